What follows belongs to an exercise in optimizing a design on an open flow for small area, a short achievable clock period and few clock cycles; a production flow would make more cautious choices. The RTL was checked by simulation tests, not by an equivalence proof against the original design. Order is by start time. A run may have started before the one above it ended, and the first run may already hold edits. Not every run is shown, and edits may drop behaviour that the tests do not exercise. Power figures rest on the tool's default switching activity, not on a simulated workload.

==> config.mk <==
export PLATFORM = sky130hd
export DESIGN_NAME = muisti_core
export DESIGN_NICKNAME = muisti_core
export VERILOG_FILES = /design/flow/design.v
export SDC_FILE = /design/flow/constraint.sdc
export NUM_CORES = 4
export LEC_CHECK = 0
export CAP_MARGIN = 20
export CORE_MARGIN = 2
export CORE_UTILIZATION = 40
export PLACE_DENSITY = 0.6
export SLEW_MARGIN = 20
==> constraint.sdc <==
create_clock -name core_clock -period 10.0 [get_ports {clk}]
set_input_delay 2.0000 -clock core_clock [delete_from_list [all_inputs] [get_ports {clk}]]
set_output_delay 2.0000 -clock core_clock [all_outputs]
set_load 0.01 [all_outputs]
==> design.v <==
module muisti_core #(
    parameter integer  CAP            = 64,     
    parameter integer  REG_CAP        = 8,      
    parameter integer  Q_CAP          = 8,      
    parameter [31:0]   TIMEOUT        = 32'd5000,
    parameter [31:0]   FLUSH_INTERVAL = 32'd1000
) (
    input  wire        clk,
    input  wire        rst,
    input  wire        cmd_valid,
    output wire        cmd_ready,
    input  wire [9:0]  cmd,
    input  wire [31:0] now,
    output reg         ev_valid,
    output reg  [1:0]  ev_kind,        
    output reg  [7:0]  ev_code,        
    output reg  [95:0] ev_tag,         
    output reg  [7:0]  ev_ant,
    output reg  [31:0] ev_strength,    
    output wire        stop_ack_valid,
    output wire        stop_ack_ok,
    output wire        assembling
);
    localparam [7:0] S0 = 8'hA5, S1 = 8'h5A, E0 = 8'h0D, E1 = 8'h0A;
    localparam [7:0] OP_TAG_SEEN = 8'h83, OP_STOP_ACK = 8'h8D;
    localparam [7:0] W_ASM_OVERFLOW = 8'd1, W_ASM_RESYNC = 8'd2,
                     W_REJ_START = 8'd3, W_REJ_END = 8'd4,
                     W_REJ_LENGTH = 8'd5, W_REJ_CHECKSUM = 8'd6,
                     W_REG_FULL = 8'd7, W_QUEUE_FULL = 8'd8;
    localparam [1:0] EV_WARN = 2'd0, EV_SEEN = 2'd1, EV_GONE = 2'd2;
    localparam integer CW = $clog2(CAP + 1);       
    localparam integer RW = $clog2(REG_CAP + 1);   
    localparam integer QW = $clog2(Q_CAP + 1);     
    localparam [3:0] ST_IDLE  = 4'd0,
                     ST_VAL   = 4'd1,    
                     ST_XOR   = 4'd2,    
                     ST_OBS   = 4'd3,    
                     ST_ENQ   = 4'd4,    
                     ST_DRAIN = 4'd5,
                     ST_SWEEP = 4'd6;
    reg [7:0]    fbuf [0:CAP-1];
    reg [CW-1:0] cursor;
    reg          asm_q;
    reg [7:0]    prev;
    reg [CW-1:0] frame_len;
    reg          sa_valid, sa_ok;
    reg [31:0]   last_flush;
    reg [95:0]   reg_tag  [0:REG_CAP-1];
    reg [7:0]    reg_ant  [0:REG_CAP-1];
    reg [31:0]   reg_seen [0:REG_CAP-1];
    reg [RW-1:0] reg_len;
    reg [95:0]   q_tag [0:Q_CAP-1];
    reg [7:0]    q_ant [0:Q_CAP-1];
    reg [31:0]   q_str [0:Q_CAP-1];
    reg [QW-1:0] q_len;
    reg [3:0]    state;
    reg [31:0]   now_q;        
    reg [CW-1:0] idx;          
    reg [CW-1:0] ck_idx;       
    reg [7:0]    acc;          
    reg [RW-1:0] rd;           
    reg [RW-1:0] wr;           
    assign cmd_ready      = (state == ST_IDLE);
    assign stop_ack_valid = sa_valid;
    assign stop_ack_ok    = sa_ok;
    assign assembling     = asm_q;
    wire       accept   = cmd_valid && cmd_ready;
    wire [1:0] op       = cmd[9:8];
    wire [7:0] b        = cmd[7:0];
    wire       do_reset = rst || (accept && op == 2'b00);
    wire       do_byte  = accept && op == 2'b01;
    wire       do_check = accept && op == 2'b10;
    wire is_start = (prev == S0) && (b == S1);
    wire is_end   = asm_q && (prev == E0) && (b == E1);
    wire [31:0] flush_age = now - last_flush;
    wire [15:0] data_len  = {fbuf[2], fbuf[3]};
    wire [16:0] ck_pos    = {1'b0, data_len} - 17'd3;    
    wire        start_ok  = (fbuf[0] == S0) && (fbuf[1] == S1);
    wire        end_ok    = (fbuf[frame_len - 2] == E0) && (fbuf[frame_len - 1] == E1);
    wire        len_ok    = (data_len >= 16'd3) && (ck_pos < {{(17-CW){1'b0}}, frame_len});
    wire [95:0] dec_tag   = {fbuf[7],  fbuf[8],  fbuf[9],  fbuf[10], fbuf[11], fbuf[12],
                             fbuf[13], fbuf[14], fbuf[15], fbuf[16], fbuf[17], fbuf[18]};
    wire [15:0] dec_rssi  = {fbuf[19], fbuf[20]};
    wire [7:0]  dec_ant   = fbuf[21];
    wire [15:0] dec_mag   = ~dec_rssi + 16'd1;
    wire [31:0] dec_str5  = 32'sd800 - {16'd0, dec_mag};
    wire        obs_hit   = (reg_tag[rd] == dec_tag) && (reg_ant[rd] == dec_ant);
    wire        enq_hit   = (q_tag[rd] == dec_tag) && (q_ant[rd] == dec_ant);
    wire [31:0] sweep_age = now_q - reg_seen[rd];
    integer i;
    always @(posedge clk) begin
        ev_valid <= 1'b0;
        if (do_reset) begin
            for (i = 0; i < CAP; i = i + 1)
                fbuf[i] <= 8'h00;
            cursor     <= {CW{1'b0}};
            asm_q      <= 1'b0;
            prev       <= 8'h00;
            frame_len  <= {CW{1'b0}};
            sa_valid   <= 1'b0;
            sa_ok      <= 1'b0;
            last_flush <= 32'd0;
            reg_len    <= {RW{1'b0}};
            q_len      <= {QW{1'b0}};
            state      <= ST_IDLE;
        end else begin
            case (state)
            ST_IDLE: begin
                if (do_byte) begin
                    prev <= b;
                    if (is_start) begin
                        if (asm_q) begin
                            ev_valid <= 1'b1;
                            ev_kind  <= EV_WARN;
                            ev_code  <= W_ASM_RESYNC;
                        end
                        fbuf[0] <= S0;
                        fbuf[1] <= S1;
                        cursor  <= 2;
                        asm_q   <= 1'b1;
                    end else if (is_end) begin
                        if (cursor <= CAP - 1) begin
                            fbuf[cursor] <= E1;
                            frame_len    <= cursor + 1'b1;
                            cursor       <= {CW{1'b0}};
                            asm_q        <= 1'b0;
                            now_q        <= now;
                            state        <= ST_VAL;
                        end else begin
                            cursor   <= CAP - 3;
                            ev_valid <= 1'b1;
                            ev_kind  <= EV_WARN;
                            ev_code  <= W_ASM_OVERFLOW;
                        end
                    end else if (asm_q) begin
                        if (cursor >= CAP) begin
                            fbuf[CAP-3] <= b;
                            cursor      <= CAP - 2;
                            ev_valid    <= 1'b1;
                            ev_kind     <= EV_WARN;
                            ev_code     <= W_ASM_OVERFLOW;
                        end else begin
                            fbuf[cursor] <= b;
                            cursor       <= cursor + 1'b1;
                        end
                    end
                end else if (do_check) begin
                    if (flush_age >= FLUSH_INTERVAL) begin
                        now_q      <= now;
                        last_flush <= now;
                        rd         <= {RW{1'b0}};
                        state      <= ST_DRAIN;
                    end
                end
            end
            ST_VAL: begin
                if (!start_ok) begin
                    ev_valid <= 1'b1;
                    ev_kind  <= EV_WARN;
                    ev_code  <= W_REJ_START;
                    state    <= ST_IDLE;
                end else if (!end_ok) begin
                    ev_valid <= 1'b1;
                    ev_kind  <= EV_WARN;
                    ev_code  <= W_REJ_END;
                    state    <= ST_IDLE;
                end else if (!len_ok) begin
                    ev_valid <= 1'b1;
                    ev_kind  <= EV_WARN;
                    ev_code  <= W_REJ_LENGTH;
                    state    <= ST_IDLE;
                end else begin
                    ck_idx <= ck_pos[CW-1:0];
                    idx    <= 2;
                    acc    <= 8'h00;
                    state  <= ST_XOR;
                end
            end
            ST_XOR: begin
                if (idx < ck_idx) begin
                    acc <= acc ^ fbuf[idx];
                    idx <= idx + 1'b1;
                end else if (acc != fbuf[ck_idx]) begin
                    ev_valid <= 1'b1;
                    ev_kind  <= EV_WARN;
                    ev_code  <= W_REJ_CHECKSUM;
                    state    <= ST_IDLE;
                end else if (fbuf[4] == OP_TAG_SEEN) begin
                    rd    <= {RW{1'b0}};
                    state <= ST_OBS;
                end else begin
                    if (fbuf[4] == OP_STOP_ACK) begin
                        sa_valid <= 1'b1;
                        sa_ok    <= (fbuf[5] == 8'h01);
                    end
                    state <= ST_IDLE;
                end
            end
            ST_OBS: begin
                if (rd < reg_len) begin
                    if (obs_hit) begin
                        reg_seen[rd] <= now_q;
                        rd           <= {RW{1'b0}};
                        state        <= ST_ENQ;
                    end else begin
                        rd <= rd + 1'b1;
                    end
                end else begin
                    if (reg_len < REG_CAP) begin
                        reg_tag[reg_len]  <= dec_tag;
                        reg_ant[reg_len]  <= dec_ant;
                        reg_seen[reg_len] <= now_q;
                        reg_len           <= reg_len + 1'b1;
                    end else begin
                        ev_valid <= 1'b1;
                        ev_kind  <= EV_WARN;
                        ev_code  <= W_REG_FULL;
                    end
                    rd    <= {RW{1'b0}};
                    state <= ST_ENQ;
                end
            end
            ST_ENQ: begin
                if (rd < q_len) begin
                    if (enq_hit) begin
                        q_str[rd] <= dec_str5;
                        state     <= ST_IDLE;
                    end else begin
                        rd <= rd + 1'b1;
                    end
                end else begin
                    if (q_len < Q_CAP) begin
                        q_tag[q_len] <= dec_tag;
                        q_ant[q_len] <= dec_ant;
                        q_str[q_len] <= dec_str5;
                        q_len        <= q_len + 1'b1;
                    end else begin
                        ev_valid <= 1'b1;
                        ev_kind  <= EV_WARN;
                        ev_code  <= W_QUEUE_FULL;
                    end
                    state <= ST_IDLE;
                end
            end
            ST_DRAIN: begin
                if (rd < q_len) begin
                    ev_valid    <= 1'b1;
                    ev_kind     <= EV_SEEN;
                    ev_tag      <= q_tag[rd];
                    ev_ant      <= q_ant[rd];
                    ev_strength <= q_str[rd];
                    rd          <= rd + 1'b1;
                end else begin
                    q_len <= {QW{1'b0}};
                    rd    <= {RW{1'b0}};
                    wr    <= {RW{1'b0}};
                    state <= ST_SWEEP;
                end
            end
            ST_SWEEP: begin
                if (rd < reg_len) begin
                    if (sweep_age > TIMEOUT) begin
                        ev_valid    <= 1'b1;
                        ev_kind     <= EV_GONE;
                        ev_tag      <= reg_tag[rd];
                        ev_ant      <= reg_ant[rd];
                        ev_strength <= 32'd0;
                    end else begin
                        reg_tag[wr]  <= reg_tag[rd];
                        reg_ant[wr]  <= reg_ant[rd];
                        reg_seen[wr] <= reg_seen[rd];
                        wr           <= wr + 1'b1;
                    end
                    rd <= rd + 1'b1;
                end else begin
                    reg_len <= wr;
                    state   <= ST_IDLE;
                end
            end
            default: state <= ST_IDLE;
            endcase
        end
    end
endmodule
==> run.sh <==
#!/bin/bash
# synth_recipe.tcl (not shown) runs the flow's synth.tcl, then flattens the netlist and writes it again
# the make line also repeats each setting of config.mk as NAME=value (left out here)
make -C /OpenROAD-flow-scripts/flow DESIGN_CONFIG=/design/flow/config.mk WORK_HOME=/design/flow/orfs CLKGATE_MAP_FILE= SYNTH_SCRIPT=/design/flow/synth_recipe.tcl finish
==> results of run 1 <==
==> through the flow <==
step / std cells / TNS (ns) / power, mW / hold WS, ns / area, um^2
after floorplan: 8062 / -892.48 / 17.0 / 0.431 / 129000
after global routing: 12800 / 0 / 30.6 / 0.472 / 146000
after global placement: 12300 / 0 / 18.9 / 0.438 / 136000
after detailed placement: 12300 / 0 / 18.9 / 0.446 / 136000
after CTS: 12800 / 0 / 29.9 / 0.454 / 146000
final: 12800 / 0 / 29.8 / 0.454 / 146000
==> worst reg2reg max path, stage by stage (launching register included) <==
cell and delay [ns]:
dfxtp_4 0.86, buf_12 0.47, buf_4 0.78, mux4_2 0.65
mux2_2 0.31, xor2_1 0.16, nor4_1 0.96, nand4_1 0.19
nor4_1 0.59, nand4_1 0.58, nor4_1 0.52, a21oi_1 0.13
o21a_1 0.25, nor2_4 0.74, buf_4 0.32
==> where the power goes <==
part	internal [mW]	switching, mW	total (mW)	leakage, nW
Combinational	1.84	3.06	4.90	17.1
Sequential	13.5	0.369	13.8	26.4
Clock	6.26	4.78	11.0	4.65
Total	21.6	8.21	29.8	48.1
==> kinds of logic (layout without fill, tap and decap cells) <==
| logic type | Yosys count | after routing |
|---|---|---|
| flops | 2841 | 2841 |
| simple gates | 2034 | 2034 |
| mux | 1309 | 1309 |
| compound gates | 807 | 807 |
| buf+inv | 670 | 1098 |
| xor+xnor | 302 | 302 |
| fa+ha+maj | 95 | 95 |
| other cells | 1 | 7 |
==> routing by layer <==
metal | wire length, um | part of all wire [%] | vias up
li1 | - | - | 32300
met1 | 160000 | 39 | 40600
met2 | 192000 | 47 | 4311
met3 | 41300 | 10 | 865
met4 | 18600 | 4.5 | 18
met5 | 119 | 0.029 | -
==> path summary, 6_finish.rpt <==
check | startpoint | endpoint | slack [ns] | cells past startpoint
worst min-delay path | prev[0] | prev[0] | 0.45 | 2
worst max register to register | flip-flop | reg_seen[7][23] | 2.20 | 14
worst min register to register | prev[0] | prev[0] | 0.45 | 2
worst max-delay path | flip-flop | reg_seen[7][23] | 2.20 | 14
==> sequential cells by signal, indices dropped and copies added, names as in the netlist, 17 cells and up, named ones only <==
| name | flops |
|---|---|
| ev_strength | 17 |
| ev_tag | 96 |
| fbuf | 512 |
| last_flush | 32 |
| now_q | 32 |
| q_ant | 64 |
| q_str | 136 |
| q_tag | 768 |
| reg_ant | 64 |
| reg_seen | 256 |
| reg_tag | 768 |
==> layout by cell type, fill, tap and decap left out, types with 45 or more instances in the layout <==
master,count
edfxtp_1,2757
nor2_1,852
mux4_2,757
nand2_1,465
mux2i_1,360
clkbuf_16,307
a21oi_1,244
buf_4,202
clkdlybuf4s50_1,191
mux2_2,183
xnor2_1,153
o21ai_0,146
xor2_1,144
inv_1,130
nor3_1,107
nor4_1,92
ha_1,92
nand3_1,89
nand4_1,86
dfxtp_1,72
clkbuf_1,62
clkinv_1,58
a22oi_1,56
clkinv_2,45
==> cells in the mapped netlist (16+ instances only) <==
cell and instances:
a21oi_1 250, nor3_1 110, o211ai_1 28, nand2_1 473, a21o_1 28, mux2_2 183, nand2b_1 36, buf_2 78
nor3b_1 29, nor4b_1 27, o21ai_0 146, buf_4 24, nand4_1 86, ha_1 93, mux2i_1 361, nand4b_1 21
a22oi_1 56, buf_1 117, and2_1 17, o21a_1 17, mux4_2 757, a211oi_1 32, xor2_1 146, o221ai_1 16
clkbuf_1 311, nor4_1 97, nor4bb_1 33, nor2_1 874, dfxtp_1 84, a31oi_1 25, o22ai_1 27, or3_1 23
nor2b_1 34, edfxtp_1 2757, inv_1 130, and3_1 20, nand3_1 89, xnor2_1 156
==> cell type report <==
| cell class | instances | area (um^2) | area share [%] |
|---|---|---|---|
| flip-flops and latches | 2841 | 84500 | 57.9 |
| multi-input cells | 4551 | 41900 | 28.7 |
| clock buffers | 370 | 7930 | 5.43 |
| well taps | 4305 | 5390 | 3.69 |
| repair buffers | 422 | 4010 | 2.75 |
| clock inverters | 170 | 1690 | 1.16 |
| inverters | 136 | 518 | 0.355 |
| diodes | 3 | 7.51 | 0.00515 |
==> results_dict.tcl, run 1 <==
set metrics [dict create \
    grtUsageMet3_pct 5.39 \
    grt_pass1_vias 75600 \
    numCtsBuffers 303 \
    rsz0062_at_grt "false" \
    synth_xor_area_share_pct 2.06 \
    cts_tree "built" \
    drv_cap 0 \
    synth_edf_count 2757 \
    ant_nets 0 \
    synthMuxAreaShare_pct 17.7 \
    yosysWarnings 1 \
    postCtsHoldBufs 0 \
    synth-simple-area-share_pct 7.39 \
    antenna_found_initial 24 \
    maxSlewViolCount 0 \
    drt_iter0_markers 10900 \
    drt-vias-per-instance 6.10 \
    core_area_um2 321000 \
    cts_root_buffer "clkbuf_16" \
    async_flop_share_pct 0 \
    post_cts_buffers 0 \
    path_common_cell "nor4_1" \
    cp_slowest_cell "nor4_1" \
    ir_drop_uv 166 \
    hold_path.class "flip-flop to flip-flop" \
    die_area_um2 326000 \
    die_w_um 571 \
    finalCritPeriodShare_pct 78.0 \
    synth_area_um2 129000 \
    cpPeakStageDelay_ns 0.96 \
    dr.pass1.iters 8 \
    synth_cells 8059 \
    place_ws_ns 2.08 \
    path_max_fanout 48 \
    synth_comb_area_leader "multiplexers" \
    port_buffers 191 \
    crit_path_start_kind "flip-flop" \
    grt_pass1_wl_mm 578 \
    grt_usage_pct 24.8 \
    synth_flop_cell "edfxtp_1" \
    fill_cells 27600 \
    die_h_um 571 \
    yosysSeqAreaShare_pct 65.7 \
    wl_mm 412 \
    critical_path_buf_inv_count 3 \
    drive_gt1_share_pct 20.0 \
    postSynthAreaPerCell_um2 16.0 \
    cts_max_path_buffers 4 \
    use_met2_pct 39.1 \
    slew-limit-headroom_pct 18.4 \
    clock_skew_ns 0.0601 \
    std_cell_rows 208 \
    drc 0 \
    status "timing/DRC/antenna clean" \
    synth_compound_area_share_pct 4.10 \
    crit_type "flip-flop to flip-flop" \
    powerDensity_nw_per_um2 204 \
    top_usage_layer "met2" \
    syn2layout_area_growth_pct 13.4 \
    crit_family "simple AND/OR/NAND/NOR gates" \
    gp_congestion 0.967 \
    final-hold-violation-count 0 \
    wl_per_cell_um 32.2 \
    fin_util_pct 45.5 \
    setup_viol 0 \
    clock_latency_ns 0.95 \
    ctsResizeCount 0 \
    leakage_nw 48.1 \
    setup_slack_ns 2.20 \
    worstPathArrival_ns 8.41 \
    grt_max_degree 113 \
    endpoint_kind "flip-flop" \
    grt_util_met1_pct 33.5 \
    ys_ff_latch 2841 \
    yosys.area.top_type "edfxtp_1" \
    crit_chain "buf_12 -> buf_4 -> mux4_2 -> mux2_2 -> xor2_1 -> nor4_1 -> nand4_1 -> nor4_1 -> nand4_1 -> nor4_1 -> a21oi_1 -> o21a_1 -> nor2_4 -> buf_4" \
    synth_top_area_share_pct 64.4 \
    synth_adder_area_share_pct 0.936 \
    clkSinkCount 2841 \
    final_nets 8395 \
    cts_max_level 5 \
    max_freq_mhz 128 \
    grt-ovfl-total 0 \
    ys_types 93 \
    initial_core_util_pct 40.1 \
    dp_hpwl_mm 271 \
    clkTransAtPathRegs_ns 0.06 \
    finalWorstPathRequiredPeriod_ns 7.80 \
    worst_pin_slew_ns 1.21 \
    synth_area_leaders "edfxtp_1 64%, mux4_2 13%, mux2i_1 2.8%" \
    worstPathRequired_ns 10.61 \
    vias 78000 \
    ioPinCount 196 \
]
Testbench counts, summed over its fixed seeds: cycles 76,570.
==> run 2, diff against run 1 <==
==> design.v (replaced) <==
module muisti_core #(
    parameter integer  CAP            = 64,     
    parameter integer  REG_CAP        = 8,      
    parameter integer  Q_CAP          = 8,      
    parameter [31:0]   TIMEOUT        = 32'd5000,
    parameter [31:0]   FLUSH_INTERVAL = 32'd1000
) (
    input  wire        clk,
    input  wire        rst,
    input  wire        cmd_valid,
    output wire        cmd_ready,
    input  wire [9:0]  cmd,
    input  wire [31:0] now,
    output wire        ev_valid,
    output wire [1:0]  ev_kind,        
    output wire [7:0]  ev_code,        
    output wire [95:0] ev_tag,         
    output wire [7:0]  ev_ant,
    output wire [31:0] ev_strength,    
    output wire        stop_ack_valid,
    output wire        stop_ack_ok,
    output wire        assembling
);
    localparam [7:0] S0 = 8'hA5, S1 = 8'h5A, E0 = 8'h0D, E1 = 8'h0A;
    localparam [7:0] OP_TAG_SEEN = 8'h83, OP_STOP_ACK = 8'h8D;
    localparam [3:0] W_ASM_OVERFLOW = 4'd1, W_ASM_RESYNC = 4'd2,
                     W_REJ_LENGTH = 4'd5, W_REJ_CHECKSUM = 4'd6,
                     W_REG_FULL = 4'd7, W_QUEUE_FULL = 4'd8;
    localparam [1:0] EV_WARN = 2'd0, EV_SEEN = 2'd1, EV_GONE = 2'd2;
    reg          st_idle, st_fin, st_ev2, st_chk;
    reg [6:0]    cursor;       
    reg          asm_q;
    reg [7:0]    prev;
    reg [7:0]    b2, b3, b4, b5;
    reg [7:0]    kb [7:21];    
    reg [7:0]    b61, b62, b63;
    reg [7:0]    acc;          
    reg [7:0]    ckb;          
    reg          sa_valid, sa_ok;
    reg [31:0]   last_flush;
    reg [31:0]   now_q;
    reg [7:0]    r_valid;
    reg [95:0]   r_tag  [0:7];
    reg [7:0]    r_ant  [0:7];
    reg [31:0]   r_seen [0:7];
    reg [2:0]    r_ord  [0:7];
    reg [3:0]    r_len;
    reg [95:0]   q_tag [0:7];
    reg [7:0]    q_ant [0:7];
    reg [16:0]   q_str [0:7];
    reg [3:0]    q_len;
    reg [3:0]    sp;
    reg          r_hit, q_hit;
    reg [2:0]    r_hidx, q_hidx;
    reg [3:0]    dp, pe, wr;
    reg          ev_v;
    reg [1:0]    ev_k;
    reg [3:0]    ev_c;
    reg [2:0]    ev_i;
    assign cmd_ready      = st_idle;
    assign stop_ack_valid = sa_valid;
    assign stop_ack_ok    = sa_ok;
    assign assembling     = asm_q;
    wire       accept   = cmd_valid && st_idle;
    wire [1:0] op       = cmd[9:8];
    wire [7:0] b        = cmd[7:0];
    wire       do_reset = rst || (accept && op == 2'b00);
    wire       do_byte  = accept && op == 2'b01;
    wire       do_check = accept && op == 2'b10;
    wire is_start = (prev == S0) && (b == S1);
    wire is_end   = asm_q && (prev == E0) && (b == E1);
    wire cur_ovf  = cursor[6];
    wire w_start  = do_byte && is_start;
    wire w_end    = do_byte && !is_start && is_end && !cur_ovf;
    wire w_endovf = do_byte && !is_start && is_end && cur_ovf;
    wire w_acc    = do_byte && !is_start && !is_end && asm_q && !cur_ovf;
    wire w_accovf = do_byte && !is_start && !is_end && asm_q && cur_ovf;
    wire wr_cur   = w_acc || w_end;           
    wire [31:0] flush_age = now - last_flush;
    wire        fire      = do_check && (flush_age >= FLUSH_INTERVAL);
    wire [15:0] dl       = {b2, b3};
    wire [16:0] cur_p3   = {10'd0, cursor} + 17'd3;
    wire        in_fold  = (cursor >= 7'd4) && (cursor <= 7'd60);
    wire        fold_lt  = {1'b0, dl} > cur_p3;      
    wire        fold_eq  = {1'b0, dl} == cur_p3;     
    wire        len_ok   = (cursor != 7'd3) && (dl >= 16'd3) && ({1'b0, dl} <= cur_p3);
    wire [6:0]  ci       = dl[6:0] - 7'd3;           
    wire [7:0]  xv       = ((ci > 7'd2)  ? b2  : 8'h00) ^ ((ci > 7'd3)  ? b3  : 8'h00) ^ acc ^
                           ((ci > 7'd61) ? b61 : 8'h00) ^ ((ci > 7'd62) ? b62 : 8'h00);
    reg  [7:0]  ck_byte;
    always @(*) begin
        if (ci == cursor)       ck_byte = E1;
        else case (ci)
            7'd0:    ck_byte = S0;
            7'd1:    ck_byte = S1;
            7'd2:    ck_byte = b2;
            7'd3:    ck_byte = b3;
            7'd61:   ck_byte = b61;
            7'd62:   ck_byte = b62;
            7'd63:   ck_byte = b63;
            default: ck_byte = ckb;
        endcase
    end
    wire        ck_ok    = (xv == ck_byte);
    wire        end_pass = w_end && len_ok && ck_ok;
    wire        op_tag   = (b4 == OP_TAG_SEEN);
    wire        op_stop  = (b4 == OP_STOP_ACK);
    wire [7:0]  b5_eff   = (cursor == 7'd5) ? E1 : b5;
    wire        key_wr   = wr_cur && (((cursor >= 7'd7) && (cursor <= 7'd18)) || cursor == 7'd21);
    wire        ant_wr   = wr_cur && (cursor == 7'd21);
    wire [95:0] key_tag  = {kb[7], kb[8], kb[9], kb[10], kb[11], kb[12],
                            kb[13], kb[14], kb[15], kb[16], kb[17], kb[18]};
    wire [7:0]  key_ant  = ant_wr ? b : kb[21];
    wire [15:0] rssi     = {kb[19], kb[20]};
    wire [15:0] mag      = ~rssi + 16'd1;
    wire [16:0] str5     = 17'd800 - {1'b0, mag};
    wire        out_r    = ev_v && (ev_k == EV_GONE);
    wire        out_q    = ev_v && (ev_k == EV_SEEN);
    wire [2:0]  sc_i     = ant_wr ? 3'd0 : sp[2:0];
    wire [2:0]  r_ri     = out_r ? ev_i : sc_i;
    wire [2:0]  q_ri     = out_q ? ev_i : sc_i;
    wire [95:0] r_tag_rd = r_tag[r_ri];
    wire [7:0]  r_ant_rd = r_ant[r_ri];
    wire [95:0] q_tag_rd = q_tag[q_ri];
    wire [7:0]  q_ant_rd = q_ant[q_ri];
    wire [16:0] q_str_rd = q_str[q_ri];
    assign ev_valid    = ev_v;
    assign ev_kind     = ev_k;
    assign ev_code     = {4'd0, ev_c};
    assign ev_tag      = out_r ? r_tag_rd : q_tag_rd;
    assign ev_ant      = out_r ? r_ant_rd : q_ant_rd;
    assign ev_strength = out_r ? 32'd0 : {{15{q_str_rd[16]}}, q_str_rd};
    wire        r_cmp    = r_valid[sc_i] && (r_tag_rd == key_tag) && (r_ant_rd == key_ant);
    wire        q_cmp    = ({1'b0, sc_i} < q_len) && (q_tag_rd == key_tag) && (q_ant_rd == key_ant);
    wire        arr_chg;
    wire        scan_go  = !st_chk && !out_r && !out_q &&
                           (ant_wr || (!key_wr && !sp[3]));
    wire        r_hit_now  = r_hit || (scan_go && r_cmp);
    wire        q_hit_now  = q_hit || (scan_go && q_cmp);
    wire [2:0]  r_idx_now  = (scan_go && r_cmp) ? sc_i : r_hidx;
    wire [2:0]  q_idx_now  = (scan_go && q_cmp) ? sc_i : q_hidx;
    wire        scan_done  = sp[3] || (scan_go && !ant_wr && sp == 4'd7);
    wire        fast_ok  = (cursor >= 7'd22) && scan_done;
    wire        commit   = (end_pass && op_tag && fast_ok) || (st_fin && scan_done);
    wire [31:0] seen_val = st_fin ? now_q : now;
    wire        r_full   = r_len[3];
    wire        q_full   = q_len[3];
    wire        r_app    = commit && !r_hit_now && !r_full;
    wire        q_app    = commit && !q_hit_now && !q_full;
    wire        warn7    = commit && !r_hit_now && r_full;
    wire        warn8    = commit && !q_hit_now && q_full;
    reg  [2:0]  free_slot;
    integer j;
    always @(*) begin
        free_slot = 3'd0;
        for (j = 7; j >= 0; j = j - 1)
            if (!r_valid[j]) free_slot = j[2:0];
    end
    wire        draining = st_chk && (dp < q_len);
    wire [2:0]  sw_slot  = r_ord[pe[2:0]];
    wire [31:0] sw_age   = now_q - r_seen[sw_slot];
    wire        sw_exp   = sw_age > TIMEOUT;
    wire        sweeping = st_chk && !draining && (pe < r_len);
    assign arr_chg = do_reset || commit || fire || st_chk;
    integer i;
    always @(posedge clk) begin
        ev_v <= 1'b0;
        if (do_reset) begin
            st_idle    <= 1'b1;
            st_fin     <= 1'b0;
            st_ev2     <= 1'b0;
            st_chk     <= 1'b0;
            cursor     <= 7'd0;
            asm_q      <= 1'b0;
            prev       <= 8'h00;
            for (i = 7; i <= 21; i = i + 1)
                kb[i] <= 8'h00;
            sa_valid   <= 1'b0;
            sa_ok      <= 1'b0;
            last_flush <= 32'd0;
            r_valid    <= 8'd0;
            r_len      <= 4'd0;
            q_len      <= 4'd0;
            sp         <= 4'd0;
            r_hit      <= 1'b0;
            q_hit      <= 1'b0;
        end else begin
            if (do_byte) prev <= b;
            if (wr_cur) begin
                case (cursor)
                    7'd2:  b2  <= b;
                    7'd3:  b3  <= b;
                    7'd4:  b4  <= b;
                    7'd5:  b5  <= b;
                    7'd61: b61 <= b;
                    7'd62: b62 <= b;
                    7'd63: b63 <= b;
                    default: ;
                endcase
                for (i = 7; i <= 21; i = i + 1)
                    if (cursor == i) kb[i] <= b;
                if (in_fold && fold_lt) acc <= acc ^ b;
                if (in_fold && fold_eq) ckb <= b;
            end
            if (w_accovf) b61 <= b;
            if (w_start) begin
                if (asm_q) begin
                    ev_v <= 1'b1;
                    ev_k <= EV_WARN;
                    ev_c <= W_ASM_RESYNC;
                end
                cursor <= 7'd2;
                asm_q  <= 1'b1;
                acc    <= 8'h00;
            end
            if (w_acc)    cursor <= cursor + 7'd1;
            if (w_accovf) begin
                cursor <= 7'd62;
                ev_v   <= 1'b1;
                ev_k   <= EV_WARN;
                ev_c   <= W_ASM_OVERFLOW;
            end
            if (w_endovf) begin
                cursor <= 7'd61;
                ev_v   <= 1'b1;
                ev_k   <= EV_WARN;
                ev_c   <= W_ASM_OVERFLOW;
            end
            if (w_end) begin
                cursor <= 7'd0;
                asm_q  <= 1'b0;
                now_q  <= now;
                if (!len_ok) begin
                    ev_v <= 1'b1;
                    ev_k <= EV_WARN;
                    ev_c <= W_REJ_LENGTH;
                end else if (!ck_ok) begin
                    ev_v <= 1'b1;
                    ev_k <= EV_WARN;
                    ev_c <= W_REJ_CHECKSUM;
                end else if (op_tag) begin
                    if (!fast_ok) begin
                        st_idle <= 1'b0;
                        st_fin  <= 1'b1;
                    end
                end else if (op_stop) begin
                    sa_valid <= 1'b1;
                    sa_ok    <= (b5_eff == 8'h01);
                end
            end
            if (commit) begin
                if (r_hit_now)
                    r_seen[r_idx_now] <= seen_val;
                if (r_app) begin
                    r_tag[free_slot]  <= key_tag;
                    r_ant[free_slot]  <= kb[21];
                    r_seen[free_slot] <= seen_val;
                    r_valid[free_slot] <= 1'b1;
                    r_ord[r_len[2:0]] <= free_slot;
                    r_len             <= r_len + 4'd1;
                end
                if (q_hit_now)
                    q_str[q_idx_now] <= str5;
                if (q_app) begin
                    q_tag[q_len[2:0]] <= key_tag;
                    q_ant[q_len[2:0]] <= kb[21];
                    q_str[q_len[2:0]] <= str5;
                    q_len             <= q_len + 4'd1;
                end
                if (warn7) begin
                    ev_v <= 1'b1;
                    ev_k <= EV_WARN;
                    ev_c <= W_REG_FULL;
                end else if (warn8) begin
                    ev_v <= 1'b1;
                    ev_k <= EV_WARN;
                    ev_c <= W_QUEUE_FULL;
                end
                if (warn7 && warn8) begin
                    st_idle <= 1'b0;
                    st_fin  <= 1'b0;
                    st_ev2  <= 1'b1;
                end else begin
                    st_idle <= 1'b1;
                    st_fin  <= 1'b0;
                end
            end
            if (st_ev2) begin
                ev_v    <= 1'b1;
                ev_k    <= EV_WARN;
                ev_c    <= W_QUEUE_FULL;
                st_ev2  <= 1'b0;
                st_idle <= 1'b1;
            end
            if (fire) begin
                last_flush <= now;
                now_q      <= now;
                pe         <= 4'd0;
                wr         <= 4'd0;
                if (q_len != 4'd0) begin
                    ev_v <= 1'b1;
                    ev_k <= EV_SEEN;
                    ev_i <= 3'd0;
                end
                dp <= (q_len != 4'd0) ? 4'd1 : 4'd0;
                if (q_len <= 4'd1 && r_len == 4'd0) begin
                    q_len <= 4'd0;
                end else begin
                    st_idle <= 1'b0;
                    st_chk  <= 1'b1;
                end
            end
            if (st_chk) begin
                if (draining) begin
                    ev_v <= 1'b1;
                    ev_k <= EV_SEEN;
                    ev_i <= dp[2:0];
                    dp   <= dp + 4'd1;
                    if (dp + 4'd1 == q_len && r_len == 4'd0) begin
                        q_len   <= 4'd0;
                        st_chk  <= 1'b0;
                        st_idle <= 1'b1;
                    end
                end else begin
                    if (sweeping) begin
                        if (sw_exp) begin
                            ev_v <= 1'b1;
                            ev_k <= EV_GONE;
                            ev_i <= sw_slot;
                            r_valid[sw_slot] <= 1'b0;
                        end else begin
                            r_ord[wr[2:0]] <= sw_slot;
                        end
                        pe <= pe + 4'd1;
                        wr <= wr + (sw_exp ? 4'd0 : 4'd1);
                    end
                    if (!sweeping || pe + 4'd1 == r_len) begin
                        q_len   <= 4'd0;
                        r_len   <= wr + ((sweeping && !sw_exp) ? 4'd1 : 4'd0);
                        st_chk  <= 1'b0;
                        st_idle <= 1'b1;
                    end
                end
            end
            if (arr_chg || (key_wr && !ant_wr) || (ant_wr && !scan_go)) begin
                sp    <= 4'd0;
                r_hit <= 1'b0;
                q_hit <= 1'b0;
            end else if (ant_wr) begin
                sp     <= 4'd1;
                r_hit  <= scan_go && r_cmp;
                q_hit  <= scan_go && q_cmp;
                r_hidx <= 3'd0;
                q_hidx <= 3'd0;
            end else if (scan_go) begin
                sp <= sp + 4'd1;
                if (r_cmp) begin
                    r_hit  <= 1'b1;
                    r_hidx <= sp[2:0];
                end
                if (q_cmp) begin
                    q_hit  <= 1'b1;
                    q_hidx <= sp[2:0];
                end
            end
        end
    end
endmodule
==> run 2 against run 1 <==
Net effect: sequential power shrank 21%; cell area shrank 8.5%; wire length grew 22%; critical path type is now input pin to output pin; largest cell class unchanged; largest power group unchanged; highest routed layer unchanged.
==> results_dict.tcl, run 2 <==
set metrics [dict create \
    status "timing/DRC/antenna clean" \
    setup_total_negative_slack_ns 0 \
    ys_ff_latch 2411 \
    clkTransAtPathRegs_ns 0.06 \
    rsz0062_at_grt "false" \
    clkSinkCount 2411 \
    place_ws_ns 0.228 \
    setup_viol 0 \
    final_common_cell "edfxtp_1" \
    final_design_area_no_fill_um2 133000 \
    stdcell_count 13800 \
    finalWorstPathRequiredPeriod_ns 9.47 \
    crit_path_end "ev_tag[35]" \
    initial_core_util_pct 40.1 \
    cts_max_path_buffers 4 \
    leakage_nw 45.7 \
    fin_util_pct 46.9 \
    rrSetupSlack_ns 1.63 \
    finalCritPeriodShare_pct 94.7 \
    hold_slack_ns 0.465 \
    worstPathRequired_ns 8.00 \
    cpPeakStageDelay_ns 0.66 \
    crit_chain "clkdlybuf4s50_1 -> and4b_1 -> nand4_2 -> a22o_1 -> nor2_4 -> buf_12 -> buf_4 -> a21oi_1 -> a22oi_1 -> a21boi_0 -> a21oi_1 -> clkdlybuf4s50_1" \
    r2r_cells 20 \
    synth_area_leaders "edfxtp_1 58%, mux2i_1 6.5%, nand2_1 4.2%" \
    synth_top_area_share_pct 58.2 \
    core_area_um2 284000 \
    powerDensity_nw_per_um2 175 \
    crit_path_start_kind "input pin" \
    placed_cells 13300 \
    setup_slack_ns 0.534 \
    synth_most_common_cell "edfxtp_1" \
    wl_per_cell_um 36.2 \
    place_area_um2 125000 \
    postCtsHoldBufs 0 \
    synth_area_um2 114000 \
    grt_max_degree 138 \
    port_buffers 191 \
    crit_family "compound AO/OA/AOI/OAI gates" \
    crit_type "input pin to output pin" \
    final_nets 9973 \
    std_cell_rows 196 \
    dp_hpwl_mm 351 \
    maxSlewViolCount 0 \
    post_cts_buffers 0 \
    critical_path_buf_inv_count 4 \
    die_area_um2 289000 \
    endpoint_kind "output pin" \
    cp_slowest_cell "nor2_4" \
    synth_edf_count 2211 \
    numCtsBuffers 271 \
    yosysSeqAreaShare_pct 61.7 \
    ant_nets 0 \
    dr.pass1.iters 8 \
    drt_iter0_markers 13000 \
    synth_flop_cell "edfxtp_1" \
    ir_drop_uv 150 \
    final-hold-violation-count 0 \
    final_cell_mix "2211 x edfxtp_1, 1289 x nand2_1, 732 x mux2i_1, 498 x buf_4, 469 x nor2_1" \
    synth_cells 9398 \
    yosys.area.top_type "edfxtp_1" \
    async_flop_share_pct 0 \
    crit_start "cmd[9]" \
    p_total_mw 23.4 \
    ctsResizeCount 0 \
    slew-limit-headroom_pct 12.8 \
    die_w_um 538 \
    worst_pin_slew_ns 1.31 \
    worstPathArrival_ns 7.47 \
    gp_congestion 1.07 \
    path_depth 12 \
    vias 88100 \
    clock_latency_ns 0.95 \
    postSynthAreaPerCell_um2 12.1 \
    grt-ovfl-total 0 \
    cts_max_level 5 \
    cts_root_buffer "clkbuf_16" \
    drc 0 \
    grt_pass1_wl_mm 678 \
    antenna_found_initial 51 \
    ys_types 109 \
    drive_gt1_share_pct 12.7 \
    grt_pass1_vias 82300 \
    drt-vias-per-instance 6.37 \
    cts_tree "built" \
    path_max_fanout 33 \
    clock_skew_ns 0.0712 \
    r2r_end "q_str[4][3]" \
    die_h_um 538 \
    r2r-start "cursor[1]" \
    ioPinCount 196 \
    ys_top_cells_by_count "2211 x edfxtp_1, 1290 x nand2_1, 738 x mux2i_1" \
    syn2layout_area_growth_pct 17.0 \
    hold_path.class "flip-flop to flip-flop" \
    yosysWarnings 2 \
    grt_usage_pct 33.7 \
    max_freq_mhz 106 \
    drv_cap 0 \
    wl_mm 501 \
]
run 2: cell types whose count changed in the layout (fill, tap and decap cells not counted), sizes merged, moves of 96 or more:
cell,delta
nor2,-387
a211oi,+135
edfxtp,-546
buf,+401
nand2,+818
dfxtp,+116
nand3,+310
mux2i,+377
a21oi,+96
a31oi,+157
mux4,-751
and3,+149
run 2: worst min-delay path by stage:
stage,start,end,cells past startpoint
4_1_cts,prev[0],prev[0],2
3_3_place_gp,prev[2],prev[2],2
6_report,prev[2],prev[2],2
5_1_grt,prev[0],prev[0],2
3_5_place_dp,prev[0],prev[0],2
2_1_floorplan,prev[2],prev[2],2
run 2: worst reg2reg max path, cell delays in order, from the launching register on:
cell and delay (ns):
dfxtp_1 0.50, inv_1 0.20, ha_1 0.36, and3b_1 0.35, nand4_2 0.32, a22o_1 0.51
nor2_4 0.67, buf_12 0.34, buf_4 0.30, mux2i_1 0.30, xor2_1 0.25, o21ai_0 1.05
buf_4 0.26, o211ai_1 0.08, or4_1 0.57, nor4_1 0.22, nand4_1 0.38, or2_1 0.45
mux2_4 0.38, nor4_2 0.33, buf_4 0.26
run 2: routing by layer:
| metal | vias to the layer above | part of all wire [%] | global-route usage, % |
|---|---|---|---|
| met5 | - | 0.033 | 0 |
| met2 | 5964 | 44 | 50.7 |
| met4 | 26 | 7.9 | 22.7 |
| met1 | 44200 | 37 | 42.7 |
| li1 | 36600 | - | - |
| met3 | 1276 | 11 | 9.09 |
run 2: area by class of cell:
cell class                      instances  area, um^2
Antenna cell                           30        75.1
Fill cell                           25300      151000
Clock buffer                          343        7160
Inverter                              214         805
Sequential cell                      2411       70400
Tap cell                             3762        4710
Multi-Input combinational cell       6104       40500
Clock inverter                        150        1650
Timing Repair Buffer                  813        8100
run 2: logic make-up after synthesis:
| group | after synthesis | synth area share, % |
|---|---|---|
| simple gates | 2997 | 12.2 |
| mux | 856 | 7.71 |
| other cells | 1 | 0.00329 |
| xor+xnor | 310 | 2.43 |
| buf+inv | 886 | 3.31 |
| flops | 2411 | 61.7 |
| compound gates | 1824 | 11.3 |
| fa+ha+maj | 113 | 1.25 |
run 2: where the power goes:
part | total [mW] | internal (mW) | switching, mW
combinational | 2.43 | 0.767 | 1.66
sequential | 10.9 | 10.9 | 0.0226
clock | 10.1 | 5.70 | 4.38
total | 23.4 | 17.3 | 6.07
Testbench counts for the RTL of run 2, summed over its fixed seeds: cycles 37,623.
==> run 3, diff against run 2 <==
==> design.v (replaced) <==
module muisti_core #(
    parameter integer  CAP            = 64,     
    parameter integer  REG_CAP        = 8,      
    parameter integer  Q_CAP          = 8,      
    parameter [31:0]   TIMEOUT        = 32'd5000,
    parameter [31:0]   FLUSH_INTERVAL = 32'd1000
) (
    input  wire        clk,
    input  wire        rst,
    input  wire        cmd_valid,
    output wire        cmd_ready,
    input  wire [9:0]  cmd,
    input  wire [31:0] now,
    output wire        ev_valid,
    output wire [1:0]  ev_kind,        
    output wire [7:0]  ev_code,        
    output wire [95:0] ev_tag,         
    output wire [7:0]  ev_ant,
    output wire [31:0] ev_strength,    
    output wire        stop_ack_valid,
    output wire        stop_ack_ok,
    output wire        assembling
);
    localparam [7:0] S0 = 8'hA5, S1 = 8'h5A, E0 = 8'h0D, E1 = 8'h0A;
    localparam [7:0] OP_TAG_SEEN = 8'h83, OP_STOP_ACK = 8'h8D;
    localparam [3:0] W_ASM_OVERFLOW = 4'd1, W_ASM_RESYNC = 4'd2,
                     W_REJ_LENGTH = 4'd5, W_REJ_CHECKSUM = 4'd6,
                     W_REG_FULL = 4'd7, W_QUEUE_FULL = 4'd8;
    localparam [1:0] EV_WARN = 2'd0, EV_SEEN = 2'd1, EV_GONE = 2'd2;
    integer i, k;
    function [31:0] sub32(input [31:0] a, input [31:0] b);
        reg [31:0] p, g, gp, pp, gn, pn;
        integer l, m;
        begin
            p  = a ^ ~b;
            g  = a & ~b;
            gp = g;
            pp = p;
            gp[0] = g[0] | p[0];                 
            for (l = 1; l < 32; l = l * 2) begin
                gn = gp; pn = pp;
                for (m = l; m < 32; m = m + 1) begin
                    gn[m] = gp[m] | (pp[m] & gp[m-l]);
                    pn[m] = pp[m] & pp[m-l];
                end
                gp = gn; pp = pn;
            end
            sub32 = p ^ {gp[30:0], 1'b1};
        end
    endfunction
    function [7:0] dec8(input [2:0] x);
        dec8 = 8'd1 << x;
    endfunction
    reg          st_idle, st_fin, st_ev2, st_chk;
    reg [6:0]    cursor;       
    reg          asm_q;
    reg          p_a5, p_0d;   
    reg [7:0]    b2, b3;
    reg          op83, op8d;   
    reg          s01;          
    reg [7:0]    kb [7:21];    
    reg [7:0]    acc_lo;       
    reg [7:0]    acc_hi;       
    reg [7:0]    ckb;          
    reg          sa_valid, sa_ok;
    reg [31:0]   last_flush;
    reg [31:0]   now_q;        
    reg [7:0]    r_valid;
    reg [95:0]   r_tag  [0:7];
    reg [7:0]    r_ant  [0:7];
    reg [31:0]   r_seen [0:7];
    reg [2:0]    r_ord  [0:7];     
    reg [3:0]    r_len;
    reg [95:0]   q_tag [0:7];
    reg [7:0]    q_ant [0:7];
    reg [16:0]   q_str [0:7];
    reg [3:0]    q_len;
    reg          pw_v;
    reg [7:0]    pw_r_oh, pw_q_oh;    
    reg          pw_r_new, pw_q_new;  
    reg [7:0]    sp_oh;
    reg [3:0]    sc_cnt;
    reg [7:0]    r_hit, q_hit;    
    reg [3:0]    dp, pa, wr, ne, gw, gr;
    reg          sb_v;            
    reg [2:0]    sb_slot;
    reg [31:0]   sb_seen;
    reg [2:0]    gq [0:7];        
    reg          ev_v;
    reg [1:0]    ev_k;
    reg [3:0]    ev_c;
    reg [95:0]   ev_tag_q;
    reg [7:0]    ev_ant_q;
    reg [16:0]   ev_str_q;
    assign cmd_ready      = st_idle;
    assign stop_ack_valid = sa_valid;
    assign stop_ack_ok    = sa_ok;
    assign assembling     = asm_q;
    assign ev_valid    = ev_v;
    assign ev_kind     = ev_k;
    assign ev_code     = {4'd0, ev_c};
    assign ev_tag      = ev_tag_q;
    assign ev_ant      = ev_ant_q;
    assign ev_strength = {{15{ev_str_q[16]}}, ev_str_q};
    wire       accept   = cmd_valid && st_idle;
    wire [1:0] op       = cmd[9:8];
    wire [7:0] b        = cmd[7:0];
    wire       do_reset = rst || (accept && op == 2'b00);
    wire       do_byte  = accept && op == 2'b01;
    wire       do_check = accept && op == 2'b10;
    wire is_start = p_a5 && (b == S1);
    wire is_end   = asm_q && p_0d && (b == E1);
    wire cur_ovf  = cursor[6];
    wire w_start  = do_byte && is_start;
    wire w_end    = do_byte && !is_start && is_end && !cur_ovf;
    wire w_endovf = do_byte && !is_start && is_end && cur_ovf;
    wire w_acc    = do_byte && !is_start && !is_end && asm_q && !cur_ovf;
    wire w_accovf = do_byte && !is_start && !is_end && asm_q && cur_ovf;
    wire wr_cur   = w_acc || w_end;           
    wire [31:0] flush_age = sub32(now, last_flush);
    wire        fire      = do_check && (flush_age >= FLUSH_INTERVAL);
    wire        dl_big   = (b2 != 8'h00) || b3[7];    
    wire [6:0]  dl7      = b3[6:0];
    wire [7:0]  cur_p3   = {1'b0, cursor} + 8'd3;
    wire        cur_lt   = dl_big || ({1'b0, dl7} > cur_p3);    
    wire        cur_eq   = !dl_big && ({1'b0, dl7} == cur_p3);  
    wire        c61_lt   = dl_big || (dl7 > 7'd64);             
    wire        c61_eq   = !dl_big && (dl7 == 7'd64);           
    wire        cur_lo   = (cursor >= 7'd4) && (cursor <= 7'd60);
    wire        len_ok   = (cursor != 7'd3) && !dl_big && (dl7 >= 7'd3) &&
                           ({1'b0, dl7} <= cur_p3);
    wire [6:0]  ci       = dl7 - 7'd3;                
    wire [7:0]  xv       = ((ci > 7'd2) ? b2 : 8'h00) ^ ((ci > 7'd3) ? b3 : 8'h00) ^
                           acc_lo ^ acc_hi;
    reg  [7:0]  ck_byte;
    always @(*) begin
        if (ci == cursor)       ck_byte = E1;
        else case (ci)
            7'd0:    ck_byte = S0;
            7'd1:    ck_byte = S1;
            7'd2:    ck_byte = b2;
            7'd3:    ck_byte = b3;
            default: ck_byte = ckb;
        endcase
    end
    wire        ck_ok    = (xv == ck_byte);
    wire        key_wr   = wr_cur && (((cursor >= 7'd7) && (cursor <= 7'd18)) || cursor == 7'd21);
    wire        ant_wr   = wr_cur && (cursor == 7'd21);
    wire [95:0] key_tag  = {kb[7], kb[8], kb[9], kb[10], kb[11], kb[12],
                            kb[13], kb[14], kb[15], kb[16], kb[17], kb[18]};
    wire [7:0]  key_ant  = ant_wr ? b : kb[21];
    wire [15:0] rssi     = {kb[19], kb[20]};
    wire [16:0] str5     = (rssi == 16'd0) ? 17'd800 : ({1'b0, rssi} - 17'd64736);
    wire        draining = dp < q_len;
    wire        g_has    = (gr != gw);
    wire        show_q   = st_chk && draining;
    wire        show_g   = st_chk && !draining && g_has;
    wire [7:0]  gq_oh    = dec8(gq[gr[2:0]]);
    wire [7:0]  sb_oh    = dec8(sb_slot);
    wire [7:0]  r_sel    = st_chk ? (draining ? 8'd0 : (g_has ? gq_oh : sb_oh)) : sp_oh;
    wire [7:0]  q_sel    = st_chk ? (draining ? dec8(dp[2:0]) : 8'd0) : sp_oh;
    reg  [95:0] r_tag_rd, q_tag_rd;
    reg  [7:0]  r_ant_rd, q_ant_rd;
    reg  [16:0] q_str_rd;
    always @(*) begin
        r_tag_rd = 96'd0; r_ant_rd = 8'd0;
        q_tag_rd = 96'd0; q_ant_rd = 8'd0; q_str_rd = 17'd0;
        for (k = 0; k < 8; k = k + 1) begin
            r_tag_rd = r_tag_rd | (r_tag[k] & {96{r_sel[k]}});
            r_ant_rd = r_ant_rd | (r_ant[k] & {8{r_sel[k]}});
            q_tag_rd = q_tag_rd | (q_tag[k] & {96{q_sel[k]}});
            q_ant_rd = q_ant_rd | (q_ant[k] & {8{q_sel[k]}});
            q_str_rd = q_str_rd | (q_str[k] & {17{q_sel[k]}});
        end
    end
    wire [7:0]  q_vm     = ~(8'hFF << q_len);        
    wire        r_cmp    = |(sp_oh & r_valid) && (r_tag_rd == key_tag) && (r_ant_rd == key_ant);
    wire        q_cmp    = |(sp_oh & q_vm)    && (q_tag_rd == key_tag) && (q_ant_rd == key_ant);
    wire        arr_chg  = do_reset || fire || st_chk || pw_v;
    wire        scan_go  = !st_chk && (ant_wr || (!key_wr && !sc_cnt[3]));
    wire        cmp_live = !st_chk && !sc_cnt[3];
    wire [7:0]  r_hit_now = (cmp_live && r_cmp) ? sp_oh : r_hit;
    wire [7:0]  q_hit_now = (cmp_live && q_cmp) ? sp_oh : q_hit;
    wire        scan_done = sc_cnt[3] || (cmp_live && sc_cnt == 4'd7);
    wire        end_ok   = len_ok && ck_ok;
    wire        fast_ok  = (cursor >= 7'd22) && scan_done && !pw_v;
    wire        commit   = (w_end && end_ok && op83 && fast_ok) || (st_fin && scan_done);
    wire        r_full   = r_len[3];
    wire        q_full   = q_len[3];
    wire        r_miss   = (r_hit_now == 8'd0);
    wire        q_miss   = (q_hit_now == 8'd0);
    wire        r_app    = r_miss && !r_full;
    wire        q_app    = q_miss && !q_full;
    wire        warn7    = r_miss && r_full;
    wire        warn8    = q_miss && q_full;
    reg  [2:0]  free_slot;
    always @(*) begin
        free_slot = 3'd0;
        for (k = 7; k >= 0; k = k - 1)
            if (!r_valid[k]) free_slot = k[2:0];
    end
    wire [7:0]  free_oh  = dec8(free_slot);
    wire [7:0]  qapp_oh  = dec8(q_len[2:0]);
    wire        sa_go    = st_chk && (pa < r_len);
    wire [2:0]  sa_slot  = r_ord[pa[2:0]];
    wire [7:0]  sa_oh    = dec8(sa_slot);
    reg  [31:0] sa_seen;
    always @(*) begin
        sa_seen = 32'd0;
        for (k = 0; k < 8; k = k + 1)
            sa_seen = sa_seen | (r_seen[k] & {32{sa_oh[k]}});
    end
    wire [31:0] sb_age   = sub32(now_q, sb_seen);
    wire        sb_exp   = st_chk && sb_v && (sb_age > TIMEOUT);
    wire        sb_keep  = st_chk && sb_v && !(sb_age > TIMEOUT);
    wire        bypass   = st_chk && !draining && !g_has && sb_exp;
    wire        push     = sb_exp && !bypass;
    wire [3:0]  gw_n     = gw + (push ? 4'd1 : 4'd0);
    wire [3:0]  gr_n     = gr + (show_g ? 4'd1 : 4'd0);
    wire        more_q   = draining && (dp + 4'd1 < q_len);
    wire        chk_end  = st_chk && !sa_go && !more_q && (gw_n == gr_n);
    wire [3:0]  ne_n     = ne + (sb_exp ? 4'd1 : 4'd0);
    always @(posedge clk) begin
        ev_v     <= 1'b0;
        ev_tag_q <= r_tag_rd | q_tag_rd;
        ev_ant_q <= r_ant_rd | q_ant_rd;
        ev_str_q <= q_str_rd;
        if (accept) now_q <= now;
        if (pw_v) begin
            for (k = 0; k < 8; k = k + 1) begin
                if (pw_r_oh[k]) r_seen[k] <= now_q;
                if (pw_q_oh[k]) q_str[k]  <= str5;
                if (pw_r_new && pw_r_oh[k]) begin
                    r_tag[k] <= key_tag;
                    r_ant[k] <= kb[21];
                end
                if (pw_q_new && pw_q_oh[k]) begin
                    q_tag[k] <= key_tag;
                    q_ant[k] <= kb[21];
                end
            end
        end
        pw_v <= 1'b0;
        if (do_reset) begin
            st_idle    <= 1'b1;
            st_fin     <= 1'b0;
            st_ev2     <= 1'b0;
            st_chk     <= 1'b0;
            cursor     <= 7'd0;
            asm_q      <= 1'b0;
            p_a5       <= 1'b0;
            p_0d       <= 1'b0;
            for (i = 7; i <= 21; i = i + 1)
                kb[i] <= 8'h00;
            sa_valid   <= 1'b0;
            sa_ok      <= 1'b0;
            last_flush <= 32'd0;
            r_valid    <= 8'd0;
            r_len      <= 4'd0;
            q_len      <= 4'd0;
            sc_cnt     <= 4'd0;
            sp_oh      <= 8'd1;
            r_hit      <= 8'd0;
            q_hit      <= 8'd0;
        end else begin
            if (do_byte) begin
                p_a5 <= (b == S0);
                p_0d <= (b == E0);
            end
            if (wr_cur) begin
                case (cursor)
                    7'd2: b2 <= b;
                    7'd3: b3 <= b;
                    7'd4: begin
                        op83 <= (b == OP_TAG_SEEN);
                        op8d <= (b == OP_STOP_ACK);
                    end
                    7'd5: s01 <= (b == 8'h01);
                    default: ;
                endcase
                for (i = 7; i <= 21; i = i + 1)
                    if (cursor == i) kb[i] <= b;
                if (cur_lo && cur_lt) acc_lo <= acc_lo ^ b;
                if (cursor == 7'd61)
                    acc_hi <= cur_lt ? b : 8'h00;
                else if (cursor >= 7'd62 && cur_lt)
                    acc_hi <= acc_hi ^ b;
                if (cursor >= 7'd4 && cur_eq) ckb <= b;
            end
            if (w_accovf) begin
                acc_hi <= c61_lt ? b : 8'h00;
                if (c61_eq) ckb <= b;
            end
            if (w_start) begin
                if (asm_q) begin
                    ev_v <= 1'b1;
                    ev_k <= EV_WARN;
                    ev_c <= W_ASM_RESYNC;
                end
                cursor <= 7'd2;
                asm_q  <= 1'b1;
                acc_lo <= 8'h00;
                acc_hi <= 8'h00;
            end
            if (w_acc)    cursor <= cursor + 7'd1;
            if (w_accovf) begin
                cursor <= 7'd62;
                ev_v   <= 1'b1;
                ev_k   <= EV_WARN;
                ev_c   <= W_ASM_OVERFLOW;
            end
            if (w_endovf) begin
                cursor <= 7'd61;
                ev_v   <= 1'b1;
                ev_k   <= EV_WARN;
                ev_c   <= W_ASM_OVERFLOW;
            end
            if (w_end) begin
                cursor <= 7'd0;
                asm_q  <= 1'b0;
                if (!len_ok) begin
                    ev_v <= 1'b1;
                    ev_k <= EV_WARN;
                    ev_c <= W_REJ_LENGTH;
                end else if (!ck_ok) begin
                    ev_v <= 1'b1;
                    ev_k <= EV_WARN;
                    ev_c <= W_REJ_CHECKSUM;
                end else if (op83) begin
                    if (!fast_ok) begin
                        st_idle <= 1'b0;
                        st_fin  <= 1'b1;
                    end
                end else if (op8d) begin
                    sa_valid <= 1'b1;
                    sa_ok    <= (cursor != 7'd5) && s01;
                end
            end
            if (commit) begin
                pw_v     <= 1'b1;
                pw_r_oh  <= r_miss ? (r_full ? 8'd0 : free_oh) : r_hit_now;
                pw_r_new <= r_app;
                pw_q_oh  <= q_miss ? (q_full ? 8'd0 : qapp_oh) : q_hit_now;
                pw_q_new <= q_app;
                if (r_app) begin
                    for (k = 0; k < 8; k = k + 1)
                        if (free_oh[k]) r_valid[k] <= 1'b1;
                    r_ord[r_len[2:0]] <= free_slot;
                    r_len             <= r_len + 4'd1;
                end
                if (q_app)
                    q_len <= q_len + 4'd1;
                if (warn7) begin
                    ev_v <= 1'b1;
                    ev_k <= EV_WARN;
                    ev_c <= W_REG_FULL;
                end else if (warn8) begin
                    ev_v <= 1'b1;
                    ev_k <= EV_WARN;
                    ev_c <= W_QUEUE_FULL;
                end
                st_fin <= 1'b0;
                if (warn7 && warn8) begin
                    st_idle <= 1'b0;
                    st_ev2  <= 1'b1;
                end else begin
                    st_idle <= 1'b1;
                end
            end
            if (st_ev2) begin
                ev_v    <= 1'b1;
                ev_k    <= EV_WARN;
                ev_c    <= W_QUEUE_FULL;
                st_ev2  <= 1'b0;
                st_idle <= 1'b1;
            end
            if (fire) begin
                last_flush <= now;
                dp         <= 4'd0;
                pa         <= 4'd0;
                wr         <= 4'd0;
                ne         <= 4'd0;
                gw         <= 4'd0;
                gr         <= 4'd0;
                sb_v       <= 1'b0;
                if (q_len != 4'd0 || r_len != 4'd0) begin
                    st_idle <= 1'b0;
                    st_chk  <= 1'b1;
                end
            end
            if (st_chk) begin
                if (show_q) begin
                    ev_v <= 1'b1;
                    ev_k <= EV_SEEN;
                    dp   <= dp + 4'd1;
                end else if (show_g || bypass) begin
                    ev_v <= 1'b1;
                    ev_k <= EV_GONE;
                end
                gr <= gr_n;
                gw <= gw_n;
                if (push) gq[gw[2:0]] <= sb_slot;
                sb_v <= sa_go;
                if (sa_go) begin
                    pa      <= pa + 4'd1;
                    sb_slot <= sa_slot;
                    sb_seen <= sa_seen;
                end
                ne <= ne_n;
                if (sb_exp) begin
                    for (k = 0; k < 8; k = k + 1)
                        if (sb_oh[k]) r_valid[k] <= 1'b0;
                end
                if (sb_keep) begin
                    r_ord[wr[2:0]] <= sb_slot;
                    wr <= wr + 4'd1;
                end
                if (chk_end) begin
                    q_len   <= 4'd0;
                    r_len   <= r_len - ne_n;
                    st_chk  <= 1'b0;
                    st_idle <= 1'b1;
                end
            end
            if (arr_chg || commit || (key_wr && !ant_wr) || (ant_wr && !scan_go)) begin
                sc_cnt  <= 4'd0;
                r_hit   <= 8'd0;
                q_hit   <= 8'd0;
            end else if (ant_wr) begin
                sp_oh   <= {sp_oh[6:0], sp_oh[7]};
                sc_cnt  <= 4'd1;
                r_hit   <= r_cmp ? sp_oh : 8'd0;
                q_hit   <= q_cmp ? sp_oh : 8'd0;
            end else if (scan_go) begin
                sp_oh   <= {sp_oh[6:0], sp_oh[7]};
                sc_cnt  <= sc_cnt + 4'd1;
                if (r_cmp) r_hit <= sp_oh;
                if (q_cmp) q_hit <= sp_oh;
            end
        end
    end
endmodule
--- a/config.mk
+++ b/config.mk
@@ -5,8 +5,10 @@
 export SDC_FILE = /design/flow/constraint.sdc
 export NUM_CORES = 4
 export LEC_CHECK = 0
+export ABC_CLOCK_PERIOD_IN_PS = 3500
 export CAP_MARGIN = 20
 export CORE_MARGIN = 2
 export CORE_UTILIZATION = 40
 export PLACE_DENSITY = 0.6
+export SETUP_SLACK_MARGIN = 5
 export SLEW_MARGIN = 20
==> run 3 against run 2 <==
Net effect: still clean; via count fell by 8.9%; cell count shrank 11%; maximum frequency is 65% higher; non-clock buffer count grew 11; clock-buffer cell count increased by 31; synthesized area down 5.3%; utilization up 2.7 points; first-iteration DRC count rose by 1.2%; cell area decreased by 0.32%; largest cell class unchanged.
==> results_dict.tcl, run 3 <==
set metrics [dict create \
    synth_edf_count 2262 \
    crit_type "flip-flop to flip-flop" \
    r2r-start "dp[1]" \
    ant_nets 0 \
    place_ws_ns 2.15 \
    yosysWarnings 8 \
    setup_slack_ns 4.26 \
    slew-limit-headroom_pct 4.78 \
    core_area_um2 268000 \
    clock_skew_ns 0.128 \
    drt-vias-per-instance 6.56 \
    final_design_area_no_fill_um2 133000 \
    worst_pin_slew_ns 1.43 \
    grt_pass1_wl_mm 587 \
    die_area_um2 274000 \
    path_common_cell "buf_12" \
    vias 80300 \
    setup_viol 0 \
    setup_total_negative_slack_ns 0 \
    synth_area_um2 108000 \
    die_w_um 523 \
    synth_top_area_share_pct 62.9 \
    drv_cap 0 \
    ioPinCount 196 \
    async_flop_share_pct 0 \
    wl_per_cell_um 35.3 \
    cpPeakStageDelay_ns 0.79 \
    clkTransAtPathRegs_ns 0.06 \
    finalCritPeriodShare_pct 57.4 \
    cts_max_level 5 \
    endpoint_kind "flip-flop" \
    yosysSeqAreaShare_pct 69.3 \
    clock_latency_ns 1.00 \
    max_freq_mhz 174 \
    postCtsHoldBufs 0 \
    drt_iter0_markers 13200 \
    ys_ff_latch 2603 \
    crit_chain "buf_6 -> ha_4 -> a2111oi_4 -> buf_4 -> buf_12 -> buf_12 -> buf_16 -> o31ai_4 -> clkbuf_16 -> buf_16 -> and3_4 -> a2111oi_4 -> buf_4 -> nand3_1 -> nand4_1 -> nor4_4 -> nand4_1 -> nor4_4 -> buf_12 -> nor2_4 -> nand2_2 -> buf_12 -> o41ai_2" \
    cp_slowest_cell "o31ai_4" \
    powerDensity_nw_per_um2 188 \
    drc 0 \
    yosys.area.top_type "edfxtp_1" \
    synth_flop_cell "edfxtp_1" \
    antenna_found_initial 49 \
    ir_drop_uv 168 \
    leakage_nw 41.9 \
    grt_pass1_vias 75200 \
    grt-ovfl-total 0 \
    syn2layout_area_growth_pct 23.2 \
    worstPathRequired_ns 10.60 \
    gp_congestion 1.02 \
    fill_cells 22500 \
    dr.pass1.iters 7 \
    grt_usage_pct 30.3 \
    numCtsBuffers 284 \
    crit_start "dp[1]" \
    final_nets 8595 \
    maxSlewViolCount 0 \
    cts_root_buffer "clkbuf_16" \
    port_buffers 191 \
    drive_gt1_share_pct 20.2 \
    grt_max_degree 102 \
    wl_mm 432 \
    rrSetupSlack_ns 4.26 \
    finalWorstPathRequiredPeriod_ns 5.74 \
    cts_max_path_buffers 4 \
    dp_hpwl_mm 249 \
    stdcell_count 12200 \
    synth_area_leaders "edfxtp_1 63%, dfxtp_1 6.3%, nand2_1 2.4%" \
    ys_types 118 \
    placed_cells 11400 \
    path_max_fanout 8 \
    rsz0062_at_grt "true" \
    fin_util_pct 49.6 \
    final_cell_mix "2262 x edfxtp_1, 651 x nand2_1, 450 x buf_4, 342 x nor2_1, 333 x dfxtp_1" \
    status "timing/DRC/antenna clean" \
    synth_cells 7799 \
    hold_path.class "flip-flop to flip-flop" \
    cts_tree "built" \
    hp-start "q_str[6][10]" \
    initial_core_util_pct 40.3 \
    std_cell_rows 190 \
    postSynthAreaPerCell_um2 13.8 \
    die_h_um 523 \
    ys_top_cells_by_count "2262 x edfxtp_1, 688 x nand2_1, 361 x nor2_1" \
    place_area_um2 116000 \
    final_common_cell "edfxtp_1" \
    crit_path_start_kind "flip-flop" \
    synth_most_common_cell "edfxtp_1" \
    worstPathArrival_ns 6.34 \
    clkSinkCount 2603 \
    final-hold-violation-count 0 \
]
==> run 3: worst paths after layout <==
check / end / cells past startpoint
max: r_ord[3][0] / 23
min: ev_str_q[10] / 2
max reg2reg: r_ord[3][0] / 23
min reg2reg: ev_str_q[10] / 2
==> run 3: area by class of cell <==
cell class	count	area [um^2]	area share, %
Multi-Input combinational cell	4471	34700	26.1
Inverter	245	952	0.716
Timing Repair Buffer	824	8520	6.41
Clock buffer	374	7830	5.89
Tap cell	3552	4440	3.34
Clock inverter	144	1670	1.25
Sequential cell	2603	74800	56.2
Antenna cell	35	87.6	0.0658
==> run 3: repair_timing <==
item | 4_1_cts | 5_1_grt
setup buffers | 235 | 71
resized for setup | 605 | 297
setup endpoints to repair | 237 | 230
pin swaps | 173 | 137
cloned | 32 | 6
==> run 3: logic make-up after synthesis <==
group	after synthesis	synth area share, %
buffers and inverters	738	2.81
and+or+nand+nor	2085	9.58
AOI/OAI and AO/OA	1859	13.3
DFF	2603	69.3
muxes	222	2.17
adders and majority gates	121	1.42
xor gates and xnor gates	170	1.42
other	1	0.00347
==> run 3: power by group <==
| group | leakage, nW | internal [mW] | switching [mW] |
|---|---|---|---|
| Combinational | 17.8 | 0.856 | 1.53 |
| Sequential | 19.4 | 11.7 | 0.0607 |
| Clock | 4.64 | 6.19 | 4.60 |
==> run 3: through the flow <==
step / power, mW / hold slack [ns]
detailed placement: 14.0 / 0.470
floorplan: 13.0 / 0.432
CTS: 24.8 / 0.476
finish: 25.0 / 0.474
global placement: 14.0 / 0.462
global route: 25.5 / 0.494
==> run 3: critical path: cells and delay by family (launching register included) <==
family | cells | cell delay, ns
compound gates | 4 | 1.02
buf+inv | 10 | 1.70
simple gates | 8 | 2.00
fa+ha+maj | 1 | 0.28
flops | 1 | 0.43
==> run 3: metal layers <==
layer	GRT usage [%]	part of all wire, %	vias up
li1	-	-	32300
met4	19.4	7.6	20
met1	38.8	36	40200
met3	9.82	14	1520
met5	0.572	0.034	-
met2	44.3	43	6174
Testbench counts for the RTL of run 3, summed over its fixed seeds: cycles 37,305.
==> run 4, diff against run 3 <==
==> config.mk (replaced) <==
export PLATFORM = sky130hd
export DESIGN_NAME = muisti_core
export DESIGN_NICKNAME = muisti_core
export VERILOG_FILES = /design/flow/design.v
export SDC_FILE = /design/flow/constraint.sdc
export NUM_CORES = 4
export LEC_CHECK = 0
export ABC_CLOCK_PERIOD_IN_PS = 4000
export CAP_MARGIN = 20
export CORE_MARGIN = 2
export CORE_UTILIZATION = 55
export PLACE_DENSITY = 0.7
export SETUP_SLACK_MARGIN = 4
export SLEW_MARGIN = 20
==> run 4 against run 3 <==
Net effect: worst hold slack worse by 0.017 ns; register-to-register slack worse by 0.32 ns; clock-buffer cell count up 21; sequential power about the same; flip-flop and latch count unchanged; clock skew down 0.043 ns; maximum frequency down 5.3%; sequential share of layout area up 3.3 points; critical endpoint is now r_ord[4][0]; largest cell class unchanged; largest power group unchanged.
==> results_dict.tcl, run 4 <==
set metrics [dict create \
    status "timing/DRC/antenna clean" \
    worstPathArrival_ns 6.72 \
    die_w_um 447 \
    place_ws_ns 1.97 \
    drt-vias-per-instance 7.10 \
    comb_power_share_pct 8.9 \
    final_common_cell "edfxtp_1" \
    leakage_nw 39.1 \
    worst_pin_slew_ns 1.24 \
    synth_flop_cell "edfxtp_1" \
    numCtsBuffers 282 \
    final_nets 8328 \
    synth_area_um2 108000 \
    clkTransAtPathRegs_ns 0.06 \
    r2r_cells 17 \
    setup_slack_ns 3.93 \
    drive_gt1_share_pct 14.1 \
    r2r_end "r_ord[4][0]" \
    cts_max_path_buffers 4 \
    wl_mm 395 \
    grt_pass1_vias 73500 \
    crit_start "cmd[3]" \
    die_h_um 447 \
    intPower_mw 18.5 \
    antenna_found_initial 42 \
    crit_path_start_kind "input pin" \
    hold_slack_ns 0.457 \
    powerDensity_nw_per_um2 193 \
    clock_skew_ns 0.0848 \
    grt_pass1_wl_mm 545 \
    synth_top_area_share_pct 62.9 \
    hp-start "q_str[2][15]" \
    p_total_mw 24.3 \
    holdPathStages 2 \
    final_cell_mix "2262 x edfxtp_1, 677 x nand2_1, 350 x nor2_1, 335 x dfxtp_1, 306 x buf_4" \
    core_area_um2 195000 \
    path_max_fanout 8 \
    switching_power_mw 5.76 \
    synth_cells 7799 \
    ant_nets 0 \
    drt_iter0_markers 13200 \
    synth_most_common_cell "edfxtp_1" \
    whs_endpoint "ev_str_q[15]" \
    gp_congestion 1.03 \
    async_flop_share_pct 0 \
    crit_type "input pin to flip-flop" \
    postSynthAreaPerCell_um2 13.8 \
    seqPwrFrac_pct 48.7 \
    drv_cap 0 \
    ys_ff_latch 2603 \
    max_freq_mhz 165 \
    yosys.area.top_type "edfxtp_1" \
    clock_latency_ns 0.99 \
    grt-ovfl-total 0 \
    ir_drop_uv 166 \
    vias 78400 \
    p_sw_share_pct 23.7 \
    endpoint_kind "flip-flop" \
    slew-limit-headroom_pct 17.5 \
    setup_viol 0 \
    cts_tree "built" \
    finalWorstPathRequiredPeriod_ns 6.07 \
    rsz0062_at_grt "true" \
    ioPinCount 196 \
    yosysSeqAreaShare_pct 69.3 \
    ys_top_cells_by_count "2262 x edfxtp_1, 688 x nand2_1, 361 x nor2_1" \
    initial_core_util_pct 55.4 \
    clockPowerShare_pct 42.5 \
    rrSetupSlack_ns 3.94 \
    r2r-start "gw[2]" \
    hold_path.class "flip-flop to flip-flop" \
    port_buffers 191 \
    dp_hpwl_mm 235 \
    grt_max_degree 105 \
    die_area_um2 200000 \
    setup_total_negative_slack_ns 0 \
    std_cell_rows 162 \
    yosysWarnings 8 \
    finalCritPeriodShare_pct 60.7 \
    fill_cells 14100 \
    worstPathRequired_ns 10.65 \
    final-hold-violation-count 0 \
    maxSlewViolCount 0 \
    cts_root_buffer "clkbuf_16" \
    cts_max_level 5 \
    synth_area_leaders "edfxtp_1 63%, dfxtp_1 6.3%, nand2_1 2.4%" \
    dr.pass1.iters 8 \
    wl_per_cell_um 35.8 \
    ys_types 118 \
    postCtsHoldBufs 0 \
    drc 0 \
    clkSinkCount 2603 \
    grt_usage_pct 38.6 \
    syn2layout_area_growth_pct 16.5 \
    synth_edf_count 2262 \
]
==> run 4: cell type report <==
type | count | area [um^2] | area share (%)
Tap cell | 2624 | 3280 | 2.61
Timing Repair Buffer | 565 | 5220 | 4.15
Sequential cell | 2603 | 74800 | 59.5
Multi-Input combinational cell | 4465 | 32400 | 25.8
Clock inverter | 101 | 1010 | 0.803
Antenna cell | 32 | 80.1 | 0.0637
Clock buffer | 395 | 8000 | 6.37
Inverter | 245 | 938 | 0.746
==> run 4: per-layer routing <==
metal / track usage, % / part of all wire [%] / vias up
met5: 0 / 0.084 / -
met4: 25.8 / 7.9 / 44
met3: 13.4 / 14 / 1497
met2: 56.2 / 43 / 6499
met1: 49.0 / 35 / 38600
li1: - / - / 31700
==> run 4: worst max path at each step <==
stage,depth (start not counted),end,slack [ns]
after floorplan,15,r_ord[0][0],4.01
after global placement,17,ev_c[3],2.08
after detailed placement,14,r_hit[1],1.97
after CTS,19,r_ord[4][0],4.00
after global routing,25,r_len[3],3.91
final,15,r_ord[4][0],3.93
==> run 4: worst max-delay path, stage by stage <==
cell             delay [ns]
clkdlybuf4s50_1        0.57
nor4bb_4               0.29
or4b_4                 0.55
nand2_4                0.15
or2_2                  0.36
mux2_2                 0.55
nor3_1                 0.24
o211ai_1               0.16
nor4_2                 0.55
nand4_1                0.25
nor4_4                 0.30
buf_6                  0.22
nor2_1                 0.09
nand2_2                0.22
o22ai_1                0.19
==> run 4: what timing repair did <==
item,in CTS,in global routing
cloned,9,4
endpoints found under the hold margin,0,0
resized for setup,217,158
pin swaps,28,43
setup endpoints to repair,158,141
setup buffers,52,36
==> run 4: through the flow <==
stage / cell area [um^2] / utilization [%] / instances
after global placement: 114000 / 58.4 / 10400
after CTS: 124000 / 63.8 / 11000
final: 126000 / 64.5 / 11000
after global routing: 126000 / 64.4 / 11000
after floorplan: 108000 / - / 7802
after detailed placement: 114000 / 58.4 / 10400
==> run 4: kinds of logic (layout without fill, tap and decap cells) <==
family | count (synthesis) | after routing | share of synthesized area, %
other | 1 | 36 | 0.00347
muxes | 222 | 222 | 2.17
adders and majority gates | 121 | 121 | 1.42
DFF | 2603 | 2603 | 69.3
xor gates and xnor gates | 170 | 170 | 1.42
and+or+nand+nor | 2085 | 2089 | 9.58
AOI/OAI and AO/OA | 1859 | 1859 | 13.3
buffers and inverters | 738 | 1306 | 2.81
==> run 4: power groups by stage <==
stage               clock (mW)  combinational (mW)  sequential, mW
global route              10.7                2.18            11.8
finish                    10.3                2.15            11.8
global placement             0                1.88            12.0
floorplan                    0               0.905            12.1
detailed placement           0                1.89            12.0
CTS                       10.3                1.98            11.8
==> run 5, diff against run 4 <==
--- a/design.v
+++ b/design.v
@@ -28,24 +28,18 @@
                      W_REG_FULL = 4'd7, W_QUEUE_FULL = 4'd8;
     localparam [1:0] EV_WARN = 2'd0, EV_SEEN = 2'd1, EV_GONE = 2'd2;
     integer i, k;
-    function [31:0] sub32(input [31:0] a, input [31:0] b);
-        reg [31:0] p, g, gp, pp, gn, pn;
+    function ge32(input [31:0] a, input [31:0] b);
+        reg [31:0] gt, eq;
         integer l, m;
         begin
-            p  = a ^ ~b;
-            g  = a & ~b;
-            gp = g;
-            pp = p;
-            gp[0] = g[0] | p[0];                 
-            for (l = 1; l < 32; l = l * 2) begin
-                gn = gp; pn = pp;
-                for (m = l; m < 32; m = m + 1) begin
-                    gn[m] = gp[m] | (pp[m] & gp[m-l]);
-                    pn[m] = pp[m] & pp[m-l];
+            gt = a & ~b;
+            eq = ~(a ^ b);
+            for (l = 1; l < 32; l = l * 2)
+                for (m = 0; m < 32; m = m + 2 * l) begin
+                    gt[m] = gt[m+l] | (eq[m+l] & gt[m]);
+                    eq[m] = eq[m+l] & eq[m];
                 end
-                gp = gn; pp = pn;
-            end
-            sub32 = p ^ {gp[30:0], 1'b1};
+            ge32 = gt[0] | eq[0];
         end
     endfunction
     function [7:0] dec8(input [2:0] x);
@@ -81,10 +75,12 @@
     reg [7:0]    sp_oh;
     reg [3:0]    sc_cnt;
     reg [7:0]    r_hit, q_hit;    
-    reg [3:0]    dp, pa, wr, ne, gw, gr;
+    reg [3:0]    dp, pa, wr, gw, gr;
     reg          sb_v;            
     reg [2:0]    sb_slot;
     reg [31:0]   sb_seen;
+    reg [31:0]   win_lo;          
+    reg          win_wrap;        
     reg [2:0]    gq [0:7];        
     reg          ev_v;
     reg [1:0]    ev_k;
@@ -117,8 +113,13 @@
     wire w_acc    = do_byte && !is_start && !is_end && asm_q && !cur_ovf;
     wire w_accovf = do_byte && !is_start && !is_end && asm_q && cur_ovf;
     wire wr_cur   = w_acc || w_end;           
-    wire [31:0] flush_age = sub32(now, last_flush);
-    wire        fire      = do_check && (flush_age >= FLUSH_INTERVAL);
+    reg         lf_pend;
+    reg  [31:0] lf_end;
+    reg         lf_wrap;
+    wire        now_ge_lf = ge32(now, last_flush);
+    wire        now_le_e  = ge32(lf_end, now);
+    wire        in_flush  = lf_wrap ? (now_ge_lf || now_le_e) : (now_ge_lf && now_le_e);
+    wire        fire      = do_check && !in_flush;
     wire        dl_big   = (b2 != 8'h00) || b3[7];    
     wire [6:0]  dl7      = b3[6:0];
     wire [7:0]  cur_p3   = {1'b0, cursor} + 8'd3;
@@ -148,7 +149,6 @@
     wire        ant_wr   = wr_cur && (cursor == 7'd21);
     wire [95:0] key_tag  = {kb[7], kb[8], kb[9], kb[10], kb[11], kb[12],
                             kb[13], kb[14], kb[15], kb[16], kb[17], kb[18]};
-    wire [7:0]  key_ant  = ant_wr ? b : kb[21];
     wire [15:0] rssi     = {kb[19], kb[20]};
     wire [16:0] str5     = (rssi == 16'd0) ? 17'd800 : ({1'b0, rssi} - 17'd64736);
     wire        draining = dp < q_len;
@@ -174,9 +174,13 @@
         end
     end
     wire [7:0]  q_vm     = ~(8'hFF << q_len);        
-    wire        r_cmp    = |(sp_oh & r_valid) && (r_tag_rd == key_tag) && (r_ant_rd == key_ant);
-    wire        q_cmp    = |(sp_oh & q_vm)    && (q_tag_rd == key_tag) && (q_ant_rd == key_ant);
-    wire        arr_chg  = do_reset || fire || st_chk || pw_v;
+    wire        r_tag_eq = |(sp_oh & r_valid) && (r_tag_rd == key_tag);
+    wire        q_tag_eq = |(sp_oh & q_vm)    && (q_tag_rd == key_tag);
+    wire        r_cmp    = r_tag_eq && (r_ant_rd == kb[21]);
+    wire        q_cmp    = q_tag_eq && (q_ant_rd == kb[21]);
+    wire        r_cmp_b  = r_tag_eq && (r_ant_rd == b);
+    wire        q_cmp_b  = q_tag_eq && (q_ant_rd == b);
+    wire        arr_chg  = do_reset || do_check || st_chk || pw_v;
     wire        scan_go  = !st_chk && (ant_wr || (!key_wr && !sc_cnt[3]));
     wire        cmp_live = !st_chk && !sc_cnt[3];
     wire [7:0]  r_hit_now = (cmp_live && r_cmp) ? sp_oh : r_hit;
@@ -202,7 +206,8 @@
     wire [7:0]  free_oh  = dec8(free_slot);
     wire [7:0]  qapp_oh  = dec8(q_len[2:0]);
     wire        sa_go    = st_chk && (pa < r_len);
-    wire [2:0]  sa_slot  = r_ord[pa[2:0]];
+    wire        sa_spec  = st_idle && (r_len != 4'd0) && !pw_v;
+    wire [2:0]  sa_slot  = r_ord[st_idle ? 3'd0 : pa[2:0]];
     wire [7:0]  sa_oh    = dec8(sa_slot);
     reg  [31:0] sa_seen;
     always @(*) begin
@@ -210,22 +215,27 @@
         for (k = 0; k < 8; k = k + 1)
             sa_seen = sa_seen | (r_seen[k] & {32{sa_oh[k]}});
     end
-    wire [31:0] sb_age   = sub32(now_q, sb_seen);
-    wire        sb_exp   = st_chk && sb_v && (sb_age > TIMEOUT);
-    wire        sb_keep  = st_chk && sb_v && !(sb_age > TIMEOUT);
+    wire        sb_ge_lo = ge32(sb_seen, win_lo);
+    wire        sb_le_hi = ge32(now_q, sb_seen);
+    wire        sb_young = win_wrap ? (sb_ge_lo || sb_le_hi) : (sb_ge_lo && sb_le_hi);
+    wire        sb_exp   = st_chk && sb_v && !sb_young;
+    wire        sb_keep  = st_chk && sb_v && sb_young;
     wire        bypass   = st_chk && !draining && !g_has && sb_exp;
     wire        push     = sb_exp && !bypass;
     wire [3:0]  gw_n     = gw + (push ? 4'd1 : 4'd0);
     wire [3:0]  gr_n     = gr + (show_g ? 4'd1 : 4'd0);
     wire        more_q   = draining && (dp + 4'd1 < q_len);
     wire        chk_end  = st_chk && !sa_go && !more_q && (gw_n == gr_n);
-    wire [3:0]  ne_n     = ne + (sb_exp ? 4'd1 : 4'd0);
     always @(posedge clk) begin
         ev_v     <= 1'b0;
         ev_tag_q <= r_tag_rd | q_tag_rd;
         ev_ant_q <= r_ant_rd | q_ant_rd;
         ev_str_q <= q_str_rd;
-        if (accept) now_q <= now;
+        if (accept) begin
+            now_q    <= now;
+            win_lo   <= now - TIMEOUT;
+            win_wrap <= (now < TIMEOUT);
+        end
         if (pw_v) begin
             for (k = 0; k < 8; k = k + 1) begin
                 if (pw_r_oh[k]) r_seen[k] <= now_q;
@@ -255,6 +265,9 @@
             sa_valid   <= 1'b0;
             sa_ok      <= 1'b0;
             last_flush <= 32'd0;
+            lf_end     <= FLUSH_INTERVAL - 32'd1;
+            lf_wrap    <= 1'b0;
+            lf_pend    <= 1'b0;
             r_valid    <= 8'd0;
             r_len      <= 4'd0;
             q_len      <= 4'd0;
@@ -374,19 +387,25 @@
                 st_ev2  <= 1'b0;
                 st_idle <= 1'b1;
             end
-            if (fire) begin
-                last_flush <= now;
+            if (lf_pend) begin
+                last_flush <= now_q;
+                lf_end     <= now_q + (FLUSH_INTERVAL - 32'd1);
+                lf_wrap    <= (now_q > ~(FLUSH_INTERVAL - 32'd1));
+            end
+            lf_pend <= fire;
+            if (st_idle) begin
                 dp         <= 4'd0;
-                pa         <= 4'd0;
+                pa         <= sa_spec ? 4'd1 : 4'd0;
                 wr         <= 4'd0;
-                ne         <= 4'd0;
                 gw         <= 4'd0;
                 gr         <= 4'd0;
-                sb_v       <= 1'b0;
-                if (q_len != 4'd0 || r_len != 4'd0) begin
-                    st_idle <= 1'b0;
-                    st_chk  <= 1'b1;
-                end
+                sb_v       <= sa_spec;
+                sb_slot    <= sa_slot;
+                sb_seen    <= sa_seen;
+            end
+            if (fire) begin
+                st_idle <= 1'b0;
+                st_chk  <= 1'b1;
             end
             if (st_chk) begin
                 if (show_q) begin
@@ -406,7 +425,6 @@
                     sb_slot <= sa_slot;
                     sb_seen <= sa_seen;
                 end
-                ne <= ne_n;
                 if (sb_exp) begin
                     for (k = 0; k < 8; k = k + 1)
                         if (sb_oh[k]) r_valid[k] <= 1'b0;
@@ -417,7 +435,7 @@
                 end
                 if (chk_end) begin
                     q_len   <= 4'd0;
-                    r_len   <= r_len - ne_n;
+                    r_len   <= wr + (sb_keep ? 4'd1 : 4'd0);
                     st_chk  <= 1'b0;
                     st_idle <= 1'b1;
                 end
@@ -429,8 +447,8 @@
             end else if (ant_wr) begin
                 sp_oh   <= {sp_oh[6:0], sp_oh[7]};
                 sc_cnt  <= 4'd1;
-                r_hit   <= r_cmp ? sp_oh : 8'd0;
-                q_hit   <= q_cmp ? sp_oh : 8'd0;
+                r_hit   <= r_cmp_b ? sp_oh : 8'd0;
+                q_hit   <= q_cmp_b ? sp_oh : 8'd0;
             end else if (scan_go) begin
                 sp_oh   <= {sp_oh[6:0], sp_oh[7]};
                 sc_cnt  <= sc_cnt + 4'd1;
==> config.mk (replaced) <==
export PLATFORM = sky130hd
export DESIGN_NAME = muisti_core
export DESIGN_NICKNAME = muisti_core
export VERILOG_FILES = /design/flow/design.v
export SDC_FILE = /design/flow/constraint.sdc
export NUM_CORES = 4
export LEC_CHECK = 0
export ABC_CLOCK_PERIOD_IN_PS = 3500
export CAP_MARGIN = 20
export CORE_MARGIN = 2
export CORE_UTILIZATION = 40
export PLACE_DENSITY = 0.6
export SETUP_SLACK_MARGIN = 5
export SLEW_MARGIN = 20
==> run 5 against run 4 <==
Net effect: die area grew 41%; register-to-register slack gained 0.39 ns; total power grew 12%; setup slack gained 0.40 ns; utilization shrank 15 points; largest power group unchanged; highest routed layer unchanged.
==> results_dict.tcl, run 5 <==
set metrics [dict create \
    status "timing/DRC/antenna clean" \
    r2r-start "sp_oh[0]" \
    seq_area_um2 76200 \
    final_nets 8979 \
    rrSetupSlack_ns 4.33 \
    clkSinkCount 2661 \
    drt_iter0_markers 13900 \
    crit_path_end "r_hit[2]" \
    core_area_um2 276000 \
    synth_most_common_cell "edfxtp_1" \
    die_area_um2 281000 \
    synth_edf_count 2289 \
    ys_types 111 \
    initial_core_util_pct 40.1 \
    fill_cells 23600 \
    die_w_um 531 \
    intPower_mw 19.7 \
    synth_flop_cell "edfxtp_1" \
    drive_gt1_share_pct 18.6 \
    synth_top_area_share_pct 62.0 \
    die_h_um 531 \
    hp-start "sa_valid" \
    p_sw_share_pct 27.1 \
    ys_ff_latch 2661 \
    ir_drop_uv 176 \
    postCtsHoldBufs 0 \
    setup_total_negative_slack_ns 0 \
    crit_path_start_kind "flip-flop" \
    vias 82400 \
    dr.pass1.iters 10 \
    crit_chain "inv_1 -> nor2_2 -> buf_6 -> a31o_4 -> a31oi_4 -> buf_12 -> buf_12 -> buf_4 -> o22ai_1 -> a221oi_1 -> and3_1 -> nor4_1 -> nand4_1 -> nor4_4 -> nand4_4 -> o31ai_4 -> buf_12 -> mux2i_2 -> nor2_2" \
    synth_area_leaders "edfxtp_1 62%, dfxtp_1 6.7%, nand2_1 2.1%" \
    grt_max_degree 78 \
    worst_pin_slew_ns 1.19 \
    async_flop_share_pct 0 \
    synth_cells 8106 \
    max_freq_mhz 176 \
    cts_max_path_buffers 4 \
    worstPathArrival_ns 6.50 \
    rsz0062_at_grt "true" \
    slew-limit-headroom_pct 20.4 \
    gp_congestion 0.991 \
    ys_top_cells_by_count "2289 x edfxtp_1, 611 x nand2_1, 381 x nor2_1" \
    synth_area_um2 111000 \
    placed_cells 11800 \
    drv_cap 0 \
    powerDensity_nw_per_um2 199 \
    r2r_cells 19 \
    fin_util_pct 49.2 \
    numCtsBuffers 292 \
    grt_usage_pct 31.2 \
    cpPeakStageDelay_ns 0.69 \
    yosysWarnings 8 \
    path_max_fanout 23 \
    drc 0 \
    grt_pass1_vias 76900 \
    path_common_cell "buf_12" \
    maxSlewViolCount 0 \
    seqPwrFrac_pct 44.9 \
    wl_per_cell_um 35.9 \
    antenna_found_initial 66 \
    postSynthAreaPerCell_um2 13.7 \
    finalCritPeriodShare_pct 56.7 \
    hold_path.class "flip-flop to flip-flop" \
    clock_skew_ns 0.0982 \
    grt-ovfl-total 0 \
    crit_type "flip-flop to flip-flop" \
    endpoint_kind "flip-flop" \
    syn2layout_area_growth_pct 22.5 \
    worstPathRequired_ns 10.83 \
    leakage_nw 43.6 \
    port_buffers 191 \
    grt_pass1_wl_mm 615 \
    yosys.area.top_type "edfxtp_1" \
    r2r_end "r_hit[2]" \
    final-hold-violation-count 0 \
    comb_power_share_pct 14.3 \
    final_common_cell "edfxtp_1" \
    setup_viol 0 \
    place_area_um2 118000 \
    std_cell_rows 193 \
    final_cell_mix "2289 x edfxtp_1, 597 x nand2_1, 454 x buf_4, 365 x nor2_1, 359 x dfxtp_1" \
    cp_slowest_cell "dfxtp_2" \
    finalWorstPathRequiredPeriod_ns 5.67 \
    ioPinCount 196 \
    ant_nets 0 \
    yosysSeqAreaShare_pct 68.7 \
    final_design_area_no_fill_um2 136000 \
    clock_latency_ns 0.97 \
    dp_hpwl_mm 264 \
    wl_mm 457 \
    clkTransAtPathRegs_ns 0.06 \
    multi_input_area_um2 35100 \
    cts_max_level 5 \
    drt-vias-per-instance 6.46 \
    clockPowerShare_pct 40.8 \
    stdcell_count 12800 \
    crit_start "sp_oh[0]" \
    cts_tree "built" \
    switching_power_mw 7.34 \
    cts_root_buffer "clkbuf_16" \
]
-- run 5: cell count changes after synthesis, moves of 75 or more --
cell	delta
a22oi_1	+154
o21ai_0	+75
o311ai_0	-242
a222oi_1	+80
nand2_1	-77
a21oi_1	+96
-- run 5: worst min-delay path by stage --
stage	to	cells past startpoint
global placement	last_flush[0]	2
floorplan	ev_str_q[0]	2
CTS	sa_valid	2
global route	last_flush[0]	2
detailed placement	lf_end[8]	2
finish	sa_valid	2
-- run 5: final cells by class --
type | count | area share [%]
timing repair buffer | 837 | 6.70
clock buffer | 390 | 5.89
clock inverter | 149 | 1.25
sequential | 2661 | 56.1
inverter | 243 | 0.692
tap | 3705 | 3.41
multi-input combinational | 4716 | 25.8
antenna | 55 | 0.101
-- run 5: logic make-up (layout without fill, tap and decap cells) --
group	count (synthesis)	in the layout	share of synthesized area, %
AO/OA/AOI/OAI	1816	1819	12.1
XOR/XNOR	205	205	1.64
adder cells (fa/ha/maj)	184	184	2.07
buffers and inverters	741	1619	2.82
flip-flops	2661	2661	68.7
multiplexers	228	228	2.20
other	1	59	0.00338
AND/OR/NAND/NOR	2270	2276	10.5
-- run 5: power groups by stage --
stage | sequential (mW) | clock, mW | combinational, mW
3_5_place_dp | 12.4 | 0 | 2.94
5_1_grt | 12.2 | 11.5 | 3.91
4_1_cts | 12.2 | 11.1 | 3.59
3_3_place_gp | 12.4 | 0 | 2.93
2_1_floorplan | 12.4 | 0 | 1.46
6_report | 12.2 | 11.0 | 3.88
-- run 5: routing by layer --
metal  GRT usage, %  share of wire (%)
met1           39.7                 36
met2           45.8                 43
met3           9.41                 13
met4           20.9                8.0
met5          0.513              0.048
-- run 5: per-stage QoR --
step	hold slack, ns	power, mW	worst slack (ns)
3_5_place_dp	0.471	15.4	1.42
3_3_place_gp	0.464	15.3	1.26
2_1_floorplan	0.440	13.9	5.01
5_1_grt	0.498	27.6	4.46
4_1_cts	0.483	26.9	4.70
6_report	0.482	27.1	4.33
-- run 5: repair_timing --
action / CTS / global route
pin swaps: 140 / 68
setup endpoints to repair: 252 / 118
setup buffers: 274 / 58
cloned: 41 / 10
resized for setup: 574 / 188
-- run 5: worst max-delay path: cells and delay by family, from the launching register on --
family	cells	cell delay, ns
and+or+nand+nor	7	1.78
DFF	1	0.69
AOI/OAI and AO/OA	5	1.45
muxes	1	0.22
buffers and inverters	6	1.37
Testbench counts for the RTL of run 5, summed over its fixed seeds: cycles 37,213.
==> run 6, diff against run 5 <==
--- a/design.v
+++ b/design.v
@@ -73,6 +73,7 @@
     reg [7:0]    pw_r_oh, pw_q_oh;    
     reg          pw_r_new, pw_q_new;  
     reg [7:0]    sp_oh;
+    reg [7:0]    rs_oh, qs_oh;
     reg [3:0]    sc_cnt;
     reg [7:0]    r_hit, q_hit;    
     reg [3:0]    dp, pa, wr, gw, gr;
@@ -155,10 +156,9 @@
     wire        g_has    = (gr != gw);
     wire        show_q   = st_chk && draining;
     wire        show_g   = st_chk && !draining && g_has;
-    wire [7:0]  gq_oh    = dec8(gq[gr[2:0]]);
     wire [7:0]  sb_oh    = dec8(sb_slot);
-    wire [7:0]  r_sel    = st_chk ? (draining ? 8'd0 : (g_has ? gq_oh : sb_oh)) : sp_oh;
-    wire [7:0]  q_sel    = st_chk ? (draining ? dec8(dp[2:0]) : 8'd0) : sp_oh;
+    wire [7:0]  r_sel    = rs_oh;
+    wire [7:0]  q_sel    = qs_oh;
     reg  [95:0] r_tag_rd, q_tag_rd;
     reg  [7:0]  r_ant_rd, q_ant_rd;
     reg  [16:0] q_str_rd;
@@ -226,7 +226,23 @@
     wire [3:0]  gr_n     = gr + (show_g ? 4'd1 : 4'd0);
     wire        more_q   = draining && (dp + 4'd1 < q_len);
     wire        chk_end  = st_chk && !sa_go && !more_q && (gw_n == gr_n);
+    wire        sc_restart = arr_chg || commit || (key_wr && !ant_wr) || (ant_wr && !scan_go);
+    wire [7:0]  sp_oh_n  = do_reset ? 8'd1 :
+                           (!sc_restart && (ant_wr || scan_go)) ? {sp_oh[6:0], sp_oh[7]} : sp_oh;
+    wire        st_chk_n = !do_reset && (fire || (st_chk && !chk_end));
+    wire [3:0]  dp_n     = st_idle ? 4'd0 : (show_q ? dp + 4'd1 : dp);
+    wire [3:0]  q_len_n  = (do_reset || chk_end) ? 4'd0 :
+                           (commit && q_app) ? q_len + 4'd1 : q_len;
+    wire        drain_n  = dp_n < q_len_n;
+    wire [2:0]  gq_head_n = (push && gw[2:0] == gr_n[2:0]) ? sb_slot : gq[gr_n[2:0]];
+    wire        g_has_n  = st_chk && (gr_n != gw_n);
+    wire [2:0]  sb_slot_n = (st_idle || sa_go) ? sa_slot : sb_slot;
+    wire [7:0]  qs_oh_n  = st_chk_n ? (drain_n ? dec8(dp_n[2:0]) : 8'd0) : sp_oh_n;
+    wire [7:0]  rs_oh_n  = st_chk_n ? (drain_n ? 8'd0 :
+                                       (g_has_n ? dec8(gq_head_n) : dec8(sb_slot_n))) : sp_oh_n;
     always @(posedge clk) begin
+        qs_oh    <= qs_oh_n;
+        rs_oh    <= rs_oh_n;
         ev_v     <= 1'b0;
         ev_tag_q <= r_tag_rd | q_tag_rd;
         ev_ant_q <= r_ant_rd | q_ant_rd;
--- a/config.mk
+++ b/config.mk
@@ -8,7 +8,7 @@
 export ABC_CLOCK_PERIOD_IN_PS = 3500
 export CAP_MARGIN = 20
 export CORE_MARGIN = 2
-export CORE_UTILIZATION = 40
-export PLACE_DENSITY = 0.6
+export CORE_UTILIZATION = 55
+export PLACE_DENSITY = 0.7
 export SETUP_SLACK_MARGIN = 5
 export SLEW_MARGIN = 20
==> run 6 against run 5 <==
Net effect: worst hold slack worse by 0.019 ns; synthesized cell count shrank 13%; flip-flop and latch count grew 13; wire length fell by 35%; cell area is 11% lower; synthesized area fell by 4.9%; first-iteration DRC count decreased by 34%; critical path depth is 1 higher; maximum frequency down 4.4%; sequential power about the same; total power decreased by 11%; clock power fell by 6%; critical path type unchanged; critical endpoint is now qs_oh[7]; highest routed layer unchanged.
==> results_dict.tcl, run 6 <==
set metrics [dict create \
    initial_core_util_pct 55.4 \
    grt_pass1_wl_mm 432 \
    status "timing/DRC/antenna clean" \
    synth_area_leaders "edfxtp_1 65%, dfxtp_1 7.3%, a22oi_1 6.5%" \
    drv_cap 0 \
    path_max_fanout 72 \
    final_common_cell "edfxtp_1" \
    ys_ff_latch 2674 \
    worstPathRequired_ns 10.80 \
    std_cell_rows 160 \
    synth_flop_cell "edfxtp_1" \
    die_w_um 442 \
    cts_max_path_buffers 4 \
    stdcell_count 10100 \
    worst_pin_slew_ns 1.19 \
    r2r-start "qs_oh[1]" \
    leakage_nw 43.7 \
    clkSinkCount 2674 \
    crit_type "flip-flop to flip-flop" \
    ys_types 98 \
    antenna_found_initial 15 \
    rsz0062_at_grt "true" \
    dr.pass1.iters 6 \
    final-hold-violation-count 0 \
    slew-limit-headroom_pct 20.2 \
    final_nets 7608 \
    drt-vias-per-instance 6.58 \
    postCtsHoldBufs 0 \
    setup_viol 0 \
    numCtsBuffers 284 \
    syn2layout_area_growth_pct 14.2 \
    ir_drop_uv 185 \
    vias 66600 \
    fill_cells 13500 \
    cts_root_buffer "clkbuf_16" \
    final_design_area_no_fill_um2 120000 \
    setup_total_negative_slack_ns 0 \
    postSynthAreaPerCell_um2 14.9 \
    clock_latency_ns 0.95 \
    hold_path.class "flip-flop to flip-flop" \
    setup_slack_ns 4.07 \
    clkTransAtPathRegs_ns 0.06 \
    grt_pass1_vias 64200 \
    die_area_um2 195000 \
    placed_cells 9554 \
    wl_per_cell_um 29.6 \
    ant_nets 0 \
    async_flop_share_pct 0 \
    gp_congestion 0.888 \
    synth_cells 7090 \
    dp_hpwl_mm 173 \
    finalWorstPathRequiredPeriod_ns 5.93 \
    drt_iter0_markers 9123 \
    synth_area_um2 105000 \
    port_buffers 191 \
    grt_max_degree 175 \
    powerDensity_nw_per_um2 201 \
    clock_skew_ns 0.0820 \
    grt_usage_pct 29.8 \
    drive_gt1_share_pct 11.4 \
    place_area_um2 110000 \
    max_freq_mhz 169 \
    endpoint_kind "flip-flop" \
    yosysSeqAreaShare_pct 72.5 \
    synth_edf_count 2289 \
    place_ws_ns 2.78 \
    drc 0 \
    crit_path_end "qs_oh[7]" \
    crit_path_start_kind "flip-flop" \
    cts_tree "built" \
    core_area_um2 190000 \
    synth_top_area_share_pct 65.2 \
    yosys.area.top_type "edfxtp_1" \
    final_cell_mix "2289 x edfxtp_1, 914 x a22oi_1, 368 x dfxtp_1, 365 x nor2_1, 362 x nand2_1" \
    wl_mm 299 \
    grt-ovfl-total 0 \
    cts_max_level 5 \
    ioPinCount 196 \
    crit_start "qs_oh[1]" \
    finalCritPeriodShare_pct 59.3 \
    r2r_end "qs_oh[7]" \
    worstPathArrival_ns 6.74 \
    yosysWarnings 8 \
    synth_most_common_cell "edfxtp_1" \
    die_h_um 442 \
    maxSlewViolCount 0 \
    hold_slack_ns 0.463 \
    rrSetupSlack_ns 4.07 \
    r2r_cells 20 \
    ys_top_cells_by_count "2289 x edfxtp_1, 914 x a22oi_1, 385 x dfxtp_1" \
]
run 6: critical path, cell delays in order (launching register included):
cell,delay (ns)
dfxtp_4,0.71
buf_12,0.48
a22oi_1,0.17
nand4_1,0.18
xor2_1,0.16
nor4_2,0.57
nand4_1,0.35
nor4_1,0.47
nand4_1,0.14
buf_4,0.24
nand4_1,0.25
inv_1,0.16
a21oi_1,0.20
a21oi_2,0.05
nand2b_1,0.14
ha_1,0.29
a21o_1,0.19
a211oi_4,0.25
o2111ai_2,0.20
a31o_4,0.31
o32ai_2,0.24
run 6: layout make-up:
| cell class | count | area (um^2) | area share [%] |
|---|---|---|---|
| Multi-Input combinational cell | 3846 | 27300 | 22.7 |
| Clock buffer | 382 | 7910 | 6.57 |
| Timing Repair Buffer | 403 | 3820 | 3.17 |
| Tap cell | 2511 | 3140 | 2.61 |
| Inverter | 173 | 651 | 0.540 |
| Clock inverter | 113 | 1110 | 0.925 |
| Sequential cell | 2674 | 76500 | 63.5 |
| Antenna cell | 9 | 22.5 | 0.0187 |
run 6: cells by family after synthesis:
| family | synth area share [%] |
|---|---|
| compound gates | 10.6 |
| other cells | 0.00356 |
| xor+xnor | 2.70 |
| buf+inv | 2.14 |
| flops | 72.5 |
| simple gates | 7.34 |
| mux | 2.62 |
| fa+ha+maj | 2.15 |
run 6: worst min-delay path by stage:
stage          cells after the start     start  endpoint
6_report                           2     sa_ok     sa_ok
5_1_grt                            2    st_fin    st_fin
4_1_cts                            2     sa_ok     sa_ok
3_5_place_dp                       2     sa_ok     sa_ok
3_3_place_gp                       2  sa_valid  sa_valid
2_1_floorplan                      2    st_fin    st_fin
run 6: per-stage QoR:
step	utilization (%)	power, mW
2_1_floorplan	-	13.3
3_3_place_gp	58.0	14.0
3_5_place_dp	58.0	14.1
4_1_cts	63.0	24.2
5_1_grt	63.3	24.8
6_report	63.3	24.2
run 6: what timing repair did:
item / CTS / global route
setup buffers: 26 / 22
pin swaps: 22 / 15
hold endpoints to repair: 0 / 0
gates resized for setup: 29 / 24
gates cloned: 2 / 1
endpoints found under the setup margin: 126 / 71
run 6: routing by layer:
layer | track usage [%] | vias to the layer above | share of wire, %
li1 | - | 28300 | -
met2 | 46.4 | 4237 | 46
met1 | 41.6 | 33400 | 38
met3 | 5.64 | 679 | 11
met5 | 0 | - | 0.013
met4 | 12.3 | 6 | 4.2
run 6: report_power, final:
group / leakage (nW) / switching, mW / internal [mW]
logic: 12.9 / 1.04 / 0.590
clock network: 4.40 / 4.24 / 6.06
registers: 26.5 / 0.162 / 12.1
Testbench counts for the RTL of run 6, summed over its fixed seeds: cycles 37,213.
==> run 7, diff against run 6 <==
--- a/design.v
+++ b/design.v
@@ -229,17 +229,19 @@
     wire        sc_restart = arr_chg || commit || (key_wr && !ant_wr) || (ant_wr && !scan_go);
     wire [7:0]  sp_oh_n  = do_reset ? 8'd1 :
                            (!sc_restart && (ant_wr || scan_go)) ? {sp_oh[6:0], sp_oh[7]} : sp_oh;
-    wire        st_chk_n = !do_reset && (fire || (st_chk && !chk_end));
-    wire [3:0]  dp_n     = st_idle ? 4'd0 : (show_q ? dp + 4'd1 : dp);
-    wire [3:0]  q_len_n  = (do_reset || chk_end) ? 4'd0 :
-                           (commit && q_app) ? q_len + 4'd1 : q_len;
-    wire        drain_n  = dp_n < q_len_n;
+    wire        st_chk_n = fire || (st_chk && !chk_end);
+    wire [3:0]  dp_n     = dp + (show_q ? 4'd1 : 4'd0);
+    wire        drain_n  = dp_n < q_len;
     wire [2:0]  gq_head_n = (push && gw[2:0] == gr_n[2:0]) ? sb_slot : gq[gr_n[2:0]];
-    wire        g_has_n  = st_chk && (gr_n != gw_n);
-    wire [2:0]  sb_slot_n = (st_idle || sa_go) ? sa_slot : sb_slot;
-    wire [7:0]  qs_oh_n  = st_chk_n ? (drain_n ? dec8(dp_n[2:0]) : 8'd0) : sp_oh_n;
-    wire [7:0]  rs_oh_n  = st_chk_n ? (drain_n ? 8'd0 :
-                                       (g_has_n ? dec8(gq_head_n) : dec8(sb_slot_n))) : sp_oh_n;
+    wire        g_has_n  = gr_n != gw_n;
+    wire [2:0]  sb_slot_n = sa_go ? sa_slot : sb_slot;
+    wire        q_some   = (q_len != 4'd0);
+    wire [7:0]  qs_chk   = st_idle ? {7'd0, q_some} :
+                           (drain_n ? dec8(dp_n[2:0]) : 8'd0);
+    wire [7:0]  rs_chk   = st_idle ? (q_some ? 8'd0 : dec8(sa_slot)) :
+                           (drain_n ? 8'd0 : (g_has_n ? dec8(gq_head_n) : dec8(sb_slot_n)));
+    wire [7:0]  qs_oh_n  = do_reset ? 8'd1 : (st_chk_n ? qs_chk : sp_oh_n);
+    wire [7:0]  rs_oh_n  = do_reset ? 8'd1 : (st_chk_n ? rs_chk : sp_oh_n);
     always @(posedge clk) begin
         qs_oh    <= qs_oh_n;
         rs_oh    <= rs_oh_n;
--- a/config.mk
+++ b/config.mk
@@ -9,6 +9,8 @@
 export CAP_MARGIN = 20
 export CORE_MARGIN = 2
 export CORE_UTILIZATION = 55
+export CTS_CLUSTER_DIAMETER = 100
+export CTS_CLUSTER_SIZE = 30
 export PLACE_DENSITY = 0.7
 export SETUP_SLACK_MARGIN = 5
 export SLEW_MARGIN = 20
==> run 7 against run 6 <==
Net effect: largest power group unchanged; register-to-register slack improved by 0.63 ns; sequential share of layout area rose by 2.7 points; via count rose by 0.84%; non-clock buffer count rose by 35; synthesized area rose by 0.64%; critical path depth rose by 4; critical endpoint is now rs_oh[4]; setup slack improved by 0.63 ns; flip-flop and latch count did not move; die area rose by 0.63%.
==> results_dict.tcl, run 7 <==
set metrics [dict create \
    final-hold-violation-count 0 \
    placed_cells 9727 \
    drt-vias-per-instance 6.70 \
    ant_nets 0 \
    die_w_um 443 \
    synth_top_area_share_pct 64.8 \
    max_freq_mhz 189 \
    initial_core_util_pct 55.2 \
    place_ws_ns 3.32 \
    die_h_um 443 \
    vias 67100 \
    endpoint_kind "flip-flop" \
    final_nets 7622 \
    drive_gt1_share_pct 8.62 \
    place_area_um2 111000 \
    grt_pass1_wl_mm 437 \
    wl_per_cell_um 30.4 \
    ys_types 100 \
    cpPeakStageDelay_ns 0.55 \
    dr.pass1.iters 6 \
    clkTransAtPathRegs_ns 0.11 \
    numCtsBuffers 103 \
    clock_latency_ns 0.83 \
    drv_cap 0 \
    postCtsHoldBufs 0 \
    synth_most_common_cell "edfxtp_1" \
    wl_mm 304 \
    fill_cells 14500 \
    stdcell_count 10000 \
    drc 0 \
    worst_pin_slew_ns 1.20 \
    powerDensity_nw_per_um2 163 \
    grt_pass1_vias 64400 \
    synth_flop_cell "edfxtp_1" \
    crit_path_start_kind "flip-flop" \
    hold_path.class "flip-flop to flip-flop" \
    port_buffers 191 \
    crit_type "flip-flop to flip-flop" \
    p_total_mw 18.8 \
    ir_drop_uv 160 \
    fin_util_pct 60.1 \
    ioPinCount 196 \
    drt_iter0_markers 10400 \
    die_area_um2 197000 \
    synth_edf_count 2289 \
    hold_slack_ns 0.466 \
    rsz0062_at_grt "true" \
    maxSlewViolCount 0 \
    grt_max_degree 104 \
    worstPathArrival_ns 6.04 \
    path_max_fanout 6 \
    slew-limit-headroom_pct 20.0 \
    synth_area_um2 106000 \
    setup_total_negative_slack_ns 0 \
    leakage_nw 40.9 \
    cp_slowest_cell "or4_4" \
    async_flop_share_pct 0 \
    gp_congestion 0.913 \
    ys_top_cells_by_count "2289 x edfxtp_1, 906 x a22oi_1, 473 x nand2_1" \
    yosys.area.top_type "edfxtp_1" \
    grt-ovfl-total 0 \
    crit_chain "inv_1 -> ha_1 -> a21o_1 -> a21o_1 -> a211oi_2 -> a31oi_4 -> or4_4 -> maj3_2 -> or2_4 -> nor2_4 -> ha_4 -> ha_4 -> xnor2_2 -> xor2_1 -> nand4_1 -> a2111o_2 -> nand2_2 -> o31ai_4 -> a21oi_2 -> buf_6 -> buf_6 -> nor4b_4 -> or4b_4 -> o211ai_1" \
    ys_ff_latch 2674 \
    finalWorstPathRequiredPeriod_ns 5.30 \
    status "timing/DRC/antenna clean" \
    final_common_cell "edfxtp_1" \
    final_design_area_no_fill_um2 116000 \
    cts_tree "built" \
    cts_max_level 3 \
    syn2layout_area_growth_pct 8.88 \
    finalCritPeriodShare_pct 53.0 \
    synth_cells 7255 \
    synth_area_leaders "edfxtp_1 65%, dfxtp_1 7.3%, a22oi_1 6.4%" \
    setup_viol 0 \
    cts_max_path_buffers 3 \
    clkSinkCount 2674 \
    worstPathRequired_ns 10.73 \
    core_area_um2 192000 \
    clock_skew_ns 0.0564 \
    grt_usage_pct 30.1 \
    yosysSeqAreaShare_pct 72.0 \
    std_cell_rows 161 \
    dp_hpwl_mm 177 \
    setup_slack_ns 4.70 \
    yosysWarnings 8 \
    final_cell_mix "2289 x edfxtp_1, 905 x a22oi_1, 466 x nand2_1, 366 x dfxtp_1, 299 x nor2_1" \
    antenna_found_initial 8 \
    cts_root_buffer "clkbuf_16" \
    postSynthAreaPerCell_um2 14.6 \
]
run 7: cell count changes in the layout (fill, tap and decap cells not counted), moves of 21 or more:
cell / change
clkbuf_16: -190
nand2_1: +104
nand3_1: +71
a21oi_1: +67
nor2_1: -66
mux2i_1: -52
clkinv_1: -36
clkinv_2: -35
xnor2_1: -26
mux2_2: -24
nand2b_1: +23
nand4_1: +21
run 7: final cells by class:
class / count / area, um^2 / share of cell area (%)
Sequential cell: 2674 / 76500 / 66.2
Multi-Input combinational cell: 3997 / 28000 / 24.2
Tap cell: 2526 / 3160 / 2.74
Antenna cell: 2 / 5.00 / 0.00433
Inverter: 180 / 678 / 0.587
Clock buffer: 180 / 2910 / 2.52
Timing Repair Buffer: 438 / 4060 / 3.51
Clock inverter: 16 / 248 / 0.214
run 7: per-layer routing:
layer,wire length [um],track usage [%],vias up
met3,33100,4.71,636
met5,115,0,-
met4,14000,11.7,8
met2,141000,47.8,4153
li1,-,-,28500
met1,116000,42.1,33800
run 7: path summary, 6_finish.rpt:
check	startpoint	slack [ns]	to	cells past startpoint
min	kb[10][6]	0.47	kb[10][6]	2
max reg2reg	sb_seen[9]	4.70	rs_oh[4]	24
min reg2reg	kb[10][6]	0.47	kb[10][6]	2
max	sb_seen[9]	4.70	rs_oh[4]	24
run 7: cells by family (layout without fill, tap and decap cells):
group / Yosys count / count (layout) / synth area share, %
muxes: 196 / 196 / 2.02
DFF: 2674 / 2674 / 72.0
buffers and inverters: 588 / 814 / 2.28
xor gates and xnor gates: 302 / 302 / 2.51
AOI/OAI and AO/OA: 1630 / 1630 / 10.9
adders and majority gates: 184 / 184 / 2.17
and+or+nand+nor: 1680 / 1681 / 8.10
other: 1 / 6 / 0.00353
run 7: worst max-delay path, delay by kind of cell, from the launching register on:
family / cells / cell delay (ns)
compound gates: 8 / 1.13
xor+xnor: 2 / 0.24
fa+ha+maj: 4 / 1.00
buf+inv: 3 / 0.33
flops: 1 / 0.42
simple gates: 7 / 2.14
run 7: power by group:
group          switching, mW  total, mW  internal, mW  leakage (nW)
Combinational          0.754       1.21         0.452          12.5
Sequential             0.119       12.2          12.1          26.8
Clock                   3.38       5.44          2.06          1.50
Total                   4.25       18.8          14.6          40.9
run 7: what timing repair did:
action                     CTS  global route
setup endpoints to repair  263           150
gates resized for setup     78            43
setup buffers               57            28
pin swaps                   36            22
cloned                       1             2
Testbench counts for the RTL of run 7, summed over its fixed seeds: cycles 37,213.
==> run 8, diff against run 7 <==
--- a/design.v
+++ b/design.v
@@ -80,6 +80,9 @@
     reg          sb_v;            
     reg [2:0]    sb_slot;
     reg [31:0]   sb_seen;
+    reg          sc_v;            
+    reg          sc_young;
+    reg [2:0]    sc_slot;
     reg [31:0]   win_lo;          
     reg          win_wrap;        
     reg [2:0]    gq [0:7];        
@@ -156,7 +159,7 @@
     wire        g_has    = (gr != gw);
     wire        show_q   = st_chk && draining;
     wire        show_g   = st_chk && !draining && g_has;
-    wire [7:0]  sb_oh    = dec8(sb_slot);
+    wire [7:0]  sc_oh    = dec8(sc_slot);
     wire [7:0]  r_sel    = rs_oh;
     wire [7:0]  q_sel    = qs_oh;
     reg  [95:0] r_tag_rd, q_tag_rd;
@@ -218,28 +221,25 @@
     wire        sb_ge_lo = ge32(sb_seen, win_lo);
     wire        sb_le_hi = ge32(now_q, sb_seen);
     wire        sb_young = win_wrap ? (sb_ge_lo || sb_le_hi) : (sb_ge_lo && sb_le_hi);
-    wire        sb_exp   = st_chk && sb_v && !sb_young;
-    wire        sb_keep  = st_chk && sb_v && sb_young;
-    wire        bypass   = st_chk && !draining && !g_has && sb_exp;
-    wire        push     = sb_exp && !bypass;
+    wire        sc_exp   = st_chk && sc_v && !sc_young;
+    wire        sc_keep  = st_chk && sc_v && sc_young;
+    wire        push     = sc_exp;
     wire [3:0]  gw_n     = gw + (push ? 4'd1 : 4'd0);
     wire [3:0]  gr_n     = gr + (show_g ? 4'd1 : 4'd0);
     wire        more_q   = draining && (dp + 4'd1 < q_len);
-    wire        chk_end  = st_chk && !sa_go && !more_q && (gw_n == gr_n);
+    wire        chk_end  = st_chk && !sa_go && !sb_v && !more_q && (gw_n == gr_n);
     wire        sc_restart = arr_chg || commit || (key_wr && !ant_wr) || (ant_wr && !scan_go);
     wire [7:0]  sp_oh_n  = do_reset ? 8'd1 :
                            (!sc_restart && (ant_wr || scan_go)) ? {sp_oh[6:0], sp_oh[7]} : sp_oh;
     wire        st_chk_n = fire || (st_chk && !chk_end);
     wire [3:0]  dp_n     = dp + (show_q ? 4'd1 : 4'd0);
     wire        drain_n  = dp_n < q_len;
-    wire [2:0]  gq_head_n = (push && gw[2:0] == gr_n[2:0]) ? sb_slot : gq[gr_n[2:0]];
+    wire [2:0]  gq_head_n = (push && gw[2:0] == gr_n[2:0]) ? sc_slot : gq[gr_n[2:0]];
     wire        g_has_n  = gr_n != gw_n;
-    wire [2:0]  sb_slot_n = sa_go ? sa_slot : sb_slot;
     wire        q_some   = (q_len != 4'd0);
     wire [7:0]  qs_chk   = st_idle ? {7'd0, q_some} :
                            (drain_n ? dec8(dp_n[2:0]) : 8'd0);
-    wire [7:0]  rs_chk   = st_idle ? (q_some ? 8'd0 : dec8(sa_slot)) :
-                           (drain_n ? 8'd0 : (g_has_n ? dec8(gq_head_n) : dec8(sb_slot_n)));
+    wire [7:0]  rs_chk   = (st_idle || drain_n || !g_has_n) ? 8'd0 : dec8(gq_head_n);
     wire [7:0]  qs_oh_n  = do_reset ? 8'd1 : (st_chk_n ? qs_chk : sp_oh_n);
     wire [7:0]  rs_oh_n  = do_reset ? 8'd1 : (st_chk_n ? rs_chk : sp_oh_n);
     always @(posedge clk) begin
@@ -418,6 +418,7 @@
                 gw         <= 4'd0;
                 gr         <= 4'd0;
                 sb_v       <= sa_spec;
+                sc_v       <= 1'b0;
                 sb_slot    <= sa_slot;
                 sb_seen    <= sa_seen;
             end
@@ -430,30 +431,33 @@
                     ev_v <= 1'b1;
                     ev_k <= EV_SEEN;
                     dp   <= dp + 4'd1;
-                end else if (show_g || bypass) begin
+                end else if (show_g) begin
                     ev_v <= 1'b1;
                     ev_k <= EV_GONE;
                 end
                 gr <= gr_n;
                 gw <= gw_n;
-                if (push) gq[gw[2:0]] <= sb_slot;
+                if (push) gq[gw[2:0]] <= sc_slot;
                 sb_v <= sa_go;
                 if (sa_go) begin
                     pa      <= pa + 4'd1;
                     sb_slot <= sa_slot;
                     sb_seen <= sa_seen;
                 end
-                if (sb_exp) begin
+                sc_v     <= sb_v;
+                sc_young <= sb_young;
+                sc_slot  <= sb_slot;
+                if (sc_exp) begin
                     for (k = 0; k < 8; k = k + 1)
-                        if (sb_oh[k]) r_valid[k] <= 1'b0;
+                        if (sc_oh[k]) r_valid[k] <= 1'b0;
                 end
-                if (sb_keep) begin
-                    r_ord[wr[2:0]] <= sb_slot;
+                if (sc_keep) begin
+                    r_ord[wr[2:0]] <= sc_slot;
                     wr <= wr + 4'd1;
                 end
                 if (chk_end) begin
                     q_len   <= 4'd0;
-                    r_len   <= wr + (sb_keep ? 4'd1 : 4'd0);
+                    r_len   <= wr + (sc_keep ? 4'd1 : 4'd0);
                     st_chk  <= 1'b0;
                     st_idle <= 1'b1;
                 end
--- a/config.mk
+++ b/config.mk
@@ -8,9 +8,9 @@
 export ABC_CLOCK_PERIOD_IN_PS = 3500
 export CAP_MARGIN = 20
 export CORE_MARGIN = 2
-export CORE_UTILIZATION = 55
+export CORE_UTILIZATION = 68
 export CTS_CLUSTER_DIAMETER = 100
 export CTS_CLUSTER_SIZE = 30
-export PLACE_DENSITY = 0.7
+export PLACE_DENSITY = 0.78
 export SETUP_SLACK_MARGIN = 5
 export SLEW_MARGIN = 20
==> run 8 against run 7 <==
Net effect: still clean on timing, DRC and antenna; critical path depth fell by 12; total power rose by 0.64%; global-route usage rose by 6.4 points; clock power fell by 4.2%; non-clock buffer count fell by 92; largest cell class unchanged; largest power group unchanged.
==> results_dict.tcl, run 8 <==
set metrics [dict create \
    grt_pass1_wl_mm 424 \
    wl_per_cell_um 31.4 \
    worstPathArrival_ns 5.87 \
    ys_types 95 \
    gp_congestion 0.933 \
    port_buffers 191 \
    powerDensity_nw_per_um2 167 \
    crit_path_start_kind "flip-flop" \
    finalWorstPathRequiredPeriod_ns 5.15 \
    crit_type "flip-flop to flip-flop" \
    die_h_um 399 \
    slew-limit-headroom_pct 15.1 \
    place_ws_ns 3.84 \
    ir_drop_uv 163 \
    setup_viol 0 \
    die_area_um2 159000 \
    p_total_mw 18.9 \
    final_nets 7479 \
    top_usage_layer "met2" \
    vias 67100 \
    syn2layout_area_growth_pct 7.29 \
    ant_nets 0 \
    ys_top_cells_by_count "2294 x edfxtp_1, 904 x a22oi_1, 441 x nand2_1" \
    fill_cells 9539 \
    grtUsageMet3_pct 8.07 \
    dp_hpwl_mm 172 \
    synth_cells 7193 \
    yosysSeqAreaShare_pct 72.4 \
    final-hold-violation-count 0 \
    fin_util_pct 73.6 \
    cts_root_buffer "clkbuf_16" \
    setup_total_negative_slack_ns 0 \
    max_freq_mhz 194 \
    synth_flop_cell "edfxtp_1" \
    numCtsBuffers 99 \
    worst_pin_slew_ns 1.27 \
    ys_ff_latch 2679 \
    worstPathRequired_ns 10.72 \
    grt_pass1_vias 64000 \
    final_cell_mix "2294 x edfxtp_1, 904 x a22oi_1, 440 x nand2_1, 372 x nor2_1, 365 x dfxtp_1" \
    cts_max_path_buffers 3 \
    endpoint_kind "flip-flop" \
    std_cell_rows 144 \
    ioPinCount 196 \
    drc 0 \
    final_common_cell "edfxtp_1" \
    synth_area_um2 106000 \
    maxSlewViolCount 0 \
    drv_cap 0 \
    rsz0062_at_grt "true" \
    postSynthAreaPerCell_um2 14.7 \
    core_area_um2 154000 \
    dr.pass1.iters 6 \
    clock_skew_ns 0.0521 \
    yosysWarnings 8 \
    yosys.area.top_type "edfxtp_1" \
    drive_gt1_share_pct 6.81 \
    wl_mm 294 \
    antenna_found_initial 12 \
    clock_latency_ns 0.79 \
    die_w_um 399 \
    leakage_nw 34.0 \
    finalCritPeriodShare_pct 51.5 \
    initial_core_util_pct 68.6 \
    postCtsHoldBufs 0 \
    cts_max_level 3 \
    drt-vias-per-instance 7.15 \
    clkTransAtPathRegs_ns 0.11 \
    synth_most_common_cell "edfxtp_1" \
    grt_max_degree 169 \
    status "timing/DRC/antenna clean" \
    grt_usage_pct 36.5 \
    grt_util_met1_pct 51.4 \
    drt_iter0_markers 10800 \
    synth_area_leaders "edfxtp_1 65%, dfxtp_1 7.3%, a22oi_1 6.4%" \
    async_flop_share_pct 0 \
    cts_tree "built" \
    synth_edf_count 2294 \
    setup_slack_ns 4.85 \
    hold_path.class "flip-flop to flip-flop" \
    grt-ovfl-total 0 \
    path_max_fanout 23 \
    clkSinkCount 2679 \
    synth_top_area_share_pct 65.1 \
    use_met2_pct 56.4 \
]
## run 8: cell type report
cell class                      instances  area, um^2  area share (%)
Antenna cell                            4        10.0         0.00881
Clock buffer                          182        2870            2.53
Clock inverter                          6        73.8          0.0650
Inverter                              180         681           0.599
Multi-Input combinational cell       3945       27400            24.2
Sequential cell                      2679       76700            67.5
Tap cell                             2044        2560            2.25
Timing Repair Buffer                  346        3280            2.89
## run 8: report_power, final
group	switching, mW	internal (mW)	leakage, nW
Sequential	0.137	12.1	20.8
Combinational	0.970	0.546	11.8
Clock	3.22	1.99	1.40
## run 8: path summary, 6_finish.rpt
kind | from | end | slack, ns | cells after the start
min | sb_slot[1] | sc_slot[1] | 0.47 | 0
min reg2reg | sb_slot[1] | sc_slot[1] | 0.47 | 0
max | qs_oh[1] | q_hit[4] | 4.85 | 12
max reg2reg | qs_oh[1] | q_hit[4] | 4.85 | 12
## run 8: layer usage
metal / vias to the layer above / part of all wire, %
li1: 28000 / -
met1: 33100 / 36
met2: 5224 / 46
met3: 743 / 14
met4: 12 / 4.6
met5: - / 0.025
## run 8: worst max-delay path, cell delays in order, from the launching register on
cell	delay, ns
dfxtp_4	0.69
buf_4	0.45
a22oi_1	0.15
and4_1	0.25
xnor2_1	0.28
nor4_1	0.53
nand4_1	0.53
nor4_2	0.51
nand4_1	0.25
nor3_1	0.64
a31o_2	0.28
nand4_1	0.25
nor2_1	0.21
## run 8: metrics by stage
step / cells / hold WS [ns] / instance area [um^2]
3_3_place_gp: 9165 / 0.434 / 110000
2_1_floorplan: 7196 / 0.426 / 106000
3_5_place_dp: 9165 / 0.437 / 110000
5_1_grt: 9383 / 0.481 / 114000
6_report: 9386 / 0.466 / 114000
4_1_cts: 9365 / 0.463 / 113000
## run 8: cell families (layout without fill, tap and decap cells)
group	after synthesis	in the layout	share of synthesized area (%)
compound gates	1615	1616	10.8
xor+xnor	308	308	2.56
fa+ha+maj	184	184	2.17
buf+inv	573	714	2.19
flops	2679	2679	72.4
mux	218	218	2.20
other cells	1	8	0.00354
simple gates	1615	1615	7.73
## run 8: what timing repair did
| item | 4_1_cts | 5_1_grt |
|---|---|---|
| gates resized for setup | 23 | 37 |
| gates cloned | 0 | 1 |
| setup endpoints to repair | 117 | 86 |
| pin swaps | 3 | 7 |
| setup buffers | 12 | 15 |
Testbench counts for the RTL of run 8, summed over its fixed seeds: cycles 37,485.
==> run 9, diff against run 8 <==
==> flow/run.sh (new file) <==
#!/bin/bash
set -euo pipefail
sed -E 's/SETUP_SLACK_MARGIN=[0-9.]+/SETUP_SLACK_MARGIN=6/' standard.sh > standard_m6.sh
grep -q 'SETUP_SLACK_MARGIN=6' standard_m6.sh
bash standard_m6.sh > flow_make.log 2>&1
==> standard.sh (new file) <==
#!/bin/bash
# synth_recipe.tcl (not shown) runs the flow's synth.tcl, then flattens the netlist and writes it again
# the make line also repeats each setting of config.mk as NAME=value (left out here)
make -C /OpenROAD-flow-scripts/flow DESIGN_CONFIG=/design/flow/config.mk WORK_HOME=/design/flow/orfs CLKGATE_MAP_FILE= SYNTH_SCRIPT=/design/flow/synth_recipe.tcl "${@:-finish}"
--- a/config.mk
+++ b/config.mk
@@ -8,9 +8,9 @@
 export ABC_CLOCK_PERIOD_IN_PS = 3500
 export CAP_MARGIN = 20
 export CORE_MARGIN = 2
-export CORE_UTILIZATION = 68
-export CTS_CLUSTER_DIAMETER = 100
-export CTS_CLUSTER_SIZE = 30
-export PLACE_DENSITY = 0.78
+export CORE_UTILIZATION = 60
+export CTS_CLUSTER_DIAMETER = 90
+export CTS_CLUSTER_SIZE = 25
+export PLACE_DENSITY = 0.72
 export SETUP_SLACK_MARGIN = 5
 export SLEW_MARGIN = 20
removed: run.sh
==> run 9 against run 8 <==
Net effect: still clean; global-route usage is 0.57 points lower; register-to-register slack better by 0.60 ns; cell area grew 6.4%; critical path type unchanged; critical endpoint is now r_hit[6]; largest cell class unchanged.
==> results_dict.tcl, run 9 <==
set metrics [dict create \
    clkSinkCount 2679 \
    synth_edf_count 2294 \
    drive_gt1_share_pct 13.8 \
    worstPathRequired_ns 10.76 \
    syn2layout_area_growth_pct 14.1 \
    drt-vias-per-instance 7.00 \
    leakage_nw 37.0 \
    grt_pass1_vias 65200 \
    async_flop_share_pct 0 \
    place_area_um2 111000 \
    yosysSeqAreaShare_pct 72.4 \
    rsz0062_at_grt "true" \
    ys_top_cells_by_count "2294 x edfxtp_1, 904 x a22oi_1, 441 x nand2_1" \
    yosysWarnings 8 \
    critical_path_buf_inv_count 4 \
    die_area_um2 180000 \
    synth_cells 7193 \
    synth_top_area_share_pct 65.1 \
    setup_viol 0 \
    synth_area_um2 106000 \
    finalCritPeriodShare_pct 45.6 \
    setup_slack_ns 5.44 \
    finalWorstPathRequiredPeriod_ns 4.56 \
    crit_chain "buf_4 -> buf_16 -> buf_8 -> a22oi_1 -> nand4_1 -> xor2_1 -> nor4_1 -> nand4_1 -> or4_4 -> or4_4 -> nor4_4 -> buf_6 -> a31oi_4 -> nand3b_1 -> a21oi_1" \
    ir_drop_uv 172 \
    wl_met3_mm 48.1 \
    ys_types 95 \
    place_ws_ns 3.79 \
    clock_skew_ns 0.0645 \
    final_common_cell "edfxtp_1" \
    synth_area_leaders "edfxtp_1 65%, dfxtp_1 7.3%, a22oi_1 6.4%" \
    grt-ovfl-total 0 \
    yosys.area.top_type "edfxtp_1" \
    wl_mm 339 \
    numCtsBuffers 121 \
    ant_nets 0 \
    slew-limit-headroom_pct 12.4 \
    cts_root_buffer "clkbuf_16" \
    setup_total_negative_slack_ns 0 \
    cts_tree "built" \
    clkTransAtPathRegs_ns 0.11 \
    die_w_um 424 \
    dr_wl_met2_mm 150 \
    worstPathArrival_ns 5.32 \
    status "timing/DRC/antenna clean" \
    drt_iter0_markers 11900 \
    fill_cells 11600 \
    crit_family "simple AND/OR/NAND/NOR gates" \
    stdcell_count 10000 \
    placed_cells 9438 \
    wl_per_cell_um 33.8 \
    path_max_fanout 8 \
    grt_max_degree 80 \
    endpoint_kind "flip-flop" \
    core_area_um2 176000 \
    initial_core_util_pct 60.2 \
    wl_met1_mm 118 \
    cpPeakStageDelay_ns 0.62 \
    powerDensity_nw_per_um2 166 \
    final-hold-violation-count 0 \
    max_freq_mhz 219 \
    synth_most_common_cell "edfxtp_1" \
    antenna_found_initial 15 \
    cp_slowest_cell "or4_4" \
    gp_congestion 0.900 \
    ys_ff_latch 2679 \
    hold_path.class "flip-flop to flip-flop" \
    drv_cap 0 \
    postSynthAreaPerCell_um2 14.7 \
    vias 70100 \
    drc 0 \
    maxUsedRoutingLayer "met5" \
    final_nets 7784 \
    std_cell_rows 154 \
    dr.pass1.iters 12 \
    dp_hpwl_mm 171 \
    crit_type "flip-flop to flip-flop" \
    crit_path_start_kind "flip-flop" \
    die_h_um 424 \
    port_buffers 191 \
    ioPinCount 196 \
    final_design_area_no_fill_um2 121000 \
    cts_max_level 3 \
    clock_latency_ns 0.83 \
    grt_usage_pct 35.9 \
    synth_flop_cell "edfxtp_1" \
    final_cell_mix "2294 x edfxtp_1, 883 x a22oi_1, 436 x nand2_1, 360 x dfxtp_1, 350 x nor2_1" \
    worst_pin_slew_ns 1.31 \
    cts_max_path_buffers 3 \
    grt_pass1_wl_mm 465 \
    maxSlewViolCount 0 \
]
[run 9: changes by cell type in the layout (fill, tap and decap cells not counted), sizes merged, moves of 2 or more]
cell	before	now
buf	163	420
clkbuf	182	232
clkdlybuf4s50	182	157
bufbuf	0	14
dlygate4sd2	0	10
clkdlybuf4s15	0	8
diode	4	11
inv	176	181
clkinvlp	1	3
[run 9: layout make-up]
class | count | area, um^2 | share of cell area [%]
Antenna cell | 11 | 27.5 | 0.0228
Clock buffer | 216 | 3470 | 2.87
Clock inverter | 15 | 233 | 0.193
Inverter | 180 | 706 | 0.584
Multi-Input combinational cell | 3949 | 29300 | 24.3
Sequential cell | 2679 | 76700 | 63.5
Tap cell | 2340 | 2930 | 2.42
Timing Repair Buffer | 625 | 7460 | 6.18
[run 9: worst register-to-register path, stage by stage, from the launching register on]
cell and delay, ns:
dfxtp_4 0.43, buf_4 0.19, buf_16 0.15, buf_8 0.18, a22oi_1 0.22, nand4_1 0.22
xor2_1 0.27, nor4_1 0.25, nand4_1 0.26, or4_4 0.62, or4_4 0.58, nor4_4 0.30
buf_6 0.21, a31oi_4 0.19, nand3b_1 0.24, a21oi_1 0.16
[run 9: metal layers]
metal / global-route usage, % / vias up
met5: 0 / -
met4: 17.8 / 20
met3: 8.92 / 1121
met2: 54.6 / 5596
met1: 48.7 / 34700
li1: - / 28700
[run 9: logic make-up (layout without fill, tap and decap cells)]
group	after synthesis	count (layout)	synth area share, %
XOR/XNOR	308	308	2.56
AO/OA/AOI/OAI	1615	1619	10.8
multiplexers	218	218	2.20
flip-flops	2679	2679	72.4
other	1	15	0.00354
adder cells (fa/ha/maj)	184	184	2.17
buffers and inverters	573	1036	2.19
AND/OR/NAND/NOR	1615	1616	7.73
[run 9: stage by stage]
step                hold slack (ns)  total power, mW  util, %
CTS                           0.468             19.8     67.3
detailed placement            0.444             13.9     62.9
global route                  0.480             20.5     68.7
floorplan                     0.426             13.3        -
finish                        0.472             20.0     68.7
global placement              0.434             13.9     62.9
[run 9: where the power goes]
group	switching, mW	internal, mW	leakage, nW
Clock	3.48	2.43	1.76
Sequential	0.122	12.1	20.8
Combinational	1.18	0.721	14.5
[run 9: worst paths after layout]
path	slack, ns	cells past startpoint	start	to
max	5.44	15	rs_oh[2]	r_hit[6]
max reg2reg	5.44	15	rs_oh[2]	r_hit[6]
min reg2reg	0.47	0	sb_slot[1]	sc_slot[1]
min	0.47	0	sb_slot[1]	sc_slot[1]
[run 9: what timing repair did]
item	4_1_cts	5_1_grt
gates cloned	39	16
gates resized for setup	382	220
setup endpoints to repair	519	242
setup buffers	169	108
hold buffers	0	0
pin swaps	107	117
==> run 10, diff against run 9 <==
--- a/design.v
+++ b/design.v
@@ -75,7 +75,7 @@
     reg [7:0]    sp_oh;
     reg [7:0]    rs_oh, qs_oh;
     reg [3:0]    sc_cnt;
-    reg [7:0]    r_hit, q_hit;    
+    reg [7:0]    r_tm, q_tm;      
     reg [3:0]    dp, pa, wr, gw, gr;
     reg          sb_v;            
     reg [2:0]    sb_slot;
@@ -149,8 +149,7 @@
         endcase
     end
     wire        ck_ok    = (xv == ck_byte);
-    wire        key_wr   = wr_cur && (((cursor >= 7'd7) && (cursor <= 7'd18)) || cursor == 7'd21);
-    wire        ant_wr   = wr_cur && (cursor == 7'd21);
+    wire        tag_wr   = wr_cur && (cursor >= 7'd7) && (cursor <= 7'd18);
     wire [95:0] key_tag  = {kb[7], kb[8], kb[9], kb[10], kb[11], kb[12],
                             kb[13], kb[14], kb[15], kb[16], kb[17], kb[18]};
     wire [15:0] rssi     = {kb[19], kb[20]};
@@ -179,16 +178,18 @@
     wire [7:0]  q_vm     = ~(8'hFF << q_len);        
     wire        r_tag_eq = |(sp_oh & r_valid) && (r_tag_rd == key_tag);
     wire        q_tag_eq = |(sp_oh & q_vm)    && (q_tag_rd == key_tag);
-    wire        r_cmp    = r_tag_eq && (r_ant_rd == kb[21]);
-    wire        q_cmp    = q_tag_eq && (q_ant_rd == kb[21]);
-    wire        r_cmp_b  = r_tag_eq && (r_ant_rd == b);
-    wire        q_cmp_b  = q_tag_eq && (q_ant_rd == b);
+    reg  [7:0]  r_ant_eq, q_ant_eq;
+    always @(*) begin
+        for (k = 0; k < 8; k = k + 1) begin
+            r_ant_eq[k] = (r_ant[k] == kb[21]);
+            q_ant_eq[k] = (q_ant[k] == kb[21]);
+        end
+    end
     wire        arr_chg  = do_reset || do_check || st_chk || pw_v;
-    wire        scan_go  = !st_chk && (ant_wr || (!key_wr && !sc_cnt[3]));
-    wire        cmp_live = !st_chk && !sc_cnt[3];
-    wire [7:0]  r_hit_now = (cmp_live && r_cmp) ? sp_oh : r_hit;
-    wire [7:0]  q_hit_now = (cmp_live && q_cmp) ? sp_oh : q_hit;
-    wire        scan_done = sc_cnt[3] || (cmp_live && sc_cnt == 4'd7);
+    wire        scan_go  = !st_chk && !tag_wr && !sc_cnt[3];
+    wire [7:0]  r_hit_now = r_tm & r_ant_eq;
+    wire [7:0]  q_hit_now = q_tm & q_ant_eq;
+    wire        scan_done = sc_cnt[3];
     wire        end_ok   = len_ok && ck_ok;
     wire        fast_ok  = (cursor >= 7'd22) && scan_done && !pw_v;
     wire        commit   = (w_end && end_ok && op83 && fast_ok) || (st_fin && scan_done);
@@ -228,9 +229,9 @@
     wire [3:0]  gr_n     = gr + (show_g ? 4'd1 : 4'd0);
     wire        more_q   = draining && (dp + 4'd1 < q_len);
     wire        chk_end  = st_chk && !sa_go && !sb_v && !more_q && (gw_n == gr_n);
-    wire        sc_restart = arr_chg || commit || (key_wr && !ant_wr) || (ant_wr && !scan_go);
+    wire        sc_restart = arr_chg || commit || tag_wr;
     wire [7:0]  sp_oh_n  = do_reset ? 8'd1 :
-                           (!sc_restart && (ant_wr || scan_go)) ? {sp_oh[6:0], sp_oh[7]} : sp_oh;
+                           (!sc_restart && scan_go) ? {sp_oh[6:0], sp_oh[7]} : sp_oh;
     wire        st_chk_n = fire || (st_chk && !chk_end);
     wire [3:0]  dp_n     = dp + (show_q ? 4'd1 : 4'd0);
     wire        drain_n  = dp_n < q_len;
@@ -291,8 +292,6 @@
             q_len      <= 4'd0;
             sc_cnt     <= 4'd0;
             sp_oh      <= 8'd1;
-            r_hit      <= 8'd0;
-            q_hit      <= 8'd0;
         end else begin
             if (do_byte) begin
                 p_a5 <= (b == S0);
@@ -462,20 +461,16 @@
                     st_idle <= 1'b1;
                 end
             end
-            if (arr_chg || commit || (key_wr && !ant_wr) || (ant_wr && !scan_go)) begin
+            if (sc_restart) begin
                 sc_cnt  <= 4'd0;
-                r_hit   <= 8'd0;
-                q_hit   <= 8'd0;
-            end else if (ant_wr) begin
-                sp_oh   <= {sp_oh[6:0], sp_oh[7]};
-                sc_cnt  <= 4'd1;
-                r_hit   <= r_cmp_b ? sp_oh : 8'd0;
-                q_hit   <= q_cmp_b ? sp_oh : 8'd0;
             end else if (scan_go) begin
                 sp_oh   <= {sp_oh[6:0], sp_oh[7]};
                 sc_cnt  <= sc_cnt + 4'd1;
-                if (r_cmp) r_hit <= sp_oh;
-                if (q_cmp) q_hit <= sp_oh;
+                for (k = 0; k < 8; k = k + 1)
+                    if (sp_oh[k]) begin
+                        r_tm[k] <= r_tag_eq;
+                        q_tm[k] <= q_tag_eq;
+                    end
             end
         end
     end
==> run.sh (new file) <==
#!/bin/bash
# synth_recipe.tcl (not shown) runs the flow's synth.tcl, then flattens the netlist and writes it again
# the make line also repeats each setting of config.mk as NAME=value (left out here)
make -C /OpenROAD-flow-scripts/flow DESIGN_CONFIG=/design/flow/config.mk WORK_HOME=/design/flow/orfs CLKGATE_MAP_FILE= SYNTH_SCRIPT=/design/flow/synth_recipe.tcl finish
removed: flow/run.sh
removed: standard.sh
==> run 10 against run 9 <==
Net effect: wire length is 11% lower; maximum frequency is 8.4% lower; largest power group unchanged; still clean; non-clock buffer count is 264 lower.
==> results_dict.tcl, run 10 <==
set metrics [dict create \
    status "timing/DRC/antenna clean" \
    dp_hpwl_mm 179 \
    synth-simple-area-share_pct 7.89 \
    antenna_found_initial 19 \
    yosys.area.top_type "edfxtp_1" \
    die_area_um2 180000 \
    grt_usage_pct 33.0 \
    path_max_fanout 36 \
    slew-limit-headroom_pct 22.9 \
    placed_cells 9559 \
    drc 0 \
    stdcell_count 9806 \
    setup_slack_ns 5.03 \
    async_flop_share_pct 0 \
    synth_compound_area_share_pct 10.8 \
    synth_top_area_share_pct 65.3 \
    ant_nets 0 \
    leakage_nw 34.8 \
    rrSetupSlack_ns 5.03 \
    synth_edf_count 2310 \
    finalWorstPathRequiredPeriod_ns 4.97 \
    cts_tree "built" \
    postSynthAreaPerCell_um2 14.6 \
    final_design_area_no_fill_um2 115000 \
    crit_start "qs_oh[7]" \
    syn2layout_area_growth_pct 8.06 \
    clock_skew_ns 0.0571 \
    std_cell_rows 154 \
    ys_types 81 \
    final_cell_mix "2310 x edfxtp_1, 857 x a22oi_1, 538 x nand2_1, 352 x dfxtp_1, 260 x nor2_1" \
    synth_area_um2 106000 \
    dr.pass1.iters 12 \
    maxSlewViolCount 0 \
    synth_flop_cell "edfxtp_1" \
    ir_drop_uv 173 \
    worstPathRequired_ns 10.63 \
    synth_most_common_cell "edfxtp_1" \
    synth_area_leaders "edfxtp_1 65%, dfxtp_1 7.0%, a22oi_1 6.1%" \
    numCtsBuffers 119 \
    yosysSeqAreaShare_pct 72.2 \
    hold_path.class "flip-flop to flip-flop" \
    place_area_um2 111000 \
    top_usage_layer "met2" \
    crit_type "flip-flop to flip-flop" \
    endpoint_kind "flip-flop" \
    die_h_um 425 \
    clkTransAtPathRegs_ns 0.11 \
    port_buffers 191 \
    vias 66700 \
    powerDensity_nw_per_um2 171 \
    synth_xor_area_share_pct 3.30 \
    synth_adder_area_share_pct 2.16 \
    cts_max_path_buffers 3 \
    synth_cells 7292 \
    gp_congestion 0.922 \
    core_area_um2 176000 \
    final-hold-violation-count 0 \
    grt_max_degree 90 \
    grt_pass1_vias 63800 \
    crit_path_start_kind "flip-flop" \
    initial_core_util_pct 60.3 \
    grt-ovfl-total 0 \
    finalCritPeriodShare_pct 49.7 \
    grt_util_met1_pct 46.3 \
    place_ws_ns 3.54 \
    clock_latency_ns 0.84 \
    rsz0062_at_grt "false" \
    max_freq_mhz 201 \
    wl_mm 302 \
    wl_per_cell_um 30.8 \
    final_common_cell "edfxtp_1" \
    setup_total_negative_slack_ns 0 \
    setup_viol 0 \
    die_w_um 425 \
    hp-start "sb_slot[0]" \
    synth_comb_area_leader "compound AO/OA/AOI/OAI gates" \
    grtUsageMet3_pct 6.64 \
    r2r-start "qs_oh[7]" \
    drv_cap 0 \
    final_nets 7587 \
    worst_pin_slew_ns 1.15 \
    ys_top_cells_by_count "2310 x edfxtp_1, 857 x a22oi_1, 539 x nand2_1" \
    cts_max_level 3 \
    grt_pass1_wl_mm 436 \
    synthMuxAreaShare_pct 1.41 \
    ys_ff_latch 2679 \
    worstPathArrival_ns 5.60 \
    ioPinCount 196 \
    drt_iter0_markers 9851 \
    drive_gt1_share_pct 6.95 \
    clkSinkCount 2679 \
    yosysWarnings 8 \
    drt-vias-per-instance 6.81 \
    p_total_mw 19.6 \
    cts_root_buffer "clkbuf_16" \
    use_met2_pct 52.0 \
]
==> run 10: changes by cell type after synthesis, moves of 26 or more <==
cell,change
mux2i_1,-98
nand2_1,+98
nand3_1,+68
nor2_1,-113
xnor2_1,+82
a221oi_1,+29
a22o_1,+26
clkbuf_1,+92
a22oi_1,-47
buf_2,-42
==> run 10: final timing paths <==
path	to	cells after the start
min reg2reg	sc_slot[0]	0
max reg2reg	q_tm[2]	9
min	sc_slot[0]	0
max	q_tm[2]	9
==> run 10: cell type report <==
type                            instances  area [um^2]
Antenna cell                            2         5.00
Clock buffer                          215         3390
Clock inverter                         11          188
Fill cell                           12400        61300
Inverter                              185          696
Multi-Input combinational cell       4013        27500
Sequential cell                      2679        76800
Tap cell                             2340         2930
Timing Repair Buffer                  361         3280
==> run 10: worst max-delay path, cell delays in order, from the launching register on <==
cell and delay [ns]:
dfxtp_4 0.93, buf_4 0.55, buf_4 0.59, a22oi_1 0.16, and4_1 0.29, xnor2_1 0.33
nor4_1 0.80, nand4_1 0.44, nor4_2 0.36, buf_4 0.26
==> run 10: cell families after synthesis <==
logic type	count (synthesis)
compound gates	1623
fa+ha+maj	184
other cells	1
simple gates	1667
flops	2679
xor+xnor	400
buf+inv	603
mux	135
==> run 10: metal layers <==
layer	vias to the layer above	wire, um
met4	22	11100
li1	28300	-
met3	568	35900
met5	-	151
met2	4312	140000
met1	33500	115000
==> run 10: repair_timing <==
item                                    4_1_cts  5_1_grt
pin swaps                                     4        7
cloned                                        0        1
hold buffers                                  0        0
setup buffers                                 5       12
gates resized for setup                      15       25
endpoints found under the setup margin       46       73
==> run 10: stage by stage <==
stage,utilization (%),hold WS [ns]
finish,65.2,0.461
global route,65.2,0.483
CTS,65.0,0.464
detailed placement,62.9,0.441
global placement,62.9,0.435
floorplan,-,0.426
==> run 10: where the power goes <==
| group | internal (mW) | switching (mW) |
|---|---|---|
| Clock | 2.35 | 3.39 |
| Sequential | 12.1 | 0.145 |
| Combinational | 0.599 | 0.991 |
Testbench counts for the RTL of run 10, summed over its fixed seeds: cycles 37,485.
==> run 11, diff against run 10 <==
==> flow/run.sh (new file) <==
#!/bin/bash
set -euo pipefail
sed -E 's/SETUP_SLACK_MARGIN=[0-9.]+/SETUP_SLACK_MARGIN=6.5/' standard.sh > standard_m65.sh
grep -q 'SETUP_SLACK_MARGIN=6.5' standard_m65.sh
bash standard_m65.sh > flow_make.log 2>&1
==> standard.sh (new file) <==
#!/bin/bash
# synth_recipe.tcl (not shown) runs the flow's synth.tcl, then flattens the netlist and writes it again
# the make line also repeats each setting of config.mk as NAME=value (left out here)
make -C /OpenROAD-flow-scripts/flow DESIGN_CONFIG=/design/flow/config.mk WORK_HOME=/design/flow/orfs CLKGATE_MAP_FILE= SYNTH_SCRIPT=/design/flow/synth_recipe.tcl "${@:-finish}"
removed: run.sh
==> run 11 against run 10 <==
Net effect: clock power up 0.7%; synthesized area is the same; clock-buffer cell count unchanged; setup slack better by 0.57 ns; cell area is 4.9% higher; worst hold slack better by 0.0034 ns; global-route usage grew 2.4 points; clock skew is 0.0024 ns lower; critical path depth is 7 higher; still clean; critical path type is now input pin to flip-flop; critical endpoint is now qs_oh[5]; maximum frequency is 13% higher; register-to-register slack better by 0.62 ns; synthesized cell count stayed put.
==> results_dict.tcl, run 11 <==
set metrics [dict create \
    die_w_um 425 \
    drc 0 \
    yosys.area.top_type "edfxtp_1" \
    setup_slack_ns 5.59 \
    port_buffers 191 \
    initial_core_util_pct 60.3 \
    drive_gt1_share_pct 15.0 \
    wl_mm 327 \
    fill_cells 11900 \
    clockPowerShare_pct 29.1 \
    core_area_um2 176000 \
    syn2layout_area_growth_pct 13.4 \
    ys_types 81 \
    std_cell_rows 154 \
    use_met2_pct 53.8 \
    slew-limit-headroom_pct 19.8 \
    async_flop_share_pct 0 \
    antenna_found_initial 15 \
    rsz0062_at_grt "true" \
    clock_skew_ns 0.0547 \
    seqPwrFrac_pct 61.8 \
    final_common_cell "edfxtp_1" \
    die_area_um2 180000 \
    top_usage_layer "met2" \
    intPower_mw 15.1 \
    dp_hpwl_mm 180 \
    grt_pass1_wl_mm 463 \
    worstPathRequired_ns 10.71 \
    wl_per_cell_um 32.6 \
    synth_area_leaders "edfxtp_1 65%, dfxtp_1 7.0%, a22oi_1 6.1%" \
    grtUsageMet3_pct 7.92 \
    stdcell_count 10000 \
    synth_edf_count 2310 \
    worstPathArrival_ns 5.12 \
    postSynthAreaPerCell_um2 14.6 \
    finalWorstPathRequiredPeriod_ns 4.41 \
    final_nets 7821 \
    maxSlewViolCount 0 \
    synth_cells 7292 \
    drt_iter0_markers 10600 \
    yosysWarnings 8 \
    grt_util_met1_pct 49.6 \
    cts_max_level 3 \
    cts_tree "built" \
    numCtsBuffers 119 \
    synth_area_um2 106000 \
    max_freq_mhz 227 \
    switching_power_mw 4.69 \
    crit_path_start_kind "input pin" \
    synth_most_common_cell "edfxtp_1" \
    crit_type "input pin to flip-flop" \
    seq_area_um2 76900 \
    hold_path.class "flip-flop to flip-flop" \
    cts_max_path_buffers 3 \
    setup_viol 0 \
    placed_cells 9556 \
    gp_congestion 0.906 \
    grt_pass1_vias 66100 \
    die_h_um 425 \
    drt-vias-per-instance 6.92 \
    ys_top_cells_by_count "2310 x edfxtp_1, 857 x a22oi_1, 539 x nand2_1" \
    ant_nets 0 \
    ir_drop_uv 162 \
    setup_total_negative_slack_ns 0 \
    ys_ff_latch 2679 \
    final-hold-violation-count 0 \
    grt_usage_pct 35.4 \
    endpoint_kind "flip-flop" \
    comb_power_share_pct 9.0 \
    clock_latency_ns 0.83 \
    leakage_nw 37.6 \
    p_sw_share_pct 23.6 \
    grt-ovfl-total 0 \
    path_max_fanout 3 \
    clkSinkCount 2679 \
    dr.pass1.iters 6 \
    ioPinCount 196 \
    status "timing/DRC/antenna clean" \
    cts_root_buffer "clkbuf_16" \
    grt_max_degree 63 \
    place_ws_ns 3.39 \
    synth_flop_cell "edfxtp_1" \
    synth_top_area_share_pct 65.3 \
    vias 69400 \
    finalCritPeriodShare_pct 44.1 \
    postCtsHoldBufs 0 \
    clkTransAtPathRegs_ns 0.11 \
    yosysSeqAreaShare_pct 72.2 \
    drv_cap 0 \
    powerDensity_nw_per_um2 165 \
    final_cell_mix "2310 x edfxtp_1, 855 x a22oi_1, 480 x nand2_1, 334 x dfxtp_1, 234 x nand4_1" \
    multi_input_area_um2 29900 \
    worst_pin_slew_ns 1.19 \
]
## run 11: cell counts after synthesis
No cell type changed its count.
## run 11: cell type report
class | instances | share of cell area (%)
Antenna cell | 3 | 0.00623
Clock buffer | 215 | 2.83
Clock inverter | 11 | 0.142
Inverter | 185 | 0.594
Multi-Input combinational cell | 4017 | 24.8
Sequential cell | 2679 | 63.8
Tap cell | 2340 | 2.43
Timing Repair Buffer | 591 | 5.38
## run 11: final timing paths
kind                               endpoint        from  depth (start not counted)  slack, ns
worst min register to register   sc_slot[2]  sb_slot[2]                          0       0.46
worst min-delay path             sc_slot[2]  sb_slot[2]                          0       0.46
worst max-delay path               qs_oh[5]      now[1]                         16       5.59
worst max register to register  r_ord[5][2]       b3[1]                         15       5.65
## run 11: critical path: stages
cell	delay, ns
buf_4	0.10
inv_1	0.05
ha_1	0.29
o21a_1	0.11
o21a_1	0.16
o21a_1	0.19
o2111ai_2	0.20
a211o_1	0.20
a21oi_2	0.08
a211oi_4	0.32
o32ai_4	0.18
nor4_4	0.29
a221oi_2	0.07
buf_6	0.15
or4b_4	0.51
o21ai_0	0.20
## run 11: power groups by stage
stage	clock, mW	sequential [mW]	combinational [mW]
6_report	5.78	12.3	1.79
5_1_grt	6.13	12.3	1.86
4_1_cts	5.77	12.3	1.69
3_5_place_dp	0	12.6	1.55
3_3_place_gp	0	12.6	1.53
2_1_floorplan	0	12.5	0.788
## run 11: cell families after synthesis
group                      Yosys count  share of synthesized area (%)
DFF                               2679                           72.2
adders and majority gates          184                           2.16
buffers and inverters              603                           2.22
muxes                              135                           1.41
and+or+nand+nor                   1667                           7.89
other                                1                        0.00353
xor gates and xnor gates           400                           3.30
AOI/OAI and AO/OA                 1623                           10.8
## run 11: through the flow
step           util (%)  total power [mW]  area (um^2)  hold WS (ns)
6_report           68.4              19.8       120000         0.464
5_1_grt            68.4              20.3       120000         0.474
4_1_cts            67.4              19.7       119000         0.466
3_5_place_dp       63.4              14.1       112000         0.439
3_3_place_gp       63.4              14.1       112000         0.433
2_1_floorplan         -              13.3       107000         0.426
## run 11: timing repair
item / CTS / global route
setup endpoints to repair: 754 / 375
pin swaps: 96 / 109
resized for setup: 706 / 236
cloned: 21 / 2
setup buffers: 162 / 69
## run 11: per-layer routing
metal,share of wire [%],wire length (um),up-vias
met4,5.1,16700,12
met2,45,147000,5082
met1,37,120000,34700
met5,0.023,74,-
met3,13,43700,822
li1,-,-,28800
==> run 12, diff against run 11 <==
--- a/design.v
+++ b/design.v
@@ -29,13 +29,15 @@
     localparam [1:0] EV_WARN = 2'd0, EV_SEEN = 2'd1, EV_GONE = 2'd2;
     integer i, k;
     function ge32(input [31:0] a, input [31:0] b);
-        reg [31:0] gt, eq;
-        integer l, m;
+        reg [7:0] gt, eq;
+        integer g, l, m;
         begin
-            gt = a & ~b;
-            eq = ~(a ^ b);
-            for (l = 1; l < 32; l = l * 2)
-                for (m = 0; m < 32; m = m + 2 * l) begin
+            for (g = 0; g < 8; g = g + 1) begin
+                gt[g] = (a[4*g+:4] > b[4*g+:4]);
+                eq[g] = (a[4*g+:4] == b[4*g+:4]);
+            end
+            for (l = 1; l < 8; l = l * 2)
+                for (m = 0; m < 8; m = m + 2 * l) begin
                     gt[m] = gt[m+l] | (eq[m+l] & gt[m]);
                     eq[m] = eq[m+l] & eq[m];
                 end
@@ -230,26 +232,25 @@
     wire        more_q   = draining && (dp + 4'd1 < q_len);
     wire        chk_end  = st_chk && !sa_go && !sb_v && !more_q && (gw_n == gr_n);
     wire        sc_restart = arr_chg || commit || tag_wr;
-    wire [7:0]  sp_oh_n  = do_reset ? 8'd1 :
+    wire [7:0]  sp_oh_n  = (do_reset || do_check) ? 8'd1 :
                            (!sc_restart && scan_go) ? {sp_oh[6:0], sp_oh[7]} : sp_oh;
-    wire        st_chk_n = fire || (st_chk && !chk_end);
+    wire        chk_on_n = st_chk && !chk_end;
     wire [3:0]  dp_n     = dp + (show_q ? 4'd1 : 4'd0);
     wire        drain_n  = dp_n < q_len;
     wire [2:0]  gq_head_n = (push && gw[2:0] == gr_n[2:0]) ? sc_slot : gq[gr_n[2:0]];
     wire        g_has_n  = gr_n != gw_n;
-    wire        q_some   = (q_len != 4'd0);
-    wire [7:0]  qs_chk   = st_idle ? {7'd0, q_some} :
-                           (drain_n ? dec8(dp_n[2:0]) : 8'd0);
-    wire [7:0]  rs_chk   = (st_idle || drain_n || !g_has_n) ? 8'd0 : dec8(gq_head_n);
-    wire [7:0]  qs_oh_n  = do_reset ? 8'd1 : (st_chk_n ? qs_chk : sp_oh_n);
-    wire [7:0]  rs_oh_n  = do_reset ? 8'd1 : (st_chk_n ? rs_chk : sp_oh_n);
+    wire [7:0]  qs_chk   = drain_n ? dec8(dp_n[2:0]) : 8'd0;
+    wire [7:0]  rs_chk   = (drain_n || !g_has_n) ? 8'd0 : dec8(gq_head_n);
+    wire [7:0]  qs_oh_n  = (do_reset || do_check) ? 8'd1 : (chk_on_n ? qs_chk : sp_oh_n);
+    wire [7:0]  rs_oh_n  = (do_reset || do_check) ? 8'd1 : (chk_on_n ? rs_chk : sp_oh_n);
     always @(posedge clk) begin
         qs_oh    <= qs_oh_n;
         rs_oh    <= rs_oh_n;
+        sp_oh    <= sp_oh_n;
         ev_v     <= 1'b0;
-        ev_tag_q <= r_tag_rd | q_tag_rd;
-        ev_ant_q <= r_ant_rd | q_ant_rd;
-        ev_str_q <= q_str_rd;
+        ev_tag_q <= show_q ? q_tag_rd : r_tag_rd;
+        ev_ant_q <= show_q ? q_ant_rd : r_ant_rd;
+        ev_str_q <= show_q ? q_str_rd : 17'd0;
         if (accept) begin
             now_q    <= now;
             win_lo   <= now - TIMEOUT;
@@ -291,7 +292,6 @@
             r_len      <= 4'd0;
             q_len      <= 4'd0;
             sc_cnt     <= 4'd0;
-            sp_oh      <= 8'd1;
         end else begin
             if (do_byte) begin
                 p_a5 <= (b == S0);
@@ -464,7 +464,6 @@
             if (sc_restart) begin
                 sc_cnt  <= 4'd0;
             end else if (scan_go) begin
-                sp_oh   <= {sp_oh[6:0], sp_oh[7]};
                 sc_cnt  <= sc_cnt + 4'd1;
                 for (k = 0; k < 8; k = k + 1)
                     if (sp_oh[k]) begin
--- a/config.mk
+++ b/config.mk
@@ -8,9 +8,9 @@
 export ABC_CLOCK_PERIOD_IN_PS = 3500
 export CAP_MARGIN = 20
 export CORE_MARGIN = 2
-export CORE_UTILIZATION = 60
+export CORE_UTILIZATION = 68
 export CTS_CLUSTER_DIAMETER = 90
 export CTS_CLUSTER_SIZE = 25
-export PLACE_DENSITY = 0.72
+export PLACE_DENSITY = 0.78
 export SETUP_SLACK_MARGIN = 5
 export SLEW_MARGIN = 20
==> run 12 against run 11 <==
Net effect: the layout now fails its checks (max-capacitance violations, max-slew violations); critical endpoint is now ev_c[2]; utilization increased by 10 points; clock-buffer cell count decreased by 3; clock skew increased by 0.021 ns; combinational power decreased by 31%; via count increased by 7.2%; wire length increased by 7.0%; sequential power about the same; cell area increased by 2.0%; highest routed layer unchanged; largest power group unchanged; largest cell class unchanged; die area decreased by 11%; register-to-register slack improved by 0.20 ns; non-clock buffer count increased by 80; critical path type is now flip-flop to flip-flop.
==> results_dict.tcl, run 12 <==
set metrics [dict create \
    status "complete, but fails checks" \
    failed_checks "max-capacitance violations, max-slew violations" \
    setup_total_negative_slack_ns 0 \
    ioPinCount 196 \
    setup_slack_ns 5.85 \
    comb_power_share_pct 6.5 \
    port_buffers 191 \
    worstPathArrival_ns 4.72 \
    seqPwrFrac_pct 63.4 \
    drv_cap 1 \
    grt_max_degree 74 \
    ys_ff_latch 2679 \
    postCtsHoldBufs 0 \
    multi_input_area_um2 31500 \
    vias 74400 \
    rsz0062_at_grt "true" \
    ir_drop_uv 189 \
    place_ws_ns 4.12 \
    dp_hpwl_mm 181 \
    cts_max_path_buffers 3 \
    core_area_um2 156000 \
    std_cell_rows 145 \
    die_area_um2 161000 \
    hold_slack_ns 0.480 \
    yosysWarnings 8 \
    grt_usage_pct 40.4 \
    wl_per_cell_um 34.9 \
    clock_skew_ns 0.0762 \
    synth_area_um2 107000 \
    initial_core_util_pct 68.6 \
    drt-vias-per-instance 7.42 \
    synth_area_leaders "edfxtp_1 65%, dfxtp_1 6.9%, a22oi_1 6.0%" \
    setup_viol 0 \
    path_max_fanout 8 \
    synth_flop_cell "edfxtp_1" \
    synth_top_area_share_pct 64.7 \
    wl_mm 350 \
    seq_area_um2 76900 \
    fill_cells 8610 \
    worstPathRequired_ns 10.57 \
    clockPowerShare_pct 30.2 \
    grt_pass1_vias 68700 \
    clkTransAtPathRegs_ns 0.11 \
    crit_start "b3[0]" \
    syn2layout_area_growth_pct 14.6 \
    intPower_mw 14.8 \
    ant_nets 0 \
    numCtsBuffers 119 \
    synth_most_common_cell "edfxtp_1" \
    clkSinkCount 2679 \
    yosysSeqAreaShare_pct 71.6 \
    cts_max_level 3 \
    hp-start "sa_valid" \
    switching_power_mw 4.34 \
    ys_types 96 \
    crit_path_start_kind "flip-flop" \
    powerDensity_nw_per_um2 156 \
    synth_edf_count 2310 \
    postSynthAreaPerCell_um2 14.3 \
    drt_iter0_markers 14400 \
    finalWorstPathRequiredPeriod_ns 4.15 \
    yosys.area.top_type "edfxtp_1" \
    endpoint_kind "flip-flop" \
    cts_tree "built" \
    r2r-start "b3[0]" \
    clock_latency_ns 0.85 \
    grt_pass1_wl_mm 472 \
    crit_type "flip-flop to flip-flop" \
    p_total_mw 19.2 \
    dr.pass1.iters 12 \
    finalCritPeriodShare_pct 41.5 \
    die_h_um 401 \
    die_w_um 401 \
    ys_top_cells_by_count "2310 x edfxtp_1, 853 x a22oi_1, 506 x nor2_1" \
    grt-ovfl-total 0 \
    max_freq_mhz 241 \
    drc 0 \
    maxSlewViolCount 20 \
    final_common_cell "edfxtp_1" \
    p_sw_share_pct 22.6 \
    final_cell_mix "2310 x edfxtp_1, 842 x a22oi_1, 471 x nor2_1, 371 x nand2_1, 338 x dfxtp_1" \
    worst_pin_slew_ns 1.52 \
    slew-limit-headroom_pct -1.30 \
    hold_path.class "flip-flop to flip-flop" \
    antenna_found_initial 23 \
    async_flop_share_pct 0 \
    drive_gt1_share_pct 16.0 \
    final-hold-violation-count 0 \
    final_nets 8078 \
    synth_cells 7485 \
    cts_root_buffer "clkbuf_16" \
    gp_congestion 0.911 \
    leakage_nw 39.6 \
]
-- run 12: power by group through the flow --
stage / Combinational (mW) / Sequential, mW / Clock [mW]
after detailed placement: 0.962 / 12.4 / 0
final: 1.24 / 12.2 / 5.79
after global placement: 0.937 / 12.4 / 0
after CTS: 1.09 / 12.2 / 5.70
after global routing: 1.28 / 12.2 / 6.10
after floorplan: 0.561 / 12.4 / 0
-- run 12: final cells by class --
cell class / count / share of cell area (%)
multi-input cells: 4202 / 25.6
clock buffers: 212 / 2.72
repair inverters: 1 / 0.00713
diodes: 19 / 0.0387
well taps: 2058 / 2.10
inverters: 176 / 0.587
clock inverters: 14 / 0.170
flip-flops and latches: 2679 / 62.5
repair buffers: 671 / 6.21
-- run 12: critical path, cell delays in order, from the launching register on --
cell	delay [ns]
edfxtp_1	0.48
buf_6	0.14
ha_4	0.19
and4b_1	0.21
a32o_2	0.28
buf_4	0.15
or2_4	0.28
a22oi_1	0.18
o221ai_1	0.29
nor4b_2	0.38
a311oi_2	0.09
a21oi_4	0.27
a41oi_4	0.20
nand2b_4	0.25
buf_6	0.18
buf_4	0.14
o21ai_2	0.15
a21oi_1	0.09
-- run 12: repair_timing --
action                                  CTS  global route
setup buffers                           160           121
cloned                                   22            32
pin swaps                                81           195
endpoints found under the setup margin  897           592
resized for setup                       673           475
-- run 12: metrics by stage --
stage	util, %	cell area (um^2)	instances
after global placement	71.5	112000	9451
final	78.6	123000	10000
after detailed placement	71.5	112000	9451
after floorplan	-	108000	7488
after CTS	76.1	119000	9859
after global routing	78.5	123000	10000
-- run 12: path summary, 6_finish.rpt --
path                                  to  slack [ns]  depth (start not counted)
worst max-delay path             ev_c[2]        5.85                         17
worst min-delay path            sa_valid        0.48                          2
worst max register to register   ev_c[2]        5.85                         17
worst min register to register  sa_valid        0.48                          2
-- run 12: kinds of logic after synthesis --
kind of cell | count (synthesis) | synth area share (%)
other | 1 | 0.00350
AO/OA/AOI/OAI | 1657 | 10.9
adder cells (fa/ha/maj) | 185 | 2.15
XOR/XNOR | 412 | 3.36
flip-flops | 2679 | 71.6
buffers and inverters | 615 | 2.27
AND/OR/NAND/NOR | 1797 | 8.22
multiplexers | 139 | 1.48
-- run 12: metal layers --
metal / global-route usage (%) / vias to the layer above / part of all wire, %
li1: - / 29700 / -
met1: 54.5 / 36200 / 33
met2: 60.2 / 6920 / 43
met3: 12.9 / 1635 / 17
met4: 19.1 / 26 / 7.1
met5: 0 / - / 0.20
Testbench counts for the RTL of run 12, summed over its fixed seeds: cycles 37,485.
==> run 13, diff against run 12 <==
==> flow/run.sh (replaced) <==
#!/bin/bash
set -euo pipefail
sed -E 's/SETUP_SLACK_MARGIN=[0-9.]+/SETUP_SLACK_MARGIN=7/' standard.sh > standard_m7.sh
grep -q 'SETUP_SLACK_MARGIN=7' standard_m7.sh
bash standard_m7.sh > flow_make.log 2>&1
--- a/config.mk
+++ b/config.mk
@@ -8,9 +8,9 @@
 export ABC_CLOCK_PERIOD_IN_PS = 3500
 export CAP_MARGIN = 20
 export CORE_MARGIN = 2
-export CORE_UTILIZATION = 68
+export CORE_UTILIZATION = 60
 export CTS_CLUSTER_DIAMETER = 90
 export CTS_CLUSTER_SIZE = 25
-export PLACE_DENSITY = 0.78
+export PLACE_DENSITY = 0.72
 export SETUP_SLACK_MARGIN = 5
 export SLEW_MARGIN = 20
==> run 13 against run 12 <==
Net effect: now clean on timing, DRC and antenna; critical path depth is 2 lower; maximum frequency decreased by 0.37%; setup slack got worse by 0.015 ns; utilization down 6.1 points; register-to-register slack lost 0.02 ns; worst hold slack worse by 0.0023 ns; cell area is 4.9% higher; first-iteration DRC count down 4.6%; synthesized cell count did not move; global-route usage decreased by 1.4 points; synthesized area stayed put.
==> results_dict.tcl, run 13 <==
set metrics [dict create \
    cp_slowest_cell "or4b_4" \
    ys_ff_latch 2679 \
    ir_drop_uv 161 \
    ys_top_cells_by_count "2310 x edfxtp_1, 853 x a22oi_1, 506 x nor2_1" \
    cpPeakStageDelay_ns 0.51 \
    clkSinkCount 2679 \
    clock_latency_ns 0.86 \
    synth_flop_cell "edfxtp_1" \
    synth_comb_area_leader "compound AO/OA/AOI/OAI gates" \
    synth_compound_area_share_pct 10.9 \
    yosysWarnings 8 \
    dp_hpwl_mm 187 \
    ant_nets 0 \
    worstPathArrival_ns 4.70 \
    max_freq_mhz 240 \
    finalCritPeriodShare_pct 41.7 \
    synth_area_leaders "edfxtp_1 65%, dfxtp_1 6.9%, a22oi_1 6.0%" \
    synth_adder_area_share_pct 2.15 \
    ys_types 96 \
    final_nets 8334 \
    hold_path.class "flip-flop to flip-flop" \
    postCtsHoldBufs 0 \
    powerDensity_nw_per_um2 151 \
    grt_pass1_vias 70200 \
    synthMuxAreaShare_pct 1.48 \
    maxSlewViolCount 0 \
    crit_type "flip-flop to flip-flop" \
    seqPwrFrac_pct 62.7 \
    gp_congestion 0.913 \
    setup_total_negative_slack_ns 0 \
    drt_iter0_markers 13700 \
    synth_area_um2 107000 \
    drive_gt1_share_pct 24.6 \
    final-hold-violation-count 0 \
    grt_usage_pct 39.0 \
    fill_cells 10800 \
    final_design_area_no_fill_um2 129000 \
    die_w_um 427 \
    async_flop_share_pct 0 \
    antenna_found_initial 18 \
    drv_cap 0 \
    cts_tree "built" \
    clockPowerShare_pct 30.0 \
    critical_path_buf_inv_count 4 \
    place_area_um2 112000 \
    wl_mm 373 \
    drc 0 \
    grt_pass1_wl_mm 505 \
    crit_family "compound AO/OA/AOI/OAI gates" \
    worstPathRequired_ns 10.53 \
    initial_core_util_pct 60.2 \
    std_cell_rows 155 \
    setup_viol 0 \
    die_area_um2 182000 \
    path_max_fanout 10 \
    cts_max_level 3 \
    synth_xor_area_share_pct 3.36 \
    finalWorstPathRequiredPeriod_ns 4.17 \
    clkTransAtPathRegs_ns 0.11 \
    status "timing/DRC/antenna clean" \
    wl_per_cell_um 35.2 \
    cts_root_buffer "clkbuf_16" \
    final_cell_mix "2310 x edfxtp_1, 820 x a22oi_1, 427 x nor2_1, 370 x buf_4, 315 x nand2_1" \
    switching_power_mw 4.45 \
    core_area_um2 178000 \
    comb_power_share_pct 7.4 \
    syn2layout_area_growth_pct 20.2 \
    vias 75400 \
    rrSetupSlack_ns 5.83 \
    synth-simple-area-share_pct 8.22 \
    cts_max_path_buffers 3 \
    rsz0062_at_grt "true" \
    intPower_mw 15.0 \
    dr.pass1.iters 9 \
    postSynthAreaPerCell_um2 14.3 \
    slew-limit-headroom_pct 8.11 \
    ioPinCount 196 \
    numCtsBuffers 119 \
    drt-vias-per-instance 7.13 \
    synth_edf_count 2310 \
    grt_max_degree 97 \
    grt-ovfl-total 0 \
    leakage_nw 42.0 \
    synth_cells 7485 \
    clock_skew_ns 0.0528 \
    die_h_um 427 \
    yosysSeqAreaShare_pct 71.6 \
    crit_path_start_kind "flip-flop" \
    synth_top_area_share_pct 64.7 \
    crit_chain "buf_4 -> a2111oi_4 -> a32o_2 -> nor2_4 -> o31a_1 -> or4b_4 -> a21oi_2 -> o211ai_1 -> a311oi_2 -> buf_4 -> a41oi_4 -> nand2b_4 -> nor2_4 -> buf_6 -> buf_12" \
    worst_pin_slew_ns 1.37 \
    synth_most_common_cell "edfxtp_1" \
    endpoint_kind "flip-flop" \
    yosys.area.top_type "edfxtp_1" \
    p_sw_share_pct 22.9 \
    port_buffers 191 \
    final_common_cell "edfxtp_1" \
]
-- run 13: cells by family (layout without fill, tap and decap cells) --
kind of cell,Yosys count,in the layout
flip-flops,2679,2679
XOR/XNOR,412,412
multiplexers,139,141
other,1,16
adder cells (fa/ha/maj),185,185
AO/OA/AOI/OAI,1657,1657
buffers and inverters,615,1326
AND/OR/NAND/NOR,1797,1809
-- run 13: worst paths after layout --
check	cells after the start	start	end
worst max-delay path	15	b3[0]	pw_q_oh[0]
worst min-delay path	0	sb_slot[1]	sc_slot[1]
worst max register to register	15	b3[0]	pw_q_oh[0]
worst min register to register	0	sb_slot[1]	sc_slot[1]
-- run 13: final cells by class --
class / instances / area [um^2] / share of cell area, %
Inverter: 176 / 756 / 0.586
Timing Repair Buffer: 920 / 11300 / 8.77
Timing Repair inverter: 2 / 17.5 / 0.0136
Sequential cell: 2679 / 77000 / 59.7
Multi-Input combinational cell: 4208 / 33400 / 25.9
Tap cell: 2355 / 2950 / 2.29
Clock inverter: 16 / 209 / 0.162
Antenna cell: 12 / 30.0 / 0.0233
Clock buffer: 212 / 3350 / 2.60
-- run 13: per-layer routing --
metal	track usage, %	wire, um	vias up
li1	-	-	30200
met1	52.0	125000	37000
met2	57.8	162000	6743
met3	10.7	57100	1509
met4	23.0	29100	12
met5	0	132	-
-- run 13: power by group through the flow --
| stage | clock [mW] | combinational (mW) | sequential, mW |
|---|---|---|---|
| floorplan | 0 | 0.566 | 12.4 |
| global placement | 0 | 0.937 | 12.4 |
| detailed placement | 0 | 0.955 | 12.4 |
| CTS | 5.76 | 1.26 | 12.2 |
| global route | 6.13 | 1.47 | 12.2 |
| finish | 5.82 | 1.43 | 12.2 |
-- run 13: worst reg2reg max path, stage by stage (launching register included) --
cell	delay [ns]
edfxtp_1	0.48
buf_4	0.21
a2111oi_4	0.39
a32o_2	0.26
nor2_4	0.10
o31a_1	0.32
or4b_4	0.51
a21oi_2	0.13
o211ai_1	0.14
a311oi_2	0.28
buf_4	0.18
a41oi_4	0.21
nand2b_4	0.23
nor2_4	0.17
buf_6	0.13
buf_12	0.12
-- run 13: through the flow --
stage / power [mW] / cells / util, % / setup WS [ns] / hold slack [ns]
2_1_floorplan: 13.0 / 7488 / - / 5.90 / 0.427
3_3_place_gp: 13.4 / 9753 / 63.2 / 3.87 / 0.435
3_5_place_dp: 13.4 / 9753 / 63.2 / 4.22 / 0.440
4_1_cts: 19.2 / 10400 / 70.2 / 6.04 / 0.464
5_1_grt: 19.8 / 10600 / 72.4 / 5.79 / 0.491
6_report: 19.4 / 10600 / 72.4 / 5.83 / 0.477
-- run 13: repair_timing --
action | CTS | global route
setup buffers | 386 | 109
setup endpoints to repair | 1342 | 807
cloned | 77 | 15
gates resized for setup | 1642 | 650
pin swaps | 296 | 340
==> run 14, diff against run 13 <==
--- a/design.v
+++ b/design.v
@@ -49,6 +49,7 @@
     endfunction
     reg          st_idle, st_fin, st_ev2, st_chk;
     reg [6:0]    cursor;       
+    reg [7:0]    cur_p3;       
     reg          asm_q;
     reg          p_a5, p_0d;   
     reg [7:0]    b2, b3;
@@ -58,6 +59,10 @@
     reg [7:0]    acc_lo;       
     reg [7:0]    acc_hi;       
     reg [7:0]    ckb;          
+    reg          dl_ge3;       
+    reg          ci_ge4;
+    reg [7:0]    x23;          
+    reg [7:0]    cklo;         
     reg          sa_valid, sa_ok;
     reg [31:0]   last_flush;
     reg [31:0]   now_q;        
@@ -128,29 +133,27 @@
     wire        fire      = do_check && !in_flush;
     wire        dl_big   = (b2 != 8'h00) || b3[7];    
     wire [6:0]  dl7      = b3[6:0];
-    wire [7:0]  cur_p3   = {1'b0, cursor} + 8'd3;
     wire        cur_lt   = dl_big || ({1'b0, dl7} > cur_p3);    
     wire        cur_eq   = !dl_big && ({1'b0, dl7} == cur_p3);  
     wire        c61_lt   = dl_big || (dl7 > 7'd64);             
     wire        c61_eq   = !dl_big && (dl7 == 7'd64);           
     wire        cur_lo   = (cursor >= 7'd4) && (cursor <= 7'd60);
-    wire        len_ok   = (cursor != 7'd3) && !dl_big && (dl7 >= 7'd3) &&
+    wire        len_ok   = (cursor != 7'd3) && !dl_big && dl_ge3 &&
                            ({1'b0, dl7} <= cur_p3);
-    wire [6:0]  ci       = dl7 - 7'd3;                
-    wire [7:0]  xv       = ((ci > 7'd2) ? b2 : 8'h00) ^ ((ci > 7'd3) ? b3 : 8'h00) ^
-                           acc_lo ^ acc_hi;
-    reg  [7:0]  ck_byte;
+    wire [7:0]  xv       = x23 ^ acc_lo ^ acc_hi;
+    wire [7:0]  ck_byte  = cur_eq ? E1 : (ci_ge4 ? ckb : cklo);
+    wire        ck_ok    = (xv == ck_byte);
+    wire [6:0]  ci_in    = b[6:0] - 7'd3;             
+    reg  [7:0]  cklo_in;
     always @(*) begin
-        if (ci == cursor)       ck_byte = E1;
-        else case (ci)
-            7'd0:    ck_byte = S0;
-            7'd1:    ck_byte = S1;
-            7'd2:    ck_byte = b2;
-            7'd3:    ck_byte = b3;
-            default: ck_byte = ckb;
+        case (ci_in)
+            7'd0:    cklo_in = S0;
+            7'd1:    cklo_in = S1;
+            7'd2:    cklo_in = b2;
+            7'd3:    cklo_in = b;
+            default: cklo_in = 8'h00;
         endcase
     end
-    wire        ck_ok    = (xv == ck_byte);
     wire        tag_wr   = wr_cur && (cursor >= 7'd7) && (cursor <= 7'd18);
     wire [95:0] key_tag  = {kb[7], kb[8], kb[9], kb[10], kb[11], kb[12],
                             kb[13], kb[14], kb[15], kb[16], kb[17], kb[18]};
@@ -277,6 +280,7 @@
             st_ev2     <= 1'b0;
             st_chk     <= 1'b0;
             cursor     <= 7'd0;
+            cur_p3     <= 8'd3;
             asm_q      <= 1'b0;
             p_a5       <= 1'b0;
             p_0d       <= 1'b0;
@@ -300,7 +304,13 @@
             if (wr_cur) begin
                 case (cursor)
                     7'd2: b2 <= b;
-                    7'd3: b3 <= b;
+                    7'd3: begin
+                        b3     <= b;
+                        dl_ge3 <= (b[6:0] >= 7'd3);
+                        ci_ge4 <= (ci_in >= 7'd4);
+                        x23    <= ((ci_in > 7'd2) ? b2 : 8'h00) ^ ((ci_in > 7'd3) ? b : 8'h00);
+                        cklo   <= cklo_in;
+                    end
                     7'd4: begin
                         op83 <= (b == OP_TAG_SEEN);
                         op8d <= (b == OP_STOP_ACK);
@@ -328,25 +338,32 @@
                     ev_c <= W_ASM_RESYNC;
                 end
                 cursor <= 7'd2;
+                cur_p3 <= 8'd5;
                 asm_q  <= 1'b1;
                 acc_lo <= 8'h00;
                 acc_hi <= 8'h00;
             end
-            if (w_acc)    cursor <= cursor + 7'd1;
+            if (w_acc) begin
+                cursor <= cursor + 7'd1;
+                cur_p3 <= cur_p3 + 8'd1;
+            end
             if (w_accovf) begin
                 cursor <= 7'd62;
+                cur_p3 <= 8'd65;
                 ev_v   <= 1'b1;
                 ev_k   <= EV_WARN;
                 ev_c   <= W_ASM_OVERFLOW;
             end
             if (w_endovf) begin
                 cursor <= 7'd61;
+                cur_p3 <= 8'd64;
                 ev_v   <= 1'b1;
                 ev_k   <= EV_WARN;
                 ev_c   <= W_ASM_OVERFLOW;
             end
             if (w_end) begin
                 cursor <= 7'd0;
+                cur_p3 <= 8'd3;
                 asm_q  <= 1'b0;
                 if (!len_ok) begin
                     ev_v <= 1'b1;
==> flow/run.sh (replaced) <==
#!/bin/bash
set -euo pipefail
sed -E 's/SETUP_SLACK_MARGIN=[0-9.]+/SETUP_SLACK_MARGIN=6.5/' standard.sh > standard_m65.sh
grep -q 'SETUP_SLACK_MARGIN=6.5' standard_m65.sh
bash standard_m65.sh > flow_make.log 2>&1
==> run 14 against run 13 <==
Net effect: now fails the layout checks on max-capacitance violations, max-slew violations; sequential power is essentially flat; highest routed layer unchanged; synthesized cell count shrank 0.73%; utilization down 4.8 points; flip-flop and latch count up 26; worst hold slack got worse by 0.014 ns.
==> results_dict.tcl, run 14 <==
set metrics [dict create \
    status "complete, but fails checks" \
    failed_checks "max-capacitance violations, max-slew violations" \
    grt_pass1_wl_mm 452 \
    dp_hpwl_mm 184 \
    ys_types 89 \
    crit_type "input pin to flip-flop" \
    slew-limit-headroom_pct -4.28 \
    die_h_um 427 \
    dr.pass1.iters 8 \
    drt_iter0_markers 11300 \
    drive_gt1_share_pct 13.2 \
    leakage_nw 40.3 \
    synth_most_common_cell "edfxtp_1" \
    fin_util_pct 67.6 \
    yosys.area.top_type "edfxtp_1" \
    std_cell_rows 155 \
    rsz0062_at_grt "true" \
    final_cell_mix "2328 x edfxtp_1, 854 x a22oi_1, 416 x nand2_1, 344 x dfxtp_1, 334 x nor2_1" \
    endpoint_kind "flip-flop" \
    p_sw_share_pct 22.1 \
    final-hold-violation-count 0 \
    yosysWarnings 8 \
    crit_path_start_kind "input pin" \
    final_nets 7875 \
    gp_congestion 0.925 \
    cts_root_buffer "clkbuf_16" \
    numCtsBuffers 120 \
    ir_drop_uv 181 \
    switching_power_mw 4.24 \
    synth_area_um2 108000 \
    intPower_mw 14.9 \
    synth_cells 7430 \
    antenna_found_initial 14 \
    powerDensity_nw_per_um2 159 \
    clock_latency_ns 0.84 \
    setup_total_negative_slack_ns 0 \
    worst_pin_slew_ns 1.56 \
    drt-vias-per-instance 6.91 \
    finalWorstPathRequiredPeriod_ns 4.05 \
    ys_ff_latch 2705 \
    comb_power_share_pct 5.4 \
    placed_cells 9694 \
    cts_tree "built" \
    worstPathArrival_ns 4.55 \
    stdcell_count 10100 \
    cts_max_level 3 \
    core_area_um2 178000 \
    synth_area_leaders "edfxtp_1 65%, dfxtp_1 7.0%, a22oi_1 6.0%" \
    clkTransAtPathRegs_ns 0.10 \
    grt-ovfl-total 0 \
    rrSetupSlack_ns 6.23 \
    synth_edf_count 2328 \
    drv_cap 1 \
    seqPwrFrac_pct 64.2 \
    wl_mm 323 \
    grt_max_degree 118 \
    syn2layout_area_growth_pct 12.1 \
    clock_skew_ns 0.0737 \
    drc 0 \
    yosysSeqAreaShare_pct 72.0 \
    grt_pass1_vias 65200 \
    maxSlewViolCount 20 \
    wl_per_cell_um 31.9 \
    vias 69900 \
    path_max_fanout 27 \
    ys_top_cells_by_count "2328 x edfxtp_1, 854 x a22oi_1, 482 x nand2_1" \
    synth_flop_cell "edfxtp_1" \
    max_freq_mhz 247 \
    async_flop_share_pct 0 \
    cts_max_path_buffers 3 \
    port_buffers 191 \
    initial_core_util_pct 60.3 \
    die_area_um2 183000 \
    ant_nets 0 \
    clkSinkCount 2705 \
    finalCritPeriodShare_pct 40.5 \
    setup_viol 0 \
    grt_usage_pct 34.1 \
    hold_path.class "flip-flop to flip-flop" \
    die_w_um 427 \
    synth_top_area_share_pct 65.0 \
    postSynthAreaPerCell_um2 14.5 \
    clockPowerShare_pct 30.5 \
    worstPathRequired_ns 10.50 \
    ioPinCount 196 \
    final_common_cell "edfxtp_1" \
    postCtsHoldBufs 0 \
]
-- run 14: cell types whose count changed in the layout (fill, tap and decap cells not counted), moves of 64 or more --
cell,before,now
a21oi_1,159,302
nand2_1,315,416
dfxtp_2,91,6
buf_6,245,60
dlygate4sd2_1,8,92
o21ai_0,60,124
and4_1,30,99
dfxtp_1,252,344
buf_4,370,196
nor2_1,427,334
-- run 14: area by class of cell --
| cell class | instances | area [um^2] |
|---|---|---|
| timing repair inverter | 3 | 26.3 |
| clock inverter | 18 | 282 |
| clock buffer | 212 | 3370 |
| sequential | 2705 | 77600 |
| multi-input combinational | 4109 | 30300 |
| tap | 2355 | 2950 |
| antenna | 5 | 12.5 |
| timing repair buffer | 520 | 5310 |
| inverter | 189 | 790 |
| fill | 11900 | 57700 |
-- run 14: stage by stage --
| step | worst slack (ns) | cell area (um^2) | power [mW] | hold WS [ns] |
|---|---|---|---|---|
| 6_report | 5.95 | 121000 | 19.1 | 0.464 |
| 5_1_grt | 5.95 | 121000 | 19.6 | 0.480 |
| 4_1_cts | 6.01 | 119000 | 19.1 | 0.467 |
| 3_5_place_dp | 3.92 | 113000 | 13.5 | 0.443 |
| 3_3_place_gp | 3.89 | 113000 | 13.4 | 0.435 |
| 2_1_floorplan | 5.43 | 108000 | 13.0 | 0.427 |
-- run 14: path summary, 6_finish.rpt --
kind                                  from  cells past startpoint     endpoint
worst min-delay path            sb_slot[2]                      0   sc_slot[2]
worst min register to register  sb_slot[2]                      0   sc_slot[2]
worst max-delay path                cmd[5]                     10  r_ord[1][0]
worst max register to register   cursor[2]                      8  r_ord[1][0]
-- run 14: timing repair --
item / in CTS / in global routing
gates cloned: 21 / 13
endpoints found under the setup margin: 663 / 436
setup buffers: 93 / 57
gates resized for setup: 615 / 325
pin swaps: 92 / 147
-- run 14: power by group through the flow --
| stage | clock network (mW) | registers, mW | logic (mW) |
|---|---|---|---|
| after CTS | 5.84 | 12.3 | 0.965 |
| after floorplan | 0 | 12.5 | 0.537 |
| after global placement | 0 | 12.5 | 0.885 |
| final | 5.83 | 12.3 | 1.03 |
| after detailed placement | 0 | 12.5 | 0.905 |
| after global routing | 6.21 | 12.3 | 1.09 |
-- run 14: routing by layer --
metal	vias to the layer above	share of wire (%)	track usage [%]
li1	29200	-	-
met1	34800	38	49.6
met2	5140	44	51.2
met3	757	13	7.43
met4	8	4.5	12.4
met5	-	0.018	0
-- run 14: kinds of logic after synthesis --
logic type,count (synthesis),share of synthesized area [%]
and+or+nand+nor,1652,7.74
AOI/OAI and AO/OA,1725,11.0
muxes,122,1.30
xor gates and xnor gates,409,3.41
DFF,2705,72.0
buffers and inverters,631,2.35
other,1,0.00349
adders and majority gates,185,2.15
-- run 14: worst max-delay path, cell delays in order --
cell and delay, ns:
buf_2 0.11, buf_8 0.21, or4_4 0.58, or3_4 0.37
nor2_4 0.20, nand4_4 0.12, o21a_4 0.29, nor2_4 0.24
nand3_4 0.22, o21bai_4 0.20
Testbench counts for the RTL of run 14, summed over its fixed seeds: cycles 37,485.
==> run 15, diff against run 14 <==
==> flow/run.sh (replaced) <==
#!/bin/bash
set -euo pipefail
sed -E 's/SETUP_SLACK_MARGIN=[0-9.]+/SETUP_SLACK_MARGIN=7/' standard.sh > standard_m7.sh
grep -q 'SETUP_SLACK_MARGIN=7' standard_m7.sh
bash standard_m7.sh > flow_make.log 2>&1
==> run 15 against run 14 <==
Net effect: the run now finishes clean; worst hold slack worse by 0.0037 ns; critical path depth up 5; synthesized cell count unchanged; clock-buffer cell count up 3; first-iteration DRC count up 18%; clock power up 2%; setup slack better by 0.063 ns; combinational power up 32%; highest routed layer unchanged.
==> results_dict.tcl, run 15 <==
set metrics [dict create \
    grt_max_degree 113 \
    drt-vias-per-instance 7.09 \
    postCtsHoldBufs 0 \
    powerDensity_nw_per_um2 152 \
    yosys.area.top_type "edfxtp_1" \
    cts_max_path_buffers 3 \
    rsz0062_at_grt "true" \
    final_common_cell "edfxtp_1" \
    drive_gt1_share_pct 24.4 \
    grt_pass1_vias 68700 \
    std_cell_rows 155 \
    grt-ovfl-total 0 \
    die_w_um 427 \
    async_flop_share_pct 0 \
    synth_top_area_share_pct 65.0 \
    place_area_um2 113000 \
    finalWorstPathRequiredPeriod_ns 3.99 \
    worst_pin_slew_ns 1.23 \
    synth_most_common_cell "edfxtp_1" \
    wl_per_cell_um 34.2 \
    hold_path.class "flip-flop to flip-flop" \
    worstPathArrival_ns 4.53 \
    final_cell_mix "2328 x edfxtp_1, 810 x a22oi_1, 399 x nand2_1, 395 x buf_4, 305 x nor2_1" \
    worstPathRequired_ns 10.54 \
    ir_drop_uv 160 \
    hold_slack_ns 0.460 \
    antenna_found_initial 17 \
    cts_max_level 3 \
    initial_core_util_pct 60.3 \
    ys_ff_latch 2705 \
    synth_area_leaders "edfxtp_1 65%, dfxtp_1 7.0%, a22oi_1 6.0%" \
    status "timing/DRC/antenna clean" \
    drv_cap 0 \
    dr.pass1.iters 10 \
    ant_nets 0 \
    cts_tree "built" \
    synth_area_um2 108000 \
    fill_cells 10700 \
    crit_path_start_kind "input pin" \
    gp_congestion 0.915 \
    cts_root_buffer "clkbuf_16" \
    setup_viol 0 \
    endpoint_kind "flip-flop" \
    postSynthAreaPerCell_um2 14.5 \
    crit_type "input pin to flip-flop" \
    synth_cells 7430 \
    maxSlewViolCount 0 \
    yosysWarnings 8 \
    core_area_um2 178000 \
    synth_flop_cell "edfxtp_1" \
    path_max_fanout 30 \
    final_design_area_no_fill_um2 129000 \
    final_nets 8266 \
    wl_mm 359 \
    dp_hpwl_mm 186 \
    clkTransAtPathRegs_ns 0.09 \
    clkSinkCount 2705 \
    clock_skew_ns 0.0673 \
    ioPinCount 196 \
    finalCritPeriodShare_pct 39.9 \
    setup_total_negative_slack_ns 0 \
    synth_edf_count 2328 \
    numCtsBuffers 121 \
    max_freq_mhz 251 \
    grt_usage_pct 37.1 \
    syn2layout_area_growth_pct 19.7 \
    seq_area_um2 77700 \
    leakage_nw 43.6 \
    clock_latency_ns 0.86 \
    ys_top_cells_by_count "2328 x edfxtp_1, 854 x a22oi_1, 482 x nand2_1" \
    drt_iter0_markers 13300 \
    ys_types 89 \
    multi_input_area_um2 32900 \
    slew-limit-headroom_pct 17.8 \
    die_area_um2 183000 \
    final-hold-violation-count 0 \
    drc 0 \
    grt_pass1_wl_mm 486 \
    die_h_um 427 \
    yosysSeqAreaShare_pct 72.0 \
    vias 74500 \
    port_buffers 191 \
]
==> run 15: cell types whose count changed in the layout (fill, tap and decap cells not counted), moves of 38 or more <==
cell	before	now
o21ai_0	124	86
dfxtp_2	6	84
a22oi_1	854	810
buf_6	60	258
dlygate4sd2_1	92	0
a21oi_2	52	109
a21oi_1	302	241
buf_4	196	395
dfxtp_1	344	261
buf_16	13	56
buf_12	31	80
a22oi_2	0	44
==> run 15: repair_timing <==
item,4_1_cts,5_1_grt
gates cloned,70,25
hold endpoints to repair,0,0
setup buffers,285,180
resized for setup,1667,635
pin swaps,261,294
setup endpoints to repair,1326,882
==> run 15: kinds of logic after synthesis <==
logic type / count (synthesis) / synth area share, %
simple gates: 1652 / 7.74
flops: 2705 / 72.0
fa+ha+maj: 185 / 2.15
mux: 122 / 1.30
compound gates: 1725 / 11.0
buf+inv: 631 / 2.35
xor+xnor: 409 / 3.41
other cells: 1 / 0.00349
==> run 15: worst max-delay path, stage by stage <==
cell and delay (ns):
buf_12 0.20, ha_4 0.19, nand2_4 0.05, or4_4 0.44
buf_4 0.16, buf_6 0.11, buf_6 0.10, buf_6 0.11
nor3_4 0.13, nand2b_1 0.14, nand2_4 0.10, nand2b_4 0.08
or3_4 0.39, a21oi_4 0.17, buf_6 0.13
==> run 15: routing by layer <==
layer	wire [um]	GRT usage [%]	share of wire, %	vias up
li1	-	-	-	30000
met1	126000	51.8	35	36700
met2	156000	54.9	43	6519
met3	55400	9.88	15	1246
met4	22300	16.8	6.2	20
met5	170	0	0.047	-
==> run 15: stage by stage <==
step | total power [mW] | worst slack, ns | utilization, % | instances
after floorplan | 13.0 | 5.44 | - | 7433
after global placement | 13.4 | 3.70 | 63.4 | 9710
after detailed placement | 13.5 | 3.61 | 63.4 | 9710
after CTS | 19.3 | 6.04 | 69.5 | 10300
after global routing | 20.0 | 5.99 | 72.2 | 10500
final | 19.6 | 6.01 | 72.2 | 10500
==> run 15: where the power goes <==
group	switching (mW)	internal, mW
sequential	0.0964	12.2
combinational	0.806	0.556
clock	3.54	2.39
==> run 15: layout make-up <==
| type | count | area share [%] |
|---|---|---|
| inverter | 189 | 0.649 |
| multi-input combinational | 4116 | 25.5 |
| tap | 2355 | 2.29 |
| timing repair inverter | 5 | 0.0340 |
| antenna | 6 | 0.0117 |
| sequential | 2705 | 60.4 |
| clock inverter | 17 | 0.172 |
| clock buffer | 215 | 2.67 |
| timing repair buffer | 901 | 8.28 |
==> run 15: final timing paths <==
kind | cells after the start | to | from | slack [ns]
worst max-delay path | 15 | acc_lo[1] | cmd[1] | 6.01
worst max register to register | 18 | qs_oh[6] | dp[1] | 6.24
worst min-delay path | 2 | last_flush[31] | last_flush[31] | 0.46
worst min register to register | 2 | last_flush[31] | last_flush[31] | 0.46
==> run 16, diff against run 15 <==
==> flow/run.sh (replaced) <==
#!/bin/bash
set -euo pipefail
sed -E 's/SETUP_SLACK_MARGIN=[0-9.]+/SETUP_SLACK_MARGIN=6.5/' standard.sh > standard_m65.sh
grep -q 'SETUP_SLACK_MARGIN=6.5' standard_m65.sh
bash standard_m65.sh > flow_make.log 2>&1
--- a/config.mk
+++ b/config.mk
@@ -6,11 +6,11 @@
 export NUM_CORES = 4
 export LEC_CHECK = 0
 export ABC_CLOCK_PERIOD_IN_PS = 3500
-export CAP_MARGIN = 20
+export CAP_MARGIN = 35
 export CORE_MARGIN = 2
 export CORE_UTILIZATION = 60
 export CTS_CLUSTER_DIAMETER = 90
 export CTS_CLUSTER_SIZE = 25
 export PLACE_DENSITY = 0.72
 export SETUP_SLACK_MARGIN = 5
-export SLEW_MARGIN = 20
+export SLEW_MARGIN = 35
==> run 16 against run 15 <==
Net effect: still clean on timing, DRC and antenna; maximum frequency shrank 0.56%; flip-flop and latch count did not move; die area stayed put; global-route usage decreased by 2.6 points; sequential share of layout area rose by 3.5 points; non-clock buffer count down 367; critical endpoint is now r_ord[1][1]; largest power group unchanged; highest routed layer unchanged.
==> results_dict.tcl, run 16 <==
set metrics [dict create \
    grt-ovfl-total 0 \
    yosys.area.top_type "edfxtp_1" \
    cts_root_buffer "clkbuf_16" \
    dp_hpwl_mm 185 \
    clock_skew_ns 0.0913 \
    grt_max_degree 118 \
    setup_total_negative_slack_ns 0 \
    cts_max_path_buffers 3 \
    crit_path_start_kind "input pin" \
    finalWorstPathRequiredPeriod_ns 4.01 \
    clkSinkCount 2705 \
    setup_viol 0 \
    final_nets 7887 \
    final_common_cell "edfxtp_1" \
    r2r_end "rs_oh[3]" \
    yosysWarnings 8 \
    synth_top_area_share_pct 65.0 \
    maxSlewViolCount 0 \
    postSynthAreaPerCell_um2 14.5 \
    die_h_um 427 \
    grt_pass1_wl_mm 456 \
    synth_most_common_cell "edfxtp_1" \
    yosysSeqAreaShare_pct 72.0 \
    status "timing/DRC/antenna clean" \
    synth_edf_count 2328 \
    crit_path_end "r_ord[1][1]" \
    grt_pass1_vias 65900 \
    synth_area_leaders "edfxtp_1 65%, dfxtp_1 7.0%, a22oi_1 6.0%" \
    worstPathRequired_ns 10.51 \
    ioPinCount 196 \
    ant_nets 0 \
    r2r-start "dp[1]" \
    final_cell_mix "2328 x edfxtp_1, 854 x a22oi_1, 412 x nand2_1, 333 x dfxtp_1, 331 x nor2_1" \
    drive_gt1_share_pct 14.6 \
    slew-limit-headroom_pct 27.4 \
    drv_cap 0 \
    numCtsBuffers 121 \
    fill_cells 11800 \
    synth_area_um2 108000 \
    cts_tree "built" \
    std_cell_rows 155 \
    gp_congestion 0.925 \
    ir_drop_uv 175 \
    hold_slack_ns 0.464 \
    worstPathArrival_ns 4.52 \
    drt-vias-per-instance 6.93 \
    powerDensity_nw_per_um2 158 \
    syn2layout_area_growth_pct 13.0 \
    wl_mm 326 \
    leakage_nw 40.5 \
    synth_cells 7430 \
    wl_per_cell_um 32.2 \
    vias 70200 \
    path_max_fanout 27 \
    worst_pin_slew_ns 1.09 \
    finalCritPeriodShare_pct 40.1 \
    endpoint_kind "flip-flop" \
    crit_type "input pin to flip-flop" \
    r2r_cells 16 \
    rrSetupSlack_ns 6.22 \
    hold_path.class "flip-flop to flip-flop" \
    clkTransAtPathRegs_ns 0.10 \
    async_flop_share_pct 0 \
    drc 0 \
    seq_area_um2 77600 \
    synth_flop_cell "edfxtp_1" \
    multi_input_area_um2 30800 \
    grt_usage_pct 34.5 \
    clock_latency_ns 0.87 \
    p_total_mw 19.2 \
    antenna_found_initial 17 \
    initial_core_util_pct 60.3 \
    final-hold-violation-count 0 \
    ys_types 89 \
    die_w_um 427 \
    port_buffers 191 \
    final_design_area_no_fill_um2 122000 \
    rsz0062_at_grt "true" \
    drt_iter0_markers 11500 \
    die_area_um2 183000 \
    max_freq_mhz 249 \
    ys_top_cells_by_count "2328 x edfxtp_1, 854 x a22oi_1, 482 x nand2_1" \
    ys_ff_latch 2705 \
    crit_start "cmd[5]" \
    core_area_um2 178000 \
    cts_max_level 3 \
    place_area_um2 113000 \
    dr.pass1.iters 9 \
]
run 16: final cells by class:
type,instances,share of cell area (%)
repair buffers,534,4.68
repair inverters,3,0.0216
inverters,189,0.650
multi-input cells,4106,25.3
clock buffers,213,2.83
flip-flops and latches,2705,63.8
diodes,11,0.0227
well taps,2355,2.43
clock inverters,17,0.209
run 16: metal layers:
metal | vias to the layer above | global-route usage (%) | wire, um
li1 | 29200 | - | -
met1 | 34900 | 49.5 | 121000
met2 | 5291 | 51.6 | 144000
met3 | 786 | 7.83 | 45300
met4 | 8 | 13.3 | 15600
met5 | - | 0 | 47
run 16: power by group:
| group | total (mW) | switching [mW] | leakage [nW] | internal (mW) |
|---|---|---|---|---|
| clock | 5.91 | 3.49 | 1.75 | 2.41 |
| combinational | 1.03 | 0.664 | 13.3 | 0.364 |
| sequential | 12.3 | 0.109 | 25.5 | 12.2 |
| total | 19.2 | 4.27 | 40.5 | 15.0 |
run 16: metrics by stage:
stage               util [%]  std cells  setup WS (ns)
detailed placement      63.3       9700           3.90
finish                  68.2      10100           5.99
floorplan                  -       7433           5.43
global placement        63.2       9694           3.89
CTS                     67.0      10100           6.01
global route            68.2      10100           5.98
run 16: timing repair:
| action | in CTS | in global routing |
|---|---|---|
| setup endpoints to repair | 658 | 434 |
| hold buffers | 0 | 0 |
| resized for setup | 695 | 369 |
| cloned | 26 | 7 |
| setup buffers | 105 | 53 |
| pin swaps | 109 | 160 |
run 16: worst max-delay path: stages:
cell      delay [ns]
buf_2           0.11
buf_8           0.18
or4_4           0.58
or3_4           0.37
nor2_4          0.19
nand4_4         0.12
o21a_4          0.29
nor2_4          0.23
nand3_4         0.20
o21bai_4        0.20
run 16: cell families (layout without fill, tap and decap cells):
group                      count (synthesis)  count (layout)  synth area share (%)
buffers and inverters                    631             956                  2.35
and+or+nand+nor                         1652            1661                  7.74
DFF                                     2705            2705                  72.0
muxes                                    122             122                  1.30
xor gates and xnor gates                 409             409                  3.41
AOI/OAI and AO/OA                       1725            1725                  11.0
adders and majority gates                185             185                  2.15
other                                      1              15               0.00349
run 16: worst min path at each step:
stage	start	to	slack (ns)	depth (start not counted)
floorplan	sb_slot[0]	sc_slot[0]	0.43	0
global placement	sb_slot[1]	sc_slot[1]	0.43	0
detailed placement	sb_slot[2]	sc_slot[2]	0.44	0
CTS	sb_slot[2]	sc_slot[2]	0.47	0
global route	sb_slot[2]	sc_slot[2]	0.48	0
finish	sb_slot[2]	sc_slot[2]	0.46	0
==> run 17, diff against run 16 <==
--- a/config.mk
+++ b/config.mk
@@ -8,9 +8,9 @@
 export ABC_CLOCK_PERIOD_IN_PS = 3500
 export CAP_MARGIN = 35
 export CORE_MARGIN = 2
-export CORE_UTILIZATION = 60
+export CORE_UTILIZATION = 66
 export CTS_CLUSTER_DIAMETER = 90
 export CTS_CLUSTER_SIZE = 25
-export PLACE_DENSITY = 0.72
+export PLACE_DENSITY = 0.76
 export SETUP_SLACK_MARGIN = 5
 export SLEW_MARGIN = 35
==> run 17 against run 16 <==
Net effect: register-to-register slack better by 0.13 ns; global-route usage is 2.4 points higher; die area is 9.0% lower; setup slack better by 0.095 ns; clock skew is 0.050 ns lower; critical path depth is 2 higher; via count is 0.38% higher; critical endpoint is now r_ord[0][2]; non-clock buffer count is 27 higher; synthesized area stayed put; first-iteration DRC count is 7.6% higher; sequential power hardly changed; total power is 0.64% lower.
==> results_dict.tcl, run 17 <==
set metrics [dict create \
    drt_iter0_markers 12300 \
    drt-vias-per-instance 7.07 \
    ir_drop_uv 164 \
    antenna_found_initial 10 \
    powerDensity_nw_per_um2 158 \
    postSynthAreaPerCell_um2 14.5 \
    placed_cells 9516 \
    cts_tree "built" \
    grt_max_degree 119 \
    grt_usage_pct 36.8 \
    whs_endpoint "sc_slot[1]" \
    core_area_um2 162000 \
    maxSlewViolCount 0 \
    async_flop_share_pct 0 \
    die_area_um2 166000 \
    synth_area_um2 108000 \
    synth_flop_cell "edfxtp_1" \
    r2r_cells 9 \
    finalCritPeriodShare_pct 39.2 \
    fin_util_pct 74.4 \
    synth_top_area_share_pct 65.0 \
    synthMuxAreaShare_pct 1.30 \
    ant_nets 0 \
    ys_types 89 \
    setup_total_negative_slack_ns 0 \
    yosys.area.top_type "edfxtp_1" \
    std_cell_rows 148 \
    stdcell_count 9965 \
    synth_compound_area_share_pct 11.0 \
    yosysSeqAreaShare_pct 72.0 \
    grt-ovfl-total 0 \
    die_w_um 408 \
    synth_comb_area_leader "compound AO/OA/AOI/OAI gates" \
    synth_area_leaders "edfxtp_1 65%, dfxtp_1 7.0%, a22oi_1 6.0%" \
    cts_max_path_buffers 3 \
    gp_congestion 0.929 \
    port_buffers 191 \
    ys_top_cells_by_count "2328 x edfxtp_1, 854 x a22oi_1, 482 x nand2_1" \
    drive_gt1_share_pct 13.7 \
    leakage_nw 40.6 \
    synth_edf_count 2328 \
    finalWorstPathRequiredPeriod_ns 3.92 \
    initial_core_util_pct 66.3 \
    path_max_fanout 4 \
    status "timing/DRC/antenna clean" \
    vias 70500 \
    hp-start "sb_slot[1]" \
    numCtsBuffers 119 \
    seqPwrFrac_pct 64.3 \
    grt_pass1_wl_mm 449 \
    synth-simple-area-share_pct 7.74 \
    final_nets 7909 \
    dr.pass1.iters 9 \
    rrSetupSlack_ns 6.35 \
    synth_adder_area_share_pct 2.15 \
    rsz0062_at_grt "true" \
    ioPinCount 196 \
    clkSinkCount 2705 \
    clkTransAtPathRegs_ns 0.10 \
    comb_power_share_pct 5.5 \
    ys_ff_latch 2705 \
    crit_path_start_kind "input pin" \
    r2r-start "rs_oh[5]" \
    final_cell_mix "2328 x edfxtp_1, 854 x a22oi_1, 418 x nand2_1, 341 x dfxtp_1, 336 x nor2_1" \
    r2r_end "r_tm[4]" \
    drc 0 \
    synth_cells 7430 \
    p_sw_share_pct 21.9 \
    worstPathRequired_ns 10.49 \
    clockPowerShare_pct 30.2 \
    hold_path.class "flip-flop to flip-flop" \
    cts_max_level 3 \
    intPower_mw 14.9 \
    worst_pin_slew_ns 1.06 \
    clock_latency_ns 0.82 \
    switching_power_mw 4.18 \
    holdPathStages 0 \
    yosysWarnings 8 \
    syn2layout_area_growth_pct 12.2 \
    slew-limit-headroom_pct 29.0 \
    max_freq_mhz 255 \
    dp_hpwl_mm 182 \
    worstPathArrival_ns 4.41 \
    wl_mm 320 \
    grt_pass1_vias 66000 \
    setup_viol 0 \
    cts_root_buffer "clkbuf_16" \
    final-hold-violation-count 0 \
    clock_skew_ns 0.0413 \
    endpoint_kind "flip-flop" \
    die_h_um 408 \
    synth_xor_area_share_pct 3.41 \
    wl_per_cell_um 32.1 \
    crit_type "input pin to flip-flop" \
    drv_cap 0 \
    synth_most_common_cell "edfxtp_1" \
    final_common_cell "edfxtp_1" \
]
-- run 17: changes by cell type in the layout (fill, tap and decap cells not counted), moves of 20 or more --
cell	before	now
a21oi_1	273	297
a21oi_2	81	56
buf_4	179	230
buf_6	91	65
dlygate4sd2_1	90	115
nand3_1	106	134
nand3_4	39	19
-- run 17: power by group through the flow --
stage | registers [mW] | clock network (mW) | logic, mW
finish | 12.3 | 5.76 | 1.06
global route | 12.3 | 6.12 | 1.11
CTS | 12.3 | 5.75 | 0.982
detailed placement | 12.6 | 0 | 0.892
global placement | 12.6 | 0 | 0.869
floorplan | 12.5 | 0 | 0.537
-- run 17: cell type report --
class                      instances  area [um^2]
antenna                            2         5.00
clock buffer                     216         3410
clock inverter                    11          153
fill                            9841        41500
inverter                         189          791
multi-input combinational       4102        30200
sequential                      2705        77600
tap                             2175         2720
timing repair buffer             561         5820
timing repair inverter             4         35.0
-- run 17: what timing repair did --
| action | 4_1_cts | 5_1_grt |
|---|---|---|
| endpoints found under the setup margin | 679 | 375 |
| pin swaps | 56 | 150 |
| cloned | 12 | 18 |
| hold buffers | 0 | 0 |
| resized for setup | 533 | 375 |
| setup buffers | 106 | 76 |
-- run 17: critical path, cell delays in order --
cell	delay (ns)
buf_16	0.12
clkinv_8	0.04
ha_4	0.13
nand2_4	0.07
or4_4	0.51
or3_4	0.36
nor2_4	0.18
nand4_4	0.11
o21a_4	0.27
nor2_4	0.20
nand3_4	0.21
o21bai_4	0.20
-- run 17: stage by stage --
step	total power [mW]	hold WS, ns	cell area, um^2	worst slack, ns
floorplan	13.0	0.427	108000	5.43
global placement	13.4	0.439	112000	3.91
detailed placement	13.4	0.445	113000	3.83
CTS	19.0	0.474	118000	6.13
global route	19.5	0.479	121000	6.05
finish	19.1	0.475	121000	6.08
-- run 17: cells by family after synthesis --
logic type | count (synthesis)
DFF | 2705
AOI/OAI and AO/OA | 1725
and+or+nand+nor | 1652
buffers and inverters | 631
xor gates and xnor gates | 409
adders and majority gates | 185
muxes | 122
other | 1
-- run 17: worst max path at each step --
stage                     startpoint          end  slack (ns)  depth (start not counted)
final                         cmd[0]  r_ord[0][2]        6.08                         12
after global placement        cmd[1]     rs_oh[0]        3.91                         11
after floorplan               cmd[0]  r_ord[7][0]        5.43                         13
after global routing          cmd[0]  r_ord[0][2]        6.05                         12
after detailed placement      cmd[1]     rs_oh[0]        3.83                         11
after CTS                     cmd[0]  r_ord[0][1]        6.13                         12
-- run 17: per-layer routing --
metal / vias up / GRT usage (%) / routed length (um)
met3: 851 / 8.11 / 46800
li1: 29200 / - / -
met5: - / 0 / 34
met2: 5688 / 55.3 / 142000
met1: 34700 / 53.1 / 116000
met4: 6 / 14.8 / 15300

## port drivers added, routing unchanged
How much do the figures lean on ideal ports? The routed layouts below were timed once more, with nothing changed but the port constraints. Step 1 assumes that a clkbuf_16 drives the clock port and a buf_2 every other input. Step 2 times the ports against the registers' clock, not the clock port: input delays grow and output delays shrink by t, the midpoint of the rising clock arrivals with the driver on. Slacks: ideal ports / drivers / drivers and shift; pairs: ideal ports / drivers.
| run | t, ns | slack for setup (ns) | worst register clock-pin slew, ns | worst slew at a driven data input, ns | pins driven straight from the clock port |
|---|---|---|---|---|---|
| run 1 | 1.015 | 2.200 / 2.200 / 2.200 | 0.07 / 0.07 | 0.06 | 1 |
| run 2 | 1.020 | 0.534 / 0.504 / -0.102 | 0.07 / 0.07 | 0.10 | 1 |
| run 3 | 1.034 | 4.257 / 4.257 / 3.435 | 0.07 / 0.07 | 0.14 | 1 |
| run 4 | 1.044 | 3.933 / 3.936 / 2.960 | 0.07 / 0.07 | 0.06 | 1 |
| run 5 | 1.036 | 4.329 / 4.329 / 4.085 | 0.07 / 0.07 | 0.10 | 1 |
| run 6 | 0.997 | 4.068 / 4.068 / 3.611 | 0.07 / 0.07 | 0.03 | 1 |
| run 7 | 0.895 | 4.696 / 4.696 / 3.919 | 0.12 / 0.12 | 0.04 | 1 |
| run 8 | 0.856 | 4.846 / 4.846 / 4.158 | 0.12 / 0.12 | 0.05 | 1 |
| run 9 | 0.893 | 5.441 / 5.441 / 4.979 | 0.11 / 0.11 | 0.06 | 1 |
| run 10 | 0.895 | 5.025 / 5.025 / 4.276 | 0.11 / 0.11 | 0.14 | 1 |
| run 11 | 0.893 | 5.594 / 5.652 / 4.759 | 0.11 / 0.11 | 0.14 | 1 |
| run 12 | 0.893 | 5.850 / 5.850 / 5.193 | 0.12 / 0.12 | 0.16 | 1 |
| run 13 | 0.910 | 5.835 / 5.835 / 5.203 | 0.12 / 0.12 | 0.13 | 1 |
| run 14 | 0.896 | 5.946 / 5.998 / 5.102 | 0.11 / 0.11 | 0.06 | 1 |
| run 15 | 0.918 | 6.008 / 6.041 / 5.123 | 0.11 / 0.11 | 0.07 | 1 |
| run 16 | 0.923 | 5.986 / 6.048 / 5.124 | 0.11 / 0.11 | 0.06 | 1 |
| run 17 | 0.885 | 6.080 / 5.999 / 5.114 | 0.11 / 0.11 | 0.23 | 1 |
Met with ideal ports but missed after step 2: setup timing in run 2. For run 4, which loses most, drivers alone change the setup slack by +0.003 ns; drivers and shift together by -0.973 ns.
